Background: an optimization exercise with open tools, aiming at small area and few clock cycles. Do not read the settings as production practice.
Where RTL was checked, it was by simulation tests only, not by an equivalence proof against the original.
The runs stand in the order in which they began. Some may have run side by side, so a run need not build on the results above it, and the first need not be the original design.
The series may have gaps, and a smaller design here may also do less where the tests do not look.
Only the layout flow was run in run 1; the RTL was not checked for function there.

==> design/flow/design.v <==
module cfb_rev8 (
    input  wire [7:0] a,
    output wire [7:0] y
);
    assign y = {a[0], a[1], a[2], a[3], a[4], a[5], a[6], a[7]};
endmodule
module cfb_top (
    input  wire        clk,
    input  wire        rst,
    input  wire        req_valid,
    output wire        req_ready,
    input  wire [7:0]  req_op,
    input  wire [7:0]  req_arg,
    input  wire [7:0]  req_len,
    input  wire [31:0] req_cap,
    input  wire        pl_valid,
    output wire        pl_ready,
    input  wire [7:0]  pl_data,
    output wire        rsp_valid,
    input  wire        rsp_ready,
    output reg  [7:0]  rsp_data,
    output wire        rsp_first,
    output wire        rsp_last,
    output wire        rsp_eop,
    output wire [1:0]  rsp_kind,
    output wire [2:0]  rsp_cause,
    output wire        tout_valid,
    input  wire        tout_ready,
    output reg  [7:0]  tout_data,
    output reg         tout_last,
    output wire        tin_req_valid,
    input  wire        tin_req_ready,
    output wire [4:0]  tin_req_len,
    input  wire        tin_valid,
    output wire        tin_ready,
    input  wire [7:0]  tin_data,
    input  wire        tr_valid,
    output wire        tr_ready,
    input  wire [1:0]  tr_kind,
    input  wire [5:0]  tr_count,
    input  wire [7:0]  tr_code,
    output wire [1:0]  cs_state,
    output wire [3:0]  spd_state
);
    localparam MAXLEN = 128;
    localparam OP_XCHG  = 8'h01;
    localparam OP_SPEED = 8'h02;
    localparam OP_REV   = 8'h10;
    localparam OP_CSF   = 8'h11;
    localparam OP_TILE  = 8'h12;
    localparam S_IDLE  = 4'd0;
    localparam S_LOAD  = 4'd1;
    localparam S_CSON  = 4'd2;
    localparam S_TX    = 4'd3;
    localparam S_RXREQ = 4'd4;
    localparam S_RXDAT = 4'd5;
    localparam S_CSOFF = 4'd6;
    localparam S_SPD   = 4'd7;
    localparam S_RESP  = 4'd8;
    localparam R_DONE    = 2'd0;
    localparam R_FAIL    = 2'd1;
    localparam R_TIMEOUT = 2'd2;
    localparam E_NONE    = 3'd0;
    localparam E_FAILED  = 3'd1;
    localparam E_TIMEOUT = 3'd2;
    localparam E_SHORTWR = 3'd3;
    localparam E_SHORTRD = 3'd4;
    localparam K_BYTES   = 2'd0;
    localparam K_PACKETS = 2'd1;
    localparam K_ERR     = 2'd2;
    localparam CS_UNKNOWN    = 2'd0;
    localparam CS_DEASSERTED = 2'd1;
    localparam CS_ASSERTED   = 2'd2;
    reg [3:0]  fsm;
    reg [7:0]  op;
    reg [7:0]  arg;
    reg [7:0]  len;
    reg [31:0] cap;
    reg [7:0]  obuf [0:MAXLEN-1];
    reg [7:0]  acc  [0:MAXLEN-1];
    reg [7:0]  ldcnt;      
    reg [7:0]  base;       
    reg [5:0]  idx;        
    reg        wres;       
    reg [2:0]  err_cause;
    reg [7:0]  err_val;
    reg [1:0]  cs;
    reg        spd_set;
    reg [2:0]  spd;        
    reg [2:0]  preq;       
    reg        rhdr;       
    reg [1:0]  rkind;
    reg [2:0]  rcause;
    reg [7:0]  rhdata;
    reg [7:0]  rcount;     
    reg [7:0]  ridx;       
    wire [7:0] remain = len - base;
    wire [5:0] pkt_n  = (remain > 8'd31) ? 6'd31 : remain[5:0];
    wire [7:0] next_base = base + 8'd31;
    wire       more_pkts = next_base < len;
    wire [7:0] npkts  = (len == 0) ? 8'd0 : (len <= 31) ? 8'd1 : (len <= 62) ? 8'd2 :
                        (len <= 93) ? 8'd3 : (len <= 124) ? 8'd4 : 8'd5;
    wire [7:0] keep   = (cap < {24'd0, len}) ? cap[7:0] : len;
    wire [7:0] pay_pos = base + {2'b00, idx} - 8'd1;
    wire [7:0] pay_rev;
    cfb_rev8 u_rev_pay (.a(obuf[pay_pos[6:0]]), .y(pay_rev));
    wire [7:0] rx_pos = base + {2'b00, idx};
    wire [7:0] tin_rev;
    cfb_rev8 u_rev_in (.a(tin_data), .y(tin_rev));
    wire [7:0] arg_rev;
    cfb_rev8 u_rev_arg (.a(arg), .y(arg_rev));
    wire out_state = (fsm == S_CSON) || (fsm == S_TX) || (fsm == S_CSOFF) || (fsm == S_SPD);
    reg  [5:0] out_len;
    always @* begin
        tout_data = 8'h00;
        out_len   = 6'd3;
        case (fsm)
            S_CSON: begin
                out_len = 6'd4;
                case (idx[1:0])
                    2'd0: tout_data = 8'hAB;
                    2'd1: tout_data = 8'hB6;
                    2'd2: tout_data = 8'h7F;
                    default: tout_data = 8'h20;
                endcase
            end
            S_CSOFF: begin
                out_len = 6'd3;
                case (idx[1:0])
                    2'd0: tout_data = 8'hAB;
                    2'd1: tout_data = 8'hB7;
                    default: tout_data = 8'h20;
                endcase
            end
            S_SPD: begin
                out_len = 6'd3;
                case (idx[1:0])
                    2'd0: tout_data = 8'hAA;
                    2'd1: tout_data = {5'b01100, preq};
                    default: tout_data = 8'h00;
                endcase
            end
            S_TX: begin
                out_len   = pkt_n + 6'd1;
                tout_data = (idx == 0) ? 8'hA8 : pay_rev;
            end
            default: ;
        endcase
        tout_last = (idx == out_len - 6'd1);
    end
    assign tout_valid    = out_state && !wres;
    assign tin_req_valid = (fsm == S_RXREQ);
    assign tin_req_len   = pkt_n[4:0];
    assign tin_ready     = (fsm == S_RXDAT);
    assign tr_ready      = (out_state && wres) || (fsm == S_RXDAT);
    assign req_ready     = (fsm == S_IDLE);
    assign pl_ready      = (fsm == S_LOAD);
    wire [5:0] xfer_len = (fsm == S_RXDAT) ? pkt_n : out_len;
    wire       res_ok   = (tr_kind == R_DONE) && (tr_count == xfer_len);
    reg  [2:0] res_cause;
    always @* begin
        case (tr_kind)
            R_FAIL:    res_cause = E_FAILED;
            R_TIMEOUT: res_cause = E_TIMEOUT;
            default:   res_cause = (fsm == S_RXDAT) ? E_SHORTRD : E_SHORTWR;
        endcase
    end
    wire [7:0] res_val = (tr_kind == R_FAIL)    ? tr_code :
                         (tr_kind == R_TIMEOUT) ? 8'd0 : {2'b00, tr_count};
    wire       first_err   = (err_cause == E_NONE) && !res_ok;
    wire [2:0] err_cause_n = first_err ? res_cause : err_cause;
    wire [7:0] err_val_n   = first_err ? res_val : err_val;
    wire tile_eop = (idx == pkt_n);
    assign rsp_valid = (fsm == S_RESP);
    assign rsp_first = rhdr;
    assign rsp_last  = rhdr ? (rcount == 0) : (ridx == rcount - 8'd1);
    assign rsp_kind  = rkind;
    assign rsp_cause = rcause;
    assign rsp_eop   = !rhdr && (op == OP_TILE) && tile_eop;
    always @* begin
        rsp_data = 8'h00;
        if (rhdr)
            rsp_data = rhdata;
        else begin
            case (op)
                OP_REV:  rsp_data = arg_rev;
                OP_CSF: begin
                    if (arg[0]) begin
                        case (ridx[1:0])
                            2'd0: rsp_data = 8'hAB;
                            2'd1: rsp_data = 8'hB6;
                            2'd2: rsp_data = 8'h7F;
                            default: rsp_data = 8'h20;
                        endcase
                    end else begin
                        case (ridx[1:0])
                            2'd0: rsp_data = 8'hAB;
                            2'd1: rsp_data = 8'hB7;
                            default: rsp_data = 8'h20;
                        endcase
                    end
                end
                OP_TILE: rsp_data = (idx == 0) ? 8'hA8 : pay_rev;
                OP_XCHG: rsp_data = acc[ridx[6:0]];
                default: rsp_data = 8'h00;
            endcase
        end
    end
    assign cs_state  = cs;
    assign spd_state = {spd_set, spd};
    always @(posedge clk) begin
        if (fsm == S_LOAD && pl_valid)
            obuf[ldcnt[6:0]] <= pl_data;
        if (fsm == S_RXDAT && tin_valid && idx < pkt_n)
            acc[rx_pos[6:0]] <= tin_rev;
    end
    always @(posedge clk) begin
        if (rst) begin
            fsm       <= S_IDLE;
            op        <= 8'h00;
            arg       <= 8'h00;
            len       <= 8'd0;
            cap       <= 32'd0;
            ldcnt     <= 8'd0;
            base      <= 8'd0;
            idx       <= 6'd0;
            wres      <= 1'b0;
            err_cause <= E_NONE;
            err_val   <= 8'd0;
            cs        <= CS_UNKNOWN;
            spd_set   <= 1'b0;
            spd       <= 3'd0;
            preq      <= 3'd0;
            rhdr      <= 1'b0;
            rkind     <= K_BYTES;
            rcause    <= E_NONE;
            rhdata    <= 8'd0;
            rcount    <= 8'd0;
            ridx      <= 8'd0;
        end else begin
            case (fsm)
                S_IDLE: if (req_valid) begin
                    op     <= req_op;
                    arg    <= req_arg;
                    len    <= req_len;
                    cap    <= req_cap;
                    ldcnt  <= 8'd0;
                    base   <= 8'd0;
                    idx    <= 6'd0;
                    wres   <= 1'b0;
                    ridx   <= 8'd0;
                    rhdr   <= 1'b1;
                    rcause <= E_NONE;
                    case (req_op)
                        OP_REV: begin
                            rkind  <= K_BYTES;
                            rhdata <= 8'd1;
                            rcount <= 8'd1;
                            fsm    <= S_RESP;
                        end
                        OP_CSF: begin
                            rkind  <= K_BYTES;
                            rhdata <= req_arg[0] ? 8'd4 : 8'd3;
                            rcount <= req_arg[0] ? 8'd4 : 8'd3;
                            fsm    <= S_RESP;
                        end
                        OP_TILE: begin
                            if (req_len == 0) begin
                                rkind  <= K_PACKETS;
                                rhdata <= 8'd0;
                                rcount <= 8'd0;
                                fsm    <= S_RESP;
                            end else
                                fsm <= S_LOAD;
                        end
                        OP_XCHG: begin
                            err_cause <= E_NONE;
                            err_val   <= 8'd0;
                            fsm       <= (req_len == 0) ? S_CSON : S_LOAD;
                        end
                        OP_SPEED: begin
                            err_cause <= E_NONE;
                            err_val   <= 8'd0;
                            preq      <= req_arg[2:0];
                            fsm       <= S_SPD;
                        end
                        default: ;
                    endcase
                end
                S_LOAD: if (pl_valid) begin
                    ldcnt <= ldcnt + 8'd1;
                    if (ldcnt == len - 8'd1) begin
                        if (op == OP_TILE) begin
                            rkind  <= K_PACKETS;
                            rhdata <= npkts;
                            rcount <= len + npkts;
                            fsm    <= S_RESP;
                        end else
                            fsm <= S_CSON;
                    end
                end
                S_CSON, S_TX, S_CSOFF, S_SPD: begin
                    if (!wres) begin
                        if (tout_ready) begin
                            if (tout_last) begin
                                wres <= 1'b1;
                                idx  <= 6'd0;
                            end else
                                idx <= idx + 6'd1;
                        end
                    end else if (tr_valid) begin
                        wres      <= 1'b0;
                        err_cause <= err_cause_n;
                        err_val   <= err_val_n;
                        case (fsm)
                            S_CSON: begin
                                cs  <= res_ok ? CS_ASSERTED : CS_UNKNOWN;
                                fsm <= (res_ok && len != 0) ? S_TX : S_CSOFF;
                            end
                            S_TX: begin
                                fsm <= res_ok ? S_RXREQ : S_CSOFF;
                            end
                            S_CSOFF: begin
                                cs <= res_ok ? CS_DEASSERTED : CS_UNKNOWN;
                                if (err_cause_n == E_NONE) begin
                                    rkind  <= K_BYTES;
                                    rcause <= E_NONE;
                                    rhdata <= keep;
                                    rcount <= keep;
                                end else begin
                                    rkind  <= K_ERR;
                                    rcause <= err_cause_n;
                                    rhdata <= err_val_n;
                                    rcount <= 8'd0;
                                end
                                fsm <= S_RESP;
                            end
                            default: begin  
                                spd_set <= res_ok;
                                spd     <= res_ok ? preq : 3'd0;
                                if (res_ok) begin
                                    rkind  <= K_BYTES;
                                    rcause <= E_NONE;
                                    rhdata <= 8'd0;
                                end else begin
                                    rkind  <= K_ERR;
                                    rcause <= err_cause_n;
                                    rhdata <= err_val_n;
                                end
                                rcount <= 8'd0;
                                fsm    <= S_RESP;
                            end
                        endcase
                    end
                end
                S_RXREQ: if (tin_req_ready) begin
                    idx <= 6'd0;
                    fsm <= S_RXDAT;
                end
                S_RXDAT: begin
                    if (tin_valid)
                        idx <= idx + 6'd1;
                    else if (tr_valid) begin
                        err_cause <= err_cause_n;
                        err_val   <= err_val_n;
                        idx       <= 6'd0;
                        if (res_ok && more_pkts) begin
                            base <= next_base;
                            fsm  <= S_TX;
                        end else
                            fsm <= S_CSOFF;
                    end
                end
                S_RESP: if (rsp_ready) begin
                    if (rhdr) begin
                        rhdr <= 1'b0;
                        if (rcount == 0)
                            fsm <= S_IDLE;
                    end else begin
                        ridx <= ridx + 8'd1;
                        if (op == OP_TILE) begin
                            if (tile_eop) begin
                                base <= next_base;
                                idx  <= 6'd0;
                            end else
                                idx <= idx + 6'd1;
                        end
                        if (ridx == rcount - 8'd1)
                            fsm <= S_IDLE;
                    end
                end
                default: fsm <= S_IDLE;
            endcase
        end
    end
endmodule
==> design/flow/run.sh <==
#!/bin/bash
# synth_recipe.tcl (not shown) runs the flow's synth.tcl, then flattens the netlist and writes it again
# the make line also repeats each setting of config.mk as NAME=value (left out here)
make -C /OpenROAD-flow-scripts/flow DESIGN_CONFIG=/design/flow/config.mk WORK_HOME=/design/flow/orfs CLKGATE_MAP_FILE= SYNTH_SCRIPT=/design/flow/synth_recipe.tcl finish
==> design/flow/config.mk <==
export PLATFORM = sky130hd
export DESIGN_NAME = cfb_top
export DESIGN_NICKNAME = cfb_top
export VERILOG_FILES = /design/flow/design.v
export SDC_FILE = /design/flow/constraint.sdc
export NUM_CORES = 4
export LEC_CHECK = 0
export CAP_MARGIN = 20
export CORE_MARGIN = 2
export CORE_UTILIZATION = 40
export PLACE_DENSITY = 0.6
export SLEW_MARGIN = 20
==> design/flow/constraint.sdc <==
create_clock -name core_clock -period 10.0 [get_ports {clk}]
set_input_delay 2.0000 -clock core_clock [delete_from_list [all_inputs] [get_ports {clk}]]
set_output_delay 2.0000 -clock core_clock [all_outputs]
set_load 0.01 [all_outputs]
==> results_dict.tcl, run 1 <==
set metrics [dict create \
    status "complete, no violations" \
    fmax_mhz 112.5 \
    synth_fa_ha_area_frac 0.009313 \
    yosys.area_share.simple 0.04167 \
    antenna_found_initial 11 \
    hp-class "reg -> reg" \
    cts_sinks 2188 \
    synthMuxAreaShare 0.1746 \
    path_cells "ha_4 > buf_4 > buf_4 > mux4_2 > mux4_2 > mux2i_1 > nand2_1 > o211ai_1 > o211ai_1 > a221o_1 > clkdlybuf4s50_1" \
    grt_usage 0.1964 \
    cts_resized 0 \
    path_buf_inv 3 \
    grt_max_degree 129 \
    drt-vias-per-instance 5.669 \
    synthTopCellsByArea "edfxtp_1, mux4_2, dfxtp_1" \
    initial_core_util 0.4023 \
    overflow 0 \
    synth_edf_count 2048 \
    ys.flop_type "edfxtp_1" \
    synth_top_area_frac 0.6957 \
    setup_viol 0 \
    crit_type "reg -> out" \
    syn_to_final_growth_pct 13.54 \
    netlist_area_um2 88400 \
    cts_hold_buf 0 \
    critPathLaunch "base[0]" \
    drcViolationCount 0 \
    path_clk_slew_ns 0.06 \
    cts_tree "built" \
    synth-seq-cells 2188 \
    synth_top_area_cell "edfxtp_1" \
    grt_pass1_wl_um 321500 \
    clockRootBuffer "clkbuf_16" \
    ctsHtreeMaxLevel 4 \
    io_buffers 139 \
    dr_total_vias 44793 \
    maxCapViolCount 0 \
    dpl.hpwl_um 136100 \
    synth-xor-area-share 0.007289 \
    worst_hold_startpoint "cap[24]" \
    syn_inst 4551 \
    clock_latency_ns 0.89 \
    place_congestion 0.8886 \
    drt-initial-drc-count 4822 \
    clockBufferDepth 3 \
    reg2reg_from "len[0]" \
    synth_compound_area_frac 0.02664 \
    cp_slowest_cell "ha_4" \
    finalCriticalPeriod_ns 8.892 \
    worstSetupEndpointType "output pin" \
    drive_gt1_frac 0.2299 \
    io_pins 140 \
    detail-route-antenna-nets 0 \
    slew_headroom 0.1911 \
    worstMarginPinSlew_ns 1.201 \
    hold_slack_ns 0.4547 \
    clock-skew-final_ns 0.08767 \
    finalMaxSlewViolations 0 \
    critPathMaxStageDelay_ns 0.70 \
    wl_per_cell_um 27.97 \
    postSynthAreaPerCell_um2 19.42 \
    period_share 0.8892 \
    die_x_um 474.1 \
    cp.required_ns 8.00 \
    rows 172 \
    cpLargestDelayFamily "buffers and inverters" \
    post_cts_buffers 0 \
    synth_async_sr_flop_share 0 \
    yosysUniqueCellTypes 91 \
    start_kind "register" \
    final_nets 4914 \
    setup_tns_ns 0 \
    fp.dieH_um 474.1 \
    worstPathArrival_ns 6.89 \
    finalHoldViolCount 0 \
    core_um2 219700 \
    synth_comb_area_leader "multiplexers" \
    crit_fanout 35 \
    first_global_vias 45126 \
    ys_seq_area_frac 0.7274 \
    dr.pass1.iters 7 \
    numCtsBuffers 217 \
    grt_setup_unrepaired "no" \
    finalWirelength_um 221000 \
    syn_nets 4712 \
    ys.warnings.count 1 \
    dieArea_um2 224800 \
]
[routing by layer]
layer | GRT usage | share of wire | up-vias
met1 | 0.2806 | 0.43 | 23800
li1 | - | - | 19015
met5 | 0 | 0.000059 | -
met3 | 0.03384 | 0.067 | 293
met2 | 0.3100 | 0.48 | 1683
met4 | 0.05751 | 0.022 | 2
[worst register-to-register path, stage by stage, from the launching register on]
cell and delay [ns]:
dfxtp_1 0.59, inv_1 0.19, ha_1 0.25, inv_1 0.07, fa_1 0.26, a211oi_1 0.12
o21ai_0 0.25, nand3_1 0.22, a211oi_2 0.64, nand2_1 0.21, inv_1 0.16, ha_1 0.26
a21o_1 0.17, a21o_1 0.17, a2111oi_0 0.73, and2_1 0.34, nand2_2 0.55, nor2_1 0.93
[path summary, 6_finish.rpt]
kind | end | slack, ns | depth (start not counted)
max | rsp_data[3] | 1.11 | 11
min | cap[24] | 0.45 | 2
max reg2reg | acc[109][6] | 3.45 | 17
min reg2reg | cap[24] | 0.45 | 2
[stage by stage]
stage                     setup slack (ns)  utilization  area [um^2]  instances
after floorplan                      3.077            -        88400       4551
after global placement               1.666       0.4248        93350       7485
after detailed placement             2.050       0.4252        93430       7489
after CTS                            1.063       0.4563       100300       7887
after global routing                0.8727       0.4568       100400       7900
final                                1.108       0.4568       100400       7901
[cells by family after synthesis]
group / count (synthesis)
buffers and inverters: 299
muxes: 719
and+or+nand+nor: 850
adders and majority gates: 64
xor gates and xnor gates: 72
DFF: 2188
AOI/OAI and AO/OA: 358
other: 1
[state kept, by name, summed over array words and instances, names as in the netlist, 2 cells and up, named ones only]
signal and cells:
cap 32, rhdata 8, len 8, acc 1024
fsm 4, idx 6, arg 8, base 8
ridx 8, rcount 8, rcause 3, ldcnt 8
spd 3, err_val 8, rkind 2, op 8
err_cause 3, cs 2, preq 3, obuf 1024
[synth_stat cells, types with 10 or more instances]
master / n
xor2_1: 26
a211oi_1: 12
nor3_1: 22
mux2i_1: 39
ha_1: 61
or3_1: 10
and2_1: 12
a31oi_1: 14
a21oi_1: 139
o21ai_0: 47
nand4_1: 26
mux4_2: 656
edfxtp_1: 2048
nor4_1: 12
xnor2_1: 45
nand2_1: 278
nor2b_1: 16
o211ai_1: 18
mux2_2: 24
inv_1: 56
nand2b_1: 11
clkbuf_1: 184
nor2_1: 366
nand3_1: 51
buf_1: 42
a21o_1: 15
dfxtp_1: 140
[cell usage in the layout, fill, tap and decap left out, types with 10 or more instances in the layout]
master / n
bufinv_16: 12
o21ai_0: 47
a31oi_1: 14
inv_1: 56
mux2_2: 24
clkinv_1: 52
nor2b_1: 16
buf_12: 12
o211ai_1: 18
clkbuf_1: 50
clkinv_2: 41
clkdlybuf4s50_1: 122
nand3_1: 51
a21o_1: 15
mux2i_1: 39
nand2_1: 273
a211oi_1: 12
nor2_2: 18
xnor2_1: 43
buf_4: 80
nand4_1: 26
and2_1: 12
clkbuf_16: 218
nor4_1: 12
nor2_1: 347
ha_1: 59
nor3_1: 22
mux4_2: 656
diode_2: 11
dfxtp_1: 136
xor2_1: 24
or3_1: 10
a21oi_1: 139
nand2b_1: 11
edfxtp_1: 2048
[cell type report]
type,instances,area [um^2]
Multi-Input combinational cell,2064,23090
Inverter,60,225.2
Timing Repair Buffer,222,2168
Antenna cell,11,27.53
Clock buffer,269,5657
Tap cell,2958,3701
Sequential cell,2188,64320
Fill cell,18381,119400
Clock inverter,129,1180
Power of run 1 is not shown: the default activity estimate is doubtful for this run.
==> run 2, diff against run 1 <==
==> design/flow/design.v (replaced) <==
module cfb_top (
    input  wire        clk,
    input  wire        rst,
    input  wire        req_valid,
    output wire        req_ready,
    input  wire [7:0]  req_op,
    input  wire [7:0]  req_arg,
    input  wire [7:0]  req_len,
    input  wire [31:0] req_cap,
    input  wire        pl_valid,
    output wire        pl_ready,
    input  wire [7:0]  pl_data,
    output wire        rsp_valid,
    input  wire        rsp_ready,
    output reg  [7:0]  rsp_data,
    output wire        rsp_first,
    output wire        rsp_last,
    output wire        rsp_eop,
    output wire [1:0]  rsp_kind,
    output wire [2:0]  rsp_cause,
    output wire        tout_valid,
    input  wire        tout_ready,
    output reg  [7:0]  tout_data,
    output reg         tout_last,
    output wire        tin_req_valid,
    input  wire        tin_req_ready,
    output wire [4:0]  tin_req_len,
    input  wire        tin_valid,
    output wire        tin_ready,
    input  wire [7:0]  tin_data,
    input  wire        tr_valid,
    output wire        tr_ready,
    input  wire [1:0]  tr_kind,
    input  wire [5:0]  tr_count,
    input  wire [7:0]  tr_code,
    output wire [1:0]  cs_state,
    output wire [3:0]  spd_state
);
    localparam DEPTH = 128;
    localparam OP_XCHG  = 8'h01;
    localparam OP_SPEED = 8'h02;
    localparam OP_REV   = 8'h10;
    localparam OP_CSF   = 8'h11;
    localparam OP_TILE  = 8'h12;
    localparam S_IDLE  = 4'd0;
    localparam S_LOAD  = 4'd1;
    localparam S_CSON  = 4'd2;
    localparam S_TX    = 4'd3;
    localparam S_RXREQ = 4'd4;
    localparam S_RXDAT = 4'd5;
    localparam S_CSOFF = 4'd6;
    localparam S_SPD   = 4'd7;
    localparam S_RESP  = 4'd8;
    localparam S_DRAIN = 4'd9;
    localparam R_DONE    = 2'd0;
    localparam R_FAIL    = 2'd1;
    localparam R_TIMEOUT = 2'd2;
    localparam E_NONE    = 3'd0;
    localparam E_FAILED  = 3'd1;
    localparam E_TIMEOUT = 3'd2;
    localparam E_SHORTWR = 3'd3;
    localparam E_SHORTRD = 3'd4;
    localparam M_BUF  = 2'd0;    
    localparam M_TILE = 2'd1;
    localparam M_CSF  = 2'd2;
    localparam CS_UNKNOWN    = 2'd0;
    localparam CS_DEASSERTED = 2'd1;
    localparam CS_ASSERTED   = 2'd2;
    reg [3:0]  fsm;
    reg [1:0]  md;         
    reg        sel;        
    reg [7:0]  rem;        
    reg [6:0]  rp;         
    reg [5:0]  cnt;        
    reg        wres;       
    reg [7:0]  hv;         
    reg [2:0]  cause;      
    reg        rhdr;       
    reg [1:0]  cs;
    reg        spd_set;
    reg [2:0]  spd;        
    reg [2:0]  preq;       
    reg [8*DEPTH-1:0] sto;
    function [7:0] rev8(input [7:0] a);
        rev8 = {a[0], a[1], a[2], a[3], a[4], a[5], a[6], a[7]};
    endfunction
    wire is_out = (fsm == S_CSON) || (fsm == S_TX) || (fsm == S_CSOFF) || (fsm == S_SPD);
    wire tx_pay = (fsm == S_TX) && (cnt != 6'd0);    
    always @* begin
        tout_data = 8'h00;
        tout_last = 1'b0;
        case (fsm)
            S_CSON: begin
                tout_last = (cnt[1:0] == 2'd3);
                case (cnt[1:0])
                    2'd0: tout_data = 8'hAB;
                    2'd1: tout_data = 8'hB6;
                    2'd2: tout_data = 8'h7F;
                    default: tout_data = 8'h20;
                endcase
            end
            S_CSOFF: begin
                tout_last = (cnt[1:0] == 2'd2);
                case (cnt[1:0])
                    2'd0: tout_data = 8'hAB;
                    2'd1: tout_data = 8'hB7;
                    default: tout_data = 8'h20;
                endcase
            end
            S_SPD: begin
                tout_last = (cnt[1:0] == 2'd2);
                case (cnt[1:0])
                    2'd0: tout_data = 8'hAA;
                    2'd1: tout_data = {5'b01100, preq};
                    default: tout_data = 8'h00;
                endcase
            end
            S_TX: begin
                tout_last = tx_pay && ((cnt == 6'd31) || (rem == 8'd1));
                tout_data = tx_pay ? rev8(pl_data) : 8'hA8;
            end
            default: ;
        endcase
    end
    assign tout_valid    = is_out && !wres && (!tx_pay || pl_valid);
    assign tin_req_valid = (fsm == S_RXREQ);
    assign tin_req_len   = cnt[4:0];
    assign tin_ready     = (fsm == S_RXDAT);
    assign tr_ready      = (is_out && wres) || (fsm == S_RXDAT);
    assign req_ready     = (fsm == S_IDLE);
    assign pl_ready      = (fsm == S_LOAD) || (fsm == S_DRAIN) ||
                           (tx_pay && !wres && tout_ready);
    wire pl_take  = pl_valid && pl_ready;
    wire out_take = tout_valid && tout_ready;
    wire       res_ok = (tr_kind == R_DONE) && (tr_count == cnt);
    reg  [2:0] res_cause;
    always @* begin
        case (tr_kind)
            R_FAIL:    res_cause = E_FAILED;
            R_TIMEOUT: res_cause = E_TIMEOUT;
            default:   res_cause = (fsm == S_RXDAT) ? E_SHORTRD : E_SHORTWR;
        endcase
    end
    wire [7:0] res_val = (tr_kind == R_FAIL)    ? tr_code :
                         (tr_kind == R_TIMEOUT) ? 8'd0 : {2'b00, tr_count};
    wire       first_err = (cause == E_NONE) && !res_ok;
    wire       err_n     = (cause != E_NONE) || !res_ok;
    wire       st_in  = (fsm == S_RXDAT) && tin_valid;
    wire       st_pl  = (fsm == S_LOAD) && pl_valid;
    wire       st_rev = (fsm == S_IDLE) && req_valid && (req_op == OP_REV);
    wire       st_sh  = st_in || st_pl || st_rev;
    wire [7:0] st_d   = (fsm == S_RXDAT) ? tin_data : (fsm == S_LOAD) ? pl_data : req_arg;
    always @(posedge clk)
        if (st_sh)
            sto <= {sto[8*DEPTH-9:0], st_d};
    wire [7:0] st_arr [0:DEPTH-1];
    genvar g;
    generate for (g = 0; g < DEPTH; g = g + 1) begin : g_arr
        assign st_arr[g] = sto[8*g +: 8];
    end endgenerate
    wire [7:0] st_q = st_arr[rp];
    wire tile_a8  = (cnt == 6'd0);
    wire tile_eop = !tile_a8 && ((cnt == 6'd31) || (rp == 7'd0));
    assign rsp_valid = (fsm == S_RESP);
    assign rsp_first = rhdr;
    assign rsp_kind  = (cause != E_NONE) ? 2'd2 : {1'b0, md == M_TILE};
    assign rsp_cause = cause;
    assign rsp_last  = rhdr ? ((cause != E_NONE) || (hv == 8'd0)) :
                       (md == M_TILE) ? (!tile_a8 && (rp == 7'd0)) : (hv == 8'd1);
    assign rsp_eop   = (md == M_TILE) && tile_eop;
    always @* begin
        if (rhdr)
            rsp_data = hv;
        else if (md == M_CSF) begin
            case ({sel, hv[2:0]})
                4'b1100: rsp_data = 8'hAB;
                4'b1011: rsp_data = 8'hB6;
                4'b1010: rsp_data = 8'h7F;
                4'b0011: rsp_data = 8'hAB;
                4'b0010: rsp_data = 8'hB7;
                default: rsp_data = 8'h20;
            endcase
        end else if (md == M_TILE && tile_a8)
            rsp_data = 8'hA8;
        else
            rsp_data = rev8(st_q);
    end
    assign cs_state  = cs;
    assign spd_state = {spd_set, spd};
    wire [7:0] npkts = (req_len == 0) ? 8'd0 : (req_len <= 31) ? 8'd1 : (req_len <= 62) ? 8'd2 :
                       (req_len <= 93) ? 8'd3 : (req_len <= 124) ? 8'd4 : 8'd5;
    wire [7:0] keep  = (req_cap < {24'd0, req_len}) ? req_cap[7:0] : req_len;
    always @(posedge clk) begin
        if (rst) begin
            fsm     <= S_IDLE;
            md      <= M_BUF;
            sel     <= 1'b0;
            rem     <= 8'd0;
            rp      <= 7'd0;
            cnt     <= 6'd0;
            wres    <= 1'b0;
            hv      <= 8'd0;
            cause   <= E_NONE;
            rhdr    <= 1'b0;
            cs      <= CS_UNKNOWN;
            spd_set <= 1'b0;
            spd     <= 3'd0;
            preq    <= 3'd0;
        end else begin
            if (st_sh)
                rp <= rp + 7'd1;
            case (fsm)
                S_IDLE: if (req_valid) begin
                    rem   <= req_len;
                    cnt   <= 6'd0;
                    wres  <= 1'b0;
                    rhdr  <= 1'b1;
                    cause <= E_NONE;
                    sel   <= req_arg[0];
                    md    <= M_BUF;
                    rp    <= 7'h7F;
                    case (req_op)
                        OP_REV: begin
                            hv  <= 8'd1;
                            rp  <= 7'd0;
                            fsm <= S_RESP;
                        end
                        OP_CSF: begin
                            md  <= M_CSF;
                            hv  <= req_arg[0] ? 8'd4 : 8'd3;
                            fsm <= S_RESP;
                        end
                        OP_TILE: begin
                            md  <= M_TILE;
                            hv  <= npkts;
                            fsm <= (req_len == 0) ? S_RESP : S_LOAD;
                        end
                        OP_XCHG: begin
                            hv  <= keep;
                            fsm <= S_CSON;
                        end
                        OP_SPEED: begin
                            hv   <= 8'd0;
                            preq <= req_arg[2:0];
                            fsm  <= S_SPD;
                        end
                        default: ;
                    endcase
                end
                S_LOAD: if (pl_valid) begin
                    rem <= rem - 8'd1;
                    if (rem == 8'd1)
                        fsm <= S_RESP;
                end
                S_DRAIN: if (pl_valid) begin
                    rem <= rem - 8'd1;
                    if (rem == 8'd1)
                        fsm <= S_RESP;
                end
                S_CSON, S_TX, S_CSOFF, S_SPD: begin
                    if (!wres) begin
                        if (pl_take)
                            rem <= rem - 8'd1;
                        if (out_take) begin
                            cnt <= cnt + 6'd1;
                            if (tout_last)
                                wres <= 1'b1;
                        end
                    end else if (tr_valid) begin
                        wres <= 1'b0;
                        cnt  <= 6'd0;
                        if (first_err) begin
                            cause <= res_cause;
                            hv    <= res_val;
                        end
                        case (fsm)
                            S_CSON: begin
                                cs  <= res_ok ? CS_ASSERTED : CS_UNKNOWN;
                                fsm <= (res_ok && rem != 8'd0) ? S_TX : S_CSOFF;
                            end
                            S_TX: begin
                                if (res_ok)
                                    cnt <= cnt - 6'd1;
                                fsm <= res_ok ? S_RXREQ : S_CSOFF;
                            end
                            S_CSOFF: begin
                                cs  <= res_ok ? CS_DEASSERTED : CS_UNKNOWN;
                                fsm <= (rem != 8'd0) ? S_DRAIN : S_RESP;
                            end
                            default: begin  
                                spd_set <= res_ok;
                                spd     <= res_ok ? preq : 3'd0;
                                fsm     <= S_RESP;
                            end
                        endcase
                    end
                end
                S_RXREQ: if (tin_req_ready)
                    fsm <= S_RXDAT;
                S_RXDAT: if (!tin_valid && tr_valid) begin
                    cnt <= 6'd0;
                    if (first_err) begin
                        cause <= res_cause;
                        hv    <= res_val;
                    end
                    fsm <= (res_ok && rem != 8'd0) ? S_TX : S_CSOFF;
                end
                S_RESP: if (rsp_ready) begin
                    if (rhdr) begin
                        rhdr <= 1'b0;
                        if (rsp_last)
                            fsm <= S_IDLE;
                    end else begin
                        if (md == M_TILE) begin
                            if (tile_a8)
                                cnt <= 6'd1;
                            else begin
                                rp  <= rp - 7'd1;
                                cnt <= tile_eop ? 6'd0 : cnt + 6'd1;
                            end
                        end else begin
                            rp <= rp - 7'd1;
                            hv <= hv - 8'd1;
                        end
                        if (rsp_last)
                            fsm <= S_IDLE;
                    end
                end
                default: fsm <= S_IDLE;
            endcase
        end
    end
endmodule
==> results_dict.tcl, run 2 <==
set metrics [dict create \
    place_congestion 1.017 \
    grt_pass1_wl_um 256900 \
    synthMuxAreaShare 0.007167 \
    period_share 0.8244 \
    first_global_vias 29492 \
    overflow 0 \
    dpl.hpwl_um 127300 \
    worstSetupEndpointType "output pin" \
    fmax_mhz 121.3 \
    synth_edf_count 1024 \
    yosysUniqueCellTypes 75 \
    fp.dieH_um 329.0 \
    grt_usage 0.3562 \
    synth-xor-area-share 0.004976 \
    drive_gt1_frac 0.1150 \
    dr_total_vias 32515 \
    initial_core_util 0.4025 \
    detail-route-antenna-nets 0 \
    clockBufferDepth 3 \
    layout_common_cells "edfxtp_1, a22oi_1, nand2_1" \
    ctsHtreeMaxLevel 3 \
    hp-class "reg -> reg" \
    netlist_area_um2 42250 \
    wl_per_cell_um 43.00 \
    largest_reg_flops 1024 \
    hold_slack_ns 0.4460 \
    cp.required_ns 8.00 \
    synth_top_area_frac 0.7279 \
    path_buf_inv 4 \
    setup_viol 0 \
    layout_commonest_cell "edfxtp_1" \
    synth_comb_area_leader "compound AO/OA/AOI/OAI gates" \
    crit_type "reg -> out" \
    path_clk_slew_ns 0.07 \
    dieArea_um2 108200 \
    rows 119 \
    cts_sinks 1074 \
    clockRootBuffer "clkbuf_16" \
    core_um2 105000 \
    ys_seq_area_frac 0.7515 \
    largest_register "sto" \
    final_nets 3195 \
    drcViolationCount 0 \
    finalWirelength_um 197000 \
    io_pins 140 \
    synth-seq-cells 1074 \
    setup_tns_ns 0 \
    start_kind "register" \
    cpMostUsedCell "buf_4" \
    path_cells "inv_1 > ha_1 > nand2b_1 > nor2_1 > buf_4 > a22o_1 > a221oi_1 > nand4_1 > or4_1 > a2111oi_1 > buf_4 > o21ai_1 > clkdlybuf4s50_1" \
    cts_resized 0 \
    maxCapViolCount 0 \
    antenna_found_initial 29 \
    drt-vias-per-instance 7.096 \
    synth_async_sr_flop_share 0 \
    finalMaxSlewViolations 0 \
    slew_headroom 0.07387 \
    postSynthAreaPerCell_um2 15.27 \
    clock-skew-final_ns 0.03957 \
    syn_to_final_growth_pct 18.20 \
    critPathMaxStageDelay_ns 0.93 \
    synth_compound_area_frac 0.1249 \
    post_cts_buffers 0 \
    io_buffers 139 \
    clock_latency_ns 0.74 \
    synthTopCellsByArea "edfxtp_1, a22oi_1, dfxtp_1" \
    worstPathArrival_ns 6.24 \
    syn_nets 2894 \
    numCtsBuffers 108 \
    synth.most_common_cell "edfxtp_1" \
    cts_hold_buf 0 \
    synth_common_cells "edfxtp_1, a22oi_1, nor2_1" \
    synth_fa_ha_area_frac 0.009122 \
    status "complete, no violations" \
    grt_setup_unrepaired "no" \
    die_x_um 329.0 \
    synth_top_area_cell "edfxtp_1" \
    ys.warnings.count 1 \
    yosys.area_share.simple 0.08995 \
    worstMarginPinSlew_ns 1.388 \
    grt_max_degree 296 \
    ys.flop_type "edfxtp_1" \
    crit_fanout 18 \
    cts_tree "built" \
    syn_inst 2767 \
    cpLargestDelayFamily "simple AND/OR/NAND/NOR gates" \
    finalHoldViolCount 0 \
    cp_slowest_cell "nand2b_1" \
    finalCriticalPeriod_ns 8.244 \
    dr.pass1.iters 14 \
    drt-initial-drc-count 6451 \
]
## run 2: changes by cell type in the layout (fill, tap and decap cells not counted), sizes merged, moves of 54 or more
| cell | before | now |
|---|---|---|
| edfxtp | 2048 | 1024 |
| mux4 | 656 | 0 |
| dfxtp | 140 | 50 |
| clkbuf | 269 | 128 |
| a21oi | 139 | 74 |
| clkinv | 102 | 47 |
| nor4 | 12 | 66 |
| a22oi | 9 | 443 |
| nor2 | 366 | 207 |
| nand2 | 279 | 191 |
## run 2: cell families after synthesis
family / Yosys count
compound gates: 722
xor+xnor: 24
fa+ha+maj: 31
buf+inv: 128
flops: 1074
mux: 29
simple gates: 759
## run 2: layer usage
| layer | vias to the layer above | track usage | routed length [um] |
|---|---|---|---|
| met5 | - | 0.04391 | 770 |
| met2 | 3502 | 0.4871 | 80200 |
| met1 | 16066 | 0.4380 | 67150 |
| met3 | 927 | 0.1773 | 32700 |
| met4 | 40 | 0.2366 | 16190 |
| li1 | 11980 | - | - |
## run 2: per-stage QoR
stage               utilization  instance area (um^2)  instances  setup slack (ns)
finish                   0.4757                 49930       4582             1.756
global route             0.4751                 49870       4556             1.864
CTS                      0.4748                 49840       4547             2.009
detailed placement       0.4409                 46280       4349             2.784
global placement         0.4406                 46250       4349             2.891
floorplan                     -                 42250       2767             1.355
## run 2: layout make-up
type                            count  area (um^2)
Antenna cell                       35        87.58
Clock buffer                      128         2778
Clock inverter                     70        777.0
Fill cell                        9045        55040
Inverter                           38        168.9
Multi-Input combinational cell   1565        10140
Sequential cell                  1074        31750
Tap cell                         1391         1740
Timing Repair Buffer              281         2494
## run 2: worst paths after layout
kind | start | endpoint | slack (ns) | cells after the start
worst max-delay path | rp[0] | rsp_data[4] | 1.76 | 13
worst min-delay path | sto[792] | sto[800] | 0.45 | 0
worst max register to register | fsm[0] | sto[672] | 5.37 | 6
worst min register to register | sto[792] | sto[800] | 0.45 | 0
Testbench counts for the RTL of run 2, summed over its fixed seeds: cycles 89,893.
Power of run 2 is not shown: the default activity estimate is doubtful for this run.
==> run 3, diff against run 2 <==
--- a/design/flow/design.v
+++ b/design/flow/design.v
@@ -37,5 +37,4 @@
     output wire [3:0]  spd_state
 );
-    localparam DEPTH = 128;
     localparam OP_XCHG  = 8'h01;
     localparam OP_SPEED = 8'h02;
@@ -71,5 +70,9 @@
     reg        sel;        
     reg [7:0]  rem;        
-    reg [6:0]  rp;         
+    reg [2:0]  pk;         
+    reg [4:0]  bi;         
+    reg        a8;         
+    reg [7:0]  ob;         
+    reg        obv;        
     reg [5:0]  cnt;        
     reg        wres;       
@@ -81,8 +84,60 @@
     reg [2:0]  spd;        
     reg [2:0]  preq;       
-    reg [8*DEPTH-1:0] sto;
+    reg [4:0]   rph;                        
+    reg [4:0]   rs0, rs1, rs2, rs3;         
+    reg [1:0]   rs4;
+    reg [255:0] ring0, ring1, ring2, ring3;
+    reg [31:0]  ring4;
     function [7:0] rev8(input [7:0] a);
         rev8 = {a[0], a[1], a[2], a[3], a[4], a[5], a[6], a[7]};
     endfunction
+    reg [4:0] rs_k;
+    always @* begin
+        case (pk)
+            3'd0: rs_k = rs0;
+            3'd1: rs_k = rs1;
+            3'd2: rs_k = rs2;
+            3'd3: rs_k = rs3;
+            default: rs_k = {3'b000, rs4};
+        endcase
+    end
+    wire [4:0] dpos   = rph - rs_k - bi;              
+    wire       at_ent = (bi == 5'd0) || ((pk == 3'd4) ? (dpos[1:0] == 2'd0) : (dpos == 5'd0));
+    wire [4:0] rpos   = dpos - 5'd1;                  
+    wire       st_in  = (fsm == S_RXDAT) && tin_valid && at_ent;
+    wire       st_pl  = (fsm == S_LOAD) && pl_valid && at_ent;
+    wire       st_we  = st_in || st_pl;
+    wire [7:0] st_d   = (fsm == S_RXDAT) ? tin_data : pl_data;
+    wire [2:0] st_k   = pk;
+    always @(posedge clk) begin
+        ring0 <= {ring0[247:0], (st_we && st_k == 3'd0) ? st_d : ring0[255:248]};
+        ring1 <= {ring1[247:0], (st_we && st_k == 3'd1) ? st_d : ring1[255:248]};
+        ring2 <= {ring2[247:0], (st_we && st_k == 3'd2) ? st_d : ring2[255:248]};
+        ring3 <= {ring3[247:0], (st_we && st_k == 3'd3) ? st_d : ring3[255:248]};
+        ring4 <= {ring4[23:0],  (st_we && st_k == 3'd4) ? st_d : ring4[31:24]};
+    end
+    localparam TAP0 = 3, TAP1 = 6, TAP2 = 1, TAP3 = 4, TAP4 = 3;
+    wire [7:0] r0a [0:3];
+    wire [7:0] r1a [0:3];
+    wire [7:0] r2a [0:3];
+    wire [7:0] r3a [0:3];
+    genvar g;
+    generate for (g = 0; g < 4; g = g + 1) begin : g_rd
+        assign r0a[g] = ring0[64*g + 8*TAP0 +: 8];
+        assign r1a[g] = ring1[64*g + 8*TAP1 +: 8];
+        assign r2a[g] = ring2[64*g + 8*TAP2 +: 8];
+        assign r3a[g] = ring3[64*g + 8*TAP3 +: 8];
+    end endgenerate
+    reg       at_tap;
+    reg [7:0] st_q;
+    always @* begin
+        case (pk)
+            3'd0: begin at_tap = (rpos[2:0] == TAP0); st_q = r0a[rpos[4:3]]; end
+            3'd1: begin at_tap = (rpos[2:0] == TAP1); st_q = r1a[rpos[4:3]]; end
+            3'd2: begin at_tap = (rpos[2:0] == TAP2); st_q = r2a[rpos[4:3]]; end
+            3'd3: begin at_tap = (rpos[2:0] == TAP3); st_q = r3a[rpos[4:3]]; end
+            default: begin at_tap = (rpos[1:0] == TAP4); st_q = ring4[8*TAP4 +: 8]; end
+        endcase
+    end
     wire is_out = (fsm == S_CSON) || (fsm == S_TX) || (fsm == S_CSOFF) || (fsm == S_SPD);
     wire tx_pay = (fsm == S_TX) && (cnt != 6'd0);    
@@ -126,8 +181,8 @@
     assign tin_req_valid = (fsm == S_RXREQ);
     assign tin_req_len   = cnt[4:0];
-    assign tin_ready     = (fsm == S_RXDAT);
+    assign tin_ready     = (fsm == S_RXDAT) && at_ent;
     assign tr_ready      = (is_out && wres) || (fsm == S_RXDAT);
     assign req_ready     = (fsm == S_IDLE);
-    assign pl_ready      = (fsm == S_LOAD) || (fsm == S_DRAIN) ||
+    assign pl_ready      = ((fsm == S_LOAD) && at_ent) || (fsm == S_DRAIN) ||
                            (tx_pay && !wres && tout_ready);
     wire pl_take  = pl_valid && pl_ready;
@@ -145,27 +200,17 @@
                          (tr_kind == R_TIMEOUT) ? 8'd0 : {2'b00, tr_count};
     wire       first_err = (cause == E_NONE) && !res_ok;
-    wire       err_n     = (cause != E_NONE) || !res_ok;
-    wire       st_in  = (fsm == S_RXDAT) && tin_valid;
-    wire       st_pl  = (fsm == S_LOAD) && pl_valid;
-    wire       st_rev = (fsm == S_IDLE) && req_valid && (req_op == OP_REV);
-    wire       st_sh  = st_in || st_pl || st_rev;
-    wire [7:0] st_d   = (fsm == S_RXDAT) ? tin_data : (fsm == S_LOAD) ? pl_data : req_arg;
-    always @(posedge clk)
-        if (st_sh)
-            sto <= {sto[8*DEPTH-9:0], st_d};
-    wire [7:0] st_arr [0:DEPTH-1];
-    genvar g;
-    generate for (g = 0; g < DEPTH; g = g + 1) begin : g_arr
-        assign st_arr[g] = sto[8*g +: 8];
-    end endgenerate
-    wire [7:0] st_q = st_arr[rp];
-    wire tile_a8  = (cnt == 6'd0);
-    wire tile_eop = !tile_a8 && ((cnt == 6'd31) || (rp == 7'd0));
-    assign rsp_valid = (fsm == S_RESP);
+    wire tile_eop = !a8 && ((cnt == 6'd30) || (rem == 8'd1));
+    wire st_beat   = !rhdr && ((md == M_BUF) || ((md == M_TILE) && !a8));
+    assign rsp_valid = (fsm == S_RESP) && (!st_beat || obv);
+    wire rsp_take  = rsp_valid && rsp_ready;
+    wire ob_free   = !obv || (rsp_take && st_beat);
+    wire cap_more  = (md == M_TILE) ? (rem > {7'd0, obv}) : (hv > {7'd0, obv});
+    wire cap       = (fsm == S_RESP) && (md != M_CSF) && (cause == E_NONE) &&
+                     cap_more && at_tap && ob_free;
     assign rsp_first = rhdr;
     assign rsp_kind  = (cause != E_NONE) ? 2'd2 : {1'b0, md == M_TILE};
     assign rsp_cause = cause;
     assign rsp_last  = rhdr ? ((cause != E_NONE) || (hv == 8'd0)) :
-                       (md == M_TILE) ? (!tile_a8 && (rp == 7'd0)) : (hv == 8'd1);
+                       (md == M_TILE) ? (!a8 && (rem == 8'd1)) : (hv == 8'd1);
     assign rsp_eop   = (md == M_TILE) && tile_eop;
     always @* begin
@@ -181,14 +226,13 @@
                 default: rsp_data = 8'h20;
             endcase
-        end else if (md == M_TILE && tile_a8)
+        end else if (md == M_TILE && a8)
             rsp_data = 8'hA8;
         else
-            rsp_data = rev8(st_q);
+            rsp_data = rev8(ob);
     end
     assign cs_state  = cs;
     assign spd_state = {spd_set, spd};
-    wire [7:0] npkts = (req_len == 0) ? 8'd0 : (req_len <= 31) ? 8'd1 : (req_len <= 62) ? 8'd2 :
-                       (req_len <= 93) ? 8'd3 : (req_len <= 124) ? 8'd4 : 8'd5;
-    wire [7:0] keep  = (req_cap < {24'd0, req_len}) ? req_cap[7:0] : req_len;
+    wire [7:0] keep = (req_cap < {24'd0, req_len}) ? req_cap[7:0] : req_len;
+    wire       bi_wrap = (bi == 5'd30);
     always @(posedge clk) begin
         if (rst) begin
@@ -197,5 +241,8 @@
             sel     <= 1'b0;
             rem     <= 8'd0;
-            rp      <= 7'd0;
+            pk      <= 3'd0;
+            bi      <= 5'd0;
+            a8      <= 1'b0;
+            obv     <= 1'b0;
             cnt     <= 6'd0;
             wres    <= 1'b0;
@@ -207,10 +254,19 @@
             spd     <= 3'd0;
             preq    <= 3'd0;
+            rph     <= 5'd0;
         end else begin
-            if (st_sh)
-                rp <= rp + 7'd1;
+            rph <= rph + 5'd1;
+            if (st_we && (st_k == 3'd0) && (bi == 5'd0)) rs0 <= rph;
+            if (st_we && (st_k == 3'd1) && (bi == 5'd0)) rs1 <= rph;
+            if (st_we && (st_k == 3'd2) && (bi == 5'd0)) rs2 <= rph;
+            if (st_we && (st_k == 3'd3) && (bi == 5'd0)) rs3 <= rph;
+            if (st_we && (st_k == 3'd4) && (bi == 5'd0)) rs4 <= rph[1:0];
             case (fsm)
                 S_IDLE: if (req_valid) begin
                     rem   <= req_len;
+                    pk    <= 3'd0;
+                    bi    <= 5'd0;
+                    a8    <= 1'b1;
+                    obv   <= 1'b0;
                     cnt   <= 6'd0;
                     wres  <= 1'b0;
@@ -219,9 +275,9 @@
                     sel   <= req_arg[0];
                     md    <= M_BUF;
-                    rp    <= 7'h7F;
                     case (req_op)
                         OP_REV: begin
                             hv  <= 8'd1;
-                            rp  <= 7'd0;
+                            ob  <= req_arg;
+                            obv <= 1'b1;
                             fsm <= S_RESP;
                         end
@@ -233,5 +289,5 @@
                         OP_TILE: begin
                             md  <= M_TILE;
-                            hv  <= npkts;
+                            hv  <= req_len;
                             fsm <= (req_len == 0) ? S_RESP : S_LOAD;
                         end
@@ -248,8 +304,17 @@
                     endcase
                 end
-                S_LOAD: if (pl_valid) begin
-                    rem <= rem - 8'd1;
-                    if (rem == 8'd1)
+                S_LOAD: if (st_pl) begin
+                    hv <= hv - 8'd1;
+                    if (bi_wrap) begin
+                        pk <= pk + 3'd1;
+                        bi <= 5'd0;
+                    end else
+                        bi <= bi + 5'd1;
+                    if (hv == 8'd1) begin
+                        hv  <= {5'd0, pk} + 8'd1;
+                        pk  <= 3'd0;
+                        bi  <= 5'd0;
                         fsm <= S_RESP;
+                    end
                 end
                 S_DRAIN: if (pl_valid) begin
@@ -286,4 +351,6 @@
                             S_CSOFF: begin
                                 cs  <= res_ok ? CS_DEASSERTED : CS_UNKNOWN;
+                                pk  <= 3'd0;
+                                bi  <= 5'd0;
                                 fsm <= (rem != 8'd0) ? S_DRAIN : S_RESP;
                             end
@@ -298,29 +365,45 @@
                 S_RXREQ: if (tin_req_ready)
                     fsm <= S_RXDAT;
-                S_RXDAT: if (!tin_valid && tr_valid) begin
-                    cnt <= 6'd0;
-                    if (first_err) begin
-                        cause <= res_cause;
-                        hv    <= res_val;
+                S_RXDAT: begin
+                    if (st_in)
+                        bi <= bi + 5'd1;
+                    else if (!tin_valid && tr_valid) begin
+                        cnt <= 6'd0;
+                        pk  <= pk + 3'd1;
+                        bi  <= 5'd0;
+                        if (first_err) begin
+                            cause <= res_cause;
+                            hv    <= res_val;
+                        end
+                        fsm <= (res_ok && rem != 8'd0) ? S_TX : S_CSOFF;
                     end
-                    fsm <= (res_ok && rem != 8'd0) ? S_TX : S_CSOFF;
                 end
-                S_RESP: if (rsp_ready) begin
-                    if (rhdr) begin
-                        rhdr <= 1'b0;
-                        if (rsp_last)
-                            fsm <= S_IDLE;
-                    end else begin
-                        if (md == M_TILE) begin
-                            if (tile_a8)
-                                cnt <= 6'd1;
+                S_RESP: begin
+                    if (cap) begin
+                        ob  <= st_q;
+                        obv <= 1'b1;
+                        if (bi_wrap) begin
+                            pk <= pk + 3'd1;
+                            bi <= 5'd0;
+                        end else
+                            bi <= bi + 5'd1;
+                    end else if (rsp_take && st_beat)
+                        obv <= 1'b0;
+                    if (rsp_take) begin
+                        if (rhdr)
+                            rhdr <= 1'b0;
+                        else if (md == M_TILE) begin
+                            if (a8)
+                                a8 <= 1'b0;
                             else begin
-                                rp  <= rp - 7'd1;
-                                cnt <= tile_eop ? 6'd0 : cnt + 6'd1;
+                                rem <= rem - 8'd1;
+                                if (tile_eop) begin
+                                    a8  <= 1'b1;
+                                    cnt <= 6'd0;
+                                end else
+                                    cnt <= cnt + 6'd1;
                             end
-                        end else begin
-                            rp <= rp - 7'd1;
+                        end else
                             hv <= hv - 8'd1;
-                        end
                         if (rsp_last)
                             fsm <= S_IDLE;
==> results_dict.tcl, run 3 <==
set metrics [dict create \
    status "complete, no violations" \
    synth_top_area_cell "dfxtp_1" \
    yosysUniqueCellTypes 83 \
    dr_total_vias 15910 \
    fmax_mhz 120.2 \
    grt_usage 0.1581 \
    initial_core_util 0.4050 \
    wl_per_cell_um 18.06 \
    cts_tree "built" \
    finalHoldViolCount 0 \
    clockRootBuffer "clkbuf_16" \
    rows 99 \
    post_cts_buffers 0 \
    path_cells "inv_1 > ha_1 > a22oi_1 > nand3_1 > o21ai_0 > fa_1 > inv_1 > ha_1 > nor2_1 > fa_1 > ha_1 > nand2b_1 > nor4_4 > nor2_2 > or4_4 > and2_1 > a21oi_1 > o21bai_1 > clkdlybuf4s50_1" \
    core_um2 73210 \
    worstPathArrival_ns 6.32 \
    overflow 0 \
    drive_gt1_frac 0.09336 \
    cts_hold_buf 0 \
    ctsHtreeMaxLevel 3 \
    fp.dieH_um 276.2 \
    path_clk_slew_ns 0.06 \
    setup_viol 0 \
    grt_setup_unrepaired "no" \
    layout_commonest_cell "dfxtp_1" \
    final_nets 2466 \
    drt-vias-per-instance 4.722 \
    reg2reg_from "pk[2]" \
    finalMaxSlewViolations 0 \
    crit_fanout 24 \
    dieArea_um2 76310 \
    synth-seq-cells 1144 \
    cts_resized 0 \
    maxCapViolCount 0 \
    diodes 0 \
    io_buffers 139 \
    start_kind "register" \
    clock_latency_ns 0.66 \
    synth_edf_count 30 \
    slew_headroom 0.3001 \
    detail-route-antenna-nets 0 \
    worstMarginPinSlew_ns 1.048 \
    clockBufferDepth 3 \
    layout_common_cells "dfxtp_1, nand2_1, clkdlybuf4s50_1" \
    worstSetupEndpointType "output pin" \
    cts_sinks 1144 \
    clock-skew-final_ns 0.01734 \
    first_global_vias 15775 \
    drcViolationCount 0 \
    syn_to_final_growth_pct 19.97 \
    place_congestion 0.8984 \
    drt-initial-drc-count 1100 \
    syn_nets 2280 \
    fillers 6259 \
    io_pins 140 \
    finalWirelength_um 60850 \
    period_share 0.8320 \
    critPathLaunch "pk[2]" \
    synth_common_cells "dfxtp_1, nand2_1, nor2_1" \
    cp_slowest_cell "dfxtp_1" \
    crit_type "reg -> out" \
    syn_inst 2138 \
    synth_async_sr_flop_share 0 \
    cpMostUsedCell "ha_1" \
    ys_seq_area_frac 0.7826 \
    dpl.hpwl_um 40070 \
    die_x_um 276.2 \
    synth.most_common_cell "dfxtp_1" \
    setup_tns_ns 0 \
    synth_top_area_frac 0.7523 \
    critPathMaxStageDelay_ns 0.59 \
    ys.warnings.count 1 \
    numCtsBuffers 104 \
    postSynthAreaPerCell_um2 13.87 \
    dr.pass1.iters 6 \
    netlist_area_um2 29650 \
    ys.flop_type "dfxtp_1" \
    hp-class "reg -> reg" \
    antenna_found_initial 1 \
    cp.required_ns 8.00 \
    grt_pass1_wl_um 93640 \
    synthTopCellsByArea "dfxtp_1, edfxtp_1, nand2_1" \
    finalCriticalPeriod_ns 8.320 \
    worst_hold_startpoint "ring1[212]" \
    grt_max_degree 57 \
]
run 3: changes by cell type after synthesis, moves of 49 or more:
cell / delta
a22oi_1: -423
dfxtp_1: +1064
edfxtp_1: -994
nand2_1: -49
nand4_1: -66
nor2_1: -114
nor4_1: -54
run 3: final cells by class:
class	instances	area (um^2)	area share
Tap cell	959	1200	0.03374
Timing Repair Buffer	152	1484	0.04172
Inverter	52	195.2	0.005488
Multi-Input combinational cell	870	5932	0.1668
Clock inverter	44	550.5	0.01548
Sequential cell	1144	23200	0.6524
Clock buffer	148	3002	0.08440
run 3: cells by family after synthesis:
family          Yosys count  synth area share
buf+inv                 124           0.01739
fa+ha+maj                45           0.02001
mux                      92           0.03579
simple gates            401           0.06386
compound gates          303           0.06926
flops                  1144            0.7826
xor+xnor                 29           0.01106
run 3: per-layer routing:
| layer | part of all wire | global-route usage | vias to the layer above |
|---|---|---|---|
| li1 | - | - | 7671 |
| met1 | 0.48 | 0.2191 | 7686 |
| met2 | 0.45 | 0.2506 | 442 |
| met3 | 0.048 | 0.03101 | 111 |
| met4 | 0.023 | 0.04792 | 0 |
| met5 | 0 | 0 | - |
run 3: path summary, 6_finish.rpt:
check               endpoint  slack [ns]  cells past startpoint
setup / recovery    pl_ready        1.68                     19
setup reg to reg       ob[5]        3.37                     19
hold / removal    ring1[220]        0.31                      0
hold reg to reg   ring1[220]        0.31                      0
run 3: worst max-delay path, delay by kind of cell, from the launching register on:
family / cells / cell delay [ns]
AND/OR/NAND/NOR: 7 / 1.29
adder cells (fa/ha/maj): 5 / 1.91
flip-flops: 1 / 0.59
buffers and inverters: 3 / 1.15
AO/OA/AOI/OAI: 4 / 0.71
run 3: metrics by stage:
stage	instance area [um^2]	instances	hold slack, ns	setup WS [ns]	util
3_3_place_gp	32010	3177	0.3097	2.458	0.4373
4_1_cts	35570	3369	0.3079	1.681	0.4858
6_report	35570	3369	0.3096	1.680	0.4858
3_5_place_dp	32010	3177	0.3121	2.403	0.4373
2_1_floorplan	29650	2138	0.3096	3.612	-
5_1_grt	35570	3369	0.3090	1.145	0.4858
Testbench counts for the RTL of run 3, summed over its fixed seeds: cycles 92,515.
Power of run 3 is not shown: the default activity estimate is doubtful for this run.
==> run 4, diff against run 3 <==
--- a/design/flow/config.mk
+++ b/design/flow/config.mk
@@ -9,4 +9,7 @@
 export CORE_MARGIN = 2
 export CORE_UTILIZATION = 40
+export CTS_BUF_LIST = sky130_fd_sc_hd__clkbuf_16
+export CTS_CLUSTER_DIAMETER = 80
+export CTS_CLUSTER_SIZE = 25
 export PLACE_DENSITY = 0.6
 export SLEW_MARGIN = 20
==> results_dict.tcl, run 4 <==
set metrics [dict create \
    io_buffers 139 \
    setup_tns_ns 0 \
    overflow 0 \
    initial_core_util 0.4050 \
    diodes 0 \
    fillers 6452 \
    drt-vias-per-instance 4.732 \
    cpLargestDelayFamily "adder cells" \
    crit_fanout 24 \
    synth_common_cells "dfxtp_1, nand2_1, nor2_1" \
    io_pins 140 \
    drt-initial-drc-count 1110 \
    cts_sinks 1144 \
    synth-seq-cells 1144 \
    cts_hold_buf 0 \
    dpl.hpwl_um 40070 \
    start_kind "register" \
    grt_pass1_wl_um 90930 \
    dieArea_um2 76310 \
    worstSetupEndpointType "output pin" \
    fp.dieH_um 276.2 \
    synthTopCellsByArea "dfxtp_1, edfxtp_1, nand2_1" \
    finalCriticalPeriod_ns 8.312 \
    setup_ws_ns 1.688 \
    layout_common_cells "dfxtp_1, nand2_1, clkdlybuf4s50_1" \
    synth.most_common_cell "dfxtp_1" \
    path_clk_slew_ns 0.10 \
    core_um2 73210 \
    dr.pass1.iters 8 \
    cp_slowest_cell "dfxtp_1" \
    fmax_mhz 120.3 \
    detail-route-antenna-nets 0 \
    postSynthAreaPerCell_um2 13.87 \
    hp-class "reg -> reg" \
    rows 99 \
    post_cts_buffers 0 \
    ys.warnings.count 1 \
    antenna_found_initial 0 \
    cpMostUsedCell "ha_1" \
    worstPathArrival_ns 6.31 \
    worstMarginPinSlew_ns 1.122 \
    crit_type "reg -> out" \
    synth_edf_count 30 \
    finalMaxSlewViolations 0 \
    numCtsBuffers 53 \
    syn_to_final_growth_pct 13.05 \
    clock_latency_ns 0.64 \
    period_share 0.8312 \
    syn_nets 2280 \
    ctsHtreeMaxLevel 2 \
    die_x_um 276.2 \
    status "complete, no violations" \
    synth_top_area_cell "dfxtp_1" \
    final_core_util 0.4578 \
    finalHoldViolCount 0 \
    dr_total_vias 15351 \
    cts_tree "built" \
    drive_gt1_frac 0.05252 \
    yosysUniqueCellTypes 83 \
    dp_slack_ns 2.403 \
    slew_headroom 0.2507 \
    cp.required_ns 8.00 \
    drcViolationCount 0 \
    syn_inst 2138 \
    finalWirelength_um 59260 \
    critPathMaxStageDelay_ns 0.60 \
    layout_commonest_cell "dfxtp_1" \
    netlist_area_um2 29650 \
    final_nets 2415 \
    synth_async_sr_flop_share 0 \
    wl_per_cell_um 18.27 \
    clock-skew-final_ns 0.03078 \
    grt_max_degree 57 \
    grt_usage 0.1530 \
    clockBufferDepth 3 \
    cts_resized 0 \
    clockRootBuffer "clkbuf_16" \
    setup_viol 0 \
    path_buf_inv 3 \
    ys_seq_area_frac 0.7826 \
    first_global_vias 15126 \
    ys.flop_type "dfxtp_1" \
    maxCapViolCount 0 \
    grt_setup_unrepaired "no" \
    place_congestion 0.8984 \
    synth_top_area_frac 0.7523 \
    path_cells "inv_1 > ha_1 > a22oi_1 > nand3_1 > o21ai_0 > fa_1 > inv_1 > ha_1 > nor2_1 > fa_1 > ha_1 > nand2b_1 > nor4_4 > nor2_2 > or4_4 > and2_1 > a21oi_1 > o21bai_1 > clkdlybuf4s50_1" \
]
==> run 4: cell counts after synthesis <==
Identical to the previous run, type by type.
==> run 4: final cells by class <==
type | instances | area, um^2 | area share
Multi-Input combinational cell | 870 | 5932 | 0.1770
Clock inverter | 13 | 151.4 | 0.004517
Tap cell | 959 | 1200 | 0.03580
Sequential cell | 1144 | 23200 | 0.6923
Inverter | 52 | 195.2 | 0.005824
Timing Repair Buffer | 152 | 1484 | 0.04428
Clock buffer | 54 | 1351 | 0.04032
==> run 4: cell families (layout without fill, tap and decap cells) <==
family / after synthesis / in the layout / share of synthesized area
AOI/OAI and AO/OA: 303 / 303 / 0.06926
xor gates and xnor gates: 29 / 29 / 0.01106
adders and majority gates: 45 / 45 / 0.02001
buffers and inverters: 124 / 271 / 0.01739
DFF: 1144 / 1144 / 0.7826
muxes: 92 / 92 / 0.03579
and+or+nand+nor: 401 / 401 / 0.06386
==> run 4: worst paths after layout <==
| path | startpoint | depth (start not counted) | end | slack [ns] |
|---|---|---|---|---|
| max | pk[2] | 19 | pl_ready | 1.69 |
| min | ring1[127] | 0 | ring1[135] | 0.31 |
| max reg2reg | pk[2] | 19 | ob[5] | 3.35 |
| min reg2reg | ring1[127] | 0 | ring1[135] | 0.31 |
==> run 4: stage by stage <==
stage	hold WS [ns]	cells	cell area (um^2)
2_1_floorplan	0.3096	2138	29650
3_3_place_gp	0.3097	3177	32010
3_5_place_dp	0.3121	3177	32010
4_1_cts	0.3157	3244	33520
5_1_grt	0.3221	3244	33520
6_report	0.3098	3244	33520
==> run 4: metal layers <==
metal,track usage,vias up,wire (um)
met5,0,-,0
met4,0.04147,0,1298
met3,0.02189,88,2482
met2,0.2437,412,26300
met1,0.2184,7368,29180
li1,-,7483,-
Power of run 4 is not shown: the default activity estimate is doubtful for this run.
==> run 5, diff against run 4 <==
--- a/design/flow/config.mk
+++ b/design/flow/config.mk
@@ -9,7 +9,7 @@
 export CORE_MARGIN = 2
 export CORE_UTILIZATION = 40
-export CTS_BUF_LIST = sky130_fd_sc_hd__clkbuf_16
-export CTS_CLUSTER_DIAMETER = 80
-export CTS_CLUSTER_SIZE = 25
+export CTS_BUF_LIST = sky130_fd_sc_hd__clkbuf_8
+export CTS_CLUSTER_DIAMETER = 60
+export CTS_CLUSTER_SIZE = 15
 export PLACE_DENSITY = 0.6
 export SLEW_MARGIN = 20
==> results_dict.tcl, run 5 <==
set metrics [dict create \
    fp.dieH_um 276.2 \
    dpl.hpwl_um 40070 \
    cts_resized 0 \
    wl_per_cell_um 18.15 \
    period_share 0.8377 \
    finalMaxSlewViolations 0 \
    layout_commonest_cell "dfxtp_1" \
    cts_tree "built" \
    layout_common_cells "dfxtp_1, nand2_1, clkdlybuf4s50_1" \
    drcViolationCount 0 \
    dr.pass1.iters 9 \
    fin_cells 3288 \
    dieArea_um2 76310 \
    finalHoldViolCount 0 \
    path_buf_inv 3 \
    finalWirelength_um 59670 \
    syn_to_final_growth_pct 12.83 \
    dp_slack_ns 2.403 \
    setup_viol 0 \
    post_cts_buffers 0 \
    synthTopCellsByArea "dfxtp_1, edfxtp_1, nand2_1" \
    drt-initial-drc-count 1175 \
    ctsHtreeMaxLevel 3 \
    clockBufferDepth 3 \
    path_clk_slew_ns 0.10 \
    holdPathStages 0 \
    first_global_vias 15387 \
    clock-skew-final_ns 0.04111 \
    seqCellArea_um2 23200 \
    r2r_setup_slack_ns 3.40 \
    status "complete, no violations" \
    antenna_found_initial 1 \
    fillers 6480 \
    fmax_mhz 119.4 \
    synth.most_common_cell "dfxtp_1" \
    ys.warnings.count 1 \
    drive_gt1_frac 0.06870 \
    cpMostUsedCell "ha_1" \
    maxCapViolCount 0 \
    crit_type "reg -> out" \
    worstSetupEndpointType "output pin" \
    synth_common_cells "dfxtp_1, nand2_1, nor2_1" \
    multi_input_area_um2 5932 \
    grt_max_degree 57 \
    dr_total_vias 15546 \
    clockRootBuffer "clkbuf_8" \
    ys.flop_type "dfxtp_1" \
    initial_core_util 0.4050 \
    hp-class "reg -> reg" \
    core_um2 73210 \
    ys_seq_area_frac 0.7826 \
    io_pins 140 \
    yosysUniqueCellTypes 83 \
    netlist_area_um2 29650 \
    setup_tns_ns 0 \
    synth-seq-cells 1144 \
    place_congestion 0.8984 \
    path_cells "inv_1 > ha_1 > a22oi_1 > nand3_1 > o21ai_0 > fa_1 > inv_1 > ha_1 > nor2_1 > fa_1 > ha_1 > nand2b_1 > nor4_4 > nor2_2 > or4_4 > and2_1 > a21oi_1 > o21bai_1 > clkdlybuf4s50_1" \
    synth_edf_count 30 \
    finalCriticalPeriod_ns 8.377 \
    grt_usage 0.1553 \
    dp.cells 3177 \
    slew_headroom 0.3115 \
    detail-route-antenna-nets 0 \
    cts_hold_buf 0 \
    worstPathArrival_ns 6.38 \
    crit_fanout 24 \
    grt_pass1_wl_um 91820 \
    postSynthAreaPerCell_um2 13.87 \
    syn_nets 2280 \
    drt-vias-per-instance 4.728 \
    io_buffers 139 \
    grt_setup_unrepaired "no" \
    setup_ws_ns 1.623 \
    worstMarginPinSlew_ns 1.031 \
    reg2reg_from "pk[2]" \
    numCtsBuffers 89 \
    overflow 0 \
    synth_async_sr_flop_share 0 \
    rows 99 \
    synth_top_area_cell "dfxtp_1" \
    final_nets 2451 \
    worst_hold_startpoint "ring3[154]" \
    critPathMaxStageDelay_ns 0.60 \
    synth_top_area_frac 0.7523 \
    diodes 0 \
    syn_inst 2138 \
    clock_latency_ns 0.72 \
    whs_endpoint "ring3[162]" \
    cp.required_ns 8.00 \
    start_kind "register" \
    die_x_um 276.2 \
    reg2reg_depth 19 \
    cpLargestDelayFamily "adder cells" \
    r2r_end "ob[5]" \
    cts_sinks 1144 \
    cp_slowest_cell "dfxtp_1" \
]
[run 5: through the flow]
| step | hold slack, ns | util | area [um^2] |
|---|---|---|---|
| detailed placement | 0.3121 | 0.4373 | 32010 |
| global placement | 0.3097 | 0.4373 | 32010 |
| finish | 0.2972 | 0.4569 | 33450 |
| floorplan | 0.3096 | - | 29650 |
| CTS | 0.2936 | 0.4569 | 33450 |
| global route | 0.3104 | 0.4569 | 33450 |
[run 5: worst register-to-register path, cell delays in order (launching register included)]
cell and delay, ns:
dfxtp_1 0.60, inv_1 0.49, ha_1 0.52, a22oi_1 0.21, nand3_1 0.10, o21ai_0 0.16, fa_1 0.48, inv_1 0.07
ha_1 0.16, nor2_1 0.06, fa_1 0.52, ha_1 0.24, nand2b_1 0.11, nor4_4 0.18, nor2_2 0.11, xor3_2 0.96
buf_4 0.46, mux4_2 0.39, a221oi_1 0.45, a21oi_1 0.08
[run 5: area by class of cell]
cell class / instances / share of cell area
flip-flops and latches: 1144 / 0.6937
multi-input cells: 870 / 0.1773
repair buffers: 152 / 0.04436
clock buffers: 90 / 0.03703
well taps: 959 / 0.03587
clock inverters: 21 / 0.005873
inverters: 52 / 0.005835
[run 5: cells by family after synthesis]
kind of cell               after synthesis  synth area share
muxes                                   92           0.03579
DFF                                   1144            0.7826
adders and majority gates               45           0.02001
and+or+nand+nor                        401           0.06386
AOI/OAI and AO/OA                      303           0.06926
xor gates and xnor gates                29           0.01106
buffers and inverters                  124           0.01739
[run 5: metal layers]
layer | GRT usage | vias to the layer above | share of wire
met1 | 0.2176 | 7434 | 0.48
met2 | 0.2436 | 447 | 0.44
met5 | 0 | - | 0
li1 | - | 7562 | -
met3 | 0.02721 | 103 | 0.048
met4 | 0.05226 | 0 | 0.027
[run 5: worst max-delay path by stage]
stage | from | endpoint | cells past startpoint
after CTS | pk[2] | pl_ready | 19
after global routing | pk[2] | pl_ready | 19
after global placement | pk[2] | pl_ready | 19
after floorplan | pk[2] | pl_ready | 20
after detailed placement | pk[2] | pl_ready | 19
final | pk[2] | pl_ready | 19
Power of run 5 is not shown: the default activity estimate is doubtful for this run.
==> run 6, diff against run 5 <==
--- a/design/flow/config.mk
+++ b/design/flow/config.mk
@@ -9,7 +9,7 @@
 export CORE_MARGIN = 2
 export CORE_UTILIZATION = 40
-export CTS_BUF_LIST = sky130_fd_sc_hd__clkbuf_8
-export CTS_CLUSTER_DIAMETER = 60
-export CTS_CLUSTER_SIZE = 15
+export CTS_BUF_LIST = sky130_fd_sc_hd__clkbuf_16
+export CTS_CLUSTER_DIAMETER = 100
+export CTS_CLUSTER_SIZE = 30
 export PLACE_DENSITY = 0.6
 export SLEW_MARGIN = 20
==> results_dict.tcl, run 6 <==
set metrics [dict create \
    fp.dieH_um 276.2 \
    dr_total_vias 15298 \
    cts_hold_buf 0 \
    fmax_mhz 119.7 \
    maxCapViolCount 0 \
    diodes 0 \
    postSynthAreaPerCell_um2 13.87 \
    syn_nets 2280 \
    drcViolationCount 0 \
    die_x_um 276.2 \
    cts_tree "built" \
    place_congestion 0.8984 \
    synth_common_cells "dfxtp_1, nand2_1, nor2_1" \
    drive_gt1_frac 0.04661 \
    initial_core_util 0.4050 \
    finalWirelength_um 59080 \
    grt_setup_unrepaired "no" \
    synthTopCellsByArea "dfxtp_1, edfxtp_1, nand2_1" \
    clock_latency_ns 0.64 \
    layout_common_cells "dfxtp_1, nand2_1, clkdlybuf4s50_1" \
    drt-vias-per-instance 4.732 \
    whs_endpoint "ring3[124]" \
    cts_resized 0 \
    final_core_util 0.4537 \
    holdPathStages 0 \
    drt-initial-drc-count 1169 \
    ys.flop_type "dfxtp_1" \
    first_global_vias 15032 \
    antenna_found_initial 0 \
    ctsHtreeMaxLevel 2 \
    core_um2 73210 \
    clockRootBuffer "clkbuf_16" \
    post_cts_buffers 0 \
    clockBufferDepth 3 \
    worst_hold_startpoint "ring3[116]" \
    ys_seq_area_frac 0.7826 \
    rows 99 \
    stdcell_area_um2 33210 \
    slew_headroom 0.3086 \
    layout_commonest_cell "dfxtp_1" \
    dieArea_um2 76310 \
    io_buffers 139 \
    r2r_end "ob[5]" \
    dr.pass1.iters 7 \
    overflow 0 \
    dpl.hpwl_um 40070 \
    worstMarginPinSlew_ns 1.035 \
    path_clk_slew_ns 0.12 \
    start_kind "register" \
    synth_top_area_cell "dfxtp_1" \
    syn_inst 2138 \
    period_share 0.8354 \
    finalCriticalPeriod_ns 8.354 \
    synth_top_area_frac 0.7523 \
    hp-class "reg -> reg" \
    finalHoldViolCount 0 \
    worstSetupEndpointType "output pin" \
    syn_to_final_growth_pct 12.03 \
    setup_tns_ns 0 \
    synth_async_sr_flop_share 0 \
    grt_pass1_wl_um 90620 \
    ys.warnings.count 1 \
    netlist_area_um2 29650 \
    detail-route-antenna-nets 0 \
    critPathLaunch "pk[2]" \
    crit_type "reg -> out" \
    crit_fanout 24 \
    reg2reg_depth 19 \
    final_nets 2406 \
    finalMaxSlewViolations 0 \
    synth.most_common_cell "dfxtp_1" \
    status "complete, no violations" \
    numCtsBuffers 44 \
    cp.required_ns 8.00 \
    cts_sinks 1144 \
    setup_viol 0 \
    r2r_setup_slack_ns 3.35 \
    yosysUniqueCellTypes 83 \
    place_area_um2 32010 \
    clock-skew-final_ns 0.05458 \
    synth-seq-cells 1144 \
    worstPathArrival_ns 6.35 \
    wl_per_cell_um 18.27 \
    grt_max_degree 57 \
    io_pins 140 \
    reg2reg_from "pk[2]" \
    synth_edf_count 30 \
    grt_usage 0.1525 \
]
[run 6: cell counts after synthesis]
No cell type changed its count.
[run 6: logic make-up after synthesis]
logic type / synth area share
buf+inv: 0.01739
simple gates: 0.06386
fa+ha+maj: 0.02001
xor+xnor: 0.01106
mux: 0.03579
compound gates: 0.06926
flops: 0.7826
[run 6: cell type report]
class | count | area, um^2
clock buffers | 44 | 1101
clock inverters | 12 | 98.84
fillers | 6468 | 39990
inverters | 52 | 195.2
multi-input cells | 870 | 5932
flip-flops and latches | 1144 | 23200
well taps | 959 | 1200
repair buffers | 152 | 1484
[run 6: per-stage QoR]
stage	std cells	setup WS, ns	hold slack [ns]
final	3233	1.646	0.2995
after detailed placement	3177	2.403	0.3121
after global routing	3233	1.112	0.3129
after CTS	3233	1.663	0.3020
after floorplan	2138	3.612	0.3096
after global placement	3177	2.458	0.3097
[run 6: worst max-delay path by stage]
stage                     endpoint  slack [ns]  cells after the start
after floorplan           pl_ready        3.61                     20
after global placement    pl_ready        2.46                     19
after detailed placement  pl_ready        2.40                     19
after CTS                 pl_ready        1.66                     19
after global routing      pl_ready        1.11                     19
final                     pl_ready        1.65                     19
[run 6: worst max-delay path, stage by stage (launching register included)]
cell	delay [ns]
dfxtp_1	0.61
inv_1	0.50
ha_1	0.52
a22oi_1	0.21
nand3_1	0.10
o21ai_0	0.16
fa_1	0.48
inv_1	0.07
ha_1	0.16
nor2_1	0.06
fa_1	0.52
ha_1	0.24
nand2b_1	0.11
nor4_4	0.18
nor2_2	0.11
or4_4	0.51
and2_1	0.22
a21oi_1	0.18
o21bai_1	0.18
clkdlybuf4s50_1	0.58
[run 6: metal layers]
metal	vias to the layer above	GRT usage	part of all wire
li1	7465	-	-
met4	0	0.03965	0.022
met5	-	0	0
met2	441	0.2416	0.44
met3	79	0.02222	0.046
met1	7313	0.2189	0.49
Power of run 6 is not shown: the default activity estimate is doubtful for this run.
==> run 7, diff against run 6 <==
--- a/design/flow/config.mk
+++ b/design/flow/config.mk
@@ -9,7 +9,7 @@
 export CORE_MARGIN = 2
 export CORE_UTILIZATION = 40
-export CTS_BUF_LIST = sky130_fd_sc_hd__clkbuf_16
-export CTS_CLUSTER_DIAMETER = 100
-export CTS_CLUSTER_SIZE = 30
+export CTS_BUF_LIST = sky130_fd_sc_hd__clkbuf_8
+export CTS_CLUSTER_DIAMETER = 70
+export CTS_CLUSTER_SIZE = 18
 export PLACE_DENSITY = 0.6
 export SLEW_MARGIN = 20
==> results_dict.tcl, run 7 <==
set metrics [dict create \
    synth_top_area_frac 0.7523 \
    fin_cells 3273 \
    syn_nets 2280 \
    post_cts_buffers 0 \
    hp-class "reg -> reg" \
    wl_per_cell_um 18.25 \
    path_clk_slew_ns 0.11 \
    fp.dieH_um 276.2 \
    slew_headroom 0.2871 \
    grt_usage 0.1547 \
    finalMaxSlewViolations 0 \
    cp.required_ns 8.00 \
    netlist_area_um2 29650 \
    clockRootBuffer "clkbuf_8" \
    fmax_mhz 119.6 \
    clock_latency_ns 0.71 \
    synth_async_sr_flop_share 0 \
    synth_edf_count 30 \
    place_area_um2 32010 \
    period_share 0.8360 \
    drt-initial-drc-count 1153 \
    final_core_util 0.4538 \
    dr.pass1.iters 5 \
    ys_seq_area_frac 0.7826 \
    grt_max_degree 57 \
    rows 99 \
    ctsHtreeMaxLevel 3 \
    first_global_vias 15322 \
    finalHoldViolCount 0 \
    numCtsBuffers 76 \
    ys.flop_type "dfxtp_1" \
    status "complete, no violations" \
    crit_fanout 24 \
    drcViolationCount 0 \
    worstMarginPinSlew_ns 1.067 \
    detail-route-antenna-nets 0 \
    overflow 0 \
    start_kind "register" \
    grt_setup_unrepaired "no" \
    dp.cells 3177 \
    synth_top_area_cell "dfxtp_1" \
    layout_commonest_cell "dfxtp_1" \
    cts_resized 0 \
    grt_pass1_wl_um 91550 \
    clock-skew-final_ns 0.03930 \
    seqCellArea_um2 23200 \
    stdcell_area_um2 33220 \
    ys.warnings.count 1 \
    synth.most_common_cell "dfxtp_1" \
    initial_core_util 0.4050 \
    fillers 6510 \
    finalCriticalPeriod_ns 8.360 \
    clockBufferDepth 3 \
    cts_tree "built" \
    antenna_found_initial 1 \
    dpl.hpwl_um 40070 \
    cts_hold_buf 0 \
    core_um2 73210 \
    setup_tns_ns 0 \
    die_x_um 276.2 \
    synthTopCellsByArea "dfxtp_1, edfxtp_1, nand2_1" \
    multi_input_area_um2 5932 \
    layout_common_cells "dfxtp_1, nand2_1, clkdlybuf4s50_1" \
    setup_viol 0 \
    finalWirelength_um 59720 \
    worstSetupEndpointType "output pin" \
    yosysUniqueCellTypes 83 \
    dr_total_vias 15512 \
    drt-vias-per-instance 4.739 \
    crit_type "reg -> out" \
    drive_gt1_frac 0.06223 \
    dieArea_um2 76310 \
    syn_to_final_growth_pct 12.05 \
    maxCapViolCount 0 \
    place_congestion 0.8984 \
    synth-seq-cells 1144 \
    syn_inst 2138 \
    diodes 0 \
    worstPathArrival_ns 6.36 \
    final_nets 2438 \
    io_buffers 139 \
    io_pins 140 \
    cts_sinks 1144 \
    postSynthAreaPerCell_um2 13.87 \
    synth_common_cells "dfxtp_1, nand2_1, nor2_1" \
]
[run 7: layout make-up]
type                    instances  share of cell area
flip-flops and latches       1144              0.6985
well taps                     959             0.03612
clock inverters                19            0.004407
inverters                      52            0.005876
repair buffers                152             0.04467
multi-input cells             870              0.1786
clock buffers                  77             0.03190
[run 7: worst paths after layout]
path | cells after the start | slack, ns | endpoint | startpoint
worst min register to register | 0 | 0.32 | ring1[197] | ring1[189]
worst max-delay path | 19 | 1.64 | pl_ready | pk[2]
worst min-delay path | 0 | 0.32 | ring1[197] | ring1[189]
worst max register to register | 19 | 3.38 | ob[5] | pk[2]
[run 7: layer usage]
layer	vias to the layer above	global-route usage	share of wire
met5	-	0	0
met4	0	0.04540	0.026
met3	119	0.02780	0.045
met2	459	0.2437	0.44
met1	7416	0.2179	0.49
li1	7518	-	-
[run 7: logic make-up (layout without fill, tap and decap cells)]
family                   Yosys count  count (layout)  synth area share
flip-flops                      1144            1144            0.7826
AND/OR/NAND/NOR                  401             401           0.06386
AO/OA/AOI/OAI                    303             303           0.06926
buffers and inverters            124             300           0.01739
multiplexers                      92              92           0.03579
adder cells (fa/ha/maj)           45              45           0.02001
XOR/XNOR                          29              29           0.01106
[run 7: metrics by stage]
stage | hold WS [ns] | setup WS, ns
2_1_floorplan | 0.3096 | 3.612
3_3_place_gp | 0.3097 | 2.458
3_5_place_dp | 0.3121 | 2.403
4_1_cts | 0.3111 | 1.601
5_1_grt | 0.3128 | 1.038
6_report | 0.3161 | 1.640
[run 7: worst max-delay path: stages (launching register included)]
cell and delay (ns):
dfxtp_1 0.60, inv_1 0.48, ha_1 0.51, a22oi_1 0.21, nand3_1 0.10, o21ai_0 0.16
fa_1 0.48, inv_1 0.07, ha_1 0.16, nor2_1 0.06, fa_1 0.52, ha_1 0.24
nand2b_1 0.11, nor4_4 0.18, nor2_2 0.11, or4_4 0.51, and2_1 0.22, a21oi_1 0.18
o21bai_1 0.18, clkdlybuf4s50_1 0.58
Power of run 7 is not shown: the default activity estimate is doubtful for this run.
==> run 8, diff against run 7 <==
--- a/design/flow/design.v
+++ b/design/flow/design.v
@@ -70,6 +70,7 @@
     reg        sel;        
     reg [7:0]  rem;        
-    reg [2:0]  pk;         
-    reg [4:0]  bi;         
+    reg [1:0]  sr;         
+    reg [4:0]  ss;         
+    reg        p4;         
     reg        a8;         
     reg [7:0]  ob;         
@@ -86,37 +87,34 @@
     reg [4:0]   rph;                        
     reg [4:0]   rs0, rs1, rs2, rs3;         
-    reg [1:0]   rs4;
     reg [255:0] ring0, ring1, ring2, ring3;
-    reg [31:0]  ring4;
     function [7:0] rev8(input [7:0] a);
         rev8 = {a[0], a[1], a[2], a[3], a[4], a[5], a[6], a[7]};
     endfunction
-    reg [4:0] rs_k;
+    reg  [4:0] rs_k;
     always @* begin
-        case (pk)
-            3'd0: rs_k = rs0;
-            3'd1: rs_k = rs1;
-            3'd2: rs_k = rs2;
-            3'd3: rs_k = rs3;
-            default: rs_k = {3'b000, rs4};
+        case (sr)
+            2'd0: rs_k = rs0;
+            2'd1: rs_k = rs1;
+            2'd2: rs_k = rs2;
+            default: rs_k = rs3;
         endcase
     end
-    wire [4:0] dpos   = rph - rs_k - bi;              
-    wire       at_ent = (bi == 5'd0) || ((pk == 3'd4) ? (dpos[1:0] == 2'd0) : (dpos == 5'd0));
+    wire [4:0] dpos   = rph - rs_k - ss;              
+    wire       new_rg = !p4 && (ss == 5'd0);          
+    wire       at_ent = new_rg || (dpos == 5'd0);
     wire [4:0] rpos   = dpos - 5'd1;                  
-    wire       st_in  = (fsm == S_RXDAT) && tin_valid && at_ent;
+    wire       rx_skip = p4 && ({6'd31, ~sr} >= hv);
+    wire       st_in  = (fsm == S_RXDAT) && tin_valid && at_ent && !rx_skip;
     wire       st_pl  = (fsm == S_LOAD) && pl_valid && at_ent;
     wire       st_we  = st_in || st_pl;
     wire [7:0] st_d   = (fsm == S_RXDAT) ? tin_data : pl_data;
-    wire [2:0] st_k   = pk;
     always @(posedge clk) begin
-        ring0 <= {ring0[247:0], (st_we && st_k == 3'd0) ? st_d : ring0[255:248]};
-        ring1 <= {ring1[247:0], (st_we && st_k == 3'd1) ? st_d : ring1[255:248]};
-        ring2 <= {ring2[247:0], (st_we && st_k == 3'd2) ? st_d : ring2[255:248]};
-        ring3 <= {ring3[247:0], (st_we && st_k == 3'd3) ? st_d : ring3[255:248]};
-        ring4 <= {ring4[23:0],  (st_we && st_k == 3'd4) ? st_d : ring4[31:24]};
+        ring0 <= {ring0[247:0], (st_we && sr == 2'd0) ? st_d : ring0[255:248]};
+        ring1 <= {ring1[247:0], (st_we && sr == 2'd1) ? st_d : ring1[255:248]};
+        ring2 <= {ring2[247:0], (st_we && sr == 2'd2) ? st_d : ring2[255:248]};
+        ring3 <= {ring3[247:0], (st_we && sr == 2'd3) ? st_d : ring3[255:248]};
     end
-    localparam TAP0 = 3, TAP1 = 6, TAP2 = 1, TAP3 = 4, TAP4 = 3;
-    wire [7:0] r0a [0:3];
+    localparam TAP0 = 3, TAP1 = 6, TAP2 = 1, TAP3 = 4;
+    wire [7:0] r0a [0:7];
     wire [7:0] r1a [0:3];
     wire [7:0] r2a [0:3];
@@ -124,18 +122,19 @@
     genvar g;
     generate for (g = 0; g < 4; g = g + 1) begin : g_rd
-        assign r0a[g] = ring0[64*g + 8*TAP0 +: 8];
         assign r1a[g] = ring1[64*g + 8*TAP1 +: 8];
         assign r2a[g] = ring2[64*g + 8*TAP2 +: 8];
         assign r3a[g] = ring3[64*g + 8*TAP3 +: 8];
     end endgenerate
+    generate for (g = 0; g < 8; g = g + 1) begin : g_rd0
+        assign r0a[g] = ring0[32*g + 8*(TAP0 % 4) +: 8];
+    end endgenerate
     reg       at_tap;
     reg [7:0] st_q;
     always @* begin
-        case (pk)
-            3'd0: begin at_tap = (rpos[2:0] == TAP0); st_q = r0a[rpos[4:3]]; end
-            3'd1: begin at_tap = (rpos[2:0] == TAP1); st_q = r1a[rpos[4:3]]; end
-            3'd2: begin at_tap = (rpos[2:0] == TAP2); st_q = r2a[rpos[4:3]]; end
-            3'd3: begin at_tap = (rpos[2:0] == TAP3); st_q = r3a[rpos[4:3]]; end
-            default: begin at_tap = (rpos[1:0] == TAP4); st_q = ring4[8*TAP4 +: 8]; end
+        case (sr)
+            2'd0: begin at_tap = (rpos[1:0] == TAP0 % 4); st_q = r0a[rpos[4:2]]; end
+            2'd1: begin at_tap = (rpos[2:0] == TAP1); st_q = r1a[rpos[4:3]]; end
+            2'd2: begin at_tap = (rpos[2:0] == TAP2); st_q = r2a[rpos[4:3]]; end
+            default: begin at_tap = (rpos[2:0] == TAP3); st_q = r3a[rpos[4:3]]; end
         endcase
     end
@@ -181,5 +180,5 @@
     assign tin_req_valid = (fsm == S_RXREQ);
     assign tin_req_len   = cnt[4:0];
-    assign tin_ready     = (fsm == S_RXDAT) && at_ent;
+    assign tin_ready     = (fsm == S_RXDAT) && (at_ent || rx_skip);
     assign tr_ready      = (is_out && wres) || (fsm == S_RXDAT);
     assign req_ready     = (fsm == S_IDLE);
@@ -234,5 +233,10 @@
     assign spd_state = {spd_set, spd};
     wire [7:0] keep = (req_cap < {24'd0, req_len}) ? req_cap[7:0] : req_len;
-    wire       bi_wrap = (bi == 5'd30);
+    wire [1:0] sr_np = (sr == 2'd3) ? 2'd3 : sr + 2'd1;
+    wire [4:0] ss_np = (sr == 2'd3) ? 5'd31 : 5'd0;
+    wire       p4_np = (sr == 2'd3);
+    wire [1:0] sr_nb = p4 ? sr - 2'd1 : (ss == 5'd30) ? sr_np : sr;
+    wire [4:0] ss_nb = p4 ? 5'd31 : (ss == 5'd30) ? ss_np : ss + 5'd1;
+    wire       p4_nb = p4 || ((ss == 5'd30) && p4_np);
     always @(posedge clk) begin
         if (rst) begin
@@ -241,6 +245,7 @@
             sel     <= 1'b0;
             rem     <= 8'd0;
-            pk      <= 3'd0;
-            bi      <= 5'd0;
+            sr      <= 2'd0;
+            ss      <= 5'd0;
+            p4      <= 1'b0;
             a8      <= 1'b0;
             obv     <= 1'b0;
@@ -257,14 +262,14 @@
         end else begin
             rph <= rph + 5'd1;
-            if (st_we && (st_k == 3'd0) && (bi == 5'd0)) rs0 <= rph;
-            if (st_we && (st_k == 3'd1) && (bi == 5'd0)) rs1 <= rph;
-            if (st_we && (st_k == 3'd2) && (bi == 5'd0)) rs2 <= rph;
-            if (st_we && (st_k == 3'd3) && (bi == 5'd0)) rs3 <= rph;
-            if (st_we && (st_k == 3'd4) && (bi == 5'd0)) rs4 <= rph[1:0];
+            if (st_we && new_rg && (sr == 2'd0)) rs0 <= rph;
+            if (st_we && new_rg && (sr == 2'd1)) rs1 <= rph;
+            if (st_we && new_rg && (sr == 2'd2)) rs2 <= rph;
+            if (st_we && new_rg && (sr == 2'd3)) rs3 <= rph;
             case (fsm)
                 S_IDLE: if (req_valid) begin
                     rem   <= req_len;
-                    pk    <= 3'd0;
-                    bi    <= 5'd0;
+                    sr    <= 2'd0;
+                    ss    <= 5'd0;
+                    p4    <= 1'b0;
                     a8    <= 1'b1;
                     obv   <= 1'b0;
@@ -306,13 +311,12 @@
                 S_LOAD: if (st_pl) begin
                     hv <= hv - 8'd1;
-                    if (bi_wrap) begin
-                        pk <= pk + 3'd1;
-                        bi <= 5'd0;
-                    end else
-                        bi <= bi + 5'd1;
+                    sr <= sr_nb;
+                    ss <= ss_nb;
+                    p4 <= p4_nb;
                     if (hv == 8'd1) begin
-                        hv  <= {5'd0, pk} + 8'd1;
-                        pk  <= 3'd0;
-                        bi  <= 5'd0;
+                        hv  <= p4 ? 8'd5 : {6'd0, sr} + 8'd1;
+                        sr  <= 2'd0;
+                        ss  <= 5'd0;
+                        p4  <= 1'b0;
                         fsm <= S_RESP;
                     end
@@ -351,6 +355,7 @@
                             S_CSOFF: begin
                                 cs  <= res_ok ? CS_DEASSERTED : CS_UNKNOWN;
-                                pk  <= 3'd0;
-                                bi  <= 5'd0;
+                                sr  <= 2'd0;
+                                ss  <= 5'd0;
+                                p4  <= 1'b0;
                                 fsm <= (rem != 8'd0) ? S_DRAIN : S_RESP;
                             end
@@ -366,10 +371,15 @@
                     fsm <= S_RXDAT;
                 S_RXDAT: begin
-                    if (st_in)
-                        bi <= bi + 5'd1;
+                    if (tin_valid && tin_ready) begin
+                        if (p4)
+                            sr <= sr - 2'd1;
+                        else
+                            ss <= ss + 5'd1;
+                    end
                     else if (!tin_valid && tr_valid) begin
                         cnt <= 6'd0;
-                        pk  <= pk + 3'd1;
-                        bi  <= 5'd0;
+                        sr  <= sr_np;
+                        ss  <= ss_np;
+                        p4  <= p4_np;
                         if (first_err) begin
                             cause <= res_cause;
@@ -383,9 +393,7 @@
                         ob  <= st_q;
                         obv <= 1'b1;
-                        if (bi_wrap) begin
-                            pk <= pk + 3'd1;
-                            bi <= 5'd0;
-                        end else
-                            bi <= bi + 5'd1;
+                        sr <= sr_nb;
+                        ss <= ss_nb;
+                        p4 <= p4_nb;
                     end else if (rsp_take && st_beat)
                         obv <= 1'b0;
--- a/design/flow/config.mk
+++ b/design/flow/config.mk
@@ -10,6 +10,6 @@
 export CORE_UTILIZATION = 40
 export CTS_BUF_LIST = sky130_fd_sc_hd__clkbuf_8
-export CTS_CLUSTER_DIAMETER = 70
-export CTS_CLUSTER_SIZE = 18
+export CTS_CLUSTER_DIAMETER = 60
+export CTS_CLUSTER_SIZE = 15
 export PLACE_DENSITY = 0.6
 export SLEW_MARGIN = 20
==> results_dict.tcl, run 8 <==
set metrics [dict create \
    syn_nets 2305 \
    syn_inst 2159 \
    fillers 6441 \
    cp.required_ns 8.00 \
    antenna_found_initial 3 \
    drive_gt1_frac 0.08234 \
    post_cts_buffers 0 \
    clock-skew-final_ns 0.04981 \
    clockBufferDepth 3 \
    period_share 0.7819 \
    dieArea_um2 75310 \
    use_met3 0.03109 \
    ys_seq_area_frac 0.7692 \
    layout_common_cells "dfxtp_1, nand2_1, clkdlybuf4s50_1" \
    grt_busiest_layer "met2" \
    syn_to_final_growth_pct 13.20 \
    start_kind "register" \
    rows 99 \
    place_congestion 0.9358 \
    path_clk_slew_ns 0.08 \
    dpl.hpwl_um 40110 \
    cts_resized 0 \
    hp-class "reg -> reg" \
    stdcell_area_um2 33120 \
    finalHoldViolCount 0 \
    slew_headroom 0.2640 \
    dr_total_vias 15818 \
    crit_fanout 16 \
    io_pins 140 \
    clockRootBuffer "clkbuf_8" \
    fp.dieH_um 274.4 \
    synth_top_area_frac 0.7405 \
    yosysUniqueCellTypes 79 \
    numCtsBuffers 90 \
    maxCapViolCount 0 \
    netlist_area_um2 29250 \
    status "complete, no violations" \
    layout_commonest_cell "dfxtp_1" \
    core_um2 72710 \
    die_x_um 274.4 \
    met2_usage 0.2540 \
    ys.flop_type "dfxtp_1" \
    grt_usage 0.1604 \
    fmax_mhz 127.9 \
    ys.warnings.count 1 \
    postSynthAreaPerCell_um2 13.55 \
    synth_top_area_cell "dfxtp_1" \
    first_global_vias 15958 \
    fin_cells 3316 \
    dp.cells 3199 \
    synth.most_common_cell "dfxtp_1" \
    place_area_um2 31620 \
    cts_hold_buf 0 \
    drt-vias-per-instance 4.770 \
    grt_setup_unrepaired "no" \
    setup_tns_ns 0 \
    synth-seq-cells 1110 \
    drcViolationCount 0 \
    worstSetupEndpointType "output pin" \
    crit_type "reg -> out" \
    final_nets 2478 \
    detail-route-antenna-nets 0 \
    drt-initial-drc-count 1271 \
    cts_tree "built" \
    synthTopCellsByArea "dfxtp_1, edfxtp_1, nand2_1" \
    clock_latency_ns 0.71 \
    cts_sinks 1110 \
    worstPathArrival_ns 5.82 \
    wl_per_cell_um 18.05 \
    io_buffers 139 \
    grt_pass1_wl_um 92780 \
    finalWirelength_um 59860 \
    setup_viol 0 \
    finalMaxSlewViolations 0 \
    synth_async_sr_flop_share 0 \
    finalCriticalPeriod_ns 7.819 \
    worstMarginPinSlew_ns 1.104 \
    synth_common_cells "dfxtp_1, nand2_1, nor2_1" \
    initial_core_util 0.4023 \
    ctsHtreeMaxLevel 3 \
    final_core_util 0.4554 \
    grt_max_degree 64 \
    overflow 0 \
    dr.pass1.iters 7 \
    synth_edf_count 28 \
    met1_usage 0.2170 \
]
[run 8: cell count changes in the layout (fill, tap and decap cells not counted), moves of 18 or more]
cell	before	now
a21oi_1	73	91
dfxtp_1	1114	1082
mux2_1	31	0
nand2_1	142	160
nor2_1	92	115
nor3_1	20	40
o22ai_1	10	28
[run 8: worst max-delay path, cell delays in order (launching register included)]
cell and delay (ns):
dfxtp_1 0.48, inv_1 0.20, ha_1 0.54, a222oi_1 0.44, nand2_1 0.08, o21ai_0 0.11
fa_1 0.49, inv_1 0.07, ha_1 0.14, nor2_1 0.07, fa_1 0.41, xor2_1 0.57
and3_1 0.32, nand3_4 0.16, nand2_1 0.15, nor2_1 0.05, o21ai_0 0.26, clkdlybuf4s50_1 0.61
[run 8: logic make-up after synthesis]
family          after synthesis  synth area share
buf+inv                     120           0.01771
fa+ha+maj                    49           0.02198
mux                          94           0.03918
compound gates              321           0.07306
flops                      1110            0.7692
xor+xnor                     29           0.01061
simple gates                436           0.06826
[run 8: layout make-up]
cell class	count	area [um^2]	share of cell area
antenna	1	2.502	0.00007557
clock buffer	92	1266	0.03824
clock inverter	24	224.0	0.006763
multi-input combinational	929	6261	0.1891
inverter	51	191.4	0.005781
tap	959	1200	0.03623
sequential	1110	22500	0.6795
timing repair buffer	150	1469	0.04436
[run 8: path summary, 6_finish.rpt]
kind	slack, ns	endpoint	depth (start not counted)	startpoint
worst max-delay path	2.18	pl_ready	17	sr[0]
worst max register to register	3.80	ob[2]	18	sr[0]
worst min-delay path	0.29	ring3[84]	0	ring3[76]
worst min register to register	0.29	ring3[84]	0	ring3[76]
[run 8: per-stage QoR]
step / hold WS [ns] / worst slack [ns]
finish: 0.2902 / 2.181
global route: 0.3005 / 1.780
CTS: 0.2956 / 2.123
detailed placement: 0.3121 / 2.918
global placement: 0.3096 / 2.970
floorplan: 0.3096 / 4.099
[run 8: layer usage]
metal  vias up  wire length, um
met1      7580            27860
met5         -                0
met3       126             3173
met4         0             1842
met2       464            26980
li1       7648                -
Testbench counts for the RTL of run 8, summed over its fixed seeds: cycles 92,174.
Power of run 8 is not shown: the default activity estimate is doubtful for this run.
==> run 9, diff against run 8 <==
==> design/flow/flow/run.sh (new file) <==
#!/bin/bash
# The standard layout (standard.sh, unchanged synthesis and steps), with
# each port buffer made from the smallest buffer cell instead of the cell that
# buffer_ports picks by itself. The whole make output goes to standard.log.
set -euo pipefail
export BUFFER_PORTS_ARGS="-buffer_cell sky130_fd_sc_hd__buf_1"
bash standard.sh > standard.log 2>&1
==> design/flow/standard.sh (new file) <==
#!/bin/bash
# synth_recipe.tcl (not shown) runs the flow's synth.tcl, then flattens the netlist and writes it again
# the make line also repeats each setting of config.mk as NAME=value (left out here)
make -C /OpenROAD-flow-scripts/flow DESIGN_CONFIG=/design/flow/config.mk WORK_HOME=/design/flow/orfs CLKGATE_MAP_FILE= SYNTH_SCRIPT=/design/flow/synth_recipe.tcl "${@:-finish}"
removed: design/flow/run.sh
==> results_dict.tcl, run 9 <==
set metrics [dict create \
    syn_to_final_growth_pct 10.22 \
    cp_slowest_cell "xor2_1" \
    maxCapViolCount 0 \
    antenna_found_initial 2 \
    rows 99 \
    post_cts_buffers 0 \
    setup_tns_ns 0 \
    setup_viol 0 \
    synth_top_area_cell "dfxtp_1" \
    ys.warnings.count 1 \
    fp.dieH_um 274.4 \
    yosys.area_share.simple 0.06826 \
    worstPathArrival_ns 5.49 \
    synth.most_common_cell "dfxtp_1" \
    place_congestion 0.8966 \
    path_clk_slew_ns 0.09 \
    grt_setup_unrepaired "no" \
    cts_hold_buf 0 \
    netlist_area_um2 29250 \
    dieArea_um2 75310 \
    first_global_vias 15802 \
    clock_latency_ns 0.71 \
    clock-skew-final_ns 0.03388 \
    finalHoldViolCount 0 \
    cts_sinks 1110 \
    die_x_um 274.4 \
    cp.required_ns 8.00 \
    synthMuxAreaShare 0.03918 \
    syn_inst 2159 \
    wl_per_cell_um 17.62 \
    postSynthAreaPerCell_um2 13.55 \
    worstMarginPinSlew_ns 1.049 \
    synth_compound_area_frac 0.07305 \
    status "complete, no violations" \
    final_nets 2477 \
    drive_gt1_frac 0.08149 \
    yosysUniqueCellTypes 79 \
    dr_total_vias 15691 \
    synth_fa_ha_area_frac 0.02198 \
    layout_commonest_cell "dfxtp_1" \
    drt-initial-drc-count 966 \
    critPathMaxStageDelay_ns 0.59 \
    grt_pass1_wl_um 90290 \
    clockBufferDepth 3 \
    dr.pass1.iters 6 \
    synthTopCellsByArea "dfxtp_1, edfxtp_1, nand2_1" \
    crit_fanout 16 \
    finalMaxSlewViolations 0 \
    overflow 0 \
    grt_usage 0.1560 \
    cts_tree "built" \
    synth_common_cells "dfxtp_1, nand2_1, nor2_1" \
    synth_comb_area_leader "compound AO/OA/AOI/OAI gates" \
    numCtsBuffers 89 \
    start_kind "register" \
    dpl.hpwl_um 39980 \
    crit_type "reg -> out" \
    ys_seq_area_frac 0.7692 \
    worstSetupEndpointType "output pin" \
    drcViolationCount 0 \
    synth-xor-area-share 0.01061 \
    finalCriticalPeriod_ns 7.486 \
    path_cells "inv_1 > ha_1 > a222oi_1 > nand2_1 > o21ai_0 > fa_1 > inv_1 > ha_1 > nor2_1 > fa_1 > xor2_1 > and3_1 > nand3_4 > nand2_1 > nor2_1 > o21ai_0 > buf_1" \
    path_buf_inv 3 \
    slew_headroom 0.3004 \
    drt-vias-per-instance 4.732 \
    clockRootBuffer "clkbuf_8" \
    grt_max_degree 64 \
    ys.flop_type "dfxtp_1" \
    cts_resized 0 \
    cpLargestDelayFamily "adder cells" \
    fmax_mhz 133.6 \
    period_share 0.7486 \
    io_pins 140 \
    hp-class "reg -> reg" \
    finalWirelength_um 58440 \
    core_um2 72710 \
    synth-seq-cells 1110 \
    initial_core_util 0.4023 \
    synth_top_area_frac 0.7405 \
    io_buffers 139 \
    synth_async_sr_flop_share 0 \
    synth_edf_count 28 \
    layout_common_cells "dfxtp_1, nand2_1, buf_1" \
    ctsHtreeMaxLevel 3 \
    syn_nets 2305 \
    detail-route-antenna-nets 0 \
]
==> run 9: changes by cell type in the layout (fill, tap and decap cells not counted) <==
cell / previous run / this run
clkinvlp_4: 1 / 4
inv_12: 1 / 0
buf_1: 0 / 138
inv_8: 4 / 2
bufinv_16: 0 / 1
buf_2: 1 / 0
clkdlybuf4s50_1: 138 / 0
clkbuf_8: 92 / 91
clkbuf_2: 0 / 1
inv_6: 5 / 3
inv_1: 58 / 60
==> run 9: layout make-up <==
cell class	count	area, um^2
Antenna cell	1	2.502
Tap cell	959	1200
Sequential cell	1110	22500
Clock buffer	91	1252
Inverter	51	191.4
Clock inverter	25	227.7
Timing Repair Buffer	150	605.6
Fill cell	6497	40470
Multi-Input combinational cell	929	6261
==> run 9: metrics by stage <==
stage | worst slack [ns] | hold slack, ns | util | cell area (um^2) | cells
final | 2.514 | 0.3061 | 0.4434 | 32240 | 3316
after global routing | 2.079 | 0.3094 | 0.4434 | 32240 | 3316
after CTS | 2.433 | 0.3139 | 0.4434 | 32240 | 3315
after detailed placement | 3.283 | 0.3121 | 0.4230 | 30760 | 3199
after global placement | 3.395 | 0.3095 | 0.4230 | 30760 | 3199
after floorplan | 4.099 | 0.3096 | - | 29250 | 2159
==> run 9: cell families after synthesis <==
family,count (synthesis)
buffers and inverters,120
multiplexers,94
XOR/XNOR,29
adder cells (fa/ha/maj),49
AND/OR/NAND/NOR,436
flip-flops,1110
AO/OA/AOI/OAI,321
==> run 9: layer usage <==
layer	wire, um	part of all wire	vias up	global-route usage
li1	-	-	7640	-
met1	27370	0.47	7522	0.2073
met2	26560	0.45	421	0.2527
met3	2794	0.048	108	0.02916
met4	1718	0.029	0	0.05950
met5	0	0	-	0
==> run 9: worst reg2reg max path, cell delays in order, from the launching register on <==
cell      delay [ns]
dfxtp_1         0.48
inv_1           0.19
ha_1            0.55
a222oi_1        0.47
nand2_1         0.09
o21ai_0         0.10
fa_1            0.49
inv_1           0.08
ha_1            0.13
nor2_1          0.06
fa_1            0.41
xor2_1          0.59
nand3_1         0.23
xnor3_2         0.42
buf_4           0.68
nand2_1         0.49
o221ai_1        0.34
o21a_1          0.16
a21oi_1         0.05
==> run 9: final timing paths <==
kind                   start         end  slack, ns  depth (start not counted)
setup / recovery       sr[0]    pl_ready       2.51                         17
hold / removal    ring0[119]  ring0[127]       0.31                          0
setup reg to reg       sr[0]       ob[6]       3.75                         18
hold reg to reg   ring0[119]  ring0[127]       0.31                          0
Power of run 9 is not shown: the default activity estimate is doubtful for this run.
==> run 10, diff against run 9 <==
==> design/flow/design.v (replaced) <==
module cfb_top (
    input  wire        clk,
    input  wire        rst,
    input  wire        req_valid,
    output wire        req_ready,
    input  wire [7:0]  req_op,
    input  wire [7:0]  req_arg,
    input  wire [7:0]  req_len,
    input  wire [31:0] req_cap,
    input  wire        pl_valid,
    output wire        pl_ready,
    input  wire [7:0]  pl_data,
    output wire        rsp_valid,
    input  wire        rsp_ready,
    output reg  [7:0]  rsp_data,
    output wire        rsp_first,
    output wire        rsp_last,
    output wire        rsp_eop,
    output wire [1:0]  rsp_kind,
    output wire [2:0]  rsp_cause,
    output wire        tout_valid,
    input  wire        tout_ready,
    output reg  [7:0]  tout_data,
    output reg         tout_last,
    output wire        tin_req_valid,
    input  wire        tin_req_ready,
    output wire [4:0]  tin_req_len,
    input  wire        tin_valid,
    output wire        tin_ready,
    input  wire [7:0]  tin_data,
    input  wire        tr_valid,
    output wire        tr_ready,
    input  wire [1:0]  tr_kind,
    input  wire [5:0]  tr_count,
    input  wire [7:0]  tr_code,
    output wire [1:0]  cs_state,
    output wire [3:0]  spd_state
);
    localparam DEPTH = 128;
    localparam OP_XCHG  = 8'h01;
    localparam OP_SPEED = 8'h02;
    localparam OP_REV   = 8'h10;
    localparam OP_CSF   = 8'h11;
    localparam OP_TILE  = 8'h12;
    localparam S_IDLE  = 3'd0;
    localparam S_CSON  = 3'd1;
    localparam S_TX    = 3'd2;
    localparam S_RXREQ = 3'd3;
    localparam S_RXDAT = 3'd4;
    localparam S_CSOFF = 3'd5;
    localparam S_SPD   = 3'd6;
    localparam S_RESP  = 3'd7;
    localparam R_DONE    = 2'd0;
    localparam R_FAIL    = 2'd1;
    localparam R_TIMEOUT = 2'd2;
    localparam E_NONE    = 3'd0;
    localparam E_FAILED  = 3'd1;
    localparam E_TIMEOUT = 3'd2;
    localparam E_SHORTWR = 3'd3;
    localparam E_SHORTRD = 3'd4;
    localparam M_BUF  = 2'd0;    
    localparam M_TILE = 2'd1;
    localparam M_CSF  = 2'd2;
    localparam CS_UNKNOWN    = 2'd0;
    localparam CS_DEASSERTED = 2'd1;
    localparam CS_ASSERTED   = 2'd2;
    reg [2:0]  fsm;
    reg [1:0]  md;         
    reg        sel;        
    reg [7:0]  lrem;       
    reg [7:0]  ld;         
    reg [7:0]  rem;        
    reg [6:0]  rd;         
    reg [5:0]  cnt;        
    reg        wres;       
    reg [7:0]  hv;         
    reg [2:0]  cause;      
    reg        rhdr;       
    reg [1:0]  cs;
    reg        spd_set;
    reg [2:0]  spd;        
    reg [2:0]  preq;       
    reg [8*DEPTH-1:0] sto;
    function [7:0] rev8(input [7:0] a);
        rev8 = {a[0], a[1], a[2], a[3], a[4], a[5], a[6], a[7]};
    endfunction
    wire       rx_wr  = (fsm == S_RXDAT) && tin_valid;
    wire       rev_wr = (fsm == S_IDLE) && req_valid && (req_op == OP_REV);
    assign     pl_ready = (lrem != 8'd0) && !rx_wr;
    wire       pl_wr  = pl_valid && pl_ready;
    wire       st_we  = rx_wr || pl_wr || rev_wr;
    wire [6:0] st_wa  = rx_wr ? rd : ld[6:0];
    wire [7:0] st_wd  = rx_wr ? tin_data : pl_wr ? pl_data : req_arg;
    genvar g;
    generate for (g = 0; g < DEPTH; g = g + 1) begin : g_row
        always @(posedge clk)
            if (st_we && st_wa == g)
                sto[8*g +: 8] <= st_wd;
    end endgenerate
    wire [7:0] st_arr [0:DEPTH-1];
    generate for (g = 0; g < DEPTH; g = g + 1) begin : g_arr
        assign st_arr[g] = sto[8*g +: 8];
    end endgenerate
    wire [7:0] st_q = st_arr[rd];
    wire is_out = (fsm == S_CSON) || (fsm == S_TX) || (fsm == S_CSOFF) || (fsm == S_SPD);
    wire tx_pay = (fsm == S_TX) && (cnt != 6'd0);    
    wire pay_ok = ld != {1'b0, rd};                   
    always @* begin
        tout_data = 8'h00;
        tout_last = 1'b0;
        case (fsm)
            S_CSON: begin
                tout_last = (cnt[1:0] == 2'd3);
                case (cnt[1:0])
                    2'd0: tout_data = 8'hAB;
                    2'd1: tout_data = 8'hB6;
                    2'd2: tout_data = 8'h7F;
                    default: tout_data = 8'h20;
                endcase
            end
            S_CSOFF: begin
                tout_last = (cnt[1:0] == 2'd2);
                case (cnt[1:0])
                    2'd0: tout_data = 8'hAB;
                    2'd1: tout_data = 8'hB7;
                    default: tout_data = 8'h20;
                endcase
            end
            S_SPD: begin
                tout_last = (cnt[1:0] == 2'd2);
                case (cnt[1:0])
                    2'd0: tout_data = 8'hAA;
                    2'd1: tout_data = {5'b01100, preq};
                    default: tout_data = 8'h00;
                endcase
            end
            S_TX: begin
                tout_last = tx_pay && ((cnt == 6'd31) || (rem == 8'd1));
                tout_data = tx_pay ? rev8(st_q) : 8'hA8;
            end
            default: ;
        endcase
    end
    assign tout_valid    = is_out && !wres && (!tx_pay || pay_ok);
    assign tin_req_valid = (fsm == S_RXREQ);
    assign tin_req_len   = cnt[4:0];
    assign tin_ready     = (fsm == S_RXDAT);
    assign tr_ready      = (is_out && wres) || (fsm == S_RXDAT);
    assign req_ready     = (fsm == S_IDLE);
    wire out_take = tout_valid && tout_ready;
    wire       res_ok = (tr_kind == R_DONE) && (tr_count == cnt);
    reg  [2:0] res_cause;
    always @* begin
        case (tr_kind)
            R_FAIL:    res_cause = E_FAILED;
            R_TIMEOUT: res_cause = E_TIMEOUT;
            default:   res_cause = (fsm == S_RXDAT) ? E_SHORTRD : E_SHORTWR;
        endcase
    end
    wire [7:0] res_val = (tr_kind == R_FAIL)    ? tr_code :
                         (tr_kind == R_TIMEOUT) ? 8'd0 : {2'b00, tr_count};
    wire       first_err = (cause == E_NONE) && !res_ok;
    wire tile_a8  = (cnt == 6'd0);
    wire tile_eop = !tile_a8 && ((cnt == 6'd31) || (rem == 8'd1));
    assign rsp_valid = (fsm == S_RESP) && (lrem == 8'd0);
    assign rsp_first = rhdr;
    assign rsp_kind  = (cause != E_NONE) ? 2'd2 : {1'b0, md == M_TILE};
    assign rsp_cause = cause;
    assign rsp_last  = rhdr ? ((cause != E_NONE) || (hv == 8'd0)) :
                       (md == M_TILE) ? (!tile_a8 && (rem == 8'd1)) : (hv == 8'd1);
    assign rsp_eop   = (md == M_TILE) && tile_eop;
    always @* begin
        if (rhdr)
            rsp_data = hv;
        else if (md == M_CSF) begin
            case ({sel, hv[2:0]})
                4'b1100: rsp_data = 8'hAB;
                4'b1011: rsp_data = 8'hB6;
                4'b1010: rsp_data = 8'h7F;
                4'b0011: rsp_data = 8'hAB;
                4'b0010: rsp_data = 8'hB7;
                default: rsp_data = 8'h20;
            endcase
        end else if (md == M_TILE && tile_a8)
            rsp_data = 8'hA8;
        else
            rsp_data = rev8(st_q);
    end
    assign cs_state  = cs;
    assign spd_state = {spd_set, spd};
    wire [7:0] npkts = (req_len == 0) ? 8'd0 : (req_len <= 31) ? 8'd1 : (req_len <= 62) ? 8'd2 :
                       (req_len <= 93) ? 8'd3 : (req_len <= 124) ? 8'd4 : 8'd5;
    wire [7:0] keep  = (req_cap < {24'd0, req_len}) ? req_cap[7:0] : req_len;
    always @(posedge clk) begin
        if (rst) begin
            fsm     <= S_IDLE;
            md      <= M_BUF;
            sel     <= 1'b0;
            lrem    <= 8'd0;
            ld      <= 8'd0;
            rem     <= 8'd0;
            rd      <= 7'd0;
            cnt     <= 6'd0;
            wres    <= 1'b0;
            hv      <= 8'd0;
            cause   <= E_NONE;
            rhdr    <= 1'b0;
            cs      <= CS_UNKNOWN;
            spd_set <= 1'b0;
            spd     <= 3'd0;
            preq    <= 3'd0;
        end else begin
            if (pl_wr) begin
                lrem <= lrem - 8'd1;
                ld   <= ld + 8'd1;
            end
            case (fsm)
                S_IDLE: if (req_valid) begin
                    rem   <= req_len;
                    rd    <= 7'd0;
                    cnt   <= 6'd0;
                    wres  <= 1'b0;
                    rhdr  <= 1'b1;
                    cause <= E_NONE;
                    sel   <= req_arg[0];
                    md    <= M_BUF;
                    case (req_op)
                        OP_REV: begin
                            hv  <= 8'd1;
                            fsm <= S_RESP;
                        end
                        OP_CSF: begin
                            md  <= M_CSF;
                            hv  <= req_arg[0] ? 8'd4 : 8'd3;
                            fsm <= S_RESP;
                        end
                        OP_TILE: begin
                            md   <= M_TILE;
                            hv   <= npkts;
                            lrem <= req_len;
                            fsm  <= S_RESP;
                        end
                        OP_XCHG: begin
                            hv   <= keep;
                            lrem <= req_len;
                            fsm  <= S_CSON;
                        end
                        OP_SPEED: begin
                            hv   <= 8'd0;
                            preq <= req_arg[2:0];
                            fsm  <= S_SPD;
                        end
                        default: ;
                    endcase
                end
                S_CSON, S_TX, S_CSOFF, S_SPD: begin
                    if (!wres) begin
                        if (out_take) begin
                            cnt <= cnt + 6'd1;
                            if (tx_pay) begin
                                rem <= rem - 8'd1;
                                rd  <= rd + 7'd1;
                            end
                            if (tout_last)
                                wres <= 1'b1;
                        end
                    end else if (tr_valid) begin
                        wres <= 1'b0;
                        cnt  <= 6'd0;
                        if (first_err) begin
                            cause <= res_cause;
                            hv    <= res_val;
                        end
                        case (fsm)
                            S_CSON: begin
                                cs  <= res_ok ? CS_ASSERTED : CS_UNKNOWN;
                                fsm <= (res_ok && rem != 8'd0) ? S_TX : S_CSOFF;
                            end
                            S_TX: begin
                                if (res_ok) begin
                                    cnt <= cnt - 6'd1;
                                    rd  <= rd - {1'b0, cnt} + 7'd1;
                                end
                                fsm <= res_ok ? S_RXREQ : S_CSOFF;
                            end
                            S_CSOFF: begin
                                cs  <= res_ok ? CS_DEASSERTED : CS_UNKNOWN;
                                rd  <= 7'd0;
                                fsm <= S_RESP;
                            end
                            default: begin  
                                spd_set <= res_ok;
                                spd     <= res_ok ? preq : 3'd0;
                                fsm     <= S_RESP;
                            end
                        endcase
                    end
                end
                S_RXREQ: if (tin_req_ready)
                    fsm <= S_RXDAT;
                S_RXDAT: begin
                    if (tin_valid)
                        rd <= rd + 7'd1;
                    else if (tr_valid) begin
                        cnt <= 6'd0;
                        if (first_err) begin
                            cause <= res_cause;
                            hv    <= res_val;
                        end
                        fsm <= (res_ok && rem != 8'd0) ? S_TX : S_CSOFF;
                    end
                end
                S_RESP: if (rsp_valid && rsp_ready) begin
                    if (rhdr)
                        rhdr <= 1'b0;
                    else if (md == M_TILE) begin
                        if (tile_a8)
                            cnt <= 6'd1;
                        else begin
                            rd  <= rd + 7'd1;
                            rem <= rem - 8'd1;
                            cnt <= tile_eop ? 6'd0 : cnt + 6'd1;
                        end
                    end else begin
                        rd <= rd + 7'd1;
                        hv <= hv - 8'd1;
                    end
                    if (rsp_last) begin
                        ld  <= 8'd0;
                        fsm <= S_IDLE;
                    end
                end
                default: fsm <= S_IDLE;
            endcase
        end
    end
endmodule
==> design/flow/run.sh (new file) <==
#!/bin/bash
# synth_recipe.tcl (not shown) runs the flow's synth.tcl, then flattens the netlist and writes it again
# the make line also repeats each setting of config.mk as NAME=value (left out here)
make -C /OpenROAD-flow-scripts/flow DESIGN_CONFIG=/design/flow/config.mk WORK_HOME=/design/flow/orfs CLKGATE_MAP_FILE= SYNTH_SCRIPT=/design/flow/synth_recipe.tcl finish
removed: design/flow/flow/run.sh
removed: design/flow/standard.sh
==> results_dict.tcl, run 10 <==
set metrics [dict create \
    worstSetupEndpointType "output pin" \
    io_pins 140 \
    crit_fanout 128 \
    reg2reg_from "fsm[0]" \
    holdPathStages 2 \
    worstPathArrival_ns 7.36 \
    final_nets 3599 \
    seqCellArea_um2 32050 \
    worst_hold_startpoint "spd_set" \
    cts_tree "built" \
    initial_core_util 0.4043 \
    postSynthAreaPerCell_um2 13.86 \
    layout_common_cells "edfxtp_1, a22oi_1, and3_1" \
    path_buf_inv 3 \
    start_kind "register" \
    crit_type "reg -> out" \
    setup_tns_ns 0 \
    finalMaxSlewViolations 0 \
    drive_gt1_frac 0.1357 \
    maxCapViolCount 0 \
    ys_seq_area_frac 0.7036 \
    largest_register "sto" \
    hp-class "reg -> reg" \
    ys.flop_type "edfxtp_1" \
    overflow 0 \
    cpMostUsedCell "nand4_1" \
    finalWirelength_um 227900 \
    r2r_setup_slack_ns 4.76 \
    period_share 0.9357 \
    worstMarginPinSlew_ns 1.308 \
    synth_edf_count 1024 \
    cp.required_ns 8.00 \
    synth_async_sr_flop_share 0 \
    grt_max_degree 129 \
    reg2reg_depth 9 \
    finalCriticalPeriod_ns 9.357 \
    drt-initial-drc-count 7762 \
    fp.dieH_um 341.5 \
    cp_slowest_cell "nor4_1" \
    antenna_found_initial 27 \
    synth_common_cells "edfxtp_1, nor2_1, a22oi_1" \
    die_x_um 341.5 \
    cpLargestDelayFamily "simple AND/OR/NAND/NOR gates" \
    ys.warnings.count 1 \
    path_clk_slew_ns 0.08 \
    dpl.hpwl_um 151200 \
    drt-vias-per-instance 7.149 \
    fillers 10083 \
    slew_headroom 0.1271 \
    clockBufferDepth 3 \
    syn_inst 3286 \
    post_cts_buffers 0 \
    setup_ws_ns 0.6432 \
    grt_usage 0.3821 \
    ctsHtreeMaxLevel 3 \
    detail-route-antenna-nets 0 \
    drcViolationCount 0 \
    synth-seq-cells 1089 \
    synth_top_area_cell "edfxtp_1" \
    syn_nets 3422 \
    layout_commonest_cell "edfxtp_1" \
    multi_input_area_um2 13040 \
    clock-skew-final_ns 0.1069 \
    place_congestion 1.079 \
    wl_per_cell_um 45.35 \
    synthTopCellsByArea "edfxtp_1, a22oi_1, and3_1" \
    r2r_end "sto[258]" \
    synth.most_common_cell "edfxtp_1" \
    first_global_vias 31903 \
    grt_pass1_wl_um 296700 \
    yosysUniqueCellTypes 83 \
    critPathMaxStageDelay_ns 0.91 \
    dieArea_um2 116600 \
    netlist_area_um2 45550 \
    cts_sinks 1089 \
    dr.pass1.iters 8 \
    status "complete, no violations" \
    clock_latency_ns 0.88 \
    critPathLaunch "rd[2]" \
    whs_endpoint "spd_set" \
    setup_viol 0 \
    syn_to_final_growth_pct 13.30 \
    io_buffers 139 \
    cts_resized 0 \
    synth_top_area_frac 0.6751 \
    rows 123 \
    dr_total_vias 35926 \
    finalHoldViolCount 0 \
    dp_slack_ns 1.959 \
    numCtsBuffers 97 \
    largest_reg_flops 1024 \
    core_um2 112700 \
    path_cells "buf_4 > nor2_4 > buf_12 > and2_1 > a22oi_1 > nand4_1 > nor4_1 > nand4_1 > mux2_2 > a221o_1 > clkdlybuf4s50_1" \
    fmax_mhz 106.9 \
    clockRootBuffer "clkbuf_8" \
    cts_hold_buf 0 \
    grt_setup_unrepaired "no" \
]
-- run 10: changes by cell type after synthesis, moves of 146 or more --
cell / before / now
clkbuf_1: 45 / 191
edfxtp_1: 28 / 1024
dfxtp_1: 1082 / 65
a22oi_1: 13 / 267
and3_1: 7 / 235
nor2_1: 115 / 277
-- run 10: area by class of cell --
class                           count  share of cell area
Sequential cell                  1089              0.6211
Multi-Input combinational cell   1925              0.2527
Timing Repair Buffer              306             0.05205
Tap cell                         1500             0.03637
Clock buffer                       98             0.02613
Clock inverter                     47            0.007685
Inverter                           44            0.003200
Antenna cell                       16           0.0007758
-- run 10: metrics by stage --
step	instance area (um^2)	hold slack (ns)	std cells	utilization
detailed placement	49700	0.4453	4858	0.4411
CTS	51440	0.4566	5003	0.4566
global route	51580	0.4746	5013	0.4579
floorplan	45550	0.4367	3286	-
global placement	49580	0.4408	4854	0.4401
finish	51610	0.4554	5025	0.4581
-- run 10: routing by layer --
metal  GRT usage  vias to the layer above  share of wire
met2      0.5297                     3683           0.41
li1            -                    13507              -
met1      0.4855                    17857           0.35
met5    0.009395                        -         0.0012
met3      0.1552                      859           0.16
met4      0.2636                       20          0.087
-- run 10: worst max-delay path by stage --
stage / to / slack, ns / depth (start not counted)
finish: rsp_data[1] / 0.64 / 11
global route: rsp_data[1] / 0.87 / 13
CTS: rsp_data[0] / 1.07 / 12
detailed placement: rsp_data[0] / 1.96 / 12
global placement: tout_data[5] / 1.49 / 10
floorplan: tout_data[6] / 4.44 / 11
-- run 10: worst register-to-register path, delay by kind of cell, from the launching register on --
family / cells / cell delay, ns
simple gates: 7 / 3.36
flops: 1 / 0.82
compound gates: 1 / 0.51
buf+inv: 1 / 0.22
-- run 10: kinds of logic after synthesis --
| group | count (synthesis) | synth area share |
|---|---|---|
| flops | 1089 | 0.7036 |
| simple gates | 1084 | 0.1281 |
| fa+ha+maj | 39 | 0.01088 |
| buf+inv | 272 | 0.02354 |
| mux | 27 | 0.006482 |
| xor+xnor | 38 | 0.007307 |
| compound gates | 737 | 0.1200 |
Testbench counts for the RTL of run 10, summed over its fixed seeds: cycles 89,893.
Power of run 10 is not shown: the default activity estimate is doubtful for this run.
==> run 11, diff against run 10 <==
--- a/design/flow/design.v
+++ b/design/flow/design.v
@@ -37,5 +37,4 @@
     output wire [3:0]  spd_state
 );
-    localparam DEPTH = 128;
     localparam OP_XCHG  = 8'h01;
     localparam OP_SPEED = 8'h02;
@@ -43,12 +42,14 @@
     localparam OP_CSF   = 8'h11;
     localparam OP_TILE  = 8'h12;
-    localparam S_IDLE  = 3'd0;
-    localparam S_CSON  = 3'd1;
-    localparam S_TX    = 3'd2;
-    localparam S_RXREQ = 3'd3;
-    localparam S_RXDAT = 3'd4;
-    localparam S_CSOFF = 3'd5;
-    localparam S_SPD   = 3'd6;
-    localparam S_RESP  = 3'd7;
+    localparam S_IDLE  = 4'd0;
+    localparam S_LOAD  = 4'd1;
+    localparam S_CSON  = 4'd2;
+    localparam S_TX    = 4'd3;
+    localparam S_RXREQ = 4'd4;
+    localparam S_RXDAT = 4'd5;
+    localparam S_CSOFF = 4'd6;
+    localparam S_SPD   = 4'd7;
+    localparam S_RESP  = 4'd8;
+    localparam S_DRAIN = 4'd9;
     localparam R_DONE    = 2'd0;
     localparam R_FAIL    = 2'd1;
@@ -65,11 +66,14 @@
     localparam CS_DEASSERTED = 2'd1;
     localparam CS_ASSERTED   = 2'd2;
-    reg [2:0]  fsm;
+    reg [3:0]  fsm;
     reg [1:0]  md;         
     reg        sel;        
-    reg [7:0]  lrem;       
-    reg [7:0]  ld;         
     reg [7:0]  rem;        
-    reg [6:0]  rd;         
+    reg [1:0]  sr;         
+    reg [4:0]  ss;         
+    reg        p4;         
+    reg        a8;         
+    reg [7:0]  ob;         
+    reg        obv;        
     reg [5:0]  cnt;        
     reg        wres;       
@@ -81,29 +85,60 @@
     reg [2:0]  spd;        
     reg [2:0]  preq;       
-    reg [8*DEPTH-1:0] sto;
+    reg [4:0]   rph;                        
+    reg [4:0]   rs0, rs1, rs2, rs3;         
+    reg [255:0] ring0, ring1, ring2, ring3;
     function [7:0] rev8(input [7:0] a);
         rev8 = {a[0], a[1], a[2], a[3], a[4], a[5], a[6], a[7]};
     endfunction
-    wire       rx_wr  = (fsm == S_RXDAT) && tin_valid;
-    wire       rev_wr = (fsm == S_IDLE) && req_valid && (req_op == OP_REV);
-    assign     pl_ready = (lrem != 8'd0) && !rx_wr;
-    wire       pl_wr  = pl_valid && pl_ready;
-    wire       st_we  = rx_wr || pl_wr || rev_wr;
-    wire [6:0] st_wa  = rx_wr ? rd : ld[6:0];
-    wire [7:0] st_wd  = rx_wr ? tin_data : pl_wr ? pl_data : req_arg;
+    reg  [4:0] rs_k;
+    always @* begin
+        case (sr)
+            2'd0: rs_k = rs0;
+            2'd1: rs_k = rs1;
+            2'd2: rs_k = rs2;
+            default: rs_k = rs3;
+        endcase
+    end
+    wire [4:0] dpos   = rph - rs_k - ss;              
+    wire       new_rg = !p4 && (ss == 5'd0);          
+    wire       at_ent = new_rg || (dpos == 5'd0);
+    wire [4:0] rpos   = dpos - 5'd1;                  
+    wire       rx_skip = p4 && ({6'd31, ~sr} >= hv);
+    wire       st_in  = (fsm == S_RXDAT) && tin_valid && at_ent && !rx_skip;
+    wire       st_pl  = (fsm == S_LOAD) && pl_valid && at_ent;
+    wire       st_we  = st_in || st_pl;
+    wire [7:0] st_d   = (fsm == S_RXDAT) ? tin_data : pl_data;
+    always @(posedge clk) begin
+        ring0 <= {ring0[247:0], (st_we && sr == 2'd0) ? st_d : ring0[255:248]};
+        ring1 <= {ring1[247:0], (st_we && sr == 2'd1) ? st_d : ring1[255:248]};
+        ring2 <= {ring2[247:0], (st_we && sr == 2'd2) ? st_d : ring2[255:248]};
+        ring3 <= {ring3[247:0], (st_we && sr == 2'd3) ? st_d : ring3[255:248]};
+    end
+    localparam TAP0 = 3, TAP1 = 6, TAP2 = 1, TAP3 = 4;
+    wire [7:0] r0a [0:7];
+    wire [7:0] r1a [0:3];
+    wire [7:0] r2a [0:3];
+    wire [7:0] r3a [0:3];
     genvar g;
-    generate for (g = 0; g < DEPTH; g = g + 1) begin : g_row
-        always @(posedge clk)
-            if (st_we && st_wa == g)
-                sto[8*g +: 8] <= st_wd;
+    generate for (g = 0; g < 4; g = g + 1) begin : g_rd
+        assign r1a[g] = ring1[64*g + 8*TAP1 +: 8];
+        assign r2a[g] = ring2[64*g + 8*TAP2 +: 8];
+        assign r3a[g] = ring3[64*g + 8*TAP3 +: 8];
     end endgenerate
-    wire [7:0] st_arr [0:DEPTH-1];
-    generate for (g = 0; g < DEPTH; g = g + 1) begin : g_arr
-        assign st_arr[g] = sto[8*g +: 8];
+    generate for (g = 0; g < 8; g = g + 1) begin : g_rd0
+        assign r0a[g] = ring0[32*g + 8*(TAP0 % 4) +: 8];
     end endgenerate
-    wire [7:0] st_q = st_arr[rd];
+    reg       at_tap;
+    reg [7:0] st_q;
+    always @* begin
+        case (sr)
+            2'd0: begin at_tap = (rpos[1:0] == TAP0 % 4); st_q = r0a[rpos[4:2]]; end
+            2'd1: begin at_tap = (rpos[2:0] == TAP1); st_q = r1a[rpos[4:3]]; end
+            2'd2: begin at_tap = (rpos[2:0] == TAP2); st_q = r2a[rpos[4:3]]; end
+            default: begin at_tap = (rpos[2:0] == TAP3); st_q = r3a[rpos[4:3]]; end
+        endcase
+    end
     wire is_out = (fsm == S_CSON) || (fsm == S_TX) || (fsm == S_CSOFF) || (fsm == S_SPD);
     wire tx_pay = (fsm == S_TX) && (cnt != 6'd0);    
-    wire pay_ok = ld != {1'b0, rd};                   
     always @* begin
         tout_data = 8'h00;
@@ -137,15 +172,18 @@
             S_TX: begin
                 tout_last = tx_pay && ((cnt == 6'd31) || (rem == 8'd1));
-                tout_data = tx_pay ? rev8(st_q) : 8'hA8;
+                tout_data = tx_pay ? rev8(pl_data) : 8'hA8;
             end
             default: ;
         endcase
     end
-    assign tout_valid    = is_out && !wres && (!tx_pay || pay_ok);
+    assign tout_valid    = is_out && !wres && (!tx_pay || pl_valid);
     assign tin_req_valid = (fsm == S_RXREQ);
     assign tin_req_len   = cnt[4:0];
-    assign tin_ready     = (fsm == S_RXDAT);
+    assign tin_ready     = (fsm == S_RXDAT) && (at_ent || rx_skip);
     assign tr_ready      = (is_out && wres) || (fsm == S_RXDAT);
     assign req_ready     = (fsm == S_IDLE);
+    assign pl_ready      = ((fsm == S_LOAD) && at_ent) || (fsm == S_DRAIN) ||
+                           (tx_pay && !wres && tout_ready);
+    wire pl_take  = pl_valid && pl_ready;
     wire out_take = tout_valid && tout_ready;
     wire       res_ok = (tr_kind == R_DONE) && (tr_count == cnt);
@@ -161,12 +199,17 @@
                          (tr_kind == R_TIMEOUT) ? 8'd0 : {2'b00, tr_count};
     wire       first_err = (cause == E_NONE) && !res_ok;
-    wire tile_a8  = (cnt == 6'd0);
-    wire tile_eop = !tile_a8 && ((cnt == 6'd31) || (rem == 8'd1));
-    assign rsp_valid = (fsm == S_RESP) && (lrem == 8'd0);
+    wire tile_eop = !a8 && ((cnt == 6'd30) || (rem == 8'd1));
+    wire st_beat   = !rhdr && ((md == M_BUF) || ((md == M_TILE) && !a8));
+    assign rsp_valid = (fsm == S_RESP) && (!st_beat || obv);
+    wire rsp_take  = rsp_valid && rsp_ready;
+    wire ob_free   = !obv || (rsp_take && st_beat);
+    wire cap_more  = (md == M_TILE) ? (rem > {7'd0, obv}) : (hv > {7'd0, obv});
+    wire cap       = (fsm == S_RESP) && (md != M_CSF) && (cause == E_NONE) &&
+                     cap_more && at_tap && ob_free;
     assign rsp_first = rhdr;
     assign rsp_kind  = (cause != E_NONE) ? 2'd2 : {1'b0, md == M_TILE};
     assign rsp_cause = cause;
     assign rsp_last  = rhdr ? ((cause != E_NONE) || (hv == 8'd0)) :
-                       (md == M_TILE) ? (!tile_a8 && (rem == 8'd1)) : (hv == 8'd1);
+                       (md == M_TILE) ? (!a8 && (rem == 8'd1)) : (hv == 8'd1);
     assign rsp_eop   = (md == M_TILE) && tile_eop;
     always @* begin
@@ -182,14 +225,18 @@
                 default: rsp_data = 8'h20;
             endcase
-        end else if (md == M_TILE && tile_a8)
+        end else if (md == M_TILE && a8)
             rsp_data = 8'hA8;
         else
-            rsp_data = rev8(st_q);
+            rsp_data = rev8(ob);
     end
     assign cs_state  = cs;
     assign spd_state = {spd_set, spd};
-    wire [7:0] npkts = (req_len == 0) ? 8'd0 : (req_len <= 31) ? 8'd1 : (req_len <= 62) ? 8'd2 :
-                       (req_len <= 93) ? 8'd3 : (req_len <= 124) ? 8'd4 : 8'd5;
-    wire [7:0] keep  = (req_cap < {24'd0, req_len}) ? req_cap[7:0] : req_len;
+    wire [7:0] keep = ((req_cap[31:8] == 24'd0) && (req_cap[7:0] < req_len)) ? req_cap[7:0] : req_len;
+    wire [1:0] sr_np = (sr == 2'd3) ? 2'd3 : sr + 2'd1;
+    wire [4:0] ss_np = (sr == 2'd3) ? 5'd31 : 5'd0;
+    wire       p4_np = (sr == 2'd3);
+    wire [1:0] sr_nb = p4 ? sr - 2'd1 : (ss == 5'd30) ? sr_np : sr;
+    wire [4:0] ss_nb = p4 ? 5'd31 : (ss == 5'd30) ? ss_np : ss + 5'd1;
+    wire       p4_nb = p4 || ((ss == 5'd30) && p4_np);
     always @(posedge clk) begin
         if (rst) begin
@@ -197,8 +244,10 @@
             md      <= M_BUF;
             sel     <= 1'b0;
-            lrem    <= 8'd0;
-            ld      <= 8'd0;
             rem     <= 8'd0;
-            rd      <= 7'd0;
+            sr      <= 2'd0;
+            ss      <= 5'd0;
+            p4      <= 1'b0;
+            a8      <= 1'b0;
+            obv     <= 1'b0;
             cnt     <= 6'd0;
             wres    <= 1'b0;
@@ -210,13 +259,19 @@
             spd     <= 3'd0;
             preq    <= 3'd0;
+            rph     <= 5'd0;
         end else begin
-            if (pl_wr) begin
-                lrem <= lrem - 8'd1;
-                ld   <= ld + 8'd1;
-            end
+            rph <= rph + 5'd1;
+            if (st_we && new_rg && (sr == 2'd0)) rs0 <= rph;
+            if (st_we && new_rg && (sr == 2'd1)) rs1 <= rph;
+            if (st_we && new_rg && (sr == 2'd2)) rs2 <= rph;
+            if (st_we && new_rg && (sr == 2'd3)) rs3 <= rph;
             case (fsm)
                 S_IDLE: if (req_valid) begin
                     rem   <= req_len;
-                    rd    <= 7'd0;
+                    sr    <= 2'd0;
+                    ss    <= 5'd0;
+                    p4    <= 1'b0;
+                    a8    <= 1'b1;
+                    obv   <= 1'b0;
                     cnt   <= 6'd0;
                     wres  <= 1'b0;
@@ -228,4 +283,6 @@
                         OP_REV: begin
                             hv  <= 8'd1;
+                            ob  <= req_arg;
+                            obv <= 1'b1;
                             fsm <= S_RESP;
                         end
@@ -236,13 +293,11 @@
                         end
                         OP_TILE: begin
-                            md   <= M_TILE;
-                            hv   <= npkts;
-                            lrem <= req_len;
-                            fsm  <= S_RESP;
+                            md  <= M_TILE;
+                            hv  <= req_len;
+                            fsm <= (req_len == 0) ? S_RESP : S_LOAD;
                         end
                         OP_XCHG: begin
-                            hv   <= keep;
-                            lrem <= req_len;
-                            fsm  <= S_CSON;
+                            hv  <= keep;
+                            fsm <= S_CSON;
                         end
                         OP_SPEED: begin
@@ -254,12 +309,28 @@
                     endcase
                 end
+                S_LOAD: if (st_pl) begin
+                    hv <= hv - 8'd1;
+                    sr <= sr_nb;
+                    ss <= ss_nb;
+                    p4 <= p4_nb;
+                    if (hv == 8'd1) begin
+                        hv  <= p4 ? 8'd5 : {6'd0, sr} + 8'd1;
+                        sr  <= 2'd0;
+                        ss  <= 5'd0;
+                        p4  <= 1'b0;
+                        fsm <= S_RESP;
+                    end
+                end
+                S_DRAIN: if (pl_valid) begin
+                    rem <= rem - 8'd1;
+                    if (rem == 8'd1)
+                        fsm <= S_RESP;
+                end
                 S_CSON, S_TX, S_CSOFF, S_SPD: begin
                     if (!wres) begin
+                        if (pl_take)
+                            rem <= rem - 8'd1;
                         if (out_take) begin
                             cnt <= cnt + 6'd1;
-                            if (tx_pay) begin
-                                rem <= rem - 8'd1;
-                                rd  <= rd + 7'd1;
-                            end
                             if (tout_last)
                                 wres <= 1'b1;
@@ -278,14 +349,14 @@
                             end
                             S_TX: begin
-                                if (res_ok) begin
+                                if (res_ok)
                                     cnt <= cnt - 6'd1;
-                                    rd  <= rd - {1'b0, cnt} + 7'd1;
-                                end
                                 fsm <= res_ok ? S_RXREQ : S_CSOFF;
                             end
                             S_CSOFF: begin
                                 cs  <= res_ok ? CS_DEASSERTED : CS_UNKNOWN;
-                                rd  <= 7'd0;
-                                fsm <= S_RESP;
+                                sr  <= 2'd0;
+                                ss  <= 5'd0;
+                                p4  <= 1'b0;
+                                fsm <= (rem != 8'd0) ? S_DRAIN : S_RESP;
                             end
                             default: begin  
@@ -300,8 +371,15 @@
                     fsm <= S_RXDAT;
                 S_RXDAT: begin
-                    if (tin_valid)
-                        rd <= rd + 7'd1;
-                    else if (tr_valid) begin
+                    if (tin_valid && tin_ready) begin
+                        if (p4)
+                            sr <= sr - 2'd1;
+                        else
+                            ss <= ss + 5'd1;
+                    end
+                    else if (!tin_valid && tr_valid) begin
                         cnt <= 6'd0;
+                        sr  <= sr_np;
+                        ss  <= ss_np;
+                        p4  <= p4_np;
                         if (first_err) begin
                             cause <= res_cause;
@@ -311,22 +389,31 @@
                     end
                 end
-                S_RESP: if (rsp_valid && rsp_ready) begin
-                    if (rhdr)
-                        rhdr <= 1'b0;
-                    else if (md == M_TILE) begin
-                        if (tile_a8)
-                            cnt <= 6'd1;
-                        else begin
-                            rd  <= rd + 7'd1;
-                            rem <= rem - 8'd1;
-                            cnt <= tile_eop ? 6'd0 : cnt + 6'd1;
-                        end
-                    end else begin
-                        rd <= rd + 7'd1;
-                        hv <= hv - 8'd1;
-                    end
-                    if (rsp_last) begin
-                        ld  <= 8'd0;
-                        fsm <= S_IDLE;
+                S_RESP: begin
+                    if (cap) begin
+                        ob  <= st_q;
+                        obv <= 1'b1;
+                        sr <= sr_nb;
+                        ss <= ss_nb;
+                        p4 <= p4_nb;
+                    end else if (rsp_take && st_beat)
+                        obv <= 1'b0;
+                    if (rsp_take) begin
+                        if (rhdr)
+                            rhdr <= 1'b0;
+                        else if (md == M_TILE) begin
+                            if (a8)
+                                a8 <= 1'b0;
+                            else begin
+                                rem <= rem - 8'd1;
+                                if (tile_eop) begin
+                                    a8  <= 1'b1;
+                                    cnt <= 6'd0;
+                                end else
+                                    cnt <= cnt + 6'd1;
+                            end
+                        end else
+                            hv <= hv - 8'd1;
+                        if (rsp_last)
+                            fsm <= S_IDLE;
                     end
                 end
==> design/flow/flow/run.sh (new file) <==
#!/bin/bash
# The standard layout (standard.sh, unchanged synthesis and steps), with
# each port buffer made from the smallest buffer cell instead of the cell that
# buffer_ports picks by itself. The whole make output goes to standard.log.
set -euo pipefail
export BUFFER_PORTS_ARGS="-buffer_cell sky130_fd_sc_hd__buf_1"
bash standard.sh > standard.log 2>&1
==> design/flow/standard.sh (new file) <==
#!/bin/bash
# synth_recipe.tcl (not shown) runs the flow's synth.tcl, then flattens the netlist and writes it again
# the make line also repeats each setting of config.mk as NAME=value (left out here)
make -C /OpenROAD-flow-scripts/flow DESIGN_CONFIG=/design/flow/config.mk WORK_HOME=/design/flow/orfs CLKGATE_MAP_FILE= SYNTH_SCRIPT=/design/flow/synth_recipe.tcl "${@:-finish}"
removed: design/flow/run.sh
==> results_dict.tcl, run 11 <==
set metrics [dict create \
    status "complete, no violations" \
    synth-xor-area-share 0.01033 \
    overflow 0 \
    crit_type "reg -> out" \
    dr.pass1.iters 7 \
    whs_endpoint "ring1[247]" \
    clock_latency_ns 0.70 \
    antenna_found_initial 1 \
    period_share 0.7433 \
    clockRootBuffer "clkbuf_8" \
    maxCapViolCount 0 \
    worstMarginPinSlew_ns 0.9687 \
    rows 98 \
    yosys.area_share.simple 0.06656 \
    cts_sinks 1110 \
    r2r_end "ob[2]" \
    grt_pass1_wl_um 88510 \
    path_clk_slew_ns 0.09 \
    final_nets 2417 \
    worstSetupEndpointType "output pin" \
    syn_inst 2097 \
    cpLargestDelayFamily "adder cells" \
    syn_nets 2243 \
    cp.required_ns 8.00 \
    crit_fanout 14 \
    finalHoldViolCount 0 \
    fp.dieH_um 273.0 \
    die_x_um 273.0 \
    reg2reg_from "sr[0]" \
    ys.flop_type "dfxtp_1" \
    worst_hold_startpoint "ring1[239]" \
    post_cts_buffers 0 \
    io_buffers 139 \
    ys.warnings.count 1 \
    synth.most_common_cell "dfxtp_1" \
    synth_compound_area_frac 0.06695 \
    syn_to_final_growth_pct 10.45 \
    drcViolationCount 0 \
    clockBufferDepth 3 \
    cp_slowest_cell "ha_1" \
    cts_tree "built" \
    synth_top_area_cell "dfxtp_1" \
    synth_edf_count 28 \
    synth_comb_area_leader "compound AO/OA/AOI/OAI gates" \
    finalWirelength_um 57170 \
    netlist_area_um2 28950 \
    io_pins 140 \
    postSynthAreaPerCell_um2 13.80 \
    r2r_setup_slack_ns 3.53 \
    detail-route-antenna-nets 0 \
    yosysUniqueCellTypes 76 \
    reg2reg_depth 17 \
    layout_common_cells "dfxtp_1, buf_1, nand2_1" \
    numCtsBuffers 90 \
    ys_seq_area_frac 0.7773 \
    synth_common_cells "dfxtp_1, nand2_1, nor2_1" \
    grt_setup_unrepaired "no" \
    core_um2 71610 \
    finalMaxSlewViolations 0 \
    fillers 6473 \
    grt_usage 0.1525 \
    drt-initial-drc-count 1369 \
    final_core_util 0.4465 \
    path_cells "inv_1 > ha_1 > a222oi_1 > nand2_1 > o21ai_0 > fa_1 > inv_1 > ha_1 > nor2_1 > fa_1 > nor2b_1 > o21ai_0 > nand2b_1 > xnor3_1 > a21boi_0 > o21ai_0 > buf_1" \
    wl_per_cell_um 17.60 \
    setup_viol 0 \
    cts_hold_buf 0 \
    worstPathArrival_ns 5.43 \
    fmax_mhz 134.5 \
    dpl.hpwl_um 38250 \
    synth_fa_ha_area_frac 0.02222 \
    start_kind "register" \
    critPathMaxStageDelay_ns 0.55 \
    synthTopCellsByArea "dfxtp_1, edfxtp_1, ha_1" \
    layout_commonest_cell "dfxtp_1" \
    diodes 0 \
    slew_headroom 0.3533 \
    ctsHtreeMaxLevel 3 \
    synth-seq-cells 1110 \
    first_global_vias 15490 \
    dr_total_vias 15492 \
    cts_resized 0 \
    hp-class "reg -> reg" \
    place_congestion 0.8901 \
    holdPathStages 0 \
    drive_gt1_frac 0.08308 \
    synth_top_area_frac 0.7482 \
    finalCriticalPeriod_ns 7.433 \
    initial_core_util 0.4043 \
    clock-skew-final_ns 0.03729 \
    setup_tns_ns 0 \
    grt_max_degree 64 \
    path_buf_inv 3 \
    synth_async_sr_flop_share 0 \
    synthMuxAreaShare 0.04002 \
    dieArea_um2 74540 \
    cpMostUsedCell "o21ai_0" \
    drt-vias-per-instance 4.768 \
]
run 11: cell count changes after synthesis, sizes merged, moves of 72 or more:
cell,change
clkbuf,-150
nor2,-181
a22oi,-250
and3,-219
edfxtp,-996
nand3,-77
a32oi,-110
a2111oi,-72
nand4,-75
dfxtp,+1017
run 11: cells by family (layout without fill, tap and decap cells):
family	count (synthesis)	in the layout
AOI/OAI and AO/OA	303	303
xor gates and xnor gates	29	29
adders and majority gates	49	49
buffers and inverters	114	316
DFF	1110	1110
muxes	82	82
and+or+nand+nor	410	410
run 11: routing by layer:
metal	wire length, um	global-route usage
met3	3053	0.03093
met4	1400	0.04918
met2	25290	0.2348
met1	27430	0.2153
met5	0	0
run 11: how the worst max path moves through the flow:
stage / cells after the start / end / start / slack, ns
after floorplan: 18 / pl_ready / sr[0] / 4.07
after global placement: 17 / pl_ready / sr[0] / 3.41
after detailed placement: 17 / pl_ready / sr[0] / 3.34
after CTS: 17 / pl_ready / sr[0] / 2.50
after global routing: 17 / pl_ready / sr[0] / 2.13
final: 17 / pl_ready / sr[0] / 2.57
run 11: layout make-up:
type,instances,area [um^2],area share
tap,950,1189,0.03717
inverter,45,168.9,0.005283
clock inverter,28,219.0,0.006848
multi-input combinational,873,6017,0.1882
sequential,1110,22500,0.7037
timing repair buffer,151,613.1,0.01917
clock buffer,92,1266,0.03960
run 11: per-stage QoR:
step / instance area, um^2 / setup slack [ns] / hold WS, ns / cells
3_3_place_gp: 30480 / 3.415 / 0.3097 / 3129
6_report: 31970 / 2.567 / 0.3076 / 3249
4_1_cts: 31970 / 2.498 / 0.3057 / 3249
2_1_floorplan: 28950 / 4.066 / 0.3096 / 2097
5_1_grt: 31970 / 2.127 / 0.3061 / 3249
3_5_place_dp: 30490 / 3.341 / 0.3121 / 3129
Testbench counts for the RTL of run 11, summed over its fixed seeds: cycles 92,174.
Power of run 11 is not shown: the default activity estimate is doubtful for this run.
==> run 12, diff against run 11 <==
==> design/flow/flow/run.sh (replaced) <==
#!/bin/bash
# The standard layout (standard.sh, unchanged synthesis and steps), with
# each port buffer made from the smallest buffer cell instead of the cell that
# buffer_ports picks by itself, and a clock tree without dummy loads.
# The whole make output goes to standard.log.
set -euo pipefail
export BUFFER_PORTS_ARGS="-buffer_cell sky130_fd_sc_hd__buf_1"
export CTS_ARGS="-sink_clustering_enable -repair_clock_nets -sink_clustering_size 15 -sink_clustering_max_diameter 60 -buf_list sky130_fd_sc_hd__clkbuf_8 -dont_use_dummy_load"
bash standard.sh > standard.log 2>&1
==> results_dict.tcl, run 12 <==
set metrics [dict create \
    clock_latency_ns 0.70 \
    wl_per_cell_um 17.69 \
    clockBufferDepth 3 \
    finalCriticalPeriod_ns 7.418 \
    drive_gt1_frac 0.07580 \
    whs_endpoint "ring3[69]" \
    syn_inst 2097 \
    fillers 6486 \
    worstMarginPinSlew_ns 0.9434 \
    overflow 0 \
    first_global_vias 15479 \
    cp_slowest_cell "ha_1" \
    path_clk_slew_ns 0.09 \
    post_cts_buffers 0 \
    rows 98 \
    synth_async_sr_flop_share 0 \
    reg2reg_depth 17 \
    dieArea_um2 74540 \
    hp-class "reg -> reg" \
    antenna_found_initial 1 \
    worstSetupEndpointType "output pin" \
    dr.pass1.iters 6 \
    clockRootBuffer "clkbuf_8" \
    synth.most_common_cell "dfxtp_1" \
    crit_fanout 14 \
    cp.required_ns 8.00 \
    reg2reg_from "sr[0]" \
    cts_sinks 1110 \
    syn_to_final_growth_pct 9.599 \
    crit_type "reg -> out" \
    place_congestion 0.8901 \
    initial_core_util 0.4043 \
    synth_edf_count 28 \
    diodes 0 \
    ctsHtreeMaxLevel 3 \
    synth_top_area_frac 0.7482 \
    seqCellArea_um2 22500 \
    drt-vias-per-instance 4.794 \
    setup_viol 0 \
    r2r_setup_slack_ns 3.51 \
    cts_tree "built" \
    ys.warnings.count 1 \
    cts_resized 0 \
    path_cells "inv_1 > ha_1 > a222oi_1 > nand2_1 > o21ai_0 > fa_1 > inv_1 > ha_1 > nor2_1 > fa_1 > nor2b_1 > o21ai_0 > nand2b_1 > xnor3_1 > a21boi_0 > o21ai_0 > buf_1" \
    period_share 0.7418 \
    grt_max_degree 64 \
    start_kind "register" \
    holdPathStages 0 \
    ys.flop_type "dfxtp_1" \
    dpl.hpwl_um 38250 \
    finalWirelength_um 56930 \
    multi_input_area_um2 6017 \
    drt-initial-drc-count 1194 \
    finalMaxSlewViolations 0 \
    synth-seq-cells 1110 \
    numCtsBuffers 90 \
    core_um2 71610 \
    maxCapViolCount 0 \
    r2r_end "ob[2]" \
    final_nets 2417 \
    fmax_mhz 134.8 \
    drcViolationCount 0 \
    setup_tns_ns 0 \
    worstPathArrival_ns 5.42 \
    fp.dieH_um 273.0 \
    grt_setup_unrepaired "no" \
    grt_pass1_wl_um 88160 \
    layout_commonest_cell "dfxtp_1" \
    postSynthAreaPerCell_um2 13.80 \
    cpMostUsedCell "o21ai_0" \
    detail-route-antenna-nets 0 \
    critPathMaxStageDelay_ns 0.56 \
    syn_nets 2243 \
    finalHoldViolCount 0 \
    netlist_area_um2 28950 \
    synth_top_area_cell "dfxtp_1" \
    cts_hold_buf 0 \
    slew_headroom 0.3680 \
    synth_common_cells "dfxtp_1, nand2_1, nor2_1" \
    dr_total_vias 15433 \
    layout_common_cells "dfxtp_1, buf_1, nand2_1" \
    clock-skew-final_ns 0.06358 \
    synthTopCellsByArea "dfxtp_1, edfxtp_1, ha_1" \
    ys_seq_area_frac 0.7773 \
    worst_hold_startpoint "ring3[61]" \
    io_buffers 139 \
    status "complete, no violations" \
    die_x_um 273.0 \
    yosysUniqueCellTypes 76 \
    grt_usage 0.1520 \
    io_pins 140 \
]
[run 12: cell families (layout without fill, tap and decap cells)]
group,Yosys count,after routing,synth area share
AND/OR/NAND/NOR,410,410,0.06656
multiplexers,82,82,0.04002
AO/OA/AOI/OAI,303,303,0.06695
adder cells (fa/ha/maj),49,49,0.02222
flip-flops,1110,1110,0.7773
buffers and inverters,114,286,0.01664
XOR/XNOR,29,29,0.01033
[run 12: worst max-delay path by stage]
stage / startpoint / to / slack [ns] / cells past startpoint
floorplan: sr[0] / pl_ready / 4.07 / 18
global placement: sr[0] / pl_ready / 3.41 / 17
detailed placement: sr[0] / pl_ready / 3.34 / 17
CTS: sr[0] / pl_ready / 2.55 / 17
global route: sr[0] / pl_ready / 2.20 / 17
finish: sr[0] / pl_ready / 2.58 / 17
[run 12: metal layers]
layer / wire length [um] / global-route usage / up-vias / share of wire
met2: 24930 / 0.2331 / 465 / 0.44
met3: 2978 / 0.02838 / 122 / 0.052
met5: 0 / 0 / - / 0
li1: - / - / 7426 / -
met1: 27400 / 0.2146 / 7420 / 0.48
met4: 1625 / 0.05536 / 0 / 0.029
[run 12: area by class of cell]
type / count / share of cell area
sequential: 1110 / 0.7092
multi-input combinational: 873 / 0.1896
clock buffer: 90 / 0.03904
tap: 950 / 0.03746
timing repair buffer: 151 / 0.01932
inverter: 45 / 0.005324
[run 12: worst max-delay path: cells and delay by family (launching register included)]
family,cells,cell delay [ns]
buffers and inverters,3,0.44
xor gates and xnor gates,1,0.54
adders and majority gates,4,1.60
and+or+nand+nor,4,0.35
DFF,1,0.48
AOI/OAI and AO/OA,5,1.35
[run 12: per-stage QoR]
stage	worst slack, ns	util	cells	instance area, um^2	hold slack, ns
2_1_floorplan	4.066	-	2097	28950	0.3096
3_3_place_gp	3.415	0.4257	3129	30480	0.3097
3_5_place_dp	3.341	0.4258	3129	30490	0.3121
4_1_cts	2.553	0.4431	3219	31730	0.2686
5_1_grt	2.197	0.4431	3219	31730	0.2622
6_report	2.582	0.4431	3219	31730	0.2648
Power of run 12 is not shown: the default activity estimate is doubtful for this run.
==> run 13, diff against run 12 <==
==> design/flow/design.v (replaced) <==
module cfb_top (
    input  wire        clk,
    input  wire        rst,
    input  wire        req_valid,
    output wire        req_ready,
    input  wire [7:0]  req_op,
    input  wire [7:0]  req_arg,
    input  wire [7:0]  req_len,
    input  wire [31:0] req_cap,
    input  wire        pl_valid,
    output wire        pl_ready,
    input  wire [7:0]  pl_data,
    output wire        rsp_valid,
    input  wire        rsp_ready,
    output reg  [7:0]  rsp_data,
    output wire        rsp_first,
    output wire        rsp_last,
    output wire        rsp_eop,
    output wire [1:0]  rsp_kind,
    output wire [2:0]  rsp_cause,
    output wire        tout_valid,
    input  wire        tout_ready,
    output reg  [7:0]  tout_data,
    output reg         tout_last,
    output wire        tin_req_valid,
    input  wire        tin_req_ready,
    output wire [4:0]  tin_req_len,
    input  wire        tin_valid,
    output wire        tin_ready,
    input  wire [7:0]  tin_data,
    input  wire        tr_valid,
    output wire        tr_ready,
    input  wire [1:0]  tr_kind,
    input  wire [5:0]  tr_count,
    input  wire [7:0]  tr_code,
    output wire [1:0]  cs_state,
    output wire [3:0]  spd_state
);
    localparam OP_XCHG  = 8'h01;
    localparam OP_SPEED = 8'h02;
    localparam OP_REV   = 8'h10;
    localparam OP_CSF   = 8'h11;
    localparam OP_TILE  = 8'h12;
    localparam S_IDLE  = 3'd0;
    localparam S_CSON  = 3'd1;
    localparam S_TX    = 3'd2;
    localparam S_RXREQ = 3'd3;
    localparam S_RXDAT = 3'd4;
    localparam S_CSOFF = 3'd5;
    localparam S_SPD   = 3'd6;
    localparam S_RESP  = 3'd7;
    localparam R_DONE    = 2'd0;
    localparam R_FAIL    = 2'd1;
    localparam R_TIMEOUT = 2'd2;
    localparam E_NONE    = 3'd0;
    localparam E_FAILED  = 3'd1;
    localparam E_TIMEOUT = 3'd2;
    localparam E_SHORTWR = 3'd3;
    localparam E_SHORTRD = 3'd4;
    localparam M_BUF  = 2'd0;    
    localparam M_TILE = 2'd1;
    localparam M_CSF  = 2'd2;
    localparam CS_UNKNOWN    = 2'd0;
    localparam CS_DEASSERTED = 2'd1;
    localparam CS_ASSERTED   = 2'd2;
    reg [2:0]  fsm;
    reg [1:0]  md;         
    reg        sel;        
    reg [7:0]  lrem;       
    reg [7:0]  prem;       
    reg [7:0]  rem;        
    reg [2:0]  wk;         
    reg [4:0]  wi;
    reg [2:0]  rk;         
    reg [4:0]  ri;
    reg        a8;         
    reg [7:0]  ob;         
    reg        obv;        
    reg [5:0]  cnt;        
    reg        wres;       
    reg [7:0]  hv;         
    reg [2:0]  cause;      
    reg        rhdr;       
    reg [1:0]  cs;
    reg        spd_set;
    reg [2:0]  spd;        
    reg [2:0]  preq;       
    reg [4:0]   rph;                        
    reg [4:0]   rs0, rs1, rs2, rs3;         
    reg [1:0]   rs4;
    reg [255:0] ring0, ring1, ring2, ring3;
    reg [31:0]  ring4;
    function [7:0] rev8(input [7:0] a);
        rev8 = {a[0], a[1], a[2], a[3], a[4], a[5], a[6], a[7]};
    endfunction
    function [4:0] rs_of(input [2:0] k, input [4:0] r0, input [4:0] r1, input [4:0] r2,
                         input [4:0] r3, input [1:0] r4);
        case (k)
            3'd0: rs_of = r0;
            3'd1: rs_of = r1;
            3'd2: rs_of = r2;
            3'd3: rs_of = r3;
            default: rs_of = {3'b000, r4};
        endcase
    endfunction
    wire [4:0] wpos   = rph - rs_of(wk, rs0, rs1, rs2, rs3, rs4) - wi;
    wire       w_ent  = (wi == 5'd0) || ((wk == 3'd4) ? (wpos[1:0] == 2'd0) : (wpos == 5'd0));
    wire [4:0] rpos0  = rph - rs_of(rk, rs0, rs1, rs2, rs3, rs4) - ri;
    wire       r_ent  = (ri == 5'd0) || ((rk == 3'd4) ? (rpos0[1:0] == 2'd0) : (rpos0 == 5'd0));
    wire [4:0] rpos   = rpos0 - 5'd1;
    assign pl_ready = (lrem != 8'd0) && w_ent;
    wire   pl_wr    = pl_valid && pl_ready;
    wire   rx_wr    = (fsm == S_RXDAT) && tin_valid && r_ent;
    always @(posedge clk) begin
        ring0 <= {ring0[247:0], (pl_wr && wk == 3'd0) ? pl_data : (rx_wr && rk == 3'd0) ? tin_data : ring0[255:248]};
        ring1 <= {ring1[247:0], (pl_wr && wk == 3'd1) ? pl_data : (rx_wr && rk == 3'd1) ? tin_data : ring1[255:248]};
        ring2 <= {ring2[247:0], (pl_wr && wk == 3'd2) ? pl_data : (rx_wr && rk == 3'd2) ? tin_data : ring2[255:248]};
        ring3 <= {ring3[247:0], (pl_wr && wk == 3'd3) ? pl_data : (rx_wr && rk == 3'd3) ? tin_data : ring3[255:248]};
        ring4 <= {ring4[23:0],  (pl_wr && wk == 3'd4) ? pl_data : (rx_wr && rk == 3'd4) ? tin_data : ring4[31:24]};
    end
    localparam TAP0 = 3, TAP1 = 6, TAP2 = 1, TAP3 = 4, TAP4 = 3;
    wire [7:0] r0a [0:7];
    wire [7:0] r1a [0:3];
    wire [7:0] r2a [0:3];
    wire [7:0] r3a [0:3];
    genvar g;
    generate for (g = 0; g < 4; g = g + 1) begin : g_rd
        assign r1a[g] = ring1[64*g + 8*TAP1 +: 8];
        assign r2a[g] = ring2[64*g + 8*TAP2 +: 8];
        assign r3a[g] = ring3[64*g + 8*TAP3 +: 8];
    end endgenerate
    generate for (g = 0; g < 8; g = g + 1) begin : g_rd0
        assign r0a[g] = ring0[32*g + 8*(TAP0 % 4) +: 8];
    end endgenerate
    reg       at_tap;
    reg [7:0] st_q;
    always @* begin
        case (rk)
            3'd0: begin at_tap = (rpos[1:0] == TAP0 % 4); st_q = r0a[rpos[4:2]]; end
            3'd1: begin at_tap = (rpos[2:0] == TAP1); st_q = r1a[rpos[4:3]]; end
            3'd2: begin at_tap = (rpos[2:0] == TAP2); st_q = r2a[rpos[4:3]]; end
            3'd3: begin at_tap = (rpos[2:0] == TAP3); st_q = r3a[rpos[4:3]]; end
            default: begin at_tap = (rpos[1:0] == TAP4); st_q = ring4[8*TAP4 +: 8]; end
        endcase
    end
    wire is_out = (fsm == S_CSON) || (fsm == S_TX) || (fsm == S_CSOFF) || (fsm == S_SPD);
    wire tx_pay = (fsm == S_TX) && (cnt != 6'd0);    
    always @* begin
        tout_data = 8'h00;
        tout_last = 1'b0;
        case (fsm)
            S_CSON: begin
                tout_last = (cnt[1:0] == 2'd3);
                case (cnt[1:0])
                    2'd0: tout_data = 8'hAB;
                    2'd1: tout_data = 8'hB6;
                    2'd2: tout_data = 8'h7F;
                    default: tout_data = 8'h20;
                endcase
            end
            S_CSOFF: begin
                tout_last = (cnt[1:0] == 2'd2);
                case (cnt[1:0])
                    2'd0: tout_data = 8'hAB;
                    2'd1: tout_data = 8'hB7;
                    default: tout_data = 8'h20;
                endcase
            end
            S_SPD: begin
                tout_last = (cnt[1:0] == 2'd2);
                case (cnt[1:0])
                    2'd0: tout_data = 8'hAA;
                    2'd1: tout_data = {5'b01100, preq};
                    default: tout_data = 8'h00;
                endcase
            end
            S_TX: begin
                tout_last = tx_pay && ((cnt == 6'd31) || (rem == 8'd1));
                tout_data = tx_pay ? rev8(ob) : 8'hA8;
            end
            default: ;
        endcase
    end
    assign tout_valid    = is_out && !wres && (!tx_pay || obv);
    assign tin_req_valid = (fsm == S_RXREQ);
    assign tin_req_len   = cnt[4:0];
    assign tin_ready     = (fsm == S_RXDAT) && r_ent;
    assign tr_ready      = (is_out && wres) || (fsm == S_RXDAT);
    assign req_ready     = (fsm == S_IDLE);
    wire out_take = tout_valid && tout_ready;
    wire       res_ok = (tr_kind == R_DONE) && (tr_count == cnt);
    reg  [2:0] res_cause;
    always @* begin
        case (tr_kind)
            R_FAIL:    res_cause = E_FAILED;
            R_TIMEOUT: res_cause = E_TIMEOUT;
            default:   res_cause = (fsm == S_RXDAT) ? E_SHORTRD : E_SHORTWR;
        endcase
    end
    wire [7:0] res_val = (tr_kind == R_FAIL)    ? tr_code :
                         (tr_kind == R_TIMEOUT) ? 8'd0 : {2'b00, tr_count};
    wire       first_err = (cause == E_NONE) && !res_ok;
    wire tile_eop = !a8 && ((cnt == 6'd30) || (rem == 8'd1));
    wire st_beat   = !rhdr && ((md == M_BUF) || ((md == M_TILE) && !a8));
    assign rsp_valid = (fsm == S_RESP) && (lrem == 8'd0) && (!st_beat || obv);
    wire rsp_take  = rsp_valid && rsp_ready;
    wire loaded    = lrem < prem;                     
    wire cap_tx    = (fsm == S_TX) && !wres && (ri != 5'd31) && (prem != 8'd0) && loaded &&
                     (!obv || (tx_pay && out_take));
    wire cap_more  = (md == M_TILE) ? (prem != 8'd0) && loaded : (hv > {7'd0, obv});
    wire cap_rsp   = (fsm == S_RESP) && (md != M_CSF) && (cause == E_NONE) && cap_more &&
                     (!obv || (rsp_take && st_beat));
    wire cap       = (cap_tx || cap_rsp) && at_tap;
    assign rsp_first = rhdr;
    assign rsp_kind  = (cause != E_NONE) ? 2'd2 : {1'b0, md == M_TILE};
    assign rsp_cause = cause;
    assign rsp_last  = rhdr ? ((cause != E_NONE) || (hv == 8'd0)) :
                       (md == M_TILE) ? (!a8 && (rem == 8'd1)) : (hv == 8'd1);
    assign rsp_eop   = (md == M_TILE) && tile_eop;
    always @* begin
        if (rhdr)
            rsp_data = hv;
        else if (md == M_CSF) begin
            case ({sel, hv[2:0]})
                4'b1100: rsp_data = 8'hAB;
                4'b1011: rsp_data = 8'hB6;
                4'b1010: rsp_data = 8'h7F;
                4'b0011: rsp_data = 8'hAB;
                4'b0010: rsp_data = 8'hB7;
                default: rsp_data = 8'h20;
            endcase
        end else if (md == M_TILE && a8)
            rsp_data = 8'hA8;
        else
            rsp_data = rev8(ob);
    end
    assign cs_state  = cs;
    assign spd_state = {spd_set, spd};
    wire [7:0] keep  = ((req_cap[31:8] == 24'd0) && (req_cap[7:0] < req_len)) ? req_cap[7:0] : req_len;
    wire [7:0] npkts = (req_len == 0) ? 8'd0 : (req_len <= 31) ? 8'd1 : (req_len <= 62) ? 8'd2 :
                       (req_len <= 93) ? 8'd3 : (req_len <= 124) ? 8'd4 : 8'd5;
    always @(posedge clk) begin
        if (rst) begin
            fsm     <= S_IDLE;
            md      <= M_BUF;
            sel     <= 1'b0;
            lrem    <= 8'd0;
            prem    <= 8'd0;
            rem     <= 8'd0;
            wk      <= 3'd0;
            wi      <= 5'd0;
            rk      <= 3'd0;
            ri      <= 5'd0;
            a8      <= 1'b0;
            obv     <= 1'b0;
            cnt     <= 6'd0;
            wres    <= 1'b0;
            hv      <= 8'd0;
            cause   <= E_NONE;
            rhdr    <= 1'b0;
            cs      <= CS_UNKNOWN;
            spd_set <= 1'b0;
            spd     <= 3'd0;
            preq    <= 3'd0;
            rph     <= 5'd0;
        end else begin
            rph <= rph + 5'd1;
            if ((pl_wr && wk == 3'd0 && wi == 5'd0) || (rx_wr && rk == 3'd0 && ri == 5'd0)) rs0 <= rph;
            if ((pl_wr && wk == 3'd1 && wi == 5'd0) || (rx_wr && rk == 3'd1 && ri == 5'd0)) rs1 <= rph;
            if ((pl_wr && wk == 3'd2 && wi == 5'd0) || (rx_wr && rk == 3'd2 && ri == 5'd0)) rs2 <= rph;
            if ((pl_wr && wk == 3'd3 && wi == 5'd0) || (rx_wr && rk == 3'd3 && ri == 5'd0)) rs3 <= rph;
            if ((pl_wr && wk == 3'd4 && wi == 5'd0) || (rx_wr && rk == 3'd4 && ri == 5'd0)) rs4 <= rph[1:0];
            if (pl_wr) begin
                lrem <= lrem - 8'd1;
                if (wi == 5'd30) begin
                    wk <= wk + 3'd1;
                    wi <= 5'd0;
                end else
                    wi <= wi + 5'd1;
            end
            if (cap) begin
                ob  <= st_q;
                obv <= 1'b1;
                if (fsm == S_TX || md == M_TILE)
                    prem <= prem - 8'd1;
                if (fsm != S_TX && ri == 5'd30) begin
                    rk <= rk + 3'd1;
                    ri <= 5'd0;
                end else
                    ri <= ri + 5'd1;
            end
            case (fsm)
                S_IDLE: begin
                    wk <= 3'd0;
                    wi <= 5'd0;
                    if (req_valid) begin
                        rem   <= req_len;
                        prem  <= req_len;
                        rk    <= 3'd0;
                        ri    <= 5'd0;
                        a8    <= 1'b1;
                        obv   <= 1'b0;
                        cnt   <= 6'd0;
                        wres  <= 1'b0;
                        rhdr  <= 1'b1;
                        cause <= E_NONE;
                        sel   <= req_arg[0];
                        md    <= M_BUF;
                        case (req_op)
                            OP_REV: begin
                                hv  <= 8'd1;
                                ob  <= req_arg;
                                obv <= 1'b1;
                                fsm <= S_RESP;
                            end
                            OP_CSF: begin
                                md  <= M_CSF;
                                hv  <= req_arg[0] ? 8'd4 : 8'd3;
                                fsm <= S_RESP;
                            end
                            OP_TILE: begin
                                md   <= M_TILE;
                                hv   <= npkts;
                                lrem <= req_len;
                                fsm  <= S_RESP;
                            end
                            OP_XCHG: begin
                                hv   <= keep;
                                lrem <= req_len;
                                fsm  <= S_CSON;
                            end
                            OP_SPEED: begin
                                hv   <= 8'd0;
                                preq <= req_arg[2:0];
                                fsm  <= S_SPD;
                            end
                            default: ;
                        endcase
                    end
                end
                S_CSON, S_TX, S_CSOFF, S_SPD: begin
                    if (!wres) begin
                        if (out_take) begin
                            cnt <= cnt + 6'd1;
                            if (tx_pay) begin
                                rem <= rem - 8'd1;
                                if (!cap)
                                    obv <= 1'b0;
                            end
                            if (tout_last)
                                wres <= 1'b1;
                        end
                    end else if (tr_valid) begin
                        wres <= 1'b0;
                        cnt  <= 6'd0;
                        if (first_err) begin
                            cause <= res_cause;
                            hv    <= res_val;
                        end
                        case (fsm)
                            S_CSON: begin
                                cs  <= res_ok ? CS_ASSERTED : CS_UNKNOWN;
                                fsm <= (res_ok && rem != 8'd0) ? S_TX : S_CSOFF;
                            end
                            S_TX: begin
                                ri <= 5'd0;
                                if (res_ok)
                                    cnt <= cnt - 6'd1;
                                fsm <= res_ok ? S_RXREQ : S_CSOFF;
                            end
                            S_CSOFF: begin
                                cs  <= res_ok ? CS_DEASSERTED : CS_UNKNOWN;
                                rk  <= 3'd0;
                                ri  <= 5'd0;
                                fsm <= S_RESP;
                            end
                            default: begin  
                                spd_set <= res_ok;
                                spd     <= res_ok ? preq : 3'd0;
                                fsm     <= S_RESP;
                            end
                        endcase
                    end
                end
                S_RXREQ: if (tin_req_ready)
                    fsm <= S_RXDAT;
                S_RXDAT: begin
                    if (rx_wr)
                        ri <= ri + 5'd1;
                    else if (!tin_valid && tr_valid) begin
                        cnt <= 6'd0;
                        rk  <= rk + 3'd1;
                        ri  <= 5'd0;
                        if (first_err) begin
                            cause <= res_cause;
                            hv    <= res_val;
                        end
                        fsm <= (res_ok && rem != 8'd0) ? S_TX : S_CSOFF;
                    end
                end
                S_RESP: begin
                    if (rsp_take) begin
                        if (st_beat && !cap)
                            obv <= 1'b0;
                        if (rhdr)
                            rhdr <= 1'b0;
                        else if (md == M_TILE) begin
                            if (a8)
                                a8 <= 1'b0;
                            else begin
                                rem <= rem - 8'd1;
                                if (tile_eop) begin
                                    a8  <= 1'b1;
                                    cnt <= 6'd0;
                                end else
                                    cnt <= cnt + 6'd1;
                            end
                        end else
                            hv <= hv - 8'd1;
                        if (rsp_last)
                            fsm <= S_IDLE;
                    end
                end
                default: fsm <= S_IDLE;
            endcase
        end
    end
endmodule
==> design/flow/flow/run.sh (replaced) <==
#!/bin/bash
# The standard layout (standard.sh, unchanged synthesis and steps), with
# each port buffer made from the smallest buffer cell instead of the cell that
# buffer_ports picks by itself. The whole make output goes to standard.log.
set -euo pipefail
export BUFFER_PORTS_ARGS="-buffer_cell sky130_fd_sc_hd__buf_1"
bash standard.sh > standard.log 2>&1
==> results_dict.tcl, run 13 <==
set metrics [dict create \
    first_global_vias 18533 \
    antenna_found_initial 5 \
    core_um2 79260 \
    path_cells "clkinv_1 > ha_1 > a22oi_1 > nand3_1 > o21ai_0 > fa_1 > inv_1 > ha_1 > nor2_1 > fa_1 > ha_1 > nand2b_1 > nor4_2 > or2_1 > nand2_1 > a21oi_1 > buf_1" \
    status "complete, no violations" \
    io_pins 140 \
    cp.depth 17 \
    cp-endpoint "tin_ready" \
    hp-class "reg -> reg" \
    synth_top_area_frac 0.7089 \
    dr.pass1.iters 5 \
    io_buffers 139 \
    detail-route-antenna-nets 0 \
    maxCapViolCount 0 \
    finalMaxSlewViolations 0 \
    worstMarginPinSlew_ns 1.118 \
    cts_sinks 1167 \
    syn_to_final_growth_pct 9.870 \
    cp.required_ns 8.00 \
    clockRootBuffer "clkbuf_8" \
    grt_setup_unrepaired "no" \
    cpLargestDelayFamily "adder cells" \
    place_congestion 0.8676 \
    synth-seq-cells 1167 \
    clock-skew-final_ns 0.04922 \
    finalWirelength_um 73070 \
    finalHoldViolCount 0 \
    grt_usage 0.1762 \
    reg2reg_depth 21 \
    synth_top_area_cell "dfxtp_1" \
    cp_slowest_cell "ha_1" \
    synth_edf_count 30 \
    r2r_end "ob[0]" \
    initial_core_util 0.4051 \
    drcViolationCount 0 \
    fp.dieH_um 287.3 \
    synthTopCellsByArea "dfxtp_1, edfxtp_1, ha_1" \
    r2r_setup_slack_ns 2.37 \
    dr_total_vias 18546 \
    critPathMaxStageDelay_ns 0.74 \
    yosysUniqueCellTypes 83 \
    path_buf_inv 3 \
    clock_latency_ns 0.73 \
    die_x_um 287.3 \
    wl_per_cell_um 19.47 \
    place_area_um2 33660 \
    netlist_area_um2 32110 \
    setup_viol 0 \
    hold_slack_ns 0.3012 \
    numCtsBuffers 94 \
    grt_max_degree 58 \
    final_nets 2837 \
    clockBufferDepth 3 \
    ys.flop_type "dfxtp_1" \
    cts_resized 0 \
    ys.warnings.count 1 \
    reg2reg_from "rk[2]" \
    cts_hold_buf 0 \
    dieArea_um2 82560 \
    path_clk_slew_ns 0.09 \
    cpMostUsedCell "ha_1" \
    crit_fanout 18 \
    start_kind "register" \
    worstSetupEndpointType "output pin" \
    worstPathArrival_ns 6.34 \
    overflow 0 \
    synth_common_cells "dfxtp_1, nand2_1, nor2_1" \
    crit_type "reg -> out" \
    rows 103 \
    drive_gt1_frac 0.06486 \
    grt_pass1_wl_um 111400 \
    period_share 0.8337 \
    finalCriticalPeriod_ns 8.337 \
    fmax_mhz 120.0 \
    stdcell_area_um2 35280 \
    critPathLaunch "rk[2]" \
    cts_tree "built" \
    slew_headroom 0.2543 \
    post_cts_buffers 0 \
    ctsHtreeMaxLevel 3 \
    synth_async_sr_flop_share 0 \
    ys_seq_area_frac 0.7369 \
    layout_commonest_cell "dfxtp_1" \
    synth.most_common_cell "dfxtp_1" \
    syn_inst 2511 \
    fillers 7159 \
    drt-vias-per-instance 4.943 \
    drt-initial-drc-count 1308 \
    layout_common_cells "dfxtp_1, nand2_1, nor2_1" \
    dpl.hpwl_um 50830 \
    syn_nets 2680 \
    postSynthAreaPerCell_um2 12.79 \
    setup_tns_ns 0 \
]
## run 13: cell types whose count changed after synthesis, sizes merged, moves of 18 or more
| cell | before | now |
|---|---|---|
| mux2i | 25 | 75 |
| nor2 | 96 | 159 |
| clkbuf | 42 | 64 |
| ha | 45 | 64 |
| dfxtp | 1082 | 1137 |
| mux2 | 34 | 13 |
| mux4 | 23 | 5 |
| inv | 44 | 66 |
| a21oi | 95 | 138 |
| nand2 | 136 | 169 |
## run 13: worst min-delay path by stage
| stage | startpoint | to | slack, ns | cells past startpoint |
|---|---|---|---|---|
| after floorplan | ring0[96] | ring0[104] | 0.31 | 0 |
| after global placement | ring2[119] | ring2[127] | 0.31 | 0 |
| after detailed placement | ring2[92] | ring2[100] | 0.31 | 0 |
| after CTS | ring0[115] | ring0[123] | 0.30 | 0 |
| after global routing | ring0[115] | ring0[123] | 0.31 | 0 |
| final | ring0[115] | ring0[123] | 0.30 | 0 |
## run 13: final cells by class
type | instances | area (um^2) | share of cell area
repair buffers | 152 | 620.6 | 0.01759
clock inverters | 30 | 289.0 | 0.008192
inverters | 68 | 255.2 | 0.007235
diodes | 4 | 10.01 | 0.0002837
well taps | 1050 | 1314 | 0.03724
clock buffers | 96 | 1321 | 0.03745
flip-flops and latches | 1167 | 23660 | 0.6707
multi-input cells | 1185 | 7807 | 0.2213
## run 13: logic make-up (layout without fill, tap and decap cells)
logic type / after synthesis / in the layout / synth area share
AO/OA/AOI/OAI: 429 / 429 / 0.08744
XOR/XNOR: 52 / 52 / 0.01660
adder cells (fa/ha/maj): 72 / 72 / 0.02993
buffers and inverters: 159 / 346 / 0.02069
flip-flops: 1167 / 1167 / 0.7369
multiplexers: 93 / 93 / 0.03144
other: 0 / 4 / 0
AND/OR/NAND/NOR: 539 / 539 / 0.07700
## run 13: worst register-to-register path: stages, from the launching register on
cell,delay [ns]
dfxtp_1,0.70
clkinv_1,0.71
ha_1,0.74
a22oi_1,0.28
nand3_1,0.09
o21ai_0,0.12
fa_1,0.50
inv_1,0.08
ha_1,0.17
nor2_1,0.07
fa_1,0.50
ha_1,0.31
nand2b_1,0.10
nor4_2,0.22
or2_1,0.26
xnor3_2,0.81
buf_4,0.52
mux2i_1,0.26
o22ai_1,0.09
or3_1,0.36
nor4_1,0.30
a31oi_1,0.14
## run 13: routing by layer
layer	track usage	wire length, um
met3	0.03381	4183
met5	0	13
met4	0.06302	1933
met2	0.2801	32870
met1	0.2397	34060
## run 13: stage by stage
step / util / setup slack (ns) / std cells
3_3_place_gp: 0.4247 / 2.764 / 3622
3_5_place_dp: 0.4247 / 2.475 / 3622
5_1_grt: 0.4451 / 1.188 / 3750
6_report: 0.4451 / 1.663 / 3752
2_1_floorplan: - / 4.048 / 2511
4_1_cts: 0.4450 / 1.655 / 3748
Testbench counts for the RTL of run 13, summed over its fixed seeds: cycles 95,193.
Power of run 13 is not shown: the default activity estimate is doubtful for this run.
==> run 14, diff against run 13 <==
==> design/flow/design.v: back to that of run 11 <==
==> design/flow/flow/run.sh (replaced) <==
#!/bin/bash
# The standard layout (standard.sh, unchanged synthesis and steps), with
# each port buffer made from the smallest buffer cell instead of the cell that
# buffer_ports picks by itself, and a clock tree without dummy loads.
# The whole make output goes to standard.log.
set -euo pipefail
export BUFFER_PORTS_ARGS="-buffer_cell sky130_fd_sc_hd__buf_1"
export CTS_ARGS="-sink_clustering_enable -repair_clock_nets -sink_clustering_size 15 -sink_clustering_max_diameter 60 -buf_list sky130_fd_sc_hd__clkbuf_8 -dont_use_dummy_load"
bash standard.sh > standard.log 2>&1
--- a/design/flow/config.mk
+++ b/design/flow/config.mk
@@ -8,8 +8,8 @@
 export CAP_MARGIN = 20
 export CORE_MARGIN = 2
-export CORE_UTILIZATION = 40
+export CORE_UTILIZATION = 65
 export CTS_BUF_LIST = sky130_fd_sc_hd__clkbuf_8
 export CTS_CLUSTER_DIAMETER = 60
 export CTS_CLUSTER_SIZE = 15
-export PLACE_DENSITY = 0.6
+export PLACE_DENSITY = 0.8
 export SLEW_MARGIN = 20
==> results_dict.tcl, run 14 <==
set metrics [dict create \
    clockRootBuffer "clkbuf_8" \
    detail-route-antenna-nets 0 \
    initial_core_util 0.6561 \
    ys.flop_type "dfxtp_1" \
    seqCellArea_um2 22500 \
    dr.pass1.iters 6 \
    syn_inst 2097 \
    ctsHtreeMaxLevel 3 \
    finalMaxSlewViolations 0 \
    dieArea_um2 46240 \
    synth_top_area_frac 0.7482 \
    finalWirelength_um 56450 \
    postSynthAreaPerCell_um2 13.80 \
    cts_sinks 1110 \
    ys_seq_area_frac 0.7773 \
    drt-initial-drc-count 1277 \
    fillers 2929 \
    cts_tree "built" \
    cp.required_ns 8.00 \
    grt_setup_unrepaired "no" \
    core_um2 44120 \
    worstMarginPinSlew_ns 1.088 \
    clock-skew-final_ns 0.07085 \
    clockBufferDepth 3 \
    overflow 0 \
    io_pins 140 \
    post_cts_buffers 0 \
    start_kind "register" \
    yosysUniqueCellTypes 76 \
    cts_resized 0 \
    period_share 0.7435 \
    layout_common_cells "dfxtp_1, buf_1, nand2_1" \
    synth_compound_area_frac 0.06695 \
    drt-vias-per-instance 5.461 \
    crit_fanout 19 \
    drcViolationCount 0 \
    ys.warnings.count 1 \
    setup_viol 0 \
    grt_pass1_wl_um 87190 \
    maxCapViolCount 0 \
    synth-xor-area-share 0.01033 \
    dpl.hpwl_um 37610 \
    worstPathArrival_ns 5.43 \
    slew_headroom 0.2720 \
    dr_total_vias 15608 \
    finalHoldViolCount 0 \
    io_buffers 139 \
    grt_max_degree 64 \
    path_clk_slew_ns 0.09 \
    hp-class "reg -> reg" \
    synthMuxAreaShare 0.04002 \
    syn_nets 2243 \
    clock_latency_ns 0.68 \
    synth_top_area_cell "dfxtp_1" \
    die_x_um 215.0 \
    multi_input_area_um2 6001 \
    synth_comb_area_leader "compound AO/OA/AOI/OAI gates" \
    crit_type "reg -> out" \
    fp.dieH_um 215.0 \
    numCtsBuffers 88 \
    synth.most_common_cell "dfxtp_1" \
    synth_edf_count 28 \
    finalCriticalPeriod_ns 7.435 \
    synthTopCellsByArea "dfxtp_1, edfxtp_1, ha_1" \
    synth-seq-cells 1110 \
    fmax_mhz 134.5 \
    setup_tns_ns 0 \
    place_congestion 0.9095 \
    diodes 0 \
    netlist_area_um2 28950 \
    antenna_found_initial 0 \
    final_nets 2414 \
    worstSetupEndpointType "output pin" \
    synth_async_sr_flop_share 0 \
    wl_per_cell_um 19.75 \
    syn_to_final_growth_pct 7.875 \
    first_global_vias 15694 \
    layout_commonest_cell "dfxtp_1" \
    rows 77 \
    drive_gt1_frac 0.07414 \
    yosys.area_share.simple 0.06656 \
    cts_hold_buf 0 \
    synth_common_cells "dfxtp_1, nand2_1, nor2_1" \
    r2r_setup_slack_ns 3.41 \
    grt_usage 0.2447 \
    status "complete, no violations" \
    synth_fa_ha_area_frac 0.02222 \
]
[run 14: worst paths after layout]
check,depth (start not counted),startpoint,to
setup / recovery,17,sr[0],pl_ready
hold / removal,0,ring3[232],ring3[240]
setup reg to reg,19,sr[0],ob[6]
hold reg to reg,0,ring3[232],ring3[240]
[run 14: per-layer routing]
metal	share of wire	GRT usage	vias to the layer above
li1	-	-	7422
met1	0.44	0.3329	7487
met2	0.46	0.3876	588
met3	0.068	0.05322	111
met4	0.030	0.09425	0
met5	0	0	-
[run 14: logic make-up after synthesis]
group,count (synthesis)
AO/OA/AOI/OAI,303
flip-flops,1110
adder cells (fa/ha/maj),49
multiplexers,82
AND/OR/NAND/NOR,410
XOR/XNOR,29
buffers and inverters,114
[run 14: worst max-delay path, stage by stage (launching register included)]
cell and delay (ns):
dfxtp_1 0.39, inv_1 0.20, ha_1 0.82, a222oi_1 0.25, nand2_1 0.11, o21ai_0 0.10, fa_1 0.53, inv_1 0.05
ha_1 0.18, nor2_1 0.18, fa_1 0.27, nor2b_1 0.06, o21ai_0 0.16, nand2b_1 0.08, xnor3_1 0.60, a21boi_0 0.26
o21ai_0 0.36, buf_1 0.19
[run 14: layout make-up]
cell class / count / area share
clock buffers: 88 / 0.03878
well taps: 592 / 0.02372
inverters: 45 / 0.005409
multi-input cells: 873 / 0.1922
flip-flops and latches: 1110 / 0.7205
repair buffers: 150 / 0.01939
[run 14: stage by stage]
step / worst slack (ns) / util / hold WS, ns / cells / cell area, um^2
2_1_floorplan: 4.066 / - / 0.3096 / 2097 / 28950
5_1_grt: 2.306 / 0.7077 / 0.2790 / 2858 / 31230
4_1_cts: 2.587 / 0.7077 / 0.2782 / 2858 / 31230
6_report: 2.565 / 0.7077 / 0.2711 / 2858 / 31230
3_5_place_dp: 3.300 / 0.6803 / 0.3121 / 2770 / 30020
3_3_place_gp: 3.434 / 0.6803 / 0.3096 / 2770 / 30020
Testbench counts for the RTL of run 14, summed over its fixed seeds: cycles 92,174.
Power of run 14 is not shown: the default activity estimate is doubtful for this run.
==> run 15, diff against run 14 <==
--- a/design/flow/flow/run.sh
+++ b/design/flow/flow/run.sh
@@ -6,4 +6,4 @@
 set -euo pipefail
 export BUFFER_PORTS_ARGS="-buffer_cell sky130_fd_sc_hd__buf_1"
-export CTS_ARGS="-sink_clustering_enable -repair_clock_nets -sink_clustering_size 15 -sink_clustering_max_diameter 60 -buf_list sky130_fd_sc_hd__clkbuf_8 -dont_use_dummy_load"
+export CTS_ARGS="-sink_clustering_enable -repair_clock_nets -sink_clustering_size 27 -sink_clustering_max_diameter 90 -buf_list sky130_fd_sc_hd__clkbuf_16 -dont_use_dummy_load"
 bash standard.sh > standard.log 2>&1
==> design/flow/config.mk (replaced) <==
export PLATFORM = sky130hd
export DESIGN_NAME = cfb_top
export DESIGN_NICKNAME = cfb_top
export VERILOG_FILES = /design/flow/design.v
export SDC_FILE = /design/flow/constraint.sdc
export NUM_CORES = 4
export LEC_CHECK = 0
export CAP_MARGIN = 20
export CORE_MARGIN = 2
export CORE_UTILIZATION = 40
export CTS_BUF_LIST = sky130_fd_sc_hd__clkbuf_16
export CTS_CLUSTER_DIAMETER = 90
export CTS_CLUSTER_SIZE = 27
export PLACE_DENSITY = 0.6
export SLEW_MARGIN = 20
==> results_dict.tcl, run 15 <==
set metrics [dict create \
    status "complete, no violations" \
    ys.flop_type "dfxtp_1" \
    dieArea_um2 74540 \
    hp-class "reg -> reg" \
    synth-seq-cells 1110 \
    synth_top_area_cell "dfxtp_1" \
    diodes 0 \
    post_cts_buffers 0 \
    finalCriticalPeriod_ns 7.328 \
    io_pins 140 \
    ys_seq_area_frac 0.7773 \
    finalHoldViolCount 0 \
    critPathMaxStageDelay_ns 0.56 \
    synth_edf_count 28 \
    path_cells "inv_1 > ha_1 > a222oi_1 > nand2_1 > o21ai_0 > fa_1 > inv_1 > ha_1 > nor2_1 > fa_1 > nor2b_1 > o21ai_0 > nand2b_1 > xnor3_1 > a21boi_0 > o21ai_0 > buf_1" \
    grt_pass1_wl_um 86890 \
    clock_latency_ns 0.61 \
    layout_commonest_cell "dfxtp_1" \
    postSynthAreaPerCell_um2 13.80 \
    cts_sinks 1110 \
    rows 98 \
    place_area_um2 30490 \
    synth.most_common_cell "dfxtp_1" \
    synthTopCellsByArea "dfxtp_1, edfxtp_1, ha_1" \
    place_congestion 0.8901 \
    slew_headroom 0.3554 \
    worstSetupEndpointType "output pin" \
    stdcell_area_um2 31670 \
    cts_tree "built" \
    layout_common_cells "dfxtp_1, buf_1, nand2_1" \
    fp.dieH_um 273.0 \
    grt_max_degree 64 \
    ys.warnings.count 1 \
    dr_total_vias 15249 \
    cpMostUsedCell "o21ai_0" \
    numCtsBuffers 47 \
    synth_top_area_frac 0.7482 \
    dpl.hpwl_um 38250 \
    initial_core_util 0.4043 \
    grt_busiest_layer "met2" \
    io_buffers 139 \
    drive_gt1_frac 0.05795 \
    setup_viol 0 \
    antenna_found_initial 1 \
    syn_to_final_growth_pct 9.383 \
    maxCapViolCount 0 \
    drt-initial-drc-count 1201 \
    cts_hold_buf 0 \
    synth_async_sr_flop_share 0 \
    cts_resized 0 \
    finalMaxSlewViolations 0 \
    yosysUniqueCellTypes 76 \
    ctsHtreeMaxLevel 2 \
    met1_usage 0.2152 \
    period_share 0.7328 \
    overflow 0 \
    grt_setup_unrepaired "no" \
    wl_per_cell_um 17.77 \
    drcViolationCount 0 \
    detail-route-antenna-nets 0 \
    clockBufferDepth 3 \
    dr.pass1.iters 8 \
    hold_slack_ns 0.3106 \
    use_met3 0.01977 \
    worstPathArrival_ns 5.33 \
    die_x_um 273.0 \
    grt_usage 0.1491 \
    worstMarginPinSlew_ns 0.9622 \
    synth_common_cells "dfxtp_1, nand2_1, nor2_1" \
    setup_tns_ns 0 \
    fmax_mhz 136.5 \
    first_global_vias 15061 \
    drt-vias-per-instance 4.801 \
    syn_inst 2097 \
    syn_nets 2243 \
    cp.required_ns 8.00 \
    netlist_area_um2 28950 \
    crit_type "reg -> out" \
    cp_slowest_cell "ha_1" \
    path_clk_slew_ns 0.10 \
    met2_usage 0.2320 \
    crit_fanout 14 \
    start_kind "register" \
    clockRootBuffer "clkbuf_16" \
    clock-skew-final_ns 0.05859 \
    core_um2 71610 \
    final_nets 2374 \
    finalWirelength_um 56440 \
]
-- run 15: cell counts after synthesis --
Identical to the previous run, type by type.
-- run 15: through the flow --
step                setup slack [ns]  utilization  instances
floorplan                      4.066            -       2097
global placement               3.415       0.4257       3129
detailed placement             3.341       0.4258       3129
CTS                            2.636       0.4422       3176
global route                   2.270       0.4422       3176
finish                         2.672       0.4422       3176
-- run 15: critical path: cells and delay by family (launching register included) --
family          cells  cell delay (ns)
fa+ha+maj           4             1.59
simple gates        4             0.36
compound gates      5             1.33
flops               1             0.49
xor+xnor            1             0.54
buf+inv             3             0.43
-- run 15: layer usage --
layer  wire length [um]  vias up
li1                   -     7354
met1              27170     7341
met2              24800      448
met3               2832      106
met4               1637        0
met5                  0        -
-- run 15: layout make-up --
cell class,count,area [um^2]
inverter,45,168.9
fill,6473,39940
timing repair buffer,151,613.1
sequential,1110,22500
multi-input combinational,873,6017
tap,950,1189
clock buffer,47,1176
-- run 15: final timing paths --
kind              slack, ns       from  cells after the start   endpoint
setup / recovery       2.67      sr[0]                     17   pl_ready
hold / removal         0.31  ring1[56]                      0  ring1[64]
setup reg to reg       3.49      sr[0]                     17      ob[2]
hold reg to reg        0.31  ring1[56]                      0  ring1[64]
-- run 15: cell families after synthesis --
kind of cell / Yosys count / share of synthesized area
AND/OR/NAND/NOR: 410 / 0.06656
AO/OA/AOI/OAI: 303 / 0.06695
adder cells (fa/ha/maj): 49 / 0.02222
flip-flops: 1110 / 0.7773
buffers and inverters: 114 / 0.01664
multiplexers: 82 / 0.04002
XOR/XNOR: 29 / 0.01033
Power of run 15 is not shown: the default activity estimate is doubtful for this run.
==> run 16, diff against run 15 <==
--- a/design/flow/flow/run.sh
+++ b/design/flow/flow/run.sh
@@ -6,4 +6,4 @@
 set -euo pipefail
 export BUFFER_PORTS_ARGS="-buffer_cell sky130_fd_sc_hd__buf_1"
-export CTS_ARGS="-sink_clustering_enable -repair_clock_nets -sink_clustering_size 27 -sink_clustering_max_diameter 90 -buf_list sky130_fd_sc_hd__clkbuf_16 -dont_use_dummy_load"
+export CTS_ARGS="-sink_clustering_enable -repair_clock_nets -sink_clustering_size 8 -sink_clustering_max_diameter 40 -buf_list sky130_fd_sc_hd__clkbuf_4 -dont_use_dummy_load"
 bash standard.sh > standard.log 2>&1
--- a/design/flow/config.mk
+++ b/design/flow/config.mk
@@ -9,7 +9,7 @@
 export CORE_MARGIN = 2
 export CORE_UTILIZATION = 40
-export CTS_BUF_LIST = sky130_fd_sc_hd__clkbuf_16
-export CTS_CLUSTER_DIAMETER = 90
-export CTS_CLUSTER_SIZE = 27
+export CTS_BUF_LIST = sky130_fd_sc_hd__clkbuf_4
+export CTS_CLUSTER_DIAMETER = 40
+export CTS_CLUSTER_SIZE = 8
 export PLACE_DENSITY = 0.6
 export SLEW_MARGIN = 20
==> results_dict.tcl, run 16 <==
set metrics [dict create \
    cpLargestDelayFamily "adder cells" \
    finalMaxSlewViolations 0 \
    fmax_mhz 130.1 \
    antenna_found_initial 3 \
    crit_type "reg -> out" \
    path_buf_inv 3 \
    syn_nets 2243 \
    layout_commonest_cell "dfxtp_1" \
    start_kind "register" \
    dp.cells 3129 \
    grt_setup_unrepaired "no" \
    cp.required_ns 8.00 \
    dpl.hpwl_um 38250 \
    cts_hold_buf 0 \
    worst_hold_startpoint "ring3[129]" \
    drt-initial-drc-count 1344 \
    fp.dieH_um 273.0 \
    path_clk_slew_ns 0.08 \
    reg2reg_depth 17 \
    overflow 0 \
    io_buffers 139 \
    io_pins 140 \
    worstMarginPinSlew_ns 0.9918 \
    final_nets 2491 \
    postSynthAreaPerCell_um2 13.80 \
    core_um2 71610 \
    cts_sinks 1110 \
    setup_ws_ns 2.312 \
    finalHoldViolCount 0 \
    initial_core_util 0.4043 \
    ctsHtreeMaxLevel 4 \
    dr.pass1.iters 5 \
    numCtsBuffers 164 \
    r2r_end "ob[2]" \
    synth-seq-cells 1110 \
    dr_total_vias 15906 \
    rows 98 \
    cp_slowest_cell "ha_1" \
    critPathMaxStageDelay_ns 0.58 \
    status "complete, no violations" \
    finalCriticalPeriod_ns 7.688 \
    fin_cells 3296 \
    ys.flop_type "dfxtp_1" \
    cts_resized 0 \
    clockRootBuffer "clkbuf_4" \
    post_cts_buffers 0 \
    r2r_setup_slack_ns 3.45 \
    place_congestion 0.8901 \
    holdPathStages 0 \
    fillers 6525 \
    synth_common_cells "dfxtp_1, nand2_1, nor2_1" \
    yosysUniqueCellTypes 76 \
    drt-vias-per-instance 4.826 \
    synth.most_common_cell "dfxtp_1" \
    multi_input_area_um2 6017 \
    cpMostUsedCell "o21ai_0" \
    syn_inst 2097 \
    seqCellArea_um2 22500 \
    setup_viol 0 \
    clock_latency_ns 1.00 \
    synth_async_sr_flop_share 0 \
    drive_gt1_frac 0.1050 \
    syn_to_final_growth_pct 9.599 \
    dp_slack_ns 3.341 \
    slew_headroom 0.3355 \
    setup_tns_ns 0 \
    cts_tree "built" \
    worstPathArrival_ns 5.69 \
    synth_top_area_cell "dfxtp_1" \
    finalWirelength_um 57820 \
    final_core_util 0.4431 \
    grt_max_degree 64 \
    grt_pass1_wl_um 89730 \
    period_share 0.7688 \
    reg2reg_from "sr[0]" \
    whs_endpoint "ring3[137]" \
    synthTopCellsByArea "dfxtp_1, edfxtp_1, ha_1" \
    netlist_area_um2 28950 \
    wl_per_cell_um 17.54 \
    synth_top_area_frac 0.7482 \
    grt_usage 0.1562 \
    ys_seq_area_frac 0.7773 \
    crit_fanout 14 \
    dieArea_um2 74540 \
    ys.warnings.count 1 \
    clockBufferDepth 3 \
    first_global_vias 16288 \
    die_x_um 273.0 \
    layout_common_cells "dfxtp_1, clkbuf_4, buf_1" \
    maxCapViolCount 0 \
    synth_edf_count 28 \
    hp-class "reg -> reg" \
    worstSetupEndpointType "output pin" \
    path_cells "inv_1 > ha_1 > a222oi_1 > nand2_1 > o21ai_0 > fa_1 > inv_1 > ha_1 > nor2_1 > fa_1 > nor2b_1 > o21ai_0 > nand2b_1 > xnor3_1 > a21boi_0 > o21ai_0 > buf_1" \
    clock-skew-final_ns 0.1009 \
    drcViolationCount 0 \
    detail-route-antenna-nets 0 \
]
## run 16: layout make-up
cell class              instances  area share
flip-flops and latches       1110      0.7092
multi-input cells             873      0.1896
clock buffers                 164     0.03880
well taps                     950     0.03746
repair buffers                151     0.01932
inverters                      45    0.005324
diodes                          3   0.0002366
## run 16: worst max-delay path by stage
| stage | startpoint | cells past startpoint | to | slack, ns |
|---|---|---|---|---|
| finish | sr[0] | 17 | pl_ready | 2.31 |
| global route | sr[0] | 17 | pl_ready | 1.89 |
| CTS | sr[0] | 17 | pl_ready | 2.21 |
| detailed placement | sr[0] | 17 | pl_ready | 3.34 |
| global placement | sr[0] | 17 | pl_ready | 3.41 |
| floorplan | sr[0] | 18 | pl_ready | 4.07 |
## run 16: cell families (layout without fill, tap and decap cells)
logic type | count (synthesis) | after routing | share of synthesized area
xor+xnor | 29 | 29 | 0.01033
fa+ha+maj | 49 | 49 | 0.02222
simple gates | 410 | 410 | 0.06656
flops | 1110 | 1110 | 0.7773
other cells | 0 | 3 | 0
compound gates | 303 | 303 | 0.06695
buf+inv | 114 | 360 | 0.01664
mux | 82 | 82 | 0.04002
## run 16: routing by layer
layer  part of all wire  up-vias  global-route usage
li1                   -     7642                   -
met1               0.47     7633              0.2125
met4              0.028        0             0.07363
met5                  0        -                   0
met3              0.057      133             0.03778
met2               0.44      498              0.2347
## run 16: through the flow
stage               area [um^2]  hold slack, ns
floorplan                 28950          0.3096
global placement          30480          0.3097
detailed placement        30490          0.3121
CTS                       31720          0.2235
global route              31730          0.2254
finish                    31730          0.2341
Power of run 16 is not shown: the default activity estimate is doubtful for this run.
==> run 17, diff against run 16 <==
==> design/flow/design.v: back to that of run 13 <==
--- a/design/flow/flow/run.sh
+++ b/design/flow/flow/run.sh
@@ -6,4 +6,4 @@
 set -euo pipefail
 export BUFFER_PORTS_ARGS="-buffer_cell sky130_fd_sc_hd__buf_1"
-export CTS_ARGS="-sink_clustering_enable -repair_clock_nets -sink_clustering_size 8 -sink_clustering_max_diameter 40 -buf_list sky130_fd_sc_hd__clkbuf_4 -dont_use_dummy_load"
+export CTS_ARGS="-sink_clustering_enable -repair_clock_nets -sink_clustering_size 15 -sink_clustering_max_diameter 60 -buf_list sky130_fd_sc_hd__clkbuf_8 -dont_use_dummy_load"
 bash standard.sh > standard.log 2>&1
--- a/design/flow/config.mk
+++ b/design/flow/config.mk
@@ -9,7 +9,7 @@
 export CORE_MARGIN = 2
 export CORE_UTILIZATION = 40
-export CTS_BUF_LIST = sky130_fd_sc_hd__clkbuf_4
-export CTS_CLUSTER_DIAMETER = 40
-export CTS_CLUSTER_SIZE = 8
+export CTS_BUF_LIST = sky130_fd_sc_hd__clkbuf_8
+export CTS_CLUSTER_DIAMETER = 60
+export CTS_CLUSTER_SIZE = 15
 export PLACE_DENSITY = 0.6
 export SLEW_MARGIN = 20
==> results_dict.tcl, run 17 <==
set metrics [dict create \
    dr_total_vias 18444 \
    cp.required_ns 8.00 \
    synth_top_area_frac 0.7089 \
    grt_setup_unrepaired "no" \
    yosysUniqueCellTypes 83 \
    synth_async_sr_flop_share 0 \
    grt_max_degree 58 \
    finalHoldViolCount 0 \
    drt-vias-per-instance 4.957 \
    overflow 0 \
    syn_inst 2511 \
    finalCriticalPeriod_ns 8.250 \
    detail-route-antenna-nets 0 \
    initial_core_util 0.4051 \
    worstPathArrival_ns 6.25 \
    fmax_mhz 121.2 \
    netlist_area_um2 32110 \
    cts_hold_buf 0 \
    setup_viol 0 \
    synth_edf_count 30 \
    hp-class "reg -> reg" \
    cts_tree "built" \
    clockRootBuffer "clkbuf_8" \
    first_global_vias 18537 \
    synth_top_area_cell "dfxtp_1" \
    drive_gt1_frac 0.05664 \
    synthTopCellsByArea "dfxtp_1, edfxtp_1, ha_1" \
    grt_pass1_wl_um 111100 \
    dpl.hpwl_um 50830 \
    rows 103 \
    worstSetupEndpointType "output pin" \
    ys_seq_area_frac 0.7369 \
    crit_type "reg -> out" \
    clock-skew-final_ns 0.07368 \
    grt_usage 0.1757 \
    clock_latency_ns 0.71 \
    layout_common_cells "dfxtp_1, nand2_1, nor2_1" \
    syn_to_final_growth_pct 8.892 \
    cts_resized 0 \
    synth_common_cells "dfxtp_1, nand2_1, nor2_1" \
    dr.pass1.iters 6 \
    worstMarginPinSlew_ns 1.056 \
    crit_fanout 18 \
    fp.dieH_um 287.3 \
    ctsHtreeMaxLevel 3 \
    synth.most_common_cell "dfxtp_1" \
    start_kind "register" \
    setup_tns_ns 0 \
    post_cts_buffers 0 \
    final_nets 2837 \
    place_congestion 0.8676 \
    drcViolationCount 0 \
    finalWirelength_um 72790 \
    clockBufferDepth 3 \
    dieArea_um2 82560 \
    postSynthAreaPerCell_um2 12.79 \
    finalMaxSlewViolations 0 \
    stdcell_area_um2 34970 \
    drt-initial-drc-count 1281 \
    wl_per_cell_um 19.56 \
    cts_sinks 1167 \
    ys.warnings.count 1 \
    path_clk_slew_ns 0.08 \
    place_area_um2 33660 \
    period_share 0.8250 \
    syn_nets 2680 \
    layout_commonest_cell "dfxtp_1" \
    core_um2 79260 \
    fillers 7182 \
    ys.flop_type "dfxtp_1" \
    numCtsBuffers 94 \
    synth-seq-cells 1167 \
    slew_headroom 0.2961 \
    io_buffers 139 \
    antenna_found_initial 5 \
    io_pins 140 \
    maxCapViolCount 0 \
    die_x_um 287.3 \
    status "complete, no violations" \
]
## run 17: cell count changes after synthesis, sizes merged, moves of 16 or more
cell    change
nor2       +63
xnor2      +16
a21oi      +43
clkbuf     +22
mux2i      +50
mux4       -18
nand2      +33
ha         +19
a31oi      +16
mux2       -21
dfxtp      +55
inv        +22
## run 17: kinds of logic (layout without fill, tap and decap cells)
| kind of cell | count (synthesis) | in the layout | share of synthesized area |
|---|---|---|---|
| AO/OA/AOI/OAI | 429 | 429 | 0.08744 |
| XOR/XNOR | 52 | 52 | 0.01660 |
| adder cells (fa/ha/maj) | 72 | 72 | 0.02993 |
| buffers and inverters | 159 | 314 | 0.02069 |
| flip-flops | 1167 | 1167 | 0.7369 |
| multiplexers | 93 | 93 | 0.03144 |
| other | 0 | 5 | 0 |
| AND/OR/NAND/NOR | 539 | 539 | 0.07700 |
## run 17: metrics by stage
step                cells    util  hold WS (ns)  worst slack [ns]
global placement     3622  0.4247        0.3095             2.764
finish               3721  0.4412        0.2795             1.750
CTS                  3716  0.4410        0.2807             1.709
global route         3718  0.4411        0.2873             1.225
detailed placement   3622  0.4247        0.3121             2.475
floorplan            2511       -        0.3096             4.048
## run 17: final cells by class
| class | count | area (um^2) | area share |
|---|---|---|---|
| clock buffer | 94 | 1294 | 0.03700 |
| multi-input combinational | 1185 | 7807 | 0.2233 |
| antenna | 5 | 12.51 | 0.0003578 |
| inverter | 68 | 255.2 | 0.007300 |
| sequential | 1167 | 23660 | 0.6767 |
| tap | 1050 | 1314 | 0.03757 |
| timing repair buffer | 152 | 620.6 | 0.01775 |
## run 17: path summary, 6_finish.rpt
path              startpoint         end  slack, ns  cells past startpoint
setup / recovery       rk[2]   tin_ready       1.75                     17
hold / removal    ring0[115]  ring0[123]       0.28                      0
setup reg to reg       rk[2]       ob[0]       2.42                     19
hold reg to reg   ring0[115]  ring0[123]       0.28                      0
## run 17: critical path, cell delays in order (launching register included)
cell,delay [ns]
dfxtp_1,0.69
clkinv_1,0.70
ha_1,0.74
a22oi_1,0.28
nand3_1,0.09
o21ai_0,0.12
fa_1,0.51
inv_1,0.08
ha_1,0.17
nor2_1,0.07
fa_1,0.50
ha_1,0.30
nand2b_1,0.10
nor4_2,0.20
or2_1,0.26
nand2_1,0.17
a21oi_1,0.37
buf_1,0.20
## run 17: layer usage
metal | wire [um] | global-route usage | part of all wire | vias up
met3 | 4175 | 0.03714 | 0.057 | 144
met2 | 32680 | 0.2793 | 0.45 | 557
met4 | 1925 | 0.05859 | 0.026 | 4
met5 | 27 | 0 | 0.00037 | -
li1 | - | - | - | 8832
met1 | 33980 | 0.2385 | 0.47 | 8907
Testbench counts for the RTL of run 17, summed over its fixed seeds: cycles 95,193.
Power of run 17 is not shown: the default activity estimate is doubtful for this run.

separate check: timing with driven ports:
The results above use ideal ports. As a check the final layouts listed here were re-extracted and re-timed, cells and wires unchanged.
Step 1 assumes that a clkbuf_16 drives the clock port and a buf_2 every other input.
Step 2, shift: input delay + t, output delay - t, t = (earliest + latest rising clock arrival at the registers) / 2. This alone moves slack from input paths to output paths.
Three values: no drivers, after step 1, after step 2; two values: the first two.
run | t, ns | slack for setup (ns) | worst setup path at the end | worst register clock-pin slew, ns | worst slew at a driven data input, ns
run 1 | 0.933 | 1.108 / 1.020 / 1.953 | register to output | 0.07 / 0.07 | 0.16
run 2 | 0.799 | 1.756 / 1.682 / 2.481 | register to output | 0.07 / 0.07 | 0.05
run 3 | 0.706 | 1.680 / 1.622 / 2.329 | register to output | 0.07 / 0.07 | 0.06
run 4 | 0.682 | 1.688 / 1.630 / 2.312 | register to output | 0.10 / 0.10 | 0.07
run 5 | 0.750 | 1.623 / 1.569 / 2.319 | register to output | 0.10 / 0.10 | 0.07
run 6 | 0.673 | 1.646 / 1.589 / 2.262 | register to output | 0.12 / 0.12 | 0.07
run 7 | 0.732 | 1.640 / 1.584 / 2.316 | register to output | 0.12 / 0.12 | 0.07
run 8 | 0.738 | 2.181 / 2.125 / 2.863 | register to output | 0.10 / 0.10 | 0.08
run 9 | 0.748 | 2.514 / 2.456 / 3.204 | register to output | 0.10 / 0.10 | 0.09
run 10 | 0.911 | 0.643 / 0.560 / 1.471 | register to output | 0.12 / 0.12 | 0.08
run 11 | 0.735 | 2.567 / 2.511 / 3.246 | register to output | 0.10 / 0.10 | 0.05
run 12 | 0.712 | 2.582 / 2.529 / 3.240 | register to output | 0.09 / 0.09 | 0.05
run 13 | 0.764 | 1.663 / 1.606 / 2.371 | register to output | 0.11 / 0.11 | 0.13
run 14 | 0.704 | 2.565 / 2.510 / 3.214 | register to output | 0.10 / 0.10 | 0.06
run 15 | 0.637 | 2.672 / 2.616 / 3.254 | register to output | 0.11 / 0.11 | 0.05
run 16 | 1.000 | 2.312 / 2.257 / 3.257 | register to output | 0.09 / 0.09 | 0.05
run 17 | 0.729 | 1.750 / 1.693 / 2.415 | register to register | 0.10 / 0.10 | 0.13
After both steps setup and hold are still met in every run listed.
